This design comes from an exercise in tuning for small area, a short achievable clock period and few clock cycles per item on the open sky130 flow, not from production work.
RTL that was checked went through simulation tests only; none was proved equivalent to the original.
The runs stand in the order in which they began. Some may have run side by side, so a run need not build on the results above it, and the first need not be the original design.
Some runs may be left out. An edit can pass the tests and still lose a function that they never use.
Only the layout flow was run in runs 2 to 8, 11, 17 and 18; the RTL was not checked for function there.

`design/flow/design.v`:
```
module line21_decoder (
    input  wire       clk,
    input  wire       rst,           
    input  wire       in_valid,
    output wire       in_ready,
    input  wire [7:0] in_data,
    input  wire       in_last,
    output wire       out_valid,
    input  wire       out_ready,
    output wire       out_ok,
    output wire [3:0] out_cause,
    output wire [7:0] out_byte0,
    output wire [7:0] out_byte1
);
    localparam WMAX = 256;           
    localparam IW   = 9;             
    localparam OW   = 12;            
    localparam C_NONE      = 4'd0;
    localparam C_BLANK     = 4'd1;
    localparam C_RUNIN_NF  = 4'd2;
    localparam C_RUNIN_OOR = 4'd3;
    localparam C_SANITY    = 4'd4;
    localparam C_OOR       = 4'd5;
    localparam C_PARITY    = 4'd6;
    localparam C_NOEDGE    = 4'd7;
    localparam C_ROW       = 4'd8;
    localparam S_LOAD     = 4'd0;
    localparam S_NORM     = 4'd1;
    localparam S_START    = 4'd2;
    localparam S_COUNT    = 4'd3;
    localparam S_CALIB    = 4'd4;
    localparam S_SANITY   = 4'd5;
    localparam S_ASSEMBLE = 4'd6;
    localparam S_VALIDATE = 4'd7;
    localparam S_OUT      = 4'd8;
    reg [3:0]    state;
    reg [7:0]    sr [0:WMAX-1];      
    reg          br [0:WMAX-1];      
    reg [IW-1:0] cnt;                
    reg          ovf;                
    reg [IW-1:0] w;                  
    reg [7:0]    maxluma;
    reg [IW-1:0] idx;                
    reg          prev;               
    reg [IW-1:0] start_ri;
    reg [IW-1:0] stop_ri;
    reg [3:0]    trans;              
    reg [7:0]    bw;                 
    reg signed [OW-1:0] off;         
    reg [4:0]    k;                  
    reg          oor;                
    reg [2:0]    sbits;              
    reg [15:0]   dbits;              
    reg          res_ok;
    reg [3:0]    res_cause;
    reg [7:0]    res_b0;
    reg [7:0]    res_b1;
    assign in_ready  = (state == S_LOAD);
    assign out_valid = (state == S_OUT);
    assign out_ok    = res_ok;
    assign out_cause = res_cause;
    assign out_byte0 = res_b0;
    assign out_byte1 = res_b1;
    wire [7:0] max_next = (in_data > maxluma) ? in_data : maxluma;
    wire [7:0]  s_cur = sr[idx[7:0]];
    wire [14:0] s100  = s_cur * 7'd100;
    wire [14:0] t45   = maxluma * 6'd45;
    wire [14:0] t56   = maxluma * 6'd56;
    wire        b_norm = (s100 >= t56) ? 1'b1 :
                         (s100 <  t45) ? 1'b0 : prev;
    wire        br_cur  = br[idx[7:0]];
    wire        br_prev = br[idx[7:0] - 8'd1];
    wire [IW+4:0] idx20   = idx * 5'd20;
    wire [IW+2:0] stop5   = idx * 3'd5;
    wire [IW+3:0] stop10  = idx * 4'd10;
    wire [IW+1:0] w3      = w * 2'd3;
    wire        stop_ok = ({3'b0, w} <= stop5) && (stop10 <= {2'b0, w3});
    wire [IW-1:0] run_len = stop_ri - start_ri;
    wire [15:0]   bw_num  = run_len * 6'd38 + 16'd250;
    wire [15:0]   bw_calc = bw_num / 16'd251;
    wire        off_out = (off < 0) || (off >= $signed({3'b0, w}));
    wire        br_off  = br[off[7:0]];
    wire        par0_ok = ^{dbits[7:0]};
    wire        par1_ok = ^{dbits[15:8]};
    always @(posedge clk) begin
        if (rst) begin
            state     <= S_LOAD;
            cnt       <= 0;
            ovf       <= 1'b0;
            maxluma   <= 8'd0;
            res_ok    <= 1'b0;
            res_cause <= C_NONE;
            res_b0    <= 8'd0;
            res_b1    <= 8'd0;
        end else begin
            case (state)
            S_LOAD: if (in_valid) begin
                if (cnt < WMAX)
                    sr[cnt[7:0]] <= in_data;
                else
                    ovf <= 1'b1;
                if (cnt < WMAX)
                    cnt <= cnt + 1'b1;
                maxluma <= max_next;
                if (in_last) begin
                    w     <= cnt + 1'b1;
                    idx   <= 0;
                    prev  <= 1'b0;
                    if (ovf || cnt == WMAX)
                        reject(C_ROW);
                    else if (max_next < 8'd32)
                        reject(C_BLANK);
                    else
                        state <= S_NORM;
                end
            end
            S_NORM: begin
                br[idx[7:0]] <= b_norm;
                prev <= b_norm;
                if (idx == w - 1'b1) begin
                    idx   <= 0;
                    state <= S_START;
                end else
                    idx <= idx + 1'b1;
            end
            S_START: begin
                if (br_cur) begin
                    start_ri <= idx;
                    if (idx20 > {5'b0, w})
                        reject(C_RUNIN_OOR);
                    else begin
                        trans <= 0;
                        idx   <= idx + 1'b1;
                        state <= S_COUNT;
                    end
                end else if (idx == w - 1'b1)
                    reject(C_RUNIN_NF);
                else
                    idx <= idx + 1'b1;
            end
            S_COUNT: begin
                if (idx >= w)
                    reject(C_RUNIN_NF);
                else if (br_cur != br_prev) begin
                    if (trans == 4'd12) begin
                        stop_ri <= idx;
                        if (!stop_ok)
                            reject(C_RUNIN_OOR);
                        else
                            state <= S_CALIB;
                    end else begin
                        trans <= trans + 1'b1;
                        idx   <= idx + 1'b1;
                    end
                end else
                    idx <= idx + 1'b1;
            end
            S_CALIB: begin
                bw <= bw_calc[7:0];
                if (idx >= w)
                    reject(C_NOEDGE);
                else if (br_cur) begin
                    off   <= $signed({3'b0, idx}) - $signed({3'b0, bw_calc[7:0], 1'b0})
                             + $signed({4'b0, bw_calc[7:1]});
                    k     <= 0;
                    oor   <= 1'b0;
                    state <= S_SANITY;
                end else
                    idx <= idx + 1'b1;
            end
            S_SANITY: begin
                if (off_out)
                    oor <= 1'b1;
                sbits <= {sbits[1:0], off_out ? 1'b0 : br_off};
                off   <= off + $signed({4'b0, bw});
                if (k == 5'd2) begin
                    k     <= 0;
                    state <= S_ASSEMBLE;
                    if (oor || off_out)
                        reject(C_OOR);
                    else if ({sbits[1:0], br_off} != 3'b001)
                        reject(C_SANITY);
                end else
                    k <= k + 1'b1;
            end
            S_ASSEMBLE: begin
                if (off_out)
                    oor <= 1'b1;
                dbits <= {off_out ? 1'b0 : br_off, dbits[15:1]};
                off   <= off + $signed({4'b0, bw});
                if (k == 5'd15) begin
                    if (oor || off_out)
                        reject(C_OOR);
                    else
                        state <= S_VALIDATE;
                end else
                    k <= k + 1'b1;
            end
            S_VALIDATE: begin
                if (!par0_ok || !par1_ok)
                    reject(C_PARITY);
                else begin
                    res_ok    <= 1'b1;
                    res_cause <= C_NONE;
                    res_b0    <= {1'b0, dbits[6:0]};
                    res_b1    <= {1'b0, dbits[14:8]};
                    state     <= S_OUT;
                end
            end
            S_OUT: if (out_ready) begin
                state   <= S_LOAD;
                cnt     <= 0;
                ovf     <= 1'b0;
                maxluma <= 8'd0;
            end
            default: state <= S_LOAD;
            endcase
        end
    end
    task reject(input [3:0] cause);
        begin
            res_ok    <= 1'b0;
            res_cause <= cause;
            res_b0    <= 8'd0;
            res_b1    <= 8'd0;
            state     <= S_OUT;
        end
    endtask
endmodule
```
`design/flow/run.sh`:
```
#!/bin/bash
# synth_recipe.tcl (not shown) runs the flow's synth.tcl, then flattens the netlist and writes it again
# the make line also repeats each setting of config.mk as NAME=value (left out here)
make -C /OpenROAD-flow-scripts/flow DESIGN_CONFIG=/design/flow/config.mk WORK_HOME=/design/flow/orfs CLKGATE_MAP_FILE= SYNTH_SCRIPT=/design/flow/synth_recipe.tcl finish
```
`design/flow/config.mk`:
```
export PLATFORM = sky130hd
export DESIGN_NAME = line21_decoder
export DESIGN_NICKNAME = line21_decoder
export VERILOG_FILES = /design/flow/design.v
export SDC_FILE = /design/flow/constraint.sdc
export NUM_CORES = 4
export LEC_CHECK = 0
export CAP_MARGIN = 20
export CORE_MARGIN = 2
export CORE_UTILIZATION = 40
export SLEW_MARGIN = 20
```
`design/flow/constraint.sdc`:
```
create_clock -name core_clock -period 14.0 [get_ports {clk}]
set_input_delay 2.8000 -clock core_clock [delete_from_list [all_inputs] [get_ports {clk}]]
set_output_delay 2.8000 -clock core_clock [all_outputs]
set_load 0.01 [all_outputs]
```
==> results of run 1 <==
[Yosys cell counts, drive strengths merged, types with 57 or more instances]
cell    instances
a21oi         121
buf           101
clkbuf        220
dfxtp          57
edfxtp       2389
ha            245
inv           181
mux4          934
nand2         163
nor2          674
o21ai          99
xnor2         126
[state kept, by name, summed over array words and instances (netlist names), 9 cells and up, named ones only]
name,flops
dbits,16
off,12
start_ri,9
sr,2048
idx,9
cnt,9
br,256
w,9
stop_ri,9
[area by class of cell]
| type | instances | area [µm²] |
|---|---|---|
| fillers | 23150 | 150200 |
| flip-flops and latches | 2446 | 72910 |
| well taps | 3589 | 4491 |
| inverters | 184 | 695.7 |
| multi-input cells | 3011 | 35040 |
| diodes | 4 | 10.01 |
| repair buffers | 178 | 1612 |
| clock buffers | 354 | 7305 |
| clock inverters | 107 | 917.1 |
[what timing repair did]
action | CTS | global route
setup buffers | 0 | 10
endpoints found under the setup margin | 0 | 16
resized for setup | 0 | 35
hold buffers | 0 | 0
[final timing paths]
check	cells after the start	to
hold reg to reg	2	res_cause[2]
setup / recovery	55	off[10]
hold / removal	2	res_cause[2]
setup reg to reg	55	off[10]
[through the flow]
| step | utilization [%] | cells | hold WS (ns) | area [µm²] |
|---|---|---|---|---|
| global placement | 41.89 | 9396 | 0.4417 | 114400 |
| detailed placement | 41.90 | 9396 | 0.4500 | 114400 |
| CTS | 44.91 | 9857 | 0.4643 | 122700 |
| floorplan | - | 5962 | 0.4280 | 109600 |
| finish | 45.02 | 9873 | 0.4623 | 123000 |
| global route | 45.02 | 9870 | 0.4853 | 123000 |
[tightest hold or removal path, delay by kind of cell, from the launching register on]
family | cells | cell delay, ns
flip-flops | 1 | 0.31
AND/OR/NAND/NOR | 1 | 0.06
AO/OA/AOI/OAI | 1 | 0.05
[cell families after synthesis]
kind of cell / Yosys count / share of synthesized area [%]
AO/OA/AOI/OAI: 479 / 3.053
XOR/XNOR: 172 / 1.387
adder cells (fa/ha/maj): 277 / 3.382
buffers and inverters: 505 / 1.749
flip-flops: 2446 / 66.51
multiplexers: 961 / 19.46
other: 2 / 0.006854
AND/OR/NAND/NOR: 1117 / 4.446
[metal layers]
metal  wire length [µm]  track usage, %
met5                  0               0
met4               5905           4.401
met3              18890           2.842
met2             130000           30.83
met1             118300           28.47
==> run summary, run 1 <==
- Final worst setup slack: roughly 0.87 ns
- Die Area: around 280,000 µm²
- Post-synth EDFFs: 2,389
- Pre-CTS WS: 0.1069 ns
- H-Tree Depth: 5
- Post-synthesis cell type count: between 100 and 150
- RR Startpoint: start_ri[1]
- Slew margin rel.: between 20% and 30%
- Commonest non-fill, non-tap cell in the layout: edfxtp_1
- Proportion of layout cells with a drive suffix above 1: 24.41%
- Clock slew seen by the registers of the worst setup and hold paths: 0.06 ns
- Crit path kind: reg2reg
- Setup violations, final: 0
- GRT Total Usage: 19.44%
- Initial antenna violation count: 18
- I/O Buffers: 33
- Gpl congestion: ~0.83
- Clock sink total: roughly 2,400
- Post-Synthesis Cells: 5,959
- Core ar.: 273,100 µm²
- Worst Path Buf+Inv: 6
- Share of the yosys chip area belonging to registers: 66.51%
- DR DRC count: 0
- HP Start: res_cause[2]
- CP required: 14.67 ns
- Worst-case clock skew: 0.05622 ns
- Area Growth Syn to Fin: 12.23%
- Vias in the first global route: 58,110
- Die height: between 500 and 600 µm
- Row cnt: 192
- Top delay family on crit path: compound AO/OA/AOI/OAI gates
- Outcome: complete, no violations
- Synth Register Bits: approximately 2,400
- Worst Tran Pin Value: 1.171 ns
- Clk Latency, worst-skew pair: roughly 0.85 ns
- Endpoints failing hold: 0
- Ys async rst share: 0%
- WP data arrival: ~14 ns
- Highest Clock Rate: about 76 MHz
- RSZ-0062 raised after global routing: no
- CP Capture Type: flop
- Longest Clk Path Bufs: 4
- Mapped Area: 109,600 µm²
- Main synth FF type: edfxtp_1
- R2R setup slack: 0.87 ns
- Critical-path top delay cell: or4b_4
- CTS tree: built
- TritonCTS Buffers: 270
- Final net count: 6,381
- Minimum clock period: 13.13 ns
- Slew Limit Fails: 0
- Most frequent cells in the layout: edfxtp_1, mux4_2, nor2_1, clkbuf_16, ha_1
- Crit Path Max Fanout: 8
- DR vias: 57,760
- First drt pass iteration count: 6
- Post-DP HPWL: 168,400 µm
- Worst Setup SP: start_ri[1]
- Synth warn: 1
- Max capacitance violation total: 0
- Synthesized area per cell: 18.39 µm²
- WL final: 273,200 µm
- Routed len/inst: 27.67 µm
- Initial Util: 40.12%
- Drt initial violations: 6,340
- Fin crit share: 93.76%
- IO Pins: 36
- Area fraction of the dominant cell type after synthesis: 65.47%
- Fin Setup TNS: 0 ns
- Die Span X: 527.4 µm
- Top post-synthesis cells by area: edfxtp_1, mux4_2, ha_1
- Pin count of the biggest net entering global routing: 178
- Remaining global-route overflow: 0
- CP Launch Type: flop
- Synth area leader: edfxtp_1
- Crit-path max cell delay: 0.59 ns
- Hold crit path type: reg2reg
- Root Driver: clkbuf_16
- ANT nets after route: 0
- Global-route wire length before repair: 401,600 µm
- DR vias/cell: roughly 6
Testbench counts, summed over its fixed seeds: cycles 361,000, frames 960.
Power of run 1 is not shown: the default activity estimate is doubtful for this run.
==> inputs of run 2 (changes only) <==
==> design/flow/design.v (replaced) <==
module line21_decoder (
    input  wire       clk,
    input  wire       rst,           
    input  wire       in_valid,
    output wire       in_ready,
    input  wire [7:0] in_data,
    input  wire       in_last,
    output wire       out_valid,
    input  wire       out_ready,
    output wire       out_ok,
    output wire [3:0] out_cause,
    output wire [7:0] out_byte0,
    output wire [7:0] out_byte1
);
    localparam N   = 256;            
    localparam D   = 4;              
    localparam PW  = 2;              
    localparam [7:0] BUB = 8'd1;
    integer j;
    reg       rdy;
    reg       a_v, a_l, b_v, b_l;
    reg [7:0] a_d, b_d;
    assign in_ready = rdy;
    wire acc = in_valid & rdy;
    reg [7:0] ring [0:N-1];
    wire [7:0] tail = ring[N-1];
    reg        fl;                   
    reg [7:0]  flc;
    reg        rpos;                 
    reg [10:0] rcnt;                 
    reg        uz;                   
    reg [8:0]  u;                    
    wire nb     = ~fl & (tail != BUB);
    wire cons   = nb & rpos;
    wire recirc = nb & ~rpos;
    reg          e_v    [0:D-1];
    reg          e_done [0:D-1];
    reg [8:0]    e_w    [0:D-1];     
    reg [7:0]    e_m    [0:D-1];     
    reg          e_ovf  [0:D-1];     
    reg [3:0]    e_rc   [0:D-1];     
    reg [13:0]   e_d    [0:D-1];     
    reg [PW-1:0] wp, cp, op;
    reg [8:0] cnt;                   
    reg [7:0] m;
    reg       ovf;
    wire store = ~cnt[8];
    wire a_go  = a_v & uz & ~recirc & (~a_l | ~e_v[wp]);
    wire a_free = ~a_v | a_go;
    wire wr    = a_go & store;
    wire row_done = a_go & a_l;
    wire [7:0] a_map = (a_d < 8'd15) ? 8'd0 : a_d;
    wire [7:0] m_nx  = (a_d > m) ? a_d : m;
    wire [8:0] cnt_nx = cnt + {8'd0, store};
    wire [7:0] head  = recirc ? tail : (wr ? a_map : BUB);
    wire b_v_nx = a_free ? 1'b0 : (b_v | acc);
    always @(posedge clk) begin
        ring[0] <= head;
        for (j = 1; j < N; j = j + 1)
            ring[j] <= ring[j-1];
    end
    always @(posedge clk) begin
        if (rst) begin
            a_v <= 1'b0;
            b_v <= 1'b0;
            rdy <= 1'b1;
        end else begin
            rdy <= ~b_v_nx;
            b_v <= b_v_nx;
            if (a_free)
                a_v <= b_v | acc;
        end
        if (a_free) begin
            a_d <= b_v ? b_d : in_data;
            a_l <= b_v ? b_l : in_last;
        end else if (acc) begin
            b_d <= in_data;
            b_l <= in_last;
        end
    end
    always @(posedge clk) begin
        if (rst) begin
            cnt <= 9'd0;
            m   <= 8'd0;
            ovf <= 1'b0;
        end else if (a_go) begin
            if (a_l) begin
                cnt <= 9'd0;
                m   <= 8'd0;
                ovf <= 1'b0;
            end else begin
                cnt <= cnt_nx;
                m   <= m_nx;
                ovf <= ovf | ~store;
            end
        end
    end
    wire [10:0] rcnt_nx = rcnt - {10'd0, cons} + (row_done ? {2'd0, cnt_nx} : 11'd0);
    always @(posedge clk) begin
        if (rst) begin
            fl   <= 1'b1;
            flc  <= 8'd255;
            rcnt <= 11'd0;
            rpos <= 1'b0;
            u    <= 9'd0;
            uz   <= 1'b1;
        end else begin
            if (fl) begin
                flc <= flc - 1'b1;
                if (flc == 8'd0)
                    fl <= 1'b0;
            end
            rcnt <= rcnt_nx;
            rpos <= (rcnt_nx != 11'd0);
            if (recirc) begin
                if (uz) begin
                    u  <= cnt - 1'b1;
                    uz <= (cnt == 9'd1);
                end else begin
                    u  <= u - 1'b1;
                    uz <= (u == 9'd1);
                end
            end
        end
    end
    reg [8:0]    tc;                 
    wire t_last  = (tc == e_w[cp]);
    wire t_first = (tc == 9'd1);
    reg          v1, f1, l1;
    reg [7:0]    s1;
    reg [PW-1:0] r1;
    always @(posedge clk) begin
        if (rst) begin
            tc <= 9'd1;
            cp <= {PW{1'b0}};
            v1 <= 1'b0;
        end else begin
            v1 <= cons;
            if (cons) begin
                if (t_last) begin
                    tc <= 9'd1;
                    cp <= (cp == D-1) ? {PW{1'b0}} : cp + 1'b1;
                end else
                    tc <= tc + 1'b1;
            end
        end
        s1 <= tail;
        f1 <= t_first;
        l1 <= t_last;
        r1 <= cp;
    end
    wire [7:0]  m1    = e_m[r1];
    wire [18:0] thi_p = {11'd0, m1} * 19'd1147 + 19'd1962;
    wire [17:0] tlo_p = {10'd0, m1} * 18'd461 + 18'd963;
    reg  [7:0]  thi, tlo;
    reg          v2, f2, l2;
    reg [7:0]    s2;
    reg [PW-1:0] r2;
    always @(posedge clk) begin
        if (rst)
            v2 <= 1'b0;
        else
            v2 <= v1;
        s2 <= s1;
        f2 <= f1;
        l2 <= l1;
        r2 <= r1;
        if (v1 & f1) begin
            thi <= thi_p[18:11];
            tlo <= tlo_p[17:10];
        end
    end
    reg         prevb;
    wire        b2 = (s2 >= thi) | ((s2 >= tlo) & ~f2 & prevb);
    reg [8:0]   w4;
    reg [10:0]  w34;
    reg          v3, b3, f3, l3;
    reg [PW-1:0] r3;
    always @(posedge clk) begin
        if (rst)
            v3 <= 1'b0;
        else
            v3 <= v2;
        if (v2)
            prevb <= b2;
        b3 <= b2;
        f3 <= f2;
        l3 <= l2;
        r3 <= r2;
        if (v2 & f2) begin
            w4  <= e_w[r2];
            w34 <= {2'd0, e_w[r2]} + {1'b0, e_w[r2], 1'b0};
        end
    end
    localparam PH_START = 3'd0, PH_COUNT = 3'd1, PH_RISE = 3'd2,
               PH_SAMP  = 3'd3, PH_FULL  = 3'd4, PH_FAIL = 3'd5;
    reg [2:0]  ph;
    reg [8:0]  ci;                   
    reg [3:0]  st;                   
    reg [3:0]  tn;                   
    reg [3:0]  bw;
    reg [3:0]  cd;                   
    reg [4:0]  k;                    
    reg [15:0] db;
    reg [23:0] hist;                 
    reg [3:0]  cz;
    wire [8:0] pos  = f3 ? 9'd0 : ci;
    wire [2:0] ph_e = f3 ? PH_START : ph;
    wire [7:0]  st20   = {pos[3:0], 4'd0} + {2'd0, pos[3:0], 2'd0};
    wire        st_bad = (pos > 9'd12) | ({1'b0, st20} > w4);
    wire [10:0] ci5    = {2'd0, ci} + {ci, 2'd0};
    wire        sp_bad = ({2'd0, w4} > ci5) | ({ci5, 1'b0} > {1'b0, w34});
    wire [8:0]  len    = ci - {5'd0, st};
    reg [3:0] bw_c;
    always @(*) begin
        case (len[6:0])
            7'd13:                                        bw_c = 4'd2;
            7'd14, 7'd15, 7'd16, 7'd17, 7'd18, 7'd19:     bw_c = 4'd3;
            7'd20, 7'd21, 7'd22, 7'd23, 7'd24, 7'd25, 7'd26: bw_c = 4'd4;
            7'd27, 7'd28, 7'd29, 7'd30, 7'd31, 7'd32, 7'd33: bw_c = 4'd5;
            7'd34, 7'd35, 7'd36, 7'd37, 7'd38, 7'd39:     bw_c = 4'd6;
            7'd40, 7'd41, 7'd42, 7'd43, 7'd44, 7'd45, 7'd46: bw_c = 4'd7;
            7'd47, 7'd48, 7'd49, 7'd50, 7'd51, 7'd52:     bw_c = 4'd8;
            7'd53, 7'd54, 7'd55, 7'd56, 7'd57, 7'd58, 7'd59: bw_c = 4'd9;
            7'd60, 7'd61, 7'd62, 7'd63, 7'd64, 7'd65, 7'd66: bw_c = 4'd10;
            7'd67, 7'd68, 7'd69, 7'd70, 7'd71, 7'd72:     bw_c = 4'd11;
            default:                                      bw_c = 4'd12;
        endcase
    end
    wire [4:0] bw2  = {bw, 1'b0};
    wire       s_m2 = hist[bw - 1'b1];
    wire       s_m3 = hist[bw2 - 1'b1];
    reg          fv;
    reg [PW-1:0] fr;
    always @(posedge clk) begin
        if (rst)
            fv <= 1'b0;
        else
            fv <= v3 & l3;
        fr <= r3;
        if (v3) begin
            ci   <= pos + 1'b1;
            hist <= {hist[22:0], b3};
            ph   <= ph_e;
            case (ph_e)
            PH_START: if (b3) begin
                st <= pos[3:0];
                tn <= 4'd0;
                if (st_bad) begin
                    ph <= PH_FAIL;
                    cz <= 4'd3;
                end else
                    ph <= PH_COUNT;
            end
            PH_COUNT: if (b3 != hist[0]) begin
                tn <= tn + 1'b1;
                bw <= bw_c;
                if (tn == 4'd12) begin
                    if (sp_bad) begin
                        ph <= PH_FAIL;
                        cz <= 4'd3;
                    end else
                        ph <= PH_RISE;
                end
            end
            PH_RISE: if (b3) begin
                ph <= PH_SAMP;
                cd <= {1'b0, bw[3:1]} - 1'b1;
                k  <= 5'd0;
            end
            PH_SAMP: if (cd == 4'd0) begin
                cd <= bw - 1'b1;
                k  <= k + 1'b1;
                if (k == 5'd0) begin
                    if (pos < {4'd0, bw2}) begin
                        ph <= PH_FAIL;
                        cz <= 4'd5;
                    end else if ({s_m3, s_m2, b3} != 3'b001) begin
                        ph <= PH_FAIL;
                        cz <= 4'd4;
                    end
                end else begin
                    db <= {b3, db[15:1]};
                    if (k == 5'd16)
                        ph <= PH_FULL;
                end
            end else
                cd <= cd - 1'b1;
            default: ;
            endcase
        end
    end
    wire       par = (^db[7:0]) & (^db[15:8]);
    reg  [3:0] rc;
    always @(*) begin
        if (e_ovf[fr])                rc = 4'd8;
        else if (e_m[fr] < 8'd32)     rc = 4'd1;
        else case (ph)
            PH_START, PH_COUNT:       rc = 4'd2;
            PH_RISE:                  rc = 4'd7;
            PH_SAMP:                  rc = 4'd5;
            PH_FULL:                  rc = par ? 4'd0 : 4'd6;
            default:                  rc = cz;
        endcase
    end
    reg       o_v, o_ok;
    reg [3:0] o_c;
    reg [6:0] o_b0, o_b1;
    assign out_valid = o_v;
    assign out_ok    = o_ok;
    assign out_cause = o_c;
    assign out_byte0 = {1'b0, o_b0};
    assign out_byte1 = {1'b0, o_b1};
    wire o_load = ~o_v & e_done[op];
    always @(posedge clk) begin
        if (rst) begin
            o_v <= 1'b0;
            wp  <= {PW{1'b0}};
            op  <= {PW{1'b0}};
            for (j = 0; j < D; j = j + 1) begin
                e_v[j]    <= 1'b0;
                e_done[j] <= 1'b0;
            end
        end else begin
            if (o_v & out_ready)
                o_v <= 1'b0;
            else if (o_load)
                o_v <= 1'b1;
            if (row_done) begin
                e_v[wp] <= 1'b1;
                wp      <= (wp == D-1) ? {PW{1'b0}} : wp + 1'b1;
            end
            if (fv)
                e_done[fr] <= 1'b1;
            if (o_load) begin
                e_v[op]    <= 1'b0;
                e_done[op] <= 1'b0;
                op         <= (op == D-1) ? {PW{1'b0}} : op + 1'b1;
            end
        end
        if (row_done) begin
            e_w[wp]   <= cnt_nx;
            e_m[wp]   <= m_nx;
            e_ovf[wp] <= ovf | ~store;
        end
        if (fv) begin
            e_rc[fr] <= rc;
            e_d[fr]  <= (rc == 4'd0) ? {db[14:8], db[6:0]} : 14'd0;
        end
        if (o_load) begin
            o_ok <= (e_rc[op] == 4'd0);
            o_c  <= e_rc[op];
            o_b0 <= e_d[op][6:0];
            o_b1 <= e_d[op][13:7];
        end
    end
endmodule
==> run summary, run 2 <==
- Outcome: complete, no violations
- Longest Clk Path Bufs: 3 (-1)
- ANT nets after route: 0 (unchanged)
- Drt initial violations: 1,257 (-80%)
- Max reg flops: 2,048 (unchanged)
- Synth warn: 2 (+1)
- Crit Path Max Fanout: 10 (+2)
- Top-count cell post-synth: dfxtp_1
- Mapped Area: 63,150 µm² (-42%)
- Commonest non-fill, non-tap cell in the layout: dfxtp_1
- CP Launch Type: flop
- Die Span X: 401.3 µm (-24%)
- Post-synthesis cell type count: 78 (-26%)
- Fin Setup TNS: 0 ns (unchanged)
- CTS tree: built
- Core Util, Final: 46.93% (+1.9 points)
- Gpl congestion: 0.7809 (-6.2%)
- RSZ-0062 raised after global routing: no
- Adder-cell share of the synthesized area: 5.631% (+2.2 points)
- CP Capture Type: flop
- H-Tree Depth: 4 (-1)
- Crit path kind: reg2reg
- Pin count of the biggest net entering global routing: 61 (-66%)
- Ys async rst share: 0% (unchanged)
- DR vias: 26,570 (-54%)
- Share of the yosys chip area belonging to registers: 82.57% (+16 points)
- Proportion of layout cells with a drive suffix above 1: 10.01% (-14 points)
- R2R setup slack: 7.63 ns (+6.75 ns)
- Largest family of logic cells by synthesized area: adder cells
- Die Area: 161,100 µm² (-42%)
- Post-Synthesis Cells: 3,897 (-35%)
- Core ar.: 156,600 µm² (-43%)
- Routed len/inst: 13.44 µm (-51%)
- Top post-synthesis cells by area: dfxtp_1, edfxtp_1, ha_1
- Root Driver: clkbuf_16
- DR vias/cell: 4.193 (-28%)
- Area fraction of the dominant cell type after synthesis: 68.64% (+3.2 points)
- TritonCTS Buffers: 207 (-23%)
- Row cnt: 145 (-24%)
- Clock slew seen by the registers of the worst setup and hold paths: 0.07 ns (about the same)
- Most frequent cells in the layout: dfxtp_1, edfxtp_1, inv_1, clkbuf_16, ha_1
- CTS resizes: 0 (unchanged)
- Vias in the first global route: 26,950 (-54%)
- Mux contribution to synthesized area: 2.168% (-17 points)
- Synth area leader: dfxtp_1
- Highest Clock Rate: 156.9 MHz (+110%)
- Seq. cell area: 52,140 µm² (-28%)
- IO Pins: 36 (unchanged)
- Clock sink total: 2,458 (+0.49%)
- First drt pass iteration count: 5 (-1)
- Clk Latency, worst-skew pair: 0.81 ns (-0.04 ns)
- Global-route wire length before repair: 141,300 µm (-65%)
- Initial Util: 40.33% (+0.21 points)
- Fin area: 73,480 µm² (-40%)
- Max capacitance violation total: 0 (unchanged)
- Setup Fix Bufs, Post-CTS: 0 (unchanged)
- Synth Register Bits: 2,458 (+0.49%)
- Slew Limit Fails: 0 (unchanged)
- Minimum clock period: 6.374 ns (-6.752 ns)
- CP required: 14.51 ns (-0.16 ns)
- Worst-case clock skew: 0.06547 ns (+0.009248 ns)
- Post-DP HPWL: 49,990 µm (-70%)
- Most common library cells after synthesis: dfxtp_1, edfxtp_1, inv_1
- Area post-placement: 65,920 µm² (-42%)
- GRT Total Usage: 10.78% (-8.7 points)
- WL final: 85,140 µm (-69%)
- Main synth FF type: dfxtp_1
- Area of the multi-input gates: 9940 µm² (-72%)
- Compound-Gate Fraction of Synth Area: 2.875% (-0.18 points)
- Post-synth EDFFs: 293 (-88%)
- Slew margin rel.: 29.48% (+7.5 points)
- Remaining global-route overflow: 0 (unchanged)
- Fill cells: 13,270 (-43%)
- Simple logic cell fraction of the synthesized area: 3.491% (-0.96 points)
- Die height: 401.3 µm (-24%)
- Endpoints failing hold: 0 (unchanged)
- Worst Tran Pin Value: 1.043 ns (-0.1275 ns)
- Hold crit path type: reg2reg
- I/O Buffers: 33 (unchanged)
- Area Growth Syn to Fin: 16.36%
- XOR/XNOR Fraction of Synth Area: 1.510% (+0.12 points)
- Initial antenna violation count: 3 (-15)
- Synthesized area per cell: 16.20 µm² (-12%)
- Final net count: 4,363 (-32%)
- WP data arrival: 6.89 ns (-6.91 ns)
- DR DRC count: 0 (unchanged)
- Fin crit share: 45.53% (-48 points)
- Setup violations, final: 0 (unchanged)
- Hold_buf cts: 0 (unchanged)
## run 2: changes by cell type after synthesis, moves of 21 or more
cell	delta
mux4_2	-895
edfxtp_1	-2096
a21oi_1	-38
ha_1	-36
a21o_1	-23
xnor2_1	-56
buf_1	-89
nor2_1	-528
nand2_1	-91
inv_1	+48
a22oi_1	-21
dfxtp_1	+2108
clkbuf_1	-180
o21ai_0	-35
## run 2: final timing paths
kind                startpoint            to  depth (start not counted)
hold / removal    ring[250][6]  ring[251][6]                          0
setup / recovery         r1[0]        thi[6]                         16
setup reg to reg         r1[0]        thi[6]                         16
hold reg to reg   ring[250][6]  ring[251][6]                          0
## run 2: area by class of cell
| type | instances | share of cell area (%) |
|---|---|---|
| inverter | 226 | 1.154 |
| clock inverter | 101 | 2.140 |
| clock buffer | 290 | 8.138 |
| multi-input combinational | 1155 | 13.53 |
| sequential | 2458 | 70.96 |
| timing repair buffer | 46 | 0.5755 |
| antenna | 1 | 0.003406 |
| tap | 2058 | 3.504 |
## run 2: worst max-delay path: stages (launching register included)
cell and delay, ns:
dfxtp_1 0.69, mux4_2 0.76, inv_1 0.42, ha_1 0.36
fa_1 0.54, inv_1 0.06, fa_1 0.53, inv_1 0.06
fa_1 0.52, inv_1 0.04, ha_1 0.30, a2111oi_0 0.54
nand2_1 0.11, o211ai_1 0.33, o21ai_0 0.26, o41ai_1 0.48
xnor2_1 0.11
## run 2: through the flow
step / setup slack (ns) / hold slack, ns / cells
after floorplan: 8.381 / 0.3096 / 3898
after global placement: 7.500 / 0.3098 / 5943
after detailed placement: 7.518 / 0.3121 / 5943
after CTS: 7.499 / 0.2759 / 6334
after global routing: 6.879 / 0.2874 / 6334
final: 7.626 / 0.2813 / 6335
## run 2: layer usage
metal  up-vias  global-route usage [%]  wire length, µm  part of all wire [%]
li1      13370                       -                -                     -
met1     12670                   15.50            43720                    51
met2       368                   15.58            35570                    42
met3       163                   2.653             3622                   4.3
met4         0                   4.244             2232                   2.6
met5         -                       0                0                     0
## run 2: kinds of logic (layout without fill, tap and decap cells)
| family | after synthesis | after routing |
|---|---|---|
| and+or+nand+nor | 437 | 437 |
| xor gates and xnor gates | 108 | 108 |
| adders and majority gates | 256 | 256 |
| other | 1 | 3 |
| muxes | 72 | 72 |
| DFF | 2458 | 2458 |
| AOI/OAI and AO/OA | 280 | 280 |
| buffers and inverters | 285 | 663 |
Power of run 2 is not shown: the default activity estimate is doubtful for this run.
==> inputs of run 3 (changes only) <==
==> design/flow/design.v (replaced) <==
module line21_decoder (
    input  wire       clk,
    input  wire       rst,           
    input  wire       in_valid,
    output wire       in_ready,
    input  wire [7:0] in_data,
    input  wire       in_last,
    output wire       out_valid,
    input  wire       out_ready,
    output wire       out_ok,
    output wire [3:0] out_cause,
    output wire [7:0] out_byte0,
    output wire [7:0] out_byte1
);
    localparam N   = 257;            
    localparam D   = 3;              
    localparam PW  = 2;              
    localparam [7:0] BUB = 8'd1;
    integer j;
    function [PW-1:0] inc;
        input [PW-1:0] p;
        inc = (p == D-1) ? {PW{1'b0}} : p + 1'b1;
    endfunction
    reg       rdy;
    reg       a_v, a_l, b_v, b_l;
    reg [7:0] a_d, b_d;
    assign in_ready = rdy;
    wire acc = in_valid & rdy;
    reg          e_v    [0:D-1];
    reg          e_done [0:D-1];
    reg [17:0]   e_f    [0:D-1];
    reg [PW-1:0] wp, cp, fp, op;
    reg [1:0]    nc;                 
    reg [7:0] ring [0:N-1];
    wire [7:0] tail = ring[N-1];
    reg        fl;                   
    reg [8:0]  tc;                   
    reg        tz;                   
    reg        h_v;                  
    reg [7:0]  h_d;
    wire rpos   = (nc != 2'd0);
    wire nb     = ~fl & (tail != BUB);
    wire cons   = nb & rpos;
    wire recirc = nb & ~rpos;
    wire uz     = fl | tz | rpos;    
    reg [8:0] cnt;                   
    reg [7:0] m;
    reg       ovf;
    wire [17:0] ecp    = e_f[cp];
    wire [8:0]  tc_end = rpos ? ecp[8:0] : cnt;
    wire        t_end  = (tc == tc_end);   
    wire store    = ~cnt[8];
    wire a_go     = a_v & (~(store | a_l) | (uz & ~recirc & ~h_v))
                        & (~a_l | ~e_v[wp]);
    wire a_free   = ~a_v | a_go;
    wire wr       = a_go & store;
    wire row_done = a_go & a_l;
    wire [7:0] a_map  = (a_d < 8'd15) ? 8'd0 : a_d;
    wire [7:0] m_nx   = (a_d > m) ? a_d : m;
    wire [8:0] cnt_nx = cnt + {8'd0, store};
    wire       pstart = recirc & tz & ~h_v;
    wire [7:0] head   = h_v ? h_d : (pstart ? BUB : (recirc ? tail : (wr ? a_map : BUB)));
    wire b_v_nx = a_free ? 1'b0 : (b_v | acc);
    always @(posedge clk) begin
        if (rst)
            h_v <= 1'b0;
        else if (h_v | pstart)
            h_v <= recirc;
        if (recirc)
            h_d <= tail;
    end
    always @(posedge clk) begin
        ring[0] <= head;
        for (j = 1; j < N; j = j + 1)
            ring[j] <= ring[j-1];
    end
    always @(posedge clk) begin
        if (rst) begin
            a_v <= 1'b0;
            b_v <= 1'b0;
            rdy <= 1'b1;
        end else begin
            rdy <= ~b_v_nx;
            b_v <= b_v_nx;
            if (a_free)
                a_v <= b_v | acc;
        end
        if (a_free) begin
            a_d <= b_v ? b_d : in_data;
            a_l <= b_v ? b_l : in_last;
        end else if (acc) begin
            b_d <= in_data;
            b_l <= in_last;
        end
    end
    always @(posedge clk) begin
        if (rst) begin
            cnt <= 9'd0;
            m   <= 8'd0;
            ovf <= 1'b0;
        end else if (a_go) begin
            if (a_l) begin
                cnt <= 9'd0;
                m   <= 8'd0;
                ovf <= 1'b0;
            end else begin
                cnt <= cnt_nx;
                m   <= m_nx;
                ovf <= ovf | ~store;
            end
        end
    end
    wire [18:0] thi_p = {11'd0, ecp[16:9]} * 19'd1147 + 19'd1962;
    wire [17:0] tlo_p = {10'd0, ecp[16:9]} * 18'd461 + 18'd963;
    reg  [7:0]  thi, tlo;
    reg         v1, f1, l1;
    reg [7:0]   s1;
    always @(posedge clk) begin
        if (rst) begin
            fl <= 1'b1;
            tc <= 9'd1 - N;          
            tz <= 1'b0;
            cp <= {PW{1'b0}};
            v1 <= 1'b0;
        end else begin
            v1 <= cons;
            if (fl) begin
                tc <= tc + 1'b1;
                tz <= (tc == 9'd0);
                if (tc == 9'd0)
                    fl <= 1'b0;
            end else if (nb) begin
                if (t_end) begin
                    tc <= 9'd1;
                    tz <= 1'b1;
                end else begin
                    tc <= tc + 1'b1;
                    tz <= 1'b0;
                end
                if (cons & t_end)
                    cp <= inc(cp);
            end
        end
        s1 <= tail;
        f1 <= tz;
        l1 <= t_end;
        if (tz) begin
            thi <= thi_p[18:11];
            tlo <= tlo_p[17:10];
        end
    end
    reg  prevb;
    wire b1 = (s1 >= thi) | ((s1 >= tlo) & ~f1 & prevb);
    reg  v2, b2, f2, l2;
    always @(posedge clk) begin
        if (rst)
            v2 <= 1'b0;
        else
            v2 <= v1;
        if (v1)
            prevb <= b1;
        b2 <= b1;
        f2 <= f1;
        l2 <= l1;
    end
    localparam PH_START = 3'd0, PH_COUNT = 3'd1, PH_RISE = 3'd2,
               PH_SAMP  = 3'd3, PH_FULL  = 3'd4, PH_FAIL = 3'd5;
    reg [2:0]  ph;
    reg [8:0]  ci;                   
    reg [3:0]  st;                   
    reg        stbig;                
    reg [6:0]  sp;                   
    reg        spbig;                
    reg [3:0]  tn;                   
    reg [3:0]  bw;
    reg [3:0]  cd;                   
    reg [4:0]  k;                    
    reg [15:0] db;
    reg [23:0] hist;                 
    reg        cz5;                  
    wire [8:0] pos  = f2 ? 9'd0 : ci;
    wire [2:0] ph_e = f2 ? PH_START : ph;
    wire [6:0] len  = ci[6:0] - {3'd0, st};
    reg [3:0] bw_c;
    always @(*) begin
        case (len)
            7'd13:                                           bw_c = 4'd2;
            7'd14, 7'd15, 7'd16, 7'd17, 7'd18, 7'd19:        bw_c = 4'd3;
            7'd20, 7'd21, 7'd22, 7'd23, 7'd24, 7'd25, 7'd26: bw_c = 4'd4;
            7'd27, 7'd28, 7'd29, 7'd30, 7'd31, 7'd32, 7'd33: bw_c = 4'd5;
            7'd34, 7'd35, 7'd36, 7'd37, 7'd38, 7'd39:        bw_c = 4'd6;
            7'd40, 7'd41, 7'd42, 7'd43, 7'd44, 7'd45, 7'd46: bw_c = 4'd7;
            7'd47, 7'd48, 7'd49, 7'd50, 7'd51, 7'd52:        bw_c = 4'd8;
            7'd53, 7'd54, 7'd55, 7'd56, 7'd57, 7'd58, 7'd59: bw_c = 4'd9;
            7'd60, 7'd61, 7'd62, 7'd63, 7'd64, 7'd65, 7'd66: bw_c = 4'd10;
            7'd67, 7'd68, 7'd69, 7'd70, 7'd71, 7'd72:        bw_c = 4'd11;
            default:                                         bw_c = 4'd12;
        endcase
    end
    wire [4:0] bw2  = {bw, 1'b0};
    wire       s_m2 = hist[bw - 1'b1];
    wire       s_m3 = hist[bw2 - 1'b1];
    reg fv;
    always @(posedge clk) begin
        if (rst)
            fv <= 1'b0;
        else
            fv <= v2 & l2;
        if (v2) begin
            ci   <= pos + 1'b1;
            hist <= {hist[22:0], b2};
            ph   <= ph_e;
            case (ph_e)
            PH_START: if (b2) begin
                st    <= pos[3:0];
                stbig <= (pos > 9'd12);
                tn    <= 4'd0;
                ph    <= PH_COUNT;
            end
            PH_COUNT: if (b2 != hist[0]) begin
                tn <= tn + 1'b1;
                if (tn == 4'd12) begin
                    sp    <= ci[6:0];
                    spbig <= (ci > 9'd76);
                    bw    <= bw_c;
                    ph    <= PH_RISE;
                end
            end
            PH_RISE: if (b2) begin
                ph <= PH_SAMP;
                cd <= {1'b0, bw[3:1]} - 1'b1;
                k  <= 5'd0;
            end
            PH_SAMP: if (cd == 4'd0) begin
                cd <= bw - 1'b1;
                k  <= k + 1'b1;
                if (k == 5'd0) begin
                    cz5 <= (pos < {4'd0, bw2});
                    if ((pos < {4'd0, bw2}) || ({s_m3, s_m2, b2} != 3'b001))
                        ph <= PH_FAIL;
                end else begin
                    db <= {b2, db[15:1]};
                    if (k == 5'd16)
                        ph <= PH_FULL;
                end
            end else
                cd <= cd - 1'b1;
            default: ;
            endcase
        end
    end
    wire [17:0] efp  = e_f[fp];
    wire [8:0]  w    = efp[8:0];
    wire [7:0]  st20 = {st, 4'd0} + {2'd0, st, 2'd0};
    wire        stfail = stbig | ({1'b0, st20} > w);
    wire [9:0]  sp5  = {3'd0, sp} + {1'b0, sp, 2'd0};
    wire [10:0] w3   = {2'd0, w} + {1'b0, w, 1'b0};
    wire        spfail = spbig | ({1'b0, w} > sp5) | ({sp5, 1'b0} > w3);
    wire        par  = (^db[7:0]) & (^db[15:8]);
    reg  [3:0] rc;
    always @(*) begin
        if (efp[17])                            rc = 4'd8;
        else if (efp[16:9] < 8'd32)             rc = 4'd1;
        else if (ph == PH_START)                rc = 4'd2;
        else if (stfail)                        rc = 4'd3;
        else if (ph == PH_COUNT)                rc = 4'd2;
        else if (spfail)                        rc = 4'd3;
        else case (ph)
            PH_RISE:                            rc = 4'd7;
            PH_SAMP:                            rc = 4'd5;
            PH_FULL:                            rc = par ? 4'd0 : 4'd6;
            default:                            rc = cz5 ? 4'd5 : 4'd4;
        endcase
    end
    reg       o_v, o_ok;
    reg [3:0] o_c;
    reg [6:0] o_b0, o_b1;
    assign out_valid = o_v;
    assign out_ok    = o_ok;
    assign out_cause = o_c;
    assign out_byte0 = {1'b0, o_b0};
    assign out_byte1 = {1'b0, o_b1};
    wire [17:0] eop    = e_f[op];
    wire        o_load = ~o_v & e_done[op];
    always @(posedge clk) begin
        if (rst) begin
            o_v <= 1'b0;
            wp  <= {PW{1'b0}};
            fp  <= {PW{1'b0}};
            op  <= {PW{1'b0}};
            nc  <= 2'd0;
            for (j = 0; j < D; j = j + 1) begin
                e_v[j]    <= 1'b0;
                e_done[j] <= 1'b0;
            end
        end else begin
            if (o_v & out_ready)
                o_v <= 1'b0;
            else if (o_load)
                o_v <= 1'b1;
            nc <= nc + {1'b0, row_done} - {1'b0, cons & t_end};
            if (row_done) begin
                e_v[wp] <= 1'b1;
                wp      <= inc(wp);
            end
            if (fv) begin
                e_done[fp] <= 1'b1;
                fp         <= inc(fp);
            end
            if (o_load) begin
                e_v[op]    <= 1'b0;
                e_done[op] <= 1'b0;
                op         <= inc(op);
            end
        end
        if (row_done)
            e_f[wp] <= {ovf | ~store, m_nx, cnt_nx};
        if (fv)
            e_f[fp] <= {rc, (rc == 4'd0) ? {db[14:8], db[6:0]} : 14'd0};
        if (o_load) begin
            o_ok <= (eop[17:14] == 4'd0);
            o_c  <= eop[17:14];
            o_b0 <= eop[6:0];
            o_b1 <= eop[13:7];
        end
    end
endmodule
==> run summary, run 3 <==
- Area Growth Syn to Fin: 16.85%
- Main synth FF type: dfxtp_1
- Synth area leader: dfxtp_1
- Fin crit share: 43.39% (-2.1 points)
- Ys async rst share: 0% (unchanged)
- Row cnt: 140 (-3.4%)
- Pin count of the biggest net entering global routing: 46 (-25%)
- Crit path kind: reg2reg
- First drt pass iteration count: 5 (unchanged)
- Vias in the first global route: 25,480 (-5.4%)
- Routed len/inst: 13.85 µm (+3.1%)
- Synth Register Bits: 2,331 (-5.2%)
- IO Pins: 36 (unchanged)
- Most common library cells after synthesis: dfxtp_1, edfxtp_1, ha_1
- Hold_buf cts: 0 (unchanged)
- CTS tree: built
- RR Endpoint: thi[3]
- GRT Total Usage: 11.34% (+0.56 points)
- I/O Buffers: 33 (unchanged)
- CTS resizes: 0 (unchanged)
- DR vias/cell: 4.265 (+1.7%)
- Synthesized area per cell: 15.68 µm² (-3.2%)
- Root Driver: clkbuf_16
- Fill cells: 12,390 (-6.7%)
- Crit-path max cell delay: 0.93 ns (+0.17 ns)
- RSZ-0062 raised after global routing: no
- Cells along the critical path: nor2_1 -> a21oi_1 -> inv_1 -> ha_1 -> inv_1 -> fa_1 -> fa_1 -> inv_1 -> fa_1 -> ha_1 -> a211oi_1 -> nor2_1 -> nor4_1 -> nor3b_1 -> or2_2 -> a211oi_1 -> nor3_1
- Post-synthesis cell type count: 79 (+1.3%)
- R2r worst-path depth: 17 (+1)
- Post-DP HPWL: 48,650 µm (-2.7%)
- Mapped Area: 58,640 µm² (-7.1%)
- Crit Path Max Fanout: 26 (+16)
- Core ar.: 145,600 µm² (-7.0%)
- Initial antenna violation count: 8 (+5)
- Longest Clk Path Bufs: 3 (unchanged)
- R2R setup slack: 7.93 ns (+0.30 ns)
- WP data arrival: 6.59 ns (-0.30 ns)
- Hold crit path type: reg2reg
- Setup Fix Bufs, Post-CTS: 0 (unchanged)
- Post-synth EDFFs: 199 (-32%)
- Setup violations, final: 0 (unchanged)
- Seq. cell area: 48,660 µm² (-6.7%)
- Worst-case clock skew: 0.05285 ns (-0.01262 ns)
- CP Launch Type: flop
- Proportion of layout cells with a drive suffix above 1: 10.05% (+0.037 points)
- Die Span X: 386.9 µm (-3.6%)
- # diodes: 0 (-1)
- WL final: 83,490 µm (-1.9%)
- Die Area: 149,700 µm² (-7.1%)
- TritonCTS Buffers: 205 (-0.97%)
- Slew Limit Fails: 0 (unchanged)
- Drt initial violations: 1,484 (+18%)
- Max reg flops: 2,056 (+0.39%)
- CP required: 14.51 ns (about the same)
- Remaining global-route overflow: 0 (unchanged)
- Fin Setup TNS: 0 ns (unchanged)
- Global-route wire length before repair: 136,800 µm (-3.2%)
- Most frequent cells in the layout: dfxtp_1, clkbuf_16, edfxtp_1, ha_1, inv_1
- CP Capture Type: flop
- Minimum clock period: 6.075 ns (-0.2996 ns)
- Worst Setup EP: thi[3]
- Area of the multi-input gates: 9170 µm² (-7.7%)
- Slew margin rel.: 22.04% (-7.4 points)
- Area fraction of the dominant cell type after synthesis: 72.79% (+4.2 points)
- Die height: 386.9 µm (-3.6%)
- Commonest non-fill, non-tap cell in the layout: dfxtp_1
- Top-count cell post-synth: dfxtp_1
- Clock sink total: 2,331 (-5.2%)
- Worst Tran Pin Value: 1.167 ns (+0.1238 ns)
- Final net count: 4,164 (-4.6%)
- H-Tree Depth: 4 (unchanged)
- Clk Latency, worst-skew pair: 0.79 ns (-0.02 ns)
- Clock slew seen by the registers of the worst setup and hold paths: 0.06 ns (about the same)
- Top post-synthesis cells by area: dfxtp_1, edfxtp_1, ha_1
- Max capacitance violation total: 0 (unchanged)
- Gpl congestion: 0.7979 (+2.2%)
- Share of the yosys chip area belonging to registers: 82.98% (+0.41 points)
- Endpoints failing hold: 0 (unchanged)
- Critical-path top delay cell: dfxtp_1
- Post-Synthesis Cells: 3,740 (-4.0%)
- DR vias: 25,710 (-3.2%)
- Synth warn: 2 (unchanged)
- Initial Util: 40.28% (-0.049 points)
- Highest Clock Rate: 164.6 MHz (+4.9%)
- DR DRC count: 0 (unchanged)
- ANT nets after route: 0 (unchanged)
- Outcome: complete, no violations
-- run 3: layout make-up --
| class | instances | area share [%] |
|---|---|---|
| repair buffers | 47 | 0.6282 |
| flip-flops and latches | 2331 | 71.01 |
| inverters | 156 | 0.8546 |
| clock buffers | 303 | 9.096 |
| clock inverters | 86 | 1.523 |
| multi-input cells | 1188 | 13.38 |
| well taps | 1917 | 3.501 |
-- run 3: how the worst min path moves through the flow --
stage / from / to / slack [ns] / cells past startpoint
after floorplan: l1 / l2 / 0.31 / 0
after global placement: ring[129][2] / ring[130][2] / 0.31 / 0
after detailed placement: ring[99][1] / ring[100][1] / 0.31 / 0
after CTS: ring[143][0] / ring[144][0] / 0.27 / 0
after global routing: ring[94][0] / ring[95][0] / 0.29 / 0
final: ring[143][0] / ring[144][0] / 0.28 / 0
-- run 3: per-layer routing --
| metal | GRT usage, % | up-vias | wire length [µm] |
|---|---|---|---|
| met1 | 16.64 | 12200 | 43250 |
| li1 | - | 12810 | - |
| met3 | 3.466 | 185 | 5299 |
| met4 | 5.191 | 12 | 2738 |
| met5 | 0 | - | 65 |
| met2 | 15.14 | 506 | 32130 |
-- run 3: kinds of logic after synthesis --
group,share of synthesized area (%)
DFF,82.98
and+or+nand+nor,3.820
AOI/OAI and AO/OA,3.685
adders and majority gates,5.356
buffers and inverters,1.459
xor gates and xnor gates,1.285
muxes,1.410
other,0.006395
-- run 3: critical path: cells and delay by family, from the launching register on --
family / cells / cell delay (ns)
buf+inv: 3 / 0.41
simple gates: 6 / 1.18
fa+ha+maj: 5 / 2.16
flops: 1 / 0.93
compound gates: 3 / 1.13
-- run 3: through the flow --
stage | setup slack, ns | util (%) | cell area, µm² | hold WS (ns) | std cells
CTS | 7.557 | 47.07 | 68520 | 0.2740 | 6028
global route | 7.552 | 47.07 | 68520 | 0.2857 | 6028
floorplan | 8.084 | - | 58640 | 0.3096 | 3741
global placement | 7.742 | 42.07 | 61240 | 0.3109 | 5639
finish | 7.925 | 47.07 | 68520 | 0.2757 | 6028
detailed placement | 7.596 | 42.07 | 61240 | 0.3121 | 5639
Power of run 3 is not shown: the default activity estimate is doubtful for this run.
==> inputs of run 4 (changes only) <==
--- a/design/flow/config.mk
+++ b/design/flow/config.mk
@@ -5,6 +5,7 @@
 export SDC_FILE = /design/flow/constraint.sdc
 export NUM_CORES = 4
 export LEC_CHECK = 0
+export ABC_CLOCK_PERIOD_IN_PS = 4000
 export CAP_MARGIN = 20
 export CORE_MARGIN = 2
 export CORE_UTILIZATION = 40
==> run summary, run 4 <==
- Setup violations, final: 0 (unchanged)
- Cells along the critical path: nor2_1 -> a21oi_1 -> inv_1 -> ha_1 -> inv_1 -> fa_1 -> fa_1 -> inv_1 -> fa_1 -> ha_1 -> a211oi_1 -> nor2_1 -> nor4_1 -> nor3b_1 -> or2_2 -> a211oi_1 -> nor3_1
- Area Growth Syn to Fin: 16.85% (unchanged)
- Drt initial violations: 1,484 (unchanged)
- Post-DP HPWL: 48,650 µm (unchanged)
- DR vias/cell: 4.265 (unchanged)
- Fin crit share: 43.39% (unchanged)
- Outcome: complete, no violations
- Core ar.: 145,600 µm² (unchanged)
- Row cnt: 140 (unchanged)
- Clk Latency, worst-skew pair: 0.79 ns (about the same)
- Worst hold slack: 0.2757 ns (unchanged)
- Worst Path Buf+Inv: 3 (unchanged)
- WL final: 83,490 µm (unchanged)
- Endpoints failing hold: 0 (unchanged)
- CP Capture Type: flop
- Most frequent cells in the layout: dfxtp_1, clkbuf_16, edfxtp_1, ha_1, inv_1
- Global-route wire length before repair: 136,800 µm (unchanged)
- Commonest non-fill, non-tap cell in the layout: dfxtp_1
- Proportion of layout cells with a drive suffix above 1: 10.05% (unchanged)
- Top post-synthesis cells by area: dfxtp_1, edfxtp_1, ha_1
- Highest Clock Rate: 164.6 MHz (unchanged)
- Worst Tran Pin Value: 1.167 ns (unchanged)
- IO Pins: 36 (unchanged)
- Max reg flops: 2,056 (unchanged)
- RSZ-0062 raised after global routing: no
- Root Driver: clkbuf_16
- Fin Setup TNS: 0 ns (unchanged)
- Post-synth EDFFs: 199 (unchanged)
- CTS resizes: 0 (unchanged)
- Main synth FF type: dfxtp_1
- Post-synthesis cell type count: 79 (unchanged)
- Setup Fix Bufs, Post-CTS: 0 (unchanged)
- Area post-placement: 61,240 µm² (unchanged)
- Synth area leader: dfxtp_1
- Clock slew seen by the registers of the worst setup and hold paths: 0.06 ns (about the same)
- Initial antenna violation count: 8 (unchanged)
- Area of the multi-input gates: 9170 µm² (unchanged)
- Core Util, Final: 47.07% (unchanged)
- # diodes: 0 (unchanged)
- Pin count of the biggest net entering global routing: 46 (unchanged)
- CP Launch Type: flop
- Area fraction of the dominant cell type after synthesis: 72.79% (unchanged)
- Critical-path top delay cell: dfxtp_1
- Minimum clock period: 6.075 ns (unchanged)
- Ys async rst share: 0% (unchanged)
- Die Area: 149,700 µm² (unchanged)
- Synth warn: 2 (unchanged)
- Top delay family on crit path: adder cells
- Crit Path Max Fanout: 26 (unchanged)
- Slew Limit Fails: 0 (unchanged)
- R2r worst-path depth: 17 (unchanged)
- Clock sink total: 2,331 (unchanged)
- Share of the yosys chip area belonging to registers: 82.98% (unchanged)
- Fill cells: 12,390 (unchanged)
- Hold crit path type: reg2reg
- Top-count cell post-synth: dfxtp_1
- Worst-case clock skew: 0.05285 ns (unchanged)
- ANT nets after route: 0 (unchanged)
- Slew margin rel.: 22.04% (unchanged)
- DR DRC count: 0 (unchanged)
- Most common library cells after synthesis: dfxtp_1, edfxtp_1, ha_1
- Hold_buf cts: 0 (unchanged)
- Worst Setup EP: thi[3]
- Die Span X: 386.9 µm (unchanged)
- RR Endpoint: thi[3]
- TritonCTS Buffers: 205 (unchanged)
- Vias in the first global route: 25,480 (unchanged)
- Mapped Area: 58,640 µm² (unchanged)
- GRT Total Usage: 11.34% (unchanged)
- H-Tree Depth: 4 (unchanged)
- Longest Clk Path Bufs: 3 (unchanged)
- Post-Synthesis Cells: 3,740 (unchanged)
- Die height: 386.9 µm (unchanged)
- DR vias: 25,710 (unchanged)
- Gpl congestion: 0.7979 (unchanged)
- R2R setup slack: 7.93 ns (about the same)
- Routed len/inst: 13.85 µm (unchanged)
- First drt pass iteration count: 5 (unchanged)
- Remaining global-route overflow: 0 (unchanged)
- WP depth: 17 (unchanged)
- Final net count: 4,164 (unchanged)
- Synthesized area per cell: 15.68 µm² (unchanged)
- Seq. cell area: 48,660 µm² (unchanged)
- Max capacitance violation total: 0 (unchanged)
- Crit-path max cell delay: 0.93 ns (about the same)
- I/O Buffers: 33 (unchanged)
- CP required: 14.51 ns (about the same)
- Synth Register Bits: 2,331 (unchanged)
- WP data arrival: 6.59 ns (about the same)
- CTS tree: built
- Initial Util: 40.28% (unchanged)
- Crit path kind: reg2reg
- Fin area: 68,520 µm² (unchanged)
-- run 4: cell counts after synthesis --
No cell type changed its count.
-- run 4: final cells by class --
cell class | count | area share (%)
multi-input cells | 1188 | 13.38
inverters | 156 | 0.8546
clock buffers | 303 | 9.096
well taps | 1917 | 3.501
flip-flops and latches | 2331 | 71.01
repair buffers | 47 | 0.6282
clock inverters | 86 | 1.523
-- run 4: cell families (layout without fill, tap and decap cells) --
family / Yosys count / after routing / share of synthesized area [%]
AOI/OAI and AO/OA: 341 / 341 / 3.685
xor gates and xnor gates: 86 / 86 / 1.285
adders and majority gates: 223 / 223 / 5.356
buffers and inverters: 222 / 592 / 1.459
DFF: 2331 / 2331 / 82.98
muxes: 76 / 76 / 1.410
other: 1 / 2 / 0.006395
and+or+nand+nor: 460 / 460 / 3.820
-- run 4: per-layer routing --
metal	vias to the layer above	track usage, %	routed length [µm]
li1	12810	-	-
met1	12200	16.64	43250
met2	506	15.14	32130
met3	185	3.466	5299
met4	12	5.191	2738
met5	-	0	65
-- run 4: worst min path at each step --
stage | startpoint | to | slack, ns | cells after the start
after floorplan | l1 | l2 | 0.31 | 0
after global placement | ring[129][2] | ring[130][2] | 0.31 | 0
after detailed placement | ring[99][1] | ring[100][1] | 0.31 | 0
after CTS | ring[143][0] | ring[144][0] | 0.27 | 0
after global routing | ring[94][0] | ring[95][0] | 0.29 | 0
final | ring[143][0] | ring[144][0] | 0.28 | 0
-- run 4: through the flow --
stage,std cells,setup slack (ns)
5_1_grt,6028,7.552
3_5_place_dp,5639,7.596
4_1_cts,6028,7.557
3_3_place_gp,5639,7.742
2_1_floorplan,3741,8.084
6_report,6028,7.925
Power of run 4 is not shown: the default activity estimate is doubtful for this run.
==> inputs of run 5 (changes only) <==
--- a/design/flow/design.v
+++ b/design/flow/design.v
@@ -39,7 +39,8 @@
     reg        h_v;                  
     reg [7:0]  h_d;
     wire rpos   = (nc != 2'd0);
-    wire nb     = ~fl & (tail != BUB);
+    reg  tbub;                       
+    wire nb     = ~fl & ~tbub;
     wire cons   = nb & rpos;
     wire recirc = nb & ~rpos;
     wire uz     = fl | tz | rpos;    
@@ -70,6 +71,7 @@
             h_d <= tail;
     end
     always @(posedge clk) begin
+        tbub    <= (ring[N-2] == BUB);
         ring[0] <= head;
         for (j = 1; j < N; j = j + 1)
             ring[j] <= ring[j-1];
@@ -110,8 +112,236 @@
             end
         end
     end
-    wire [18:0] thi_p = {11'd0, ecp[16:9]} * 19'd1147 + 19'd1962;
-    wire [17:0] tlo_p = {10'd0, ecp[16:9]} * 18'd461 + 18'd963;
+    reg  [7:0]  thi_c, tlo_c;
+    always @(*) begin
+        case (ecp[16:9])
+            8'd32: begin thi_c = 8'd18; tlo_c = 8'd15; end
+            8'd33: begin thi_c = 8'd19; tlo_c = 8'd15; end
+            8'd34: begin thi_c = 8'd20; tlo_c = 8'd16; end
+            8'd35: begin thi_c = 8'd20; tlo_c = 8'd16; end
+            8'd36: begin thi_c = 8'd21; tlo_c = 8'd17; end
+            8'd37: begin thi_c = 8'd21; tlo_c = 8'd17; end
+            8'd38: begin thi_c = 8'd22; tlo_c = 8'd18; end
+            8'd39: begin thi_c = 8'd22; tlo_c = 8'd18; end
+            8'd40: begin thi_c = 8'd23; tlo_c = 8'd18; end
+            8'd41: begin thi_c = 8'd23; tlo_c = 8'd19; end
+            8'd42: begin thi_c = 8'd24; tlo_c = 8'd19; end
+            8'd43: begin thi_c = 8'd25; tlo_c = 8'd20; end
+            8'd44: begin thi_c = 8'd25; tlo_c = 8'd20; end
+            8'd45: begin thi_c = 8'd26; tlo_c = 8'd21; end
+            8'd46: begin thi_c = 8'd26; tlo_c = 8'd21; end
+            8'd47: begin thi_c = 8'd27; tlo_c = 8'd22; end
+            8'd48: begin thi_c = 8'd27; tlo_c = 8'd22; end
+            8'd49: begin thi_c = 8'd28; tlo_c = 8'd23; end
+            8'd50: begin thi_c = 8'd28; tlo_c = 8'd23; end
+            8'd51: begin thi_c = 8'd29; tlo_c = 8'd23; end
+            8'd52: begin thi_c = 8'd30; tlo_c = 8'd24; end
+            8'd53: begin thi_c = 8'd30; tlo_c = 8'd24; end
+            8'd54: begin thi_c = 8'd31; tlo_c = 8'd25; end
+            8'd55: begin thi_c = 8'd31; tlo_c = 8'd25; end
+            8'd56: begin thi_c = 8'd32; tlo_c = 8'd26; end
+            8'd57: begin thi_c = 8'd32; tlo_c = 8'd26; end
+            8'd58: begin thi_c = 8'd33; tlo_c = 8'd27; end
+            8'd59: begin thi_c = 8'd34; tlo_c = 8'd27; end
+            8'd60: begin thi_c = 8'd34; tlo_c = 8'd27; end
+            8'd61: begin thi_c = 8'd35; tlo_c = 8'd28; end
+            8'd62: begin thi_c = 8'd35; tlo_c = 8'd28; end
+            8'd63: begin thi_c = 8'd36; tlo_c = 8'd29; end
+            8'd64: begin thi_c = 8'd36; tlo_c = 8'd29; end
+            8'd65: begin thi_c = 8'd37; tlo_c = 8'd30; end
+            8'd66: begin thi_c = 8'd37; tlo_c = 8'd30; end
+            8'd67: begin thi_c = 8'd38; tlo_c = 8'd31; end
+            8'd68: begin thi_c = 8'd39; tlo_c = 8'd31; end
+            8'd69: begin thi_c = 8'd39; tlo_c = 8'd32; end
+            8'd70: begin thi_c = 8'd40; tlo_c = 8'd32; end
+            8'd71: begin thi_c = 8'd40; tlo_c = 8'd32; end
+            8'd72: begin thi_c = 8'd41; tlo_c = 8'd33; end
+            8'd73: begin thi_c = 8'd41; tlo_c = 8'd33; end
+            8'd74: begin thi_c = 8'd42; tlo_c = 8'd34; end
+            8'd75: begin thi_c = 8'd42; tlo_c = 8'd34; end
+            8'd76: begin thi_c = 8'd43; tlo_c = 8'd35; end
+            8'd77: begin thi_c = 8'd44; tlo_c = 8'd35; end
+            8'd78: begin thi_c = 8'd44; tlo_c = 8'd36; end
+            8'd79: begin thi_c = 8'd45; tlo_c = 8'd36; end
+            8'd80: begin thi_c = 8'd45; tlo_c = 8'd36; end
+            8'd81: begin thi_c = 8'd46; tlo_c = 8'd37; end
+            8'd82: begin thi_c = 8'd46; tlo_c = 8'd37; end
+            8'd83: begin thi_c = 8'd47; tlo_c = 8'd38; end
+            8'd84: begin thi_c = 8'd48; tlo_c = 8'd38; end
+            8'd85: begin thi_c = 8'd48; tlo_c = 8'd39; end
+            8'd86: begin thi_c = 8'd49; tlo_c = 8'd39; end
+            8'd87: begin thi_c = 8'd49; tlo_c = 8'd40; end
+            8'd88: begin thi_c = 8'd50; tlo_c = 8'd40; end
+            8'd89: begin thi_c = 8'd50; tlo_c = 8'd41; end
+            8'd90: begin thi_c = 8'd51; tlo_c = 8'd41; end
+            8'd91: begin thi_c = 8'd51; tlo_c = 8'd41; end
+            8'd92: begin thi_c = 8'd52; tlo_c = 8'd42; end
+            8'd93: begin thi_c = 8'd53; tlo_c = 8'd42; end
+            8'd94: begin thi_c = 8'd53; tlo_c = 8'd43; end
+            8'd95: begin thi_c = 8'd54; tlo_c = 8'd43; end
+            8'd96: begin thi_c = 8'd54; tlo_c = 8'd44; end
+            8'd97: begin thi_c = 8'd55; tlo_c = 8'd44; end
+            8'd98: begin thi_c = 8'd55; tlo_c = 8'd45; end
+            8'd99: begin thi_c = 8'd56; tlo_c = 8'd45; end
+            8'd100: begin thi_c = 8'd56; tlo_c = 8'd45; end
+            8'd101: begin thi_c = 8'd57; tlo_c = 8'd46; end
+            8'd102: begin thi_c = 8'd58; tlo_c = 8'd46; end
+            8'd103: begin thi_c = 8'd58; tlo_c = 8'd47; end
+            8'd104: begin thi_c = 8'd59; tlo_c = 8'd47; end
+            8'd105: begin thi_c = 8'd59; tlo_c = 8'd48; end
+            8'd106: begin thi_c = 8'd60; tlo_c = 8'd48; end
+            8'd107: begin thi_c = 8'd60; tlo_c = 8'd49; end
+            8'd108: begin thi_c = 8'd61; tlo_c = 8'd49; end
+            8'd109: begin thi_c = 8'd62; tlo_c = 8'd50; end
+            8'd110: begin thi_c = 8'd62; tlo_c = 8'd50; end
+            8'd111: begin thi_c = 8'd63; tlo_c = 8'd50; end
+            8'd112: begin thi_c = 8'd63; tlo_c = 8'd51; end
+            8'd113: begin thi_c = 8'd64; tlo_c = 8'd51; end
+            8'd114: begin thi_c = 8'd64; tlo_c = 8'd52; end
+            8'd115: begin thi_c = 8'd65; tlo_c = 8'd52; end
+            8'd116: begin thi_c = 8'd65; tlo_c = 8'd53; end
+            8'd117: begin thi_c = 8'd66; tlo_c = 8'd53; end
+            8'd118: begin thi_c = 8'd67; tlo_c = 8'd54; end
+            8'd119: begin thi_c = 8'd67; tlo_c = 8'd54; end
+            8'd120: begin thi_c = 8'd68; tlo_c = 8'd54; end
+            8'd121: begin thi_c = 8'd68; tlo_c = 8'd55; end
+            8'd122: begin thi_c = 8'd69; tlo_c = 8'd55; end
+            8'd123: begin thi_c = 8'd69; tlo_c = 8'd56; end
+            8'd124: begin thi_c = 8'd70; tlo_c = 8'd56; end
+            8'd125: begin thi_c = 8'd70; tlo_c = 8'd57; end
+            8'd126: begin thi_c = 8'd71; tlo_c = 8'd57; end
+            8'd127: begin thi_c = 8'd72; tlo_c = 8'd58; end
+            8'd128: begin thi_c = 8'd72; tlo_c = 8'd58; end
+            8'd129: begin thi_c = 8'd73; tlo_c = 8'd59; end
+            8'd130: begin thi_c = 8'd73; tlo_c = 8'd59; end
+            8'd131: begin thi_c = 8'd74; tlo_c = 8'd59; end
+            8'd132: begin thi_c = 8'd74; tlo_c = 8'd60; end
+            8'd133: begin thi_c = 8'd75; tlo_c = 8'd60; end
+            8'd134: begin thi_c = 8'd76; tlo_c = 8'd61; end
+            8'd135: begin thi_c = 8'd76; tlo_c = 8'd61; end
+            8'd136: begin thi_c = 8'd77; tlo_c = 8'd62; end
+            8'd137: begin thi_c = 8'd77; tlo_c = 8'd62; end
+            8'd138: begin thi_c = 8'd78; tlo_c = 8'd63; end
+            8'd139: begin thi_c = 8'd78; tlo_c = 8'd63; end
+            8'd140: begin thi_c = 8'd79; tlo_c = 8'd63; end
+            8'd141: begin thi_c = 8'd79; tlo_c = 8'd64; end
+            8'd142: begin thi_c = 8'd80; tlo_c = 8'd64; end
+            8'd143: begin thi_c = 8'd81; tlo_c = 8'd65; end
+            8'd144: begin thi_c = 8'd81; tlo_c = 8'd65; end
+            8'd145: begin thi_c = 8'd82; tlo_c = 8'd66; end
+            8'd146: begin thi_c = 8'd82; tlo_c = 8'd66; end
+            8'd147: begin thi_c = 8'd83; tlo_c = 8'd67; end
+            8'd148: begin thi_c = 8'd83; tlo_c = 8'd67; end
+            8'd149: begin thi_c = 8'd84; tlo_c = 8'd68; end
+            8'd150: begin thi_c = 8'd84; tlo_c = 8'd68; end
+            8'd151: begin thi_c = 8'd85; tlo_c = 8'd68; end
+            8'd152: begin thi_c = 8'd86; tlo_c = 8'd69; end
+            8'd153: begin thi_c = 8'd86; tlo_c = 8'd69; end
+            8'd154: begin thi_c = 8'd87; tlo_c = 8'd70; end
+            8'd155: begin thi_c = 8'd87; tlo_c = 8'd70; end
+            8'd156: begin thi_c = 8'd88; tlo_c = 8'd71; end
+            8'd157: begin thi_c = 8'd88; tlo_c = 8'd71; end
+            8'd158: begin thi_c = 8'd89; tlo_c = 8'd72; end
+            8'd159: begin thi_c = 8'd90; tlo_c = 8'd72; end
+            8'd160: begin thi_c = 8'd90; tlo_c = 8'd72; end
+            8'd161: begin thi_c = 8'd91; tlo_c = 8'd73; end
+            8'd162: begin thi_c = 8'd91; tlo_c = 8'd73; end
+            8'd163: begin thi_c = 8'd92; tlo_c = 8'd74; end
+            8'd164: begin thi_c = 8'd92; tlo_c = 8'd74; end
+            8'd165: begin thi_c = 8'd93; tlo_c = 8'd75; end
+            8'd166: begin thi_c = 8'd93; tlo_c = 8'd75; end
+            8'd167: begin thi_c = 8'd94; tlo_c = 8'd76; end
+            8'd168: begin thi_c = 8'd95; tlo_c = 8'd76; end
+            8'd169: begin thi_c = 8'd95; tlo_c = 8'd77; end
+            8'd170: begin thi_c = 8'd96; tlo_c = 8'd77; end
+            8'd171: begin thi_c = 8'd96; tlo_c = 8'd77; end
+            8'd172: begin thi_c = 8'd97; tlo_c = 8'd78; end
+            8'd173: begin thi_c = 8'd97; tlo_c = 8'd78; end
+            8'd174: begin thi_c = 8'd98; tlo_c = 8'd79; end
+            8'd175: begin thi_c = 8'd98; tlo_c = 8'd79; end
+            8'd176: begin thi_c = 8'd99; tlo_c = 8'd80; end
+            8'd177: begin thi_c = 8'd100; tlo_c = 8'd80; end
+            8'd178: begin thi_c = 8'd100; tlo_c = 8'd81; end
+            8'd179: begin thi_c = 8'd101; tlo_c = 8'd81; end
+            8'd180: begin thi_c = 8'd101; tlo_c = 8'd81; end
+            8'd181: begin thi_c = 8'd102; tlo_c = 8'd82; end
+            8'd182: begin thi_c = 8'd102; tlo_c = 8'd82; end
+            8'd183: begin thi_c = 8'd103; tlo_c = 8'd83; end
+            8'd184: begin thi_c = 8'd104; tlo_c = 8'd83; end
+            8'd185: begin thi_c = 8'd104; tlo_c = 8'd84; end
+            8'd186: begin thi_c = 8'd105; tlo_c = 8'd84; end
+            8'd187: begin thi_c = 8'd105; tlo_c = 8'd85; end
+            8'd188: begin thi_c = 8'd106; tlo_c = 8'd85; end
+            8'd189: begin thi_c = 8'd106; tlo_c = 8'd86; end
+            8'd190: begin thi_c = 8'd107; tlo_c = 8'd86; end
+            8'd191: begin thi_c = 8'd107; tlo_c = 8'd86; end
+            8'd192: begin thi_c = 8'd108; tlo_c = 8'd87; end
+            8'd193: begin thi_c = 8'd109; tlo_c = 8'd87; end
+            8'd194: begin thi_c = 8'd109; tlo_c = 8'd88; end
+            8'd195: begin thi_c = 8'd110; tlo_c = 8'd88; end
+            8'd196: begin thi_c = 8'd110; tlo_c = 8'd89; end
+            8'd197: begin thi_c = 8'd111; tlo_c = 8'd89; end
+            8'd198: begin thi_c = 8'd111; tlo_c = 8'd90; end
+            8'd199: begin thi_c = 8'd112; tlo_c = 8'd90; end
+            8'd200: begin thi_c = 8'd112; tlo_c = 8'd90; end
+            8'd201: begin thi_c = 8'd113; tlo_c = 8'd91; end
+            8'd202: begin thi_c = 8'd114; tlo_c = 8'd91; end
+            8'd203: begin thi_c = 8'd114; tlo_c = 8'd92; end
+            8'd204: begin thi_c = 8'd115; tlo_c = 8'd92; end
+            8'd205: begin thi_c = 8'd115; tlo_c = 8'd93; end
+            8'd206: begin thi_c = 8'd116; tlo_c = 8'd93; end
+            8'd207: begin thi_c = 8'd116; tlo_c = 8'd94; end
+            8'd208: begin thi_c = 8'd117; tlo_c = 8'd94; end
+            8'd209: begin thi_c = 8'd118; tlo_c = 8'd95; end
+            8'd210: begin thi_c = 8'd118; tlo_c = 8'd95; end
+            8'd211: begin thi_c = 8'd119; tlo_c = 8'd95; end
+            8'd212: begin thi_c = 8'd119; tlo_c = 8'd96; end
+            8'd213: begin thi_c = 8'd120; tlo_c = 8'd96; end
+            8'd214: begin thi_c = 8'd120; tlo_c = 8'd97; end
+            8'd215: begin thi_c = 8'd121; tlo_c = 8'd97; end
+            8'd216: begin thi_c = 8'd121; tlo_c = 8'd98; end
+            8'd217: begin thi_c = 8'd122; tlo_c = 8'd98; end
+            8'd218: begin thi_c = 8'd123; tlo_c = 8'd99; end
+            8'd219: begin thi_c = 8'd123; tlo_c = 8'd99; end
+            8'd220: begin thi_c = 8'd124; tlo_c = 8'd99; end
+            8'd221: begin thi_c = 8'd124; tlo_c = 8'd100; end
+            8'd222: begin thi_c = 8'd125; tlo_c = 8'd100; end
+            8'd223: begin thi_c = 8'd125; tlo_c = 8'd101; end
+            8'd224: begin thi_c = 8'd126; tlo_c = 8'd101; end
+            8'd225: begin thi_c = 8'd126; tlo_c = 8'd102; end
+            8'd226: begin thi_c = 8'd127; tlo_c = 8'd102; end
+            8'd227: begin thi_c = 8'd128; tlo_c = 8'd103; end
+            8'd228: begin thi_c = 8'd128; tlo_c = 8'd103; end
+            8'd229: begin thi_c = 8'd129; tlo_c = 8'd104; end
+            8'd230: begin thi_c = 8'd129; tlo_c = 8'd104; end
+            8'd231: begin thi_c = 8'd130; tlo_c = 8'd104; end
+            8'd232: begin thi_c = 8'd130; tlo_c = 8'd105; end
+            8'd233: begin thi_c = 8'd131; tlo_c = 8'd105; end
+            8'd234: begin thi_c = 8'd132; tlo_c = 8'd106; end
+            8'd235: begin thi_c = 8'd132; tlo_c = 8'd106; end
+            8'd236: begin thi_c = 8'd133; tlo_c = 8'd107; end
+            8'd237: begin thi_c = 8'd133; tlo_c = 8'd107; end
+            8'd238: begin thi_c = 8'd134; tlo_c = 8'd108; end
+            8'd239: begin thi_c = 8'd134; tlo_c = 8'd108; end
+            8'd240: begin thi_c = 8'd135; tlo_c = 8'd108; end
+            8'd241: begin thi_c = 8'd135; tlo_c = 8'd109; end
+            8'd242: begin thi_c = 8'd136; tlo_c = 8'd109; end
+            8'd243: begin thi_c = 8'd137; tlo_c = 8'd110; end
+            8'd244: begin thi_c = 8'd137; tlo_c = 8'd110; end
+            8'd245: begin thi_c = 8'd138; tlo_c = 8'd111; end
+            8'd246: begin thi_c = 8'd138; tlo_c = 8'd111; end
+            8'd247: begin thi_c = 8'd139; tlo_c = 8'd112; end
+            8'd248: begin thi_c = 8'd139; tlo_c = 8'd112; end
+            8'd249: begin thi_c = 8'd140; tlo_c = 8'd113; end
+            8'd250: begin thi_c = 8'd140; tlo_c = 8'd113; end
+            8'd251: begin thi_c = 8'd141; tlo_c = 8'd113; end
+            8'd252: begin thi_c = 8'd142; tlo_c = 8'd114; end
+            8'd253: begin thi_c = 8'd142; tlo_c = 8'd114; end
+            8'd254: begin thi_c = 8'd143; tlo_c = 8'd115; end
+            8'd255: begin thi_c = 8'd143; tlo_c = 8'd115; end
+            default: begin thi_c = 8'd0; tlo_c = 8'd0; end
+        endcase
+    end
     reg  [7:0]  thi, tlo;
     reg         v1, f1, l1;
     reg [7:0]   s1;
@@ -145,8 +375,8 @@
         f1 <= tz;
         l1 <= t_end;
         if (tz) begin
-            thi <= thi_p[18:11];
-            tlo <= tlo_p[17:10];
+            thi <= thi_c;
+            tlo <= tlo_c;
         end
     end
     reg  prevb;
@@ -168,9 +398,8 @@
     reg [2:0]  ph;
     reg [8:0]  ci;                   
     reg [3:0]  st;                   
-    reg        stbig;                
-    reg [6:0]  sp;                   
-    reg        spbig;                
+    reg        stfail;               
+    reg        spfail;               
     reg [3:0]  tn;                   
     reg [3:0]  bw;
     reg [3:0]  cd;                   
@@ -181,6 +410,10 @@
     wire [8:0] pos  = f2 ? 9'd0 : ci;
     wire [2:0] ph_e = f2 ? PH_START : ph;
     wire [6:0] len  = ci[6:0] - {3'd0, st};
+    wire [8:0]  w    = e_f[fp][8:0];
+    wire [7:0]  st20 = {pos[3:0], 4'd0} + {2'd0, pos[3:0], 2'd0};
+    wire [10:0] ci5  = {2'd0, ci} + {ci, 2'd0};
+    wire [10:0] w3   = {2'd0, w} + {1'b0, w, 1'b0};
     reg [3:0] bw_c;
     always @(*) begin
         case (len)
@@ -212,16 +445,15 @@
             ph   <= ph_e;
             case (ph_e)
             PH_START: if (b2) begin
-                st    <= pos[3:0];
-                stbig <= (pos > 9'd12);
+                st     <= pos[3:0];
+                stfail <= (pos > 9'd12) | ({1'b0, st20} > w);
                 tn    <= 4'd0;
                 ph    <= PH_COUNT;
             end
             PH_COUNT: if (b2 != hist[0]) begin
                 tn <= tn + 1'b1;
                 if (tn == 4'd12) begin
-                    sp    <= ci[6:0];
-                    spbig <= (ci > 9'd76);
+                    spfail <= (ci > 9'd76) | ({2'd0, w} > ci5) | ({ci5[9:0], 1'b0} > w3);
                     bw    <= bw_c;
                     ph    <= PH_RISE;
                 end
@@ -250,12 +482,6 @@
         end
     end
     wire [17:0] efp  = e_f[fp];
-    wire [8:0]  w    = efp[8:0];
-    wire [7:0]  st20 = {st, 4'd0} + {2'd0, st, 2'd0};
-    wire        stfail = stbig | ({1'b0, st20} > w);
-    wire [9:0]  sp5  = {3'd0, sp} + {1'b0, sp, 2'd0};
-    wire [10:0] w3   = {2'd0, w} + {1'b0, w, 1'b0};
-    wire        spfail = spbig | ({1'b0, w} > sp5) | ({sp5, 1'b0} > w3);
     wire        par  = (^db[7:0]) & (^db[15:8]);
     reg  [3:0] rc;
     always @(*) begin
--- a/design/flow/config.mk
+++ b/design/flow/config.mk
@@ -5,7 +5,6 @@
 export SDC_FILE = /design/flow/constraint.sdc
 export NUM_CORES = 4
 export LEC_CHECK = 0
-export ABC_CLOCK_PERIOD_IN_PS = 4000
 export CAP_MARGIN = 20
 export CORE_MARGIN = 2
 export CORE_UTILIZATION = 40
==> run summary, run 5 <==
- Outcome: complete, no violations
- CP most frequent cell: a21oi_1
- Core Util, Final: 46.97% (-0.10 points)
- Compound-Gate Fraction of Synth Area: 5.286% (+1.6 points)
- Routed len/inst: 14.50 µm (+4.7%)
- CP Launch Type: flop
- CP Capture Type: flop
- Share of the yosys chip area belonging to registers: 84.08% (+1.1 points)
- Post-Synthesis Cells: 3,785 (+1.2%)
- CTS tree: built
- R2R setup slack: 9.16 ns (+1.24 ns)
- H-Tree Depth: 4 (unchanged)
- Hold Path Sink: ring[238][6]
- First drt pass iteration count: 5 (unchanged)
- RSZ-0062 raised after global routing: no
- Fin crit share: 34.54% (-8.8 points)
- Clock sink total: 2,324 (-0.30%)
- ANT nets after route: 0 (unchanged)
- Area post-placement: 60,130 µm² (-1.8%)
- Crit-path max cell delay: 0.77 ns (-0.16 ns)
- Core ar.: 143,300 µm² (-1.6%)
- Mapped Area: 57,610 µm² (-1.8%)
- Max capacitance violation total: 0 (unchanged)
- Fin Setup TNS: 0 ns (unchanged)
- TritonCTS Buffers: 206 (+0.49%)
- CTS resizes: 0 (unchanged)
- XOR/XNOR Fraction of Synth Area: 1.110% (-0.17 points)
- Final net count: 4,078 (-2.1%)
- Mux contribution to synthesized area: 1.594% (+0.18 points)
- Proportion of layout cells with a drive suffix above 1: 9.770% (-0.28 points)
- Worst hold slack: 0.3070 ns (+0.03130 ns)
- Top-count cell post-synth: dfxtp_1
- Die Span X: 383.5 µm (-0.87%)
- Drt initial violations: 1,446 (-2.6%)
- Pin count of the biggest net entering global routing: 53 (+15%)
- Synthesized area per cell: 15.22 µm² (-2.9%)
- Worst Tran Pin Value: 1.111 ns (-0.05563 ns)
- Post-synthesis cell type count: 83 (+5.1%)
- Crit Path Max Fanout: 12 (-54%)
- GRT Total Usage: 12.03% (+0.69 points)
- Minimum clock period: 4.836 ns (-1.239 ns)
- Cells along the critical path: mux2i_1 -> nor2_1 -> a21oi_1 -> inv_1 -> ha_1 -> inv_1 -> fa_1 -> nor2b_1 -> o21ai_0 -> a21oi_1 -> o21ai_0 -> nand2b_1 -> a21oi_1 -> o21bai_1 -> xnor2_1 -> ha_1 -> a21o_1 -> a211oi_1 -> a41oi_1 -> a2111oi_0 -> o31ai_1
- # diodes: 0 (unchanged)
- CP required: 14.54 ns (+0.03 ns)
- Adder-cell share of the synthesized area: 2.485% (-2.9 points)
- Most common library cells after synthesis: dfxtp_1, edfxtp_1, a21oi_1
- WL final: 87,400 µm (+4.7%)
- Commonest non-fill, non-tap cell in the layout: dfxtp_1
- Endpoints failing hold: 0 (unchanged)
- I/O Buffers: 33 (unchanged)
- Largest family of logic cells by synthesized area: compound AO/OA/AOI/OAI gates
- Synth warn: 2 (unchanged)
- Post-synth EDFFs: 191 (-4.0%)
- Top post-synthesis cells by area: dfxtp_1, edfxtp_1, ha_1
- Most frequent cells in the layout: dfxtp_1, clkbuf_16, edfxtp_1, a21oi_1, nand2_1
- Row cnt: 139 (-0.71%)
- Initial Util: 40.20% (-0.082 points)
- DR DRC count: 0 (unchanged)
- DR vias: 26,020 (+1.2%)
- Hold crit path type: reg2reg
- Remaining global-route overflow: 0 (unchanged)
- Hold Path Depth: 0 (unchanged)
- Post-DP HPWL: 49,470 µm (+1.7%)
- Ys async rst share: 0% (unchanged)
- DR vias/cell: 4.317 (+1.2%)
- RR Endpoint: spfail
- HP Start: ring[237][6]
- Main synth FF type: dfxtp_1
- Highest Clock Rate: 206.8 MHz (+26%)
- Root Driver: clkbuf_16
- Worst-case clock skew: 0.07219 ns (+0.01934 ns)
- Simple logic cell fraction of the synthesized area: 4.109% (+0.29 points)
- Area fraction of the dominant cell type after synthesis: 74.12% (+1.3 points)
- Area Growth Syn to Fin: 16.83% (about the same)
- Global-route wire length before repair: 141,300 µm (+3.3%)
- Setup violations, final: 0 (unchanged)
- Synth Register Bits: 2,324 (-0.30%)
- Fin area: 67,310 µm² (-1.8%)
- Longest Clk Path Bufs: 3 (unchanged)
- Setup Fix Bufs, Post-CTS: 0 (unchanged)
- Die Area: 147,100 µm² (-1.7%)
- Slew Limit Fails: 0 (unchanged)
- Slew margin rel.: 25.64% (+3.6 points)
- IO Pins: 36 (unchanged)
- Fill cells: 12,260 (-1.0%)
- Max reg flops: 2,056 (unchanged)
- Critical-path top delay cell: dfxtp_1
- WP data arrival: 5.38 ns (-1.21 ns)
- Vias in the first global route: 26,220 (+2.9%)
- Clk Latency, worst-skew pair: 0.81 ns (+0.02 ns)
- Gpl congestion: 0.8201 (+2.8%)
- Synth area leader: dfxtp_1
- Clock slew seen by the registers of the worst setup and hold paths: 0.06 ns (about the same)
- Die height: 383.5 µm (-0.87%)
- Initial antenna violation count: 2 (-6)
- Hold_buf cts: 0 (unchanged)
- Crit path kind: reg2reg
- R2r worst-path depth: 21 (+4)
==> run 5: changes by cell type after synthesis, moves of 13 or more <==
cell and change:
o22ai_1 -18, a21oi_1 +88, nor2_1 +31, o21ai_0 +18, inv_1 -60, nand3_1 -25
nand2_1 +30, ha_1 -67, buf_1 +13, mux2i_1 +17, o211ai_1 +16, fa_1 -43
==> run 5: cell type report <==
| type | instances | area (µm²) | share of cell area [%] |
|---|---|---|---|
| clock buffers | 281 | 5841 | 8.677 |
| clock inverters | 99 | 1286 | 1.911 |
| inverters | 98 | 367.9 | 0.5465 |
| multi-input cells | 1266 | 8443 | 12.54 |
| flip-flops and latches | 2324 | 48440 | 71.96 |
| well taps | 1903 | 2381 | 3.537 |
| repair buffers | 57 | 553.0 | 0.8216 |
==> run 5: worst max path at each step <==
stage | start | endpoint
2_1_floorplan | flop | spfail
3_3_place_gp | flop | spfail
3_5_place_dp | flop | spfail
4_1_cts | flop | spfail
5_1_grt | flop | spfail
6_report | flop | spfail
==> run 5: metrics by stage <==
stage | cells | setup WS, ns
after global placement | 5644 | 9.293
after floorplan | 3786 | 9.710
after CTS | 6025 | 9.185
after global routing | 6028 | 8.766
final | 6028 | 9.164
after detailed placement | 5645 | 9.204
==> run 5: logic make-up after synthesis <==
kind of cell,Yosys count
flops,2324
simple gates,504
compound gates,489
buf+inv,196
fa+ha+maj,112
mux,86
xor+xnor,73
other cells,1
==> run 5: critical path, delay by kind of cell, from the launching register on <==
family          cells  cell delay, ns
compound gates     11            2.19
flops               1            0.77
fa+ha+maj           3            0.74
mux                 1            0.26
buf+inv             2            0.23
simple gates        3            0.22
xor+xnor            1            0.13
==> run 5: per-layer routing <==
layer	vias to the layer above	track usage [%]	share of wire (%)
li1	13040	-	-
met3	212	3.251	5.3
met1	12240	17.19	50
met4	2	5.309	3.3
met2	533	17.03	41
met5	-	0	0.018
Power of run 5 is not shown: the default activity estimate is doubtful for this run.
==> inputs of run 6 (changes only) <==
--- a/design/flow/config.mk
+++ b/design/flow/config.mk
@@ -8,4 +8,6 @@
 export CAP_MARGIN = 20
 export CORE_MARGIN = 2
 export CORE_UTILIZATION = 40
+export CTS_CLUSTER_DIAMETER = 100
+export CTS_CLUSTER_SIZE = 30
 export SLEW_MARGIN = 20
==> run summary, run 6 <==
- Outcome: complete, no violations
- R2R setup slack: 9.14 ns (-0.02 ns)
- Area Growth Syn to Fin: 9.124%
- Most common library cells after synthesis: dfxtp_1, edfxtp_1, a21oi_1
- RSZ-0062 raised after global routing: no
- Crit Path Max Fanout: 12 (unchanged)
- Mux contribution to synthesized area: 1.594% (unchanged)
- Largest family of logic cells by synthesized area: compound AO/OA/AOI/OAI gates
- Die height: 383.5 µm (unchanged)
- Worst Tran Pin Value: 1.117 ns (+0.005916 ns)
- Post-synth EDFFs: 191 (unchanged)
- Highest Clock Rate: 205.9 MHz (-0.45%)
- Commonest non-fill, non-tap cell in the layout: dfxtp_1
- CP Launch Type: flop
- Mapped Area: 57,610 µm² (unchanged)
- CP Capture Type: flop
- Die Span X: 383.5 µm (unchanged)
- Pin count of the biggest net entering global routing: 53 (unchanged)
- Setup violations, final: 0 (unchanged)
- Hold Path Depth: 0 (unchanged)
- Slew Limit Fails: 0 (unchanged)
- Root Driver: clkbuf_16
- GRT Total Usage: 11.39% (-0.64 points)
- Ys async rst share: 0% (unchanged)
- Seq. cell area: 48,440 µm² (unchanged)
- Synth warn: 2 (unchanged)
- Slew margin rel.: 25.24% (-0.40 points)
- Most frequent cells in the layout: dfxtp_1, edfxtp_1, a21oi_1, nand2_1, nor2_1
- CTS tree: built
- First drt pass iteration count: 5 (unchanged)
- Max capacitance violation total: 0 (unchanged)
- CTS resizes: 0 (unchanged)
- Top-count cell post-synth: dfxtp_1
- Crit path kind: reg2reg
- Max reg flops: 2,056 (unchanged)
- CP required: 14.44 ns (-0.10 ns)
- Post-DP HPWL: 49,470 µm (unchanged)
- XOR/XNOR Fraction of Synth Area: 1.110% (unchanged)
- Area fraction of the dominant cell type after synthesis: 74.12% (unchanged)
- Adder-cell share of the synthesized area: 2.485% (unchanged)
- Clock sink total: 2,324 (unchanged)
- Initial Util: 40.20% (unchanged)
- Clk Latency, worst-skew pair: 0.71 ns (-0.10 ns)
- Post-Synthesis Cells: 3,785 (unchanged)
- Simple logic cell fraction of the synthesized area: 4.109% (unchanged)
- Proportion of layout cells with a drive suffix above 1: 4.480% (-5.3 points)
- Initial antenna violation count: 2 (unchanged)
- Hold_buf cts: 0 (unchanged)
- Synth area leader: dfxtp_1
- Longest Clk Path Bufs: 3 (unchanged)
- DR vias/cell: 4.358 (+0.95%)
- Area of the multi-input gates: 8443 µm² (unchanged)
- Vias in the first global route: 24,730 (-5.7%)
- Endpoints failing hold: 0 (unchanged)
- Synth Register Bits: 2,324 (unchanged)
- H-Tree Depth: 3 (-1)
- TritonCTS Buffers: 91 (-56%)
- WP data arrival: 5.29 ns (-0.09 ns)
- DR DRC count: 0 (unchanged)
- Row cnt: 139 (unchanged)
- Synthesized area per cell: 15.22 µm² (unchanged)
- Core ar.: 143,300 µm² (unchanged)
- Hold crit path type: reg2reg
- # diodes: 0 (unchanged)
- Remaining global-route overflow: 0 (unchanged)
- Worst-case clock skew: 0.03137 ns (-0.04082 ns)
- Fin crit share: 34.70% (+0.16 points)
- Fin Setup TNS: 0 ns (unchanged)
- ANT nets after route: 0 (unchanged)
- Post-synthesis cell type count: 83 (unchanged)
- Global-route wire length before repair: 135,100 µm (-4.4%)
- Fill cells: 12,640 (+3.1%)
- HP Start: ring[19][5]
- Routed len/inst: 14.51 µm (about the same)
- Compound-Gate Fraction of Synth Area: 5.286% (unchanged)
- Clock slew seen by the registers of the worst setup and hold paths: 0.12 ns (+0.06 ns)
- Main synth FF type: dfxtp_1
- Share of the yosys chip area belonging to registers: 84.08% (unchanged)
- Gpl congestion: 0.8201 (unchanged)
- DR vias: 25,130 (-3.5%)
- I/O Buffers: 33 (unchanged)
- R2r worst-path depth: 21 (unchanged)
- Die Area: 147,100 µm² (unchanged)
- Final net count: 3,963 (-2.8%)
- WL final: 83,640 µm (-4.3%)
- Setup Fix Bufs, Post-CTS: 0 (unchanged)
- Drt initial violations: 1,504 (+4.0%)
- Core Util, Final: 43.87% (-3.1 points)
- Top post-synthesis cells by area: dfxtp_1, edfxtp_1, ha_1
- IO Pins: 36 (unchanged)
- Minimum clock period: 4.858 ns (+0.02176 ns)
[run 6: path summary, 6_finish.rpt]
kind                               endpoint
worst max-delay path                 spfail
worst min-delay path            ring[20][5]
worst max register to register       spfail
worst min register to register  ring[20][5]
[run 6: cells by family after synthesis]
| logic type | Yosys count |
|---|---|
| AO/OA/AOI/OAI | 489 |
| XOR/XNOR | 73 |
| adder cells (fa/ha/maj) | 112 |
| buffers and inverters | 196 |
| flip-flops | 2324 |
| multiplexers | 86 |
| other | 1 |
| AND/OR/NAND/NOR | 504 |
[run 6: routing by layer]
metal  vias up  global-route usage (%)  wire [µm]
met1     11860                   16.94      43300
met2       460                   16.48      33940
met3       149                   1.984       3965
met5         -                       0         13
li1      12650                       -          -
met4         2                   4.350       2420
[run 6: stage by stage]
stage               hold WS [ns]  std cells  cell area, µm²  worst slack (ns)
global route              0.3189       5765           62870             8.743
CTS                       0.3180       5762           62820             9.164
global placement          0.3100       5644           60100             9.293
finish                    0.3138       5765           62870             9.142
floorplan                 0.3096       3786           57610             9.710
detailed placement        0.3121       5645           60130             9.204
[run 6: area by class of cell]
type                       count  area share, %
sequential                  2324          77.05
multi-input combinational   1266          13.43
tap                         1903          3.787
clock buffer                  98          3.664
timing repair buffer          57         0.8797
clock inverter                19         0.6070
inverter                      98         0.5851
[run 6: worst max-delay path: stages (launching register included)]
cell	delay (ns)
dfxtp_1	0.78
mux2i_1	0.27
nor2_1	0.06
a21oi_1	0.39
inv_1	0.16
ha_1	0.25
inv_1	0.07
fa_1	0.20
nor2b_1	0.05
o21ai_0	0.25
a21oi_1	0.12
o21ai_0	0.20
nand2b_1	0.11
a21oi_1	0.15
o21bai_1	0.09
xnor2_1	0.13
ha_1	0.29
a21o_1	0.16
a211oi_1	0.24
a41oi_1	0.09
a2111oi_0	0.39
o31ai_1	0.13
Power of run 6 is not shown: the default activity estimate is doubtful for this run.
==> inputs of run 7 (changes only) <==
--- a/design/flow/design.v
+++ b/design/flow/design.v
@@ -21,11 +21,12 @@
         input [PW-1:0] p;
         inc = (p == D-1) ? {PW{1'b0}} : p + 1'b1;
     endfunction
-    reg       rdy;
+    reg       rdy;                   
+    reg       rdy_i;                 
     reg       a_v, a_l, b_v, b_l;
     reg [7:0] a_d, b_d;
     assign in_ready = rdy;
-    wire acc = in_valid & rdy;
+    wire acc = in_valid & rdy_i;
     reg          e_v    [0:D-1];
     reg          e_done [0:D-1];
     reg [17:0]   e_f    [0:D-1];
@@ -62,6 +63,7 @@
     wire       pstart = recirc & tz & ~h_v;
     wire [7:0] head   = h_v ? h_d : (pstart ? BUB : (recirc ? tail : (wr ? a_map : BUB)));
     wire b_v_nx = a_free ? 1'b0 : (b_v | acc);
+    wire rdy_nx = a_free | ~(b_v | (in_valid & rdy));
     always @(posedge clk) begin
         if (rst)
             h_v <= 1'b0;
@@ -78,11 +80,13 @@
     end
     always @(posedge clk) begin
         if (rst) begin
-            a_v <= 1'b0;
-            b_v <= 1'b0;
-            rdy <= 1'b1;
+            a_v   <= 1'b0;
+            b_v   <= 1'b0;
+            rdy   <= 1'b1;
+            rdy_i <= 1'b1;
         end else begin
-            rdy <= ~b_v_nx;
+            rdy   <= rdy_nx;
+            rdy_i <= ~b_v_nx;
             b_v <= b_v_nx;
             if (a_free)
                 a_v <= b_v | acc;
@@ -412,8 +416,10 @@
     wire [6:0] len  = ci[6:0] - {3'd0, st};
     wire [8:0]  w    = e_f[fp][8:0];
     wire [7:0]  st20 = {pos[3:0], 4'd0} + {2'd0, pos[3:0], 2'd0};
-    wire [10:0] ci5  = {2'd0, ci} + {ci, 2'd0};
-    wire [10:0] w3   = {2'd0, w} + {1'b0, w, 1'b0};
+    wire [17:0] q5_p   = ({9'd0, w} + 18'd4) * 18'd205;
+    wire [18:0] q310_p = {10'd0, w} * 19'd307 + 19'd50;
+    reg  [5:0]  q5;
+    reg  [6:0]  q310;
     reg [3:0] bw_c;
     always @(*) begin
         case (len)
@@ -435,6 +441,8 @@
     wire       s_m3 = hist[bw2 - 1'b1];
     reg fv;
     always @(posedge clk) begin
+        q5   <= q5_p[15:10];
+        q310 <= q310_p[16:10];
         if (rst)
             fv <= 1'b0;
         else
@@ -453,7 +461,7 @@
             PH_COUNT: if (b2 != hist[0]) begin
                 tn <= tn + 1'b1;
                 if (tn == 4'd12) begin
-                    spfail <= (ci > 9'd76) | ({2'd0, w} > ci5) | ({ci5[9:0], 1'b0} > w3);
+                    spfail <= (ci < {3'd0, q5}) | (ci > {2'd0, q310});
                     bw    <= bw_c;
                     ph    <= PH_RISE;
                 end
@@ -507,10 +515,12 @@
     assign out_byte0 = {1'b0, o_b0};
     assign out_byte1 = {1'b0, o_b1};
     wire [17:0] eop    = e_f[op];
-    wire        o_load = ~o_v & e_done[op];
+    reg         o_busy;              
+    wire        o_load = ~o_busy & e_done[op];
     always @(posedge clk) begin
         if (rst) begin
-            o_v <= 1'b0;
+            o_v    <= 1'b0;
+            o_busy <= 1'b0;
             wp  <= {PW{1'b0}};
             fp  <= {PW{1'b0}};
             op  <= {PW{1'b0}};
@@ -520,10 +530,8 @@
                 e_done[j] <= 1'b0;
             end
         end else begin
-            if (o_v & out_ready)
-                o_v <= 1'b0;
-            else if (o_load)
-                o_v <= 1'b1;
+            o_v    <= o_load | (o_v & ~out_ready);
+            o_busy <= o_load | (o_busy & ~out_ready);
             nc <= nc + {1'b0, row_done} - {1'b0, cons & t_end};
             if (row_done) begin
                 e_v[wp] <= 1'b1;
==> run summary, run 7 <==
- WL final: 86,160 µm (+3.0%)
- CTS resizes: 0 (unchanged)
- I/O Buffers: 33 (unchanged)
- Hold Path Depth: 0 (unchanged)
- WP data arrival: 6.96 ns (+1.67 ns)
- Hold crit path type: reg2reg
- Area fraction of the dominant cell type after synthesis: 71.83% (-2.3 points)
- Synthesized area per cell: 14.98 µm² (-1.6%)
- Post-DP HPWL: 51,950 µm (+5.0%)
- First drt pass iteration count: 5 (unchanged)
- Core ar.: 148,200 µm² (+3.4%)
- Endpoints failing hold: 0 (unchanged)
- H-Tree Depth: 3 (unchanged)
- DR vias/cell: 4.417 (+1.3%)
- # diodes: 0 (unchanged)
- Post-Synthesis Cells: 3,997 (+5.6%)
- Final net count: 4,274 (+7.8%)
- Commonest non-fill, non-tap cell in the layout: dfxtp_1
- Worst Tran Pin Value: 0.9743 ns (-0.1429 ns)
- HP Start: ring[157][5]
- Most frequent cells in the layout: dfxtp_1, edfxtp_1, a21oi_1, ha_1, nor2_1
- Hold_buf cts: 0 (unchanged)
- Final worst setup slack: 7.678 ns (-1.465 ns)
- Pre-CTS WS: 7.738 ns (-1.466 ns)
- Gpl congestion: 0.8335 (+1.6%)
- Top-count cell post-synth: dfxtp_1
- TritonCTS Buffers: 91 (unchanged)
- RR Endpoint: q5[5]
- Die height: 390.9 µm (+1.9%)
- Share of the yosys chip area belonging to registers: 81.41% (-2.7 points)
- Post-synth EDFFs: 191 (unchanged)
- RSZ-0062 raised after global routing: no
- Setup Fix Bufs, Post-CTS: 0 (unchanged)
- Crit path kind: reg2reg
- Ys async rst share: 0% (unchanged)
- GRT Total Usage: 11.37% (-0.019 points)
- CTS tree: built
- Setup violations, final: 0 (unchanged)
- Row cnt: 141 (+1.4%)
- Hold Path Sink: ring[158][5]
- Crit Path Max Fanout: 13 (+1)
- Root Driver: clkbuf_16
- CP Capture Type: flop
- Mapped Area: 59,870 µm² (+3.9%)
- Proportion of layout cells with a drive suffix above 1: 4.220% (-0.26 points)
- DR DRC count: 0 (unchanged)
- Initial antenna violation count: 5 (+3)
- Max reg flops: 2,056 (unchanged)
- Minimum clock period: 6.322 ns (+1.465 ns)
- Slew margin rel.: 34.96% (+9.7 points)
- Main synth FF type: dfxtp_1
- Initial Util: 40.40% (+0.20 points)
- Area Growth Syn to Fin: 8.661%
- Post-synthesis cell type count: 83 (unchanged)
- Longest Clk Path Bufs: 3 (unchanged)
- Pin count of the biggest net entering global routing: 53 (unchanged)
- Fin Setup TNS: 0 ns (unchanged)
- Clk Latency, worst-skew pair: 0.73 ns (+0.02 ns)
- Synth warn: 2 (unchanged)
- IO Pins: 36 (unchanged)
- Synth Register Bits: 2,339 (+0.65%)
- Core Util, Final: 43.90% (about the same)
- Synth area leader: dfxtp_1
- CP required: 14.64 ns (+0.20 ns)
- Fin crit share: 45.16% (+10 points)
- Most common library cells after synthesis: dfxtp_1, edfxtp_1, a21oi_1
- Remaining global-route overflow: 0 (unchanged)
- DR vias: 26,530 (+5.6%)
- R2r worst-path depth: 24 (+14%)
- Clock sink total: 2,339 (+0.65%)
- Slew Limit Fails: 0 (unchanged)
- Global-route wire length before repair: 140,900 µm (+4.3%)
- Worst hold slack: 0.3178 ns (+0.004035 ns)
- Routed len/inst: 14.35 µm (-1.1%)
- Highest Clock Rate: 158.2 MHz (-23%)
- Worst-case clock skew: 0.03670 ns (+0.005333 ns)
- CP Launch Type: flop
- Drt initial violations: 1,827 (+21%)
- Die Span X: 390.9 µm (+1.9%)
- ANT nets after route: 0 (unchanged)
- Top post-synthesis cells by area: dfxtp_1, edfxtp_1, ha_1
- Max capacitance violation total: 0 (unchanged)
- Vias in the first global route: 25,860 (+4.5%)
- R2R setup slack: 7.68 ns (-1.46 ns)
- Die Area: 152,800 µm² (+3.9%)
- Clock slew seen by the registers of the worst setup and hold paths: 0.12 ns (about the same)
- Outcome: complete, no violations
==> run 7: worst max path at each step <==
| stage | depth (start not counted) | startpoint | to | slack, ns |
|---|---|---|---|---|
| floorplan | 25 | flop | q5[5] | 8.73 |
| global placement | 24 | flop | q5[5] | 7.72 |
| detailed placement | 24 | flop | q5[5] | 7.74 |
| CTS | 24 | flop | q5[5] | 7.66 |
| global route | 24 | flop | q5[5] | 7.18 |
| finish | 24 | flop | q5[5] | 7.68 |
==> run 7: area by class of cell <==
cell class / count / area [µm²]
flip-flops and latches: 2339 / 48740
clock inverters: 13 / 262.8
inverters: 162 / 608.1
fillers: 13190 / 83140
multi-input cells: 1401 / 10160
clock buffers: 105 / 2372
well taps: 1930 / 2415
repair buffers: 56 / 495.5
==> run 7: logic make-up (layout without fill, tap and decap cells) <==
logic type	count (synthesis)	after routing	synth area share [%]
flip-flops	2339	2339	81.41
AND/OR/NAND/NOR	511	511	4.073
AO/OA/AOI/OAI	501	501	5.166
buffers and inverters	258	336	1.676
adder cells (fa/ha/maj)	210	210	4.790
multiplexers	89	89	1.593
XOR/XNOR	88	88	1.287
other	1	2	0.006264
==> run 7: per-layer routing <==
metal | part of all wire [%] | GRT usage [%]
met1 | 54 | 17.88
met5 | 0 | 0
met4 | 2.3 | 3.847
met2 | 39 | 15.63
met3 | 4.7 | 1.842
==> run 7: critical path: stages (launching register included) <==
cell and delay (ns):
dfxtp_1 0.84, mux2i_1 0.26, nor2_1 0.05, a21oi_1 0.50, inv_1 0.23, ha_1 0.31, nand2_1 0.09, xor2_1 0.35
ha_1 0.20, inv_1 0.07, fa_1 0.48, inv_1 0.05, fa_1 0.54, inv_1 0.06, fa_1 0.53, inv_1 0.04
ha_1 0.20, a21o_1 0.16, a21oi_1 0.14, nand2_1 0.06, a21oi_1 0.33, o21ai_0 0.23, o21ai_0 0.25, a21oi_1 0.10
a31oi_1 0.17
==> run 7: metrics by stage <==
stage	cell area, µm²	cells
after global routing	65050	6006
after CTS	65040	6005
final	65050	6006
after detailed placement	62410	5887
after global placement	62410	5887
after floorplan	59870	3998
Power of run 7 is not shown: the default activity estimate is doubtful for this run.
==> inputs of run 8 (changes only) <==
--- a/design/flow/config.mk
+++ b/design/flow/config.mk
@@ -7,7 +7,8 @@
 export LEC_CHECK = 0
 export CAP_MARGIN = 20
 export CORE_MARGIN = 2
-export CORE_UTILIZATION = 40
+export CORE_UTILIZATION = 65
 export CTS_CLUSTER_DIAMETER = 100
 export CTS_CLUSTER_SIZE = 30
+export PLACE_DENSITY = 0.75
 export SLEW_MARGIN = 20
==> run summary, run 8 <==
- Synth area leader: dfxtp_1
- Crit-path max cell delay: 0.86 ns (+0.02 ns)
- Worst Tran Pin Value: 1.016 ns (+0.04133 ns)
- Root Driver: clkbuf_16
- Hold crit path type: reg2reg
- Most frequent cells in the layout: dfxtp_1, edfxtp_1, a21oi_1, ha_1, nor2_1
- GR Layer Usage met3: 3.042% (+1.2 points)
- Clock sink total: 2,339 (unchanged)
- CP Launch Type: flop
- Compound-Gate Fraction of Synth Area: 5.166% (unchanged)
- I/O Buffers: 33 (unchanged)
- Post-synth EDFFs: 191 (unchanged)
- DR vias/cell: 5.048 (+14%)
- Hold_buf cts: 0 (unchanged)
- Highest Clock Rate: 165.5 MHz (+4.6%)
- Post-Synthesis Cells: 3,997 (unchanged)
- Minimum clock period: 6.043 ns (-0.2789 ns)
- Longest Clk Path Bufs: 3 (unchanged)
- Ys async rst share: 0% (unchanged)
- Outcome: complete, no violations
- H-Tree Depth: 3 (unchanged)
- Clock slew seen by the registers of the worst setup and hold paths: 0.12 ns (about the same)
- Critical-path top delay cell: dfxtp_1
- XOR/XNOR Fraction of Synth Area: 1.287% (unchanged)
- Row cnt: 111 (-21%)
- Synth Register Bits: 2,339 (unchanged)
- Pin count of the biggest net entering global routing: 53 (unchanged)
- Clk Latency, worst-skew pair: 0.70 ns (-0.03 ns)
- DR DRC count: 0 (unchanged)
- WP depth: 24 (unchanged)
- CP required: 14.61 ns (-0.03 ns)
- Proportion of layout cells with a drive suffix above 1: 4.080% (-0.14 points)
- TritonCTS Buffers: 89 (-2.2%)
- Adder-cell share of the synthesized area: 4.790% (unchanged)
- Mux contribution to synthesized area: 1.593% (unchanged)
- Met2 GRT Util: 29.38% (+14 points)
- Die Area: 94,550 µm² (-38%)
- Simple logic cell fraction of the synthesized area: 4.073% (unchanged)
- WP data arrival: 6.65 ns (-0.31 ns)
- Core ar.: 91,520 µm² (-38%)
- First drt pass iteration count: 6 (+1)
- Met1 Resource Use GR: 27.84% (+10 points)
- IO Pins: 36 (unchanged)
- Global-route wire length before repair: 142,600 µm (+1.2%)
- Die Span X: 307.5 µm (-21%)
- Max capacitance violation total: 0 (unchanged)
- Die height: 307.5 µm (-21%)
- Largest family of logic cells by synthesized area: compound AO/OA/AOI/OAI gates
- Setup violations, final: 0 (unchanged)
- Cells along the critical path: mux2i_1 -> nor2_1 -> a21oi_1 -> inv_1 -> ha_1 -> nand2_1 -> xor2_1 -> ha_1 -> inv_1 -> fa_1 -> inv_1 -> fa_1 -> inv_1 -> fa_1 -> inv_1 -> ha_1 -> a21o_1 -> a21oi_1 -> nand2_1 -> a21oi_1 -> o21ai_0 -> o21ai_0 -> a21oi_1 -> a31oi_1
- Layer with the highest usage: met2
- Gpl congestion: 0.8891 (+6.7%)
- Post-DP HPWL: 50,920 µm (-2.0%)
- Slew Limit Fails: 0 (unchanged)
- Crit Path Max Fanout: 13 (unchanged)
- RSZ-0062 raised after global routing: no
- Setup Fix Bufs, Post-CTS: 0 (unchanged)
- ANT nets after route: 0 (unchanged)
- Main synth FF type: dfxtp_1
- Fin Setup TNS: 0 ns (unchanged)
- GRT Total Usage: 18.92% (+7.6 points)
- Top post-synthesis cells by area: dfxtp_1, edfxtp_1, ha_1
- WL final: 88,410 µm (+2.6%)
- Initial antenna violation count: 3 (-2)
- Top-count cell post-synth: dfxtp_1
- CP most frequent cell: inv_1
- Most common library cells after synthesis: dfxtp_1, edfxtp_1, a21oi_1
- CTS tree: built
- Post-synthesis cell type count: 83 (unchanged)
- Area fraction of the dominant cell type after synthesis: 71.83% (unchanged)
- Area Growth Syn to Fin: 6.870%
- Routed len/inst: 16.82 µm (+17%)
- Top delay family on crit path: adder cells
- Initial Util: 65.41% (+25 points)
- Vias in the first global route: 26,330 (+1.8%)
- Slew margin rel.: 32.29% (-2.7 points)
- Mapped Area: 59,870 µm² (unchanged)
- # diodes: 0 (unchanged)
- Max reg flops: 2,056 (unchanged)
- Final net count: 4,272 (-0.047%)
- Hold Path Depth: 0 (unchanged)
- Synthesized area per cell: 14.98 µm² (unchanged)
- DR vias: 26,530 (unchanged)
- R2r worst-path depth: 24 (unchanged)
- Fin crit share: 43.17% (-2.0 points)
- Endpoints failing hold: 0 (unchanged)
- Share of the yosys chip area belonging to registers: 81.41% (unchanged)
- Remaining global-route overflow: 0 (unchanged)
- Drt initial violations: 2,150 (+18%)
- Worst Path Buf+Inv: 5 (unchanged)
- Worst-case clock skew: 0.03786 ns (+0.001161 ns)
- Commonest non-fill, non-tap cell in the layout: dfxtp_1
- CP Capture Type: flop
- CTS resizes: 0 (unchanged)
- Synth warn: 2 (unchanged)
- Crit path kind: reg2reg
-- run 8: changes by cell type in the layout (fill, tap and decap cells not counted), sizes merged --
cell    before  now
clkbuf     105  102
bufinv       1    0
inv        167  166
clkinv       7    5
-- run 8: cell type report --
class / instances / area (µm²)
clock buffer: 102 / 2340
tap: 1186 / 1484
timing repair buffer: 56 / 505.5
inverter: 162 / 608.1
sequential: 2339 / 48740
clock inverter: 9 / 146.4
multi-input combinational: 1401 / 10160
fill: 5985 / 27540
-- run 8: metrics by stage --
step / hold WS, ns / instances / setup WS [ns] / util, % / area (µm²)
after detailed placement: 0.3121 / 5142 / 8.012 / 67.16 / 61470
after CTS: 0.3245 / 5253 / 7.937 / 69.87 / 63950
after floorplan: 0.3096 / 3998 / 8.731 / - / 59870
final: 0.3203 / 5255 / 7.957 / 69.91 / 63980
after global placement: 0.3103 / 5142 / 8.051 / 67.16 / 61470
after global routing: 0.3280 / 5255 / 7.489 / 69.91 / 63980
-- run 8: per-layer routing --
metal	vias up	part of all wire (%)	wire, µm
li1	13300	-	-
met1	12470	49	42930
met2	614	44	39100
met3	145	5.2	4580
met4	4	2.0	1776
met5	-	0.031	27
-- run 8: cell families after synthesis --
family | count (synthesis)
other | 1
and+or+nand+nor | 511
DFF | 2339
AOI/OAI and AO/OA | 501
xor gates and xnor gates | 88
buffers and inverters | 258
adders and majority gates | 210
muxes | 89
-- run 8: path summary, 6_finish.rpt --
kind	from	endpoint	slack (ns)
max	flop	q5[5]	7.96
min	ring[209][7]	ring[210][7]	0.32
max reg2reg	flop	q5[5]	7.96
min reg2reg	ring[209][7]	ring[210][7]	0.32
-- run 8: worst reg2reg max path: cells and delay by family (launching register included) --
kind                     cells  cell delay, ns
buffers and inverters        5            0.42
XOR/XNOR                     1            0.30
AO/OA/AOI/OAI                8            1.66
AND/OR/NAND/NOR              3            0.21
adder cells (fa/ha/maj)      6            2.25
multiplexers                 1            0.26
flip-flops                   1            0.86
Power of run 8 is not shown: the default activity estimate is doubtful for this run.
==> inputs of run 9 (changes only) <==
--- a/design/flow/design.v
+++ b/design/flow/design.v
@@ -416,10 +416,8 @@
     wire [6:0] len  = ci[6:0] - {3'd0, st};
     wire [8:0]  w    = e_f[fp][8:0];
     wire [7:0]  st20 = {pos[3:0], 4'd0} + {2'd0, pos[3:0], 2'd0};
-    wire [17:0] q5_p   = ({9'd0, w} + 18'd4) * 18'd205;
-    wire [18:0] q310_p = {10'd0, w} * 19'd307 + 19'd50;
-    reg  [5:0]  q5;
-    reg  [6:0]  q310;
+    wire [10:0] ci5  = {2'd0, ci} + {ci, 2'd0};
+    reg  [9:0]  w3q;                 
     reg [3:0] bw_c;
     always @(*) begin
         case (len)
@@ -441,8 +439,7 @@
     wire       s_m3 = hist[bw2 - 1'b1];
     reg fv;
     always @(posedge clk) begin
-        q5   <= q5_p[15:10];
-        q310 <= q310_p[16:10];
+        w3q <= {1'b0, w} + {w, 1'b0};
         if (rst)
             fv <= 1'b0;
         else
@@ -461,7 +458,7 @@
             PH_COUNT: if (b2 != hist[0]) begin
                 tn <= tn + 1'b1;
                 if (tn == 4'd12) begin
-                    spfail <= (ci < {3'd0, q5}) | (ci > {2'd0, q310});
+                    spfail <= ({2'd0, w} > ci5) | ({ci5, 1'b0} > {2'd0, w3q});
                     bw    <= bw_c;
                     ph    <= PH_RISE;
                 end
==> design/flow/flow/run.sh (new file) <==
#!/bin/bash
# Layout flow: the standard flow (standard synthesis, floorplan, power
# grid, placement, CTS, routing), with one change: the buffers that the flow
# puts on every input and output port are buf_4 cells instead of the
# buffer_ports default (a clkdlybuf4s50 delay cell).
set -o pipefail
export BUFFER_PORTS_ARGS="-buffer_cell sky130_fd_sc_hd__buf_4"
bash standard.sh > standard.log 2>&1
==> design/flow/standard.sh (new file) <==
#!/bin/bash
# synth_recipe.tcl (not shown) runs the flow's synth.tcl, then flattens the netlist and writes it again
# the make line also repeats each setting of config.mk as NAME=value (left out here)
make -C /OpenROAD-flow-scripts/flow DESIGN_CONFIG=/design/flow/config.mk WORK_HOME=/design/flow/orfs CLKGATE_MAP_FILE= SYNTH_SCRIPT=/design/flow/synth_recipe.tcl "${@:-finish}"
--- a/design/flow/config.mk
+++ b/design/flow/config.mk
@@ -7,8 +7,7 @@
 export LEC_CHECK = 0
 export CAP_MARGIN = 20
 export CORE_MARGIN = 2
-export CORE_UTILIZATION = 65
+export CORE_UTILIZATION = 40
 export CTS_CLUSTER_DIAMETER = 100
 export CTS_CLUSTER_SIZE = 30
-export PLACE_DENSITY = 0.75
 export SLEW_MARGIN = 20
removed: design/flow/run.sh
==> run summary, run 9 <==
- Outcome: complete, no violations
- Area fraction of the dominant cell type after synthesis: 73.74% (+1.9 points)
- WL final: 81,800 µm (-7.5%)
- Placed cells: 5,680 (+10%)
- Cells along the critical path: buf_4
- Crit Path Max Fanout: 1 (-12)
- Worst Setup SP: o_b0[6]
- Fin area: 63,280 µm² (-1.1%)
- Synth Register Bits: 2,336 (-0.13%)
- Proportion of layout cells with a drive suffix above 1: 5.822% (+1.7 points)
- Post-synth EDFFs: 191 (unchanged)
- Crit-path max cell delay: 0.39 ns (-0.47 ns)
- R2R setup slack: 10.13 ns (+2.17 ns)
- TritonCTS Buffers: 92 (+3.4%)
- Setup violations, final: 0 (unchanged)
- IO Pins: 36 (unchanged)
- I/O Buffers: 33 (unchanged)
- Longest Clk Path Bufs: 3 (unchanged)
- ANT nets after route: 0 (unchanged)
- Final net count: 3,980 (-6.8%)
- Main synth FF type: dfxtp_1
- Vias in the first global route: 24,810 (-5.8%)
- CTS tree: built
- Post-Synthesis Cells: 3,810 (-4.7%)
- Worst Setup EP: out_byte0[6]
- Most frequent cells in the layout: dfxtp_1, edfxtp_1, a21oi_1, nand2_1, nor2_1
- Final worst setup slack: 9.939 ns (+1.982 ns)
- Global-route wire length before repair: 134,100 µm (-5.9%)
- DR vias: 25,470 (-4.0%)
- Die Span X: 385.5 µm (+25%)
- Mapped Area: 58,230 µm² (-2.7%)
- GRT Total Usage: 11.09% (-7.8 points)
- Worst Tran Pin Value: 1.092 ns (+0.07675 ns)
- Clk Latency, worst-skew pair: 0.73 ns (+0.03 ns)
- Root Driver: clkbuf_16
- Highest Clock Rate: 246.2 MHz (+49%)
- H-Tree Depth: 3 (unchanged)
- Synth area leader: dfxtp_1
- Drt initial violations: 1,530 (-29%)
- Share of the yosys chip area belonging to registers: 83.59% (+2.2 points)
- CP required: 11.20 ns (-3.41 ns)
- # diodes: 0 (unchanged)
- Worst-case clock skew: 0.04109 ns (+0.003228 ns)
- Finished Layout Cells: 5,799 (+10%)
- Initial antenna violation count: 0 (-3)
- Top-count cell post-synth: dfxtp_1
- Slew margin rel.: 27.08% (-5.2 points)
- R2r worst-path depth: 13 (-46%)
- Fin crit share: 29.01% (-14 points)
- Top post-synthesis cells by area: dfxtp_1, edfxtp_1, ha_1
- First drt pass iteration count: 7 (+1)
- Worst Path Buf+Inv: 1 (-4)
- CTS resizes: 0 (unchanged)
- Slew Limit Fails: 0 (unchanged)
- Commonest non-fill, non-tap cell in the layout: dfxtp_1
- Top delay family on crit path: flip-flops
- WP data arrival: 1.26 ns (-5.39 ns)
- Fin Setup TNS: 0 ns (unchanged)
- Post-DP HPWL: 48,090 µm (-5.6%)
- RSZ-0062 raised after global routing: no
- Clock sink total: 2,336 (-0.13%)
- Synth warn: 2 (unchanged)
- Row cnt: 140 (+26%)
- DR DRC count: 0 (unchanged)
- Synthesized area per cell: 15.28 µm² (+2.0%)
- Max reg flops: 2,056 (unchanged)
- Critical-path top delay cell: edfxtp_1
- Remaining global-route overflow: 0 (unchanged)
- Ys async rst share: 0% (unchanged)
- Die Area: 148,600 µm² (+57%)
- Initial Util: 40.15% (-25 points)
- Setup Fix Bufs, Post-CTS: 0 (unchanged)
- Most common library cells after synthesis: dfxtp_1, edfxtp_1, a21oi_1
- Pre-CTS WS: 9.583 ns (+1.571 ns)
- CP Launch Type: flop
- Die height: 385.5 µm (+25%)
- CP Capture Type: output pin
- RR Endpoint: tlo[1]
- DR vias/cell: 4.393 (-13%)
- Pin count of the biggest net entering global routing: 51 (-3.8%)
- Routed len/inst: 14.11 µm (-16%)
- Hold_buf cts: 0 (unchanged)
- Post-synthesis cell type count: 100 (+20%)
- Endpoints failing hold: 0 (unchanged)
- Gpl congestion: 0.8393 (-5.6%)
- Clock slew seen by the registers of the worst setup and hold paths: 0.12 ns (about the same)
- Area post-placement: 60,570 µm² (-1.5%)
- Hold crit path type: reg2reg
- WP depth: 1 (-96%)
- Core ar.: 145,000 µm² (+58%)
- Area Growth Syn to Fin: 8.672%
- Minimum clock period: 4.061 ns (-1.982 ns)
- Max capacitance violation total: 0 (unchanged)
- Crit path kind: reg2out
[run 9: cell count changes in the layout (fill, tap and decap cells not counted), moves of 11 or more]
cell / change
ha_1: -72
inv_1: -51
nor2_1: -47
clkdlybuf4s50_1: -32
buf_4: +29
fa_1: -28
nand2_1: +20
a21oi_1: -17
o21a_1: +12
o21ai_0: -11
xnor2_1: -11
[run 9: how the worst min path moves through the flow]
stage | start | to | slack [ns] | cells past startpoint
floorplan | l1 | l2 | 0.31 | 0
global route | ring[232][0] | ring[233][0] | 0.32 | 0
global placement | ring[254][4] | ring[255][4] | 0.31 | 0
CTS | ring[226][0] | ring[227][0] | 0.30 | 0
finish | ring[232][0] | ring[233][0] | 0.31 | 0
detailed placement | ring[104][4] | ring[105][4] | 0.31 | 0
[run 9: cells by family (layout without fill, tap and decap cells)]
group	count (synthesis)	count (layout)	share of synthesized area, %
compound gates	502	502	5.595
xor+xnor	76	76	1.143
fa+ha+maj	111	111	2.432
buf+inv	209	280	1.493
flops	2336	2336	83.59
mux	89	89	1.687
other cells	1	2	0.006440
simple gates	486	486	4.048
[run 9: routing by layer]
| metal | wire (µm) | share of wire (%) | GRT usage (%) |
|---|---|---|---|
| met5 | 0 | 0 | 0 |
| met2 | 33440 | 41 | 16.17 |
| met4 | 2356 | 2.9 | 3.711 |
| met1 | 42640 | 52 | 16.53 |
| met3 | 3359 | 4.1 | 2.011 |
[run 9: area by class of cell]
cell class | count | area (µm²)
well taps | 1917 | 2399
clock buffers | 98 | 2325
clock inverters | 21 | 389.1
inverters | 110 | 412.9
fillers | 12890 | 81760
multi-input cells | 1266 | 8695
flip-flops and latches | 2336 | 48680
repair buffers | 51 | 382.9
[run 9: through the flow]
| step | util (%) | hold slack (ns) |
|---|---|---|
| global placement | 41.76 | 0.3102 |
| detailed placement | 41.76 | 0.3121 |
| finish | 43.63 | 0.3093 |
| floorplan | - | 0.3096 |
| global route | 43.63 | 0.3165 |
| CTS | 43.63 | 0.3010 |
Testbench counts for the RTL of run 9, summed over its fixed seeds: cycles 158,646, frames 960.
Power of run 9 is not shown: the default activity estimate is doubtful for this run.
==> inputs of run 10 (changes only) <==
==> design/flow/run.sh (new file) <==
#!/bin/bash
# synth_recipe.tcl (not shown) runs the flow's synth.tcl, then flattens the netlist and writes it again
# the make line also repeats each setting of config.mk as NAME=value (left out here)
make -C /OpenROAD-flow-scripts/flow DESIGN_CONFIG=/design/flow/config.mk WORK_HOME=/design/flow/orfs CLKGATE_MAP_FILE= SYNTH_SCRIPT=/design/flow/synth_recipe.tcl finish
removed: design/flow/flow/run.sh
removed: design/flow/standard.sh
==> run summary, run 10 <==
- Fin crit share: 32.09% (+3.1 points)
- IO Pins: 36 (unchanged)
- Seq. cell area: 48,680 µm² (unchanged)
- DR vias/cell: 4.374 (-0.43%)
- Gpl congestion: 0.8231 (-1.9%)
- Minimum clock period: 4.492 ns (+0.4308 ns)
- Core ar.: 145,000 µm² (unchanged)
- Area of the multi-input gates: 8700 µm² (about the same)
- Top-count cell post-synth: dfxtp_1
- Remaining global-route overflow: 0 (unchanged)
- Critical-path top delay cell: clkdlybuf4s50_1
- Crit path kind: reg2out
- Proportion of layout cells with a drive suffix above 1: 4.951% (-0.87 points)
- Final worst setup slack: 9.508 ns (-0.4308 ns)
- Hold_buf cts: 0 (unchanged)
- Drt initial violations: 1,655 (+8.2%)
- CTS resizes: 0 (unchanged)
- Max capacitance violation total: 0 (unchanged)
- Fin Setup TNS: 0 ns (unchanged)
- Endpoints failing hold: 0 (unchanged)
- Synth area leader: dfxtp_1
- GRT Total Usage: 11.16% (+0.077 points)
- Setup Fix Bufs, Post-CTS: 0 (unchanged)
- Max reg flops: 2,056 (unchanged)
- CTS tree: built
- Ys async rst share: 0% (unchanged)
- Area Growth Syn to Fin: 8.687% (about the same)
- WP data arrival: 1.69 ns (+0.43 ns)
- Clock slew seen by the registers of the worst setup and hold paths: 0.11 ns (about the same)
- Commonest non-fill, non-tap cell in the layout: dfxtp_1
- CP required: 11.20 ns (about the same)
- Die height: 385.5 µm (unchanged)
- Post-synthesis cell type count: 100 (unchanged)
- Final net count: 3,979 (-0.025%)
- Top post-synthesis cells by area: dfxtp_1, edfxtp_1, ha_1
- Finished Layout Cells: 5,795 (-0.069%)
- Crit Path Max Fanout: 2 (+1)
- Worst-case clock skew: 0.03567 ns (-0.005420 ns)
- Global-route wire length before repair: 134,500 µm (+0.26%)
- Crit-path max cell delay: 0.63 ns (+0.24 ns)
- Share of the yosys chip area belonging to registers: 83.59% (unchanged)
- Die Span X: 385.5 µm (unchanged)
- Top delay family on crit path: buffers and inverters
- Clock sink total: 2,336 (unchanged)
- Hold crit path type: reg2reg
- Main synth FF type: dfxtp_1
- Clk Latency, worst-skew pair: 0.73 ns (about the same)
- Mapped Area: 58,230 µm² (unchanged)
- Post-DP HPWL: 48,240 µm (+0.33%)
- Initial Util: 40.15% (unchanged)
- Die Area: 148,600 µm² (unchanged)
- H-Tree Depth: 3 (unchanged)
- Area fraction of the dominant cell type after synthesis: 73.74% (unchanged)
- Cells along the critical path: clkdlybuf4s50_1
- Core Util, Final: 43.64% (about the same)
- ANT nets after route: 0 (unchanged)
- Synthesized area per cell: 15.28 µm² (unchanged)
- Initial antenna violation count: 0 (unchanged)
- DR vias: 25,350 (-0.50%)
- First drt pass iteration count: 5 (-2)
- Row cnt: 140 (unchanged)
- Most common library cells after synthesis: dfxtp_1, edfxtp_1, a21oi_1
- Longest Clk Path Bufs: 3 (unchanged)
- Pre-CTS WS: 9.475 ns (-0.1079 ns)
- Most frequent cells in the layout: dfxtp_1, edfxtp_1, a21oi_1, nand2_1, nor2_1
- Post-Synthesis Cells: 3,810 (unchanged)
- Routed len/inst: 14.25 µm (+1.0%)
- Placed cells: 5,679 (-0.018%)
- RSZ-0062 raised after global routing: no
- Worst Path Buf+Inv: 1 (unchanged)
- Setup violations, final: 0 (unchanged)
- CP Launch Type: flop
- DR DRC count: 0 (unchanged)
- Pin count of the biggest net entering global routing: 51 (unchanged)
- Slew margin rel.: 18.59% (-8.5 points)
- Highest Clock Rate: 222.6 MHz (-9.6%)
- Fill cells: 12,830 (-0.50%)
- Vias in the first global route: 24,720 (-0.37%)
- Worst Tran Pin Value: 1.213 ns (+0.1207 ns)
- Synth Register Bits: 2,336 (unchanged)
- Slew Limit Fails: 0 (unchanged)
- Root Driver: clkbuf_16
- Outcome: complete, no violations
- # diodes: 0 (unchanged)
- WL final: 82,580 µm (+0.95%)
- Post-synth EDFFs: 191 (unchanged)
- Synth warn: 2 (unchanged)
- I/O Buffers: 33 (unchanged)
- CP Capture Type: output pin
- TritonCTS Buffers: 91 (-1.1%)
run 10: area by class of cell:
class	instances	share of cell area (%)
inverter	110	0.6524
timing repair buffer	51	0.7592
tap	1917	3.790
clock buffer	98	3.689
multi-input combinational	1266	13.75
sequential	2336	76.91
clock inverter	17	0.4508
run 10: final timing paths:
kind,cells past startpoint,endpoint,slack (ns),from
worst max-delay path,1,out_valid,9.51,o_v
worst min-delay path,0,ring[105][7],0.31,ring[104][7]
worst max register to register,11,thi[3],10.27,flop
worst min register to register,0,ring[105][7],0.31,ring[104][7]
run 10: through the flow:
stage                     hold slack, ns  instance area (µm²)
after floorplan                   0.3096                58230
after global placement            0.3098                60640
after detailed placement          0.3121                60640
after CTS                         0.3079                63260
after global routing              0.3163                63290
final                             0.3073                63290
run 10: metal layers:
metal	wire length (µm)	global-route usage [%]
met1	43090	16.69
met2	33800	16.30
met3	3406	1.994
met4	2289	3.617
met5	0	0
run 10: kinds of logic after synthesis:
group           after synthesis  synth area share (%)
fa+ha+maj                   111                 2.432
mux                          89                 1.687
simple gates                486                 4.048
xor+xnor                     76                 1.143
buf+inv                     209                 1.493
other cells                   1              0.006440
flops                      2336                 83.59
compound gates              502                 5.595
Power of run 10 is not shown: the default activity estimate is doubtful for this run.
==> inputs of run 11 (changes only) <==
==> design/flow/design.v (replaced) <==
module line21_decoder (
    input  wire       clk,
    input  wire       rst,           
    input  wire       in_valid,
    output wire       in_ready,
    input  wire [7:0] in_data,
    input  wire       in_last,
    output wire       out_valid,
    input  wire       out_ready,
    output wire       out_ok,
    output wire [3:0] out_cause,
    output wire [7:0] out_byte0,
    output wire [7:0] out_byte1
);
    localparam N   = 257;            
    localparam D   = 3;              
    localparam PW  = 2;              
    localparam [7:0] BUB = 8'd1;
    integer j;
    function [PW-1:0] inc;
        input [PW-1:0] p;
        inc = (p == D-1) ? {PW{1'b0}} : p + 1'b1;
    endfunction
    reg       rdy;                   
    reg       rdy_i;                 
    reg       a_v, a_l, b_v, b_l;
    reg [7:0] a_d, b_d;
    assign in_ready = rdy;
    wire acc = in_valid & rdy_i;
    reg          e_v    [0:D-1];
    reg          e_done [0:D-1];
    reg [17:0]   e_f    [0:D-1];
    reg [PW-1:0] wp, cp, fp, op;
    reg [1:0]    nc;                 
    reg [7:0] ring [0:N-1];
    wire [7:0] tail = ring[N-1];
    reg        fl;                   
    reg [8:0]  tc;                   
    reg        tz;                   
    reg        h_v;                  
    reg [7:0]  h_d;
    wire rpos   = (nc != 2'd0);
    reg  tbub;                       
    wire nb     = ~fl & ~tbub;
    wire cons   = nb & rpos;
    wire recirc = nb & ~rpos;
    wire uz     = fl | tz | rpos;    
    reg [8:0] cnt;                   
    reg [7:0] m;
    reg       ovf;
    wire [17:0] ecp    = e_f[cp];
    wire [8:0]  tc_end = rpos ? ecp[8:0] : cnt;
    wire        t_end  = (tc == tc_end);   
    wire store    = ~cnt[8];
    wire a_go     = a_v & (~(store | a_l) | (uz & ~recirc & ~h_v))
                        & (~a_l | ~e_v[wp]);
    wire a_free   = ~a_v | a_go;
    wire wr       = a_go & store;
    wire row_done = a_go & a_l;
    wire [7:0] a_map  = (a_d < 8'd15) ? 8'd0 : a_d;
    wire [7:0] m_nx   = (a_d > m) ? a_d : m;
    wire [8:0] cnt_nx = cnt + {8'd0, store};
    wire       pstart = recirc & tz & ~h_v;
    wire [7:0] head   = h_v ? h_d : (pstart ? BUB : (recirc ? tail : (wr ? a_map : BUB)));
    wire b_v_nx = a_free ? 1'b0 : (b_v | acc);
    wire rdy_nx = a_free | ~(b_v | (in_valid & rdy));
    always @(posedge clk) begin
        if (rst)
            h_v <= 1'b0;
        else if (h_v | pstart)
            h_v <= recirc;
        if (recirc)
            h_d <= tail;
    end
    always @(posedge clk) begin
        tbub    <= (ring[N-2] == BUB);
        ring[0] <= head;
        for (j = 1; j < N; j = j + 1)
            ring[j] <= ring[j-1];
    end
    always @(posedge clk) begin
        if (rst) begin
            a_v   <= 1'b0;
            b_v   <= 1'b0;
            rdy   <= 1'b1;
            rdy_i <= 1'b1;
        end else begin
            rdy   <= rdy_nx;
            rdy_i <= ~b_v_nx;
            b_v <= b_v_nx;
            if (a_free)
                a_v <= b_v | acc;
        end
        if (a_free) begin
            a_d <= b_v ? b_d : in_data;
            a_l <= b_v ? b_l : in_last;
        end else if (acc) begin
            b_d <= in_data;
            b_l <= in_last;
        end
    end
    always @(posedge clk) begin
        if (rst) begin
            cnt <= 9'd0;
            m   <= 8'd0;
            ovf <= 1'b0;
        end else if (a_go) begin
            if (a_l) begin
                cnt <= 9'd0;
                m   <= 8'd0;
                ovf <= 1'b0;
            end else begin
                cnt <= cnt_nx;
                m   <= m_nx;
                ovf <= ovf | ~store;
            end
        end
    end
    wire [7:0]  mcp  = ecp[16:9];
    wire [11:0] k14c = {mcp, 4'd0} - {3'd0, mcp, 1'b0};
    wire [11:0] k9c  = {1'b0, mcp, 3'd0} + {4'd0, mcp};
    reg  [11:0] k14, k9;
    reg         v1, f1, l1;
    reg [7:0]   s1;
    always @(posedge clk) begin
        if (rst) begin
            fl <= 1'b1;
            tc <= 9'd1 - N;          
            tz <= 1'b0;
            cp <= {PW{1'b0}};
            v1 <= 1'b0;
        end else begin
            v1 <= cons;
            if (fl) begin
                tc <= tc + 1'b1;
                tz <= (tc == 9'd0);
                if (tc == 9'd0)
                    fl <= 1'b0;
            end else if (nb) begin
                if (t_end) begin
                    tc <= 9'd1;
                    tz <= 1'b1;
                end else begin
                    tc <= tc + 1'b1;
                    tz <= 1'b0;
                end
                if (cons & t_end)
                    cp <= inc(cp);
            end
        end
        s1 <= tail;
        f1 <= tz;
        l1 <= t_end;
        if (tz) begin
            k14 <= k14c;
            k9  <= k9c;
        end
    end
    reg  prevb;
    wire [12:0] s25 = {s1, 4'd0} + {1'b0, s1, 3'd0} + {5'd0, s1};
    wire [12:0] s20 = {s1, 4'd0} + {2'd0, s1, 2'd0};
    wire b1 = (s25 >= {1'b0, k14}) | ((s20 >= {1'b0, k9}) & ~f1 & prevb);
    reg  v2, b2, f2, l2;
    always @(posedge clk) begin
        if (rst)
            v2 <= 1'b0;
        else
            v2 <= v1;
        if (v1)
            prevb <= b1;
        b2 <= b1;
        f2 <= f1;
        l2 <= l1;
    end
    localparam PH_START = 3'd0, PH_COUNT = 3'd1, PH_RISE = 3'd2,
               PH_SAMP  = 3'd3, PH_FULL  = 3'd4, PH_FAIL = 3'd5;
    reg [2:0]  ph;
    reg [8:0]  ci;                   
    reg [3:0]  st;                   
    reg        stfail;               
    reg        spfail;               
    reg [3:0]  tn;                   
    reg [3:0]  bw;
    reg [3:0]  cd;                   
    reg [4:0]  k;                    
    reg [15:0] db;
    reg [23:0] hist;                 
    reg        cz5;                  
    wire [8:0] pos  = f2 ? 9'd0 : ci;
    wire [2:0] ph_e = f2 ? PH_START : ph;
    wire [6:0] len  = ci[6:0] - {3'd0, st};
    wire [8:0]  w    = e_f[fp][8:0];
    wire [7:0]  st20 = {pos[3:0], 4'd0} + {2'd0, pos[3:0], 2'd0};
    wire [10:0] ci5  = {2'd0, ci} + {ci, 2'd0};
    reg  [9:0]  w3q;                 
    reg [3:0] bw_c;
    always @(*) begin
        case (len)
            7'd13:                                           bw_c = 4'd2;
            7'd14, 7'd15, 7'd16, 7'd17, 7'd18, 7'd19:        bw_c = 4'd3;
            7'd20, 7'd21, 7'd22, 7'd23, 7'd24, 7'd25, 7'd26: bw_c = 4'd4;
            7'd27, 7'd28, 7'd29, 7'd30, 7'd31, 7'd32, 7'd33: bw_c = 4'd5;
            7'd34, 7'd35, 7'd36, 7'd37, 7'd38, 7'd39:        bw_c = 4'd6;
            7'd40, 7'd41, 7'd42, 7'd43, 7'd44, 7'd45, 7'd46: bw_c = 4'd7;
            7'd47, 7'd48, 7'd49, 7'd50, 7'd51, 7'd52:        bw_c = 4'd8;
            7'd53, 7'd54, 7'd55, 7'd56, 7'd57, 7'd58, 7'd59: bw_c = 4'd9;
            7'd60, 7'd61, 7'd62, 7'd63, 7'd64, 7'd65, 7'd66: bw_c = 4'd10;
            7'd67, 7'd68, 7'd69, 7'd70, 7'd71, 7'd72:        bw_c = 4'd11;
            default:                                         bw_c = 4'd12;
        endcase
    end
    wire [4:0] bw2  = {bw, 1'b0};
    wire       s_m2 = hist[bw - 1'b1];
    wire       s_m3 = hist[bw2 - 1'b1];
    reg fv;
    always @(posedge clk) begin
        w3q <= {1'b0, w} + {w, 1'b0};
        if (rst)
            fv <= 1'b0;
        else
            fv <= v2 & l2;
        if (v2) begin
            ci   <= pos + 1'b1;
            hist <= {hist[22:0], b2};
            ph   <= ph_e;
            case (ph_e)
            PH_START: if (b2) begin
                st     <= pos[3:0];
                stfail <= (pos > 9'd12) | ({1'b0, st20} > w);
                tn    <= 4'd0;
                ph    <= PH_COUNT;
            end
            PH_COUNT: if (b2 != hist[0]) begin
                tn <= tn + 1'b1;
                if (tn == 4'd12) begin
                    spfail <= ({2'd0, w} > ci5) | ({ci5, 1'b0} > {2'd0, w3q});
                    bw    <= bw_c;
                    ph    <= PH_RISE;
                end
            end
            PH_RISE: if (b2) begin
                ph <= PH_SAMP;
                cd <= {1'b0, bw[3:1]} - 1'b1;
                k  <= 5'd0;
            end
            PH_SAMP: if (cd == 4'd0) begin
                cd <= bw - 1'b1;
                k  <= k + 1'b1;
                if (k == 5'd0) begin
                    cz5 <= (pos < {4'd0, bw2});
                    if ((pos < {4'd0, bw2}) || ({s_m3, s_m2, b2} != 3'b001))
                        ph <= PH_FAIL;
                end else begin
                    db <= {b2, db[15:1]};
                    if (k == 5'd16)
                        ph <= PH_FULL;
                end
            end else
                cd <= cd - 1'b1;
            default: ;
            endcase
        end
    end
    wire [17:0] efp  = e_f[fp];
    wire        par  = (^db[7:0]) & (^db[15:8]);
    reg  [3:0] rc;
    always @(*) begin
        if (efp[17])                            rc = 4'd8;
        else if (efp[16:9] < 8'd32)             rc = 4'd1;
        else if (ph == PH_START)                rc = 4'd2;
        else if (stfail)                        rc = 4'd3;
        else if (ph == PH_COUNT)                rc = 4'd2;
        else if (spfail)                        rc = 4'd3;
        else case (ph)
            PH_RISE:                            rc = 4'd7;
            PH_SAMP:                            rc = 4'd5;
            PH_FULL:                            rc = par ? 4'd0 : 4'd6;
            default:                            rc = cz5 ? 4'd5 : 4'd4;
        endcase
    end
    reg       o_v, o_ok;
    reg [3:0] o_c;
    reg [6:0] o_b0, o_b1;
    assign out_valid = o_v;
    assign out_ok    = o_ok;
    assign out_cause = o_c;
    assign out_byte0 = {1'b0, o_b0};
    assign out_byte1 = {1'b0, o_b1};
    wire [17:0] eop    = e_f[op];
    reg         o_busy;              
    wire        o_load = ~o_busy & e_done[op];
    always @(posedge clk) begin
        if (rst) begin
            o_v    <= 1'b0;
            o_busy <= 1'b0;
            wp  <= {PW{1'b0}};
            fp  <= {PW{1'b0}};
            op  <= {PW{1'b0}};
            nc  <= 2'd0;
            for (j = 0; j < D; j = j + 1) begin
                e_v[j]    <= 1'b0;
                e_done[j] <= 1'b0;
            end
        end else begin
            o_v    <= o_load | (o_v & ~out_ready);
            o_busy <= o_load | (o_busy & ~out_ready);
            nc <= nc + {1'b0, row_done} - {1'b0, cons & t_end};
            if (row_done) begin
                e_v[wp] <= 1'b1;
                wp      <= inc(wp);
            end
            if (fv) begin
                e_done[fp] <= 1'b1;
                fp         <= inc(fp);
            end
            if (o_load) begin
                e_v[op]    <= 1'b0;
                e_done[op] <= 1'b0;
                op         <= inc(op);
            end
        end
        if (row_done)
            e_f[wp] <= {ovf | ~store, m_nx, cnt_nx};
        if (fv)
            e_f[fp] <= {rc, (rc == 4'd0) ? {db[14:8], db[6:0]} : 14'd0};
        if (o_load) begin
            o_ok <= (eop[17:14] == 4'd0);
            o_c  <= eop[17:14];
            o_b0 <= eop[6:0];
            o_b1 <= eop[13:7];
        end
    end
endmodule
==> design/flow/flow/run.sh (new file) <==
#!/bin/bash
# Layout flow: the standard flow (standard synthesis, floorplan, power
# grid, placement, CTS, routing), with one change: the buffers that the flow
# puts on every input and output port are buf_4 cells instead of the
# buffer_ports default (a clkdlybuf4s50 delay cell).
set -o pipefail
export BUFFER_PORTS_ARGS="-buffer_cell sky130_fd_sc_hd__buf_4"
bash standard.sh > standard.log 2>&1
==> design/flow/standard.sh (new file) <==
#!/bin/bash
# synth_recipe.tcl (not shown) runs the flow's synth.tcl, then flattens the netlist and writes it again
# the make line also repeats each setting of config.mk as NAME=value (left out here)
make -C /OpenROAD-flow-scripts/flow DESIGN_CONFIG=/design/flow/config.mk WORK_HOME=/design/flow/orfs CLKGATE_MAP_FILE= SYNTH_SCRIPT=/design/flow/synth_recipe.tcl "${@:-finish}"
removed: design/flow/run.sh
==> run summary, run 11 <==
- RR Endpoint: k14[9]
- Synthesized area per cell: 15.90 µm² (+4.0%)
- Largest family of logic cells by synthesized area: compound AO/OA/AOI/OAI gates
- Row cnt: 138 (-1.4%)
- DR vias: 23,690 (-6.5%)
- CTS tree: built
- Clock sink total: 2,343 (+0.30%)
- Crit Path Max Fanout: 2 (unchanged)
- Crit-path max cell delay: 0.36 ns (-0.27 ns)
- Mux contribution to synthesized area: 1.394% (-0.29 points)
- Longest Clk Path Bufs: 3 (unchanged)
- Fin Setup TNS: 0 ns (unchanged)
- CTS resizes: 0 (unchanged)
- First drt pass iteration count: 5 (unchanged)
- Mapped Area: 57,370 µm² (-1.5%)
- IO Pins: 36 (unchanged)
- # diodes: 0 (unchanged)
- GRT Total Usage: 10.31% (-0.86 points)
- Proportion of layout cells with a drive suffix above 1: 4.987% (+0.036 points)
- Die height: 382.7 µm (-0.74%)
- DR vias/cell: 4.231 (-3.3%)
- Setup Fix Bufs, Post-CTS: 0 (unchanged)
- Final net count: 3,835 (-3.6%)
- Ys async rst share: 0% (unchanged)
- Main synth FF type: dfxtp_1
- Max reg flops: 2,056 (unchanged)
- Cells along the critical path: buf_4
- Synth Register Bits: 2,343 (+0.30%)
- Simple logic cell fraction of the synthesized area: 3.607% (-0.44 points)
- Vias in the first global route: 22,870 (-7.5%)
- Root Driver: clkbuf_16
- Slew margin rel.: 25.05% (+6.5 points)
- Top delay family on crit path: flip-flops
- Endpoints failing hold: 0 (unchanged)
- Initial Util: 40.42% (+0.27 points)
- DR DRC count: 0 (unchanged)
- Placed cells: 5,485 (-3.4%)
- Pin count of the biggest net entering global routing: 48 (-5.9%)
- Fin crit share: 28.96% (-3.1 points)
- Hold crit path type: reg2reg
- WL final: 75,860 µm (-8.1%)
- Highest Clock Rate: 246.7 MHz (+11%)
- Top-count cell post-synth: dfxtp_1
- H-Tree Depth: 3 (unchanged)
- Pre-CTS WS: 9.915 ns (+0.4401 ns)
- Drt initial violations: 1,332 (-20%)
- Synth warn: 2 (unchanged)
- Fill cells: 12,450 (-3.0%)
- WP depth: 1 (unchanged)
- ANT nets after route: 0 (unchanged)
- Clk Latency, worst-skew pair: 0.72 ns (about the same)
- Gpl congestion: 0.8346 (+1.4%)
- I/O Buffers: 33 (unchanged)
- Finished Layout Cells: 5,600 (-3.4%)
- R2r worst-path depth: 10 (-1)
- XOR/XNOR Fraction of Synth Area: 1.542% (+0.40 points)
- Post-DP HPWL: 44,400 µm (-8.0%)
- Remaining global-route overflow: 0 (unchanged)
- CP Capture Type: output pin
- Area Growth Syn to Fin: 8.700% (about the same)
- Hold_buf cts: 0 (unchanged)
- Commonest non-fill, non-tap cell in the layout: dfxtp_1
- Area fraction of the dominant cell type after synthesis: 74.85% (+1.1 points)
- Global-route wire length before repair: 122,700 µm (-8.7%)
- Routed len/inst: 13.55 µm (-4.9%)
- Outcome: complete, no violations
- Setup violations, final: 0 (unchanged)
- Most common library cells after synthesis: dfxtp_1, edfxtp_1, inv_1
- Clock slew seen by the registers of the worst setup and hold paths: 0.12 ns (about the same)
- RSZ-0062 raised after global routing: no
- HP Start: ring[254][3]
- Worst-case clock skew: 0.03198 ns (-0.003684 ns)
- Crit path kind: reg2out
- R2R setup slack: 10.23 ns (-0.04 ns)
- Max capacitance violation total: 0 (unchanged)
- Worst Setup SP: o_v
- Worst Setup EP: out_valid
- Post-Synthesis Cells: 3,609 (-5.3%)
- Die Area: 146,500 µm² (-1.5%)
- Minimum clock period: 4.054 ns (-0.4381 ns)
- Core ar.: 141,900 µm² (-2.1%)
- Post-synth EDFFs: 198 (+3.7%)
- Worst Path Buf+Inv: 1 (unchanged)
- Final worst setup slack: 9.946 ns (+0.4381 ns)
- Synth area leader: dfxtp_1
- CP required: 11.20 ns (about the same)
- Top post-synthesis cells by area: dfxtp_1, edfxtp_1, ha_1
- CP Launch Type: flop
- Initial antenna violation count: 1 (+1)
- Worst Tran Pin Value: 1.123 ns (-0.09034 ns)
- Adder-cell share of the synthesized area: 3.067% (+0.63 points)
- TritonCTS Buffers: 90 (-1.1%)
- Die Span X: 382.7 µm (-0.74%)
- Most frequent cells in the layout: dfxtp_1, edfxtp_1, inv_1, ha_1, nand2_1
- Critical-path top delay cell: dfxtp_1
- Slew Limit Fails: 0 (unchanged)
- Compound-Gate Fraction of Synth Area: 3.810% (-1.8 points)
- Post-synthesis cell type count: 81 (-19%)
- WP data arrival: 1.25 ns (-0.44 ns)
- Share of the yosys chip area belonging to registers: 85.22% (+1.6 points)
run 11: cell types whose count changed in the layout (fill, tap and decap cells not counted), sizes merged, moves of 12 or more:
cell           before  now
a211oi             30    7
a21oi             166  102
buf                19   42
clkdlybuf4s50      32    0
ha                106  123
inv               119  145
nand2             149  120
nor2              120  107
nor3               57   35
o21a               27   15
o21ai             106   87
o22ai               4   29
xnor2              46   73
run 11: final cells by class:
type / count / area [µm²] / area share, %
well taps: 1890 / 2365 / 3.792
clock inverters: 14 / 237.7 / 0.3812
multi-input cells: 1072 / 7712 / 12.37
clock buffers: 100 / 2300 / 3.688
flip-flops and latches: 2343 / 48890 / 78.40
repair buffers: 42 / 335.3 / 0.5377
inverters: 139 / 521.8 / 0.8367
run 11: cell families (layout without fill, tap and decap cells):
logic type      after synthesis  after routing
fa+ha+maj                   134            134
buf+inv                     195            295
compound gates              348            348
other cells                   1              2
mux                          74             74
xor+xnor                    101            101
simple gates                413            413
flops                      2343           2343
run 11: worst min path at each step:
stage	to	slack, ns	cells past startpoint
5_1_grt	ring[66][0]	0.32	0
6_report	ring[255][3]	0.31	0
4_1_cts	ring[75][2]	0.32	0
3_5_place_dp	ring[11][6]	0.31	0
2_1_floorplan	l2	0.31	0
3_3_place_gp	ring[18][3]	0.31	0
run 11: metrics by stage:
step | hold WS [ns] | utilization [%] | instance area, µm²
final | 0.3095 | 43.94 | 62360
after global routing | 0.3151 | 43.94 | 62360
after CTS | 0.3153 | 43.91 | 62320
after detailed placement | 0.3121 | 42.12 | 59790
after global placement | 0.3110 | 42.12 | 59790
after floorplan | 0.3096 | - | 57370
run 11: routing by layer:
metal / part of all wire, % / GRT usage (%) / vias to the layer above / routed length (µm)
li1: - / - / 11960 / -
met1: 54 / 15.70 / 11180 / 40770
met2: 37 / 13.84 / 387 / 28410
met3: 4.6 / 2.149 / 167 / 3519
met4: 4.1 / 4.768 / 2 / 3146
met5: 0.018 / 0 / - / 14
Power of run 11 is not shown: the default activity estimate is doubtful for this run.
==> inputs of run 12 (changes only) <==
--- a/design/flow/design.v
+++ b/design/flow/design.v
@@ -176,19 +176,18 @@
                PH_SAMP  = 3'd3, PH_FULL  = 3'd4, PH_FAIL = 3'd5;
     reg [2:0]  ph;
     reg [8:0]  ci;                   
-    reg [3:0]  st;                   
+    reg [3:0]  sc;                   
     reg        stfail;               
     reg        spfail;               
-    reg [3:0]  tn;                   
+    reg [4:0]  kn;                   
     reg [3:0]  bw;
-    reg [3:0]  cd;                   
-    reg [4:0]  k;                    
-    reg [15:0] db;
     reg [23:0] hist;                 
     reg        cz5;                  
     wire [8:0] pos  = f2 ? 9'd0 : ci;
     wire [2:0] ph_e = f2 ? PH_START : ph;
-    wire [6:0] len  = ci[6:0] - {3'd0, st};
+    wire [6:0] len  = ci[6:0] - {3'd0, sc};
+    wire       take = (sc == 4'd0);
+    wire       hsh  = (ph_e < PH_SAMP) | ((ph_e == PH_SAMP) & ((kn == 5'd0) | take));
     wire [8:0]  w    = e_f[fp][8:0];
     wire [7:0]  st20 = {pos[3:0], 4'd0} + {2'd0, pos[3:0], 2'd0};
     wire [10:0] ci5  = {2'd0, ci} + {ci, 2'd0};
@@ -221,48 +220,48 @@
             fv <= v2 & l2;
         if (v2) begin
             ci   <= pos + 1'b1;
-            hist <= {hist[22:0], b2};
+            if (hsh)
+                hist <= {hist[22:0], b2};
             ph   <= ph_e;
             case (ph_e)
             PH_START: if (b2) begin
-                st     <= pos[3:0];
+                sc     <= pos[3:0];
                 stfail <= (pos > 9'd12) | ({1'b0, st20} > w);
-                tn    <= 4'd0;
-                ph    <= PH_COUNT;
+                kn     <= 5'd0;
+                ph     <= PH_COUNT;
             end
             PH_COUNT: if (b2 != hist[0]) begin
-                tn <= tn + 1'b1;
-                if (tn == 4'd12) begin
+                kn <= kn + 1'b1;
+                if (kn == 5'd12) begin
                     spfail <= ({2'd0, w} > ci5) | ({ci5, 1'b0} > {2'd0, w3q});
-                    bw    <= bw_c;
-                    ph    <= PH_RISE;
+                    bw     <= bw_c;
+                    ph     <= PH_RISE;
                 end
             end
             PH_RISE: if (b2) begin
                 ph <= PH_SAMP;
-                cd <= {1'b0, bw[3:1]} - 1'b1;
-                k  <= 5'd0;
+                sc <= {1'b0, bw[3:1]} - 1'b1;
+                kn <= 5'd0;
             end
-            PH_SAMP: if (cd == 4'd0) begin
-                cd <= bw - 1'b1;
-                k  <= k + 1'b1;
-                if (k == 5'd0) begin
+            PH_SAMP: if (take) begin
+                sc <= bw - 1'b1;
+                kn <= kn + 1'b1;
+                if (kn == 5'd0) begin
                     cz5 <= (pos < {4'd0, bw2});
                     if ((pos < {4'd0, bw2}) || ({s_m3, s_m2, b2} != 3'b001))
                         ph <= PH_FAIL;
-                end else begin
-                    db <= {b2, db[15:1]};
-                    if (k == 5'd16)
-                        ph <= PH_FULL;
-                end
+                end else if (kn == 5'd16)
+                    ph <= PH_FULL;
             end else
-                cd <= cd - 1'b1;
+                sc <= sc - 1'b1;
             default: ;
             endcase
         end
     end
+    wire [6:0] byte0 = {hist[9], hist[10], hist[11], hist[12], hist[13], hist[14], hist[15]};
+    wire [6:0] byte1 = {hist[1], hist[2], hist[3], hist[4], hist[5], hist[6], hist[7]};
     wire [17:0] efp  = e_f[fp];
-    wire        par  = (^db[7:0]) & (^db[15:8]);
+    wire        par  = (^hist[15:8]) & (^hist[7:0]);
     reg  [3:0] rc;
     always @(*) begin
         if (efp[17])                            rc = 4'd8;
@@ -322,7 +321,7 @@
         if (row_done)
             e_f[wp] <= {ovf | ~store, m_nx, cnt_nx};
         if (fv)
-            e_f[fp] <= {rc, (rc == 4'd0) ? {db[14:8], db[6:0]} : 14'd0};
+            e_f[fp] <= {rc, (rc == 4'd0) ? {byte1, byte0} : 14'd0};
         if (o_load) begin
             o_ok <= (eop[17:14] == 4'd0);
             o_c  <= eop[17:14];
==> run summary, run 12 <==
- Post-synth EDFFs: 174 (-12%)
- Gpl congestion: 0.8022 (-3.9%)
- Most common library cells after synthesis: dfxtp_1, edfxtp_1, inv_1
- Top-count cell post-synth: dfxtp_1
- Final net count: 3,830 (-0.13%)
- CP required: 11.20 ns (about the same)
- Fin area: 61,810 µm² (-0.87%)
- Die height: 380.6 µm (-0.54%)
- I/O Buffers: 33 (unchanged)
- Top delay family on crit path: flip-flops
- Worst Tran Pin Value: 1.038 ns (-0.08434 ns)
- DR vias/cell: 4.181 (-1.2%)
- WP data arrival: 1.27 ns (+0.02 ns)
- Longest Clk Path Bufs: 3 (unchanged)
- Worst Setup EP: out_cause[3]
- Crit-path max cell delay: 0.39 ns (+0.03 ns)
- Post-synthesis cell type count: 83 (+2.5%)
- DR DRC count: 0 (unchanged)
- Clock slew seen by the registers of the worst setup and hold paths: 0.11 ns (about the same)
- Drt initial violations: 1,315 (-1.3%)
- Top post-synthesis cells by area: dfxtp_1, edfxtp_1, ha_1
- Setup violations, final: 0 (unchanged)
- Area of the multi-input gates: 7797 µm² (+1.1%)
- Routed len/inst: 13.45 µm (-0.73%)
- Clk Latency, worst-skew pair: 0.74 ns (+0.02 ns)
- Proportion of layout cells with a drive suffix above 1: 5.097% (+0.11 points)
- RSZ-0062 raised after global routing: no
- Hold crit path type: reg2reg
- Seq. cell area: 48,170 µm² (-1.5%)
- Hold_buf cts: 0 (unchanged)
- TritonCTS Buffers: 90 (unchanged)
- RR Endpoint: prevb
- Outcome: complete, no violations
- ANT nets after route: 0 (unchanged)
- Minimum clock period: 4.070 ns (+0.01623 ns)
- Row cnt: 138 (unchanged)
- Synth area leader: dfxtp_1
- Core ar.: 141,200 µm² (-0.49%)
- Fill cells: 12,520 (+0.63%)
- Ys async rst share: 0% (unchanged)
- Initial Util: 40.17% (-0.25 points)
- Mapped Area: 56,740 µm² (-1.1%)
- Post-DP HPWL: 45,390 µm (+2.2%)
- Max reg flops: 2,056 (unchanged)
- CP Capture Type: output pin
- Fin crit share: 29.07% (+0.12 points)
- Most frequent cells in the layout: dfxtp_1, edfxtp_1, inv_1, ha_1, nor2_1
- Highest Clock Rate: 245.7 MHz (-0.40%)
- RR Startpoint: s1[1]
- H-Tree Depth: 3 (unchanged)
- First drt pass iteration count: 7 (+2)
- Pin count of the biggest net entering global routing: 48 (unchanged)
- Remaining global-route overflow: 0 (unchanged)
- Critical-path top delay cell: edfxtp_1
- Endpoints failing hold: 0 (unchanged)
- Die Area: 144,900 µm² (-1.1%)
- Root Driver: clkbuf_16
- Synth Register Bits: 2,319 (-1.0%)
- Slew Limit Fails: 0 (unchanged)
- IO Pins: 36 (unchanged)
- Worst Setup SP: o_c[3]
- Commonest non-fill, non-tap cell in the layout: dfxtp_1
- Initial antenna violation count: 2 (+1)
- WP depth: 1 (unchanged)
- Vias in the first global route: 22,850 (-0.079%)
- Main synth FF type: dfxtp_1
- Post-Synthesis Cells: 3,607 (-0.055%)
- Area fraction of the dominant cell type after synthesis: 75.68% (+0.83 points)
- Share of the yosys chip area belonging to registers: 84.89% (-0.32 points)
- Worst Path Buf+Inv: 1 (unchanged)
- Area Growth Syn to Fin: 8.949%
- Crit Path Max Fanout: 1 (-1)
- DR vias: 23,410 (-1.2%)
- Max capacitance violation total: 0 (unchanged)
- Synthesized area per cell: 15.73 µm² (-1.0%)
- R2R setup slack: 10.41 ns (+0.18 ns)
- Crit path kind: reg2out
- Synth warn: 2 (unchanged)
- Cells along the critical path: buf_4
- CTS resizes: 0 (unchanged)
- CTS tree: built
- Die Span X: 380.6 µm (-0.54%)
- Clock sink total: 2,319 (-1.0%)
- GRT Total Usage: 10.41% (+0.11 points)
- Setup Fix Bufs, Post-CTS: 0 (unchanged)
- Global-route wire length before repair: 122,600 µm (about the same)
- Worst-case clock skew: 0.06650 ns (+0.03452 ns)
- Slew margin rel.: 30.61% (+5.6 points)
- CP Launch Type: flop
- Fin Setup TNS: 0 ns (unchanged)
- WL final: 75,290 µm (-0.75%)
- Area post-placement: 59,170 µm² (-1.0%)
- R2r worst-path depth: 15 (+5)
[run 12: stage by stage]
| step | setup slack [ns] | utilization, % | instances | hold WS (ns) |
|---|---|---|---|---|
| final | 9.930 | 43.77 | 5599 | 0.3078 |
| after global routing | 9.849 | 43.76 | 5598 | 0.3120 |
| after CTS | 9.843 | 43.76 | 5598 | 0.3050 |
| after detailed placement | 9.781 | 41.89 | 5481 | 0.3121 |
| after global placement | 9.803 | 41.89 | 5481 | 0.3096 |
| after floorplan | 10.27 | - | 3608 | 0.3096 |
[run 12: how the worst min path moves through the flow]
stage                       from      endpoint  slack (ns)  depth (start not counted)
finish              ring[220][1]  ring[221][1]        0.31                          0
detailed placement  ring[102][5]  ring[103][5]        0.31                          0
global route        ring[220][1]  ring[221][1]        0.31                          0
global placement     ring[25][4]   ring[26][4]        0.31                          0
CTS                 ring[220][1]  ring[221][1]        0.31                          0
floorplan                     l1            l2        0.31                          0
[run 12: logic make-up (layout without fill, tap and decap cells)]
family          after synthesis  after routing  synth area share, %
flops                      2319           2319                84.89
simple gates                431            431                3.709
compound gates              345            345                3.828
buf+inv                     197            297                1.387
fa+ha+maj                   135            135                3.118
xor+xnor                     98             98                1.513
mux                          81             81                1.544
other cells                   1              3             0.006609
[run 12: layout make-up]
class | instances | area share, %
Antenna cell | 1 | 0.004048
Inverter | 135 | 0.8198
Timing Repair Buffer | 45 | 0.5465
Multi-Input combinational cell | 1092 | 12.61
Clock inverter | 16 | 0.5060
Clock buffer | 101 | 3.761
Sequential cell | 2319 | 77.92
Tap cell | 1890 | 3.826
[run 12: metal layers]
metal  wire length, µm  track usage, %  up-vias
li1                  -               -    11890
met1             39880           15.54    11050
met2             30050           14.90      339
met3              3043           1.717      128
met4              2319           4.384        0
met5                 0               0        -
Testbench counts for the RTL of run 12, summed over its fixed seeds: cycles 158,646, frames 960.
Power of run 12 is not shown: the default activity estimate is doubtful for this run.
==> inputs of run 13 (changes only) <==
--- a/design/flow/design.v
+++ b/design/flow/design.v
@@ -12,7 +12,7 @@
     output wire [7:0] out_byte0,
     output wire [7:0] out_byte1
 );
-    localparam N   = 257;            
+    localparam N   = 256;            
     localparam D   = 3;              
     localparam PW  = 2;              
     localparam [7:0] BUB = 8'd1;
@@ -52,7 +52,7 @@
     wire [8:0]  tc_end = rpos ? ecp[8:0] : cnt;
     wire        t_end  = (tc == tc_end);   
     wire store    = ~cnt[8];
-    wire a_go     = a_v & (~(store | a_l) | (uz & ~recirc & ~h_v))
+    wire a_go     = a_v & (~(store | a_l) | (uz & ~recirc & (~h_v | ~store)))
                         & (~a_l | ~e_v[wp]);
     wire a_free   = ~a_v | a_go;
     wire wr       = a_go & store;
@@ -116,10 +116,7 @@
             end
         end
     end
-    wire [7:0]  mcp  = ecp[16:9];
-    wire [11:0] k14c = {mcp, 4'd0} - {3'd0, mcp, 1'b0};
-    wire [11:0] k9c  = {1'b0, mcp, 3'd0} + {4'd0, mcp};
-    reg  [11:0] k14, k9;
+    reg  [7:0]  mq;                  
     reg         v1, f1, l1;
     reg [7:0]   s1;
     always @(posedge clk) begin
@@ -151,12 +148,12 @@
         s1 <= tail;
         f1 <= tz;
         l1 <= t_end;
-        if (tz) begin
-            k14 <= k14c;
-            k9  <= k9c;
-        end
+        if (tz)
+            mq <= ecp[16:9];
     end
     reg  prevb;
+    wire [11:0] k14 = {mq, 4'd0} - {3'd0, mq, 1'b0};
+    wire [11:0] k9  = {1'b0, mq, 3'd0} + {4'd0, mq};
     wire [12:0] s25 = {s1, 4'd0} + {1'b0, s1, 3'd0} + {5'd0, s1};
     wire [12:0] s20 = {s1, 4'd0} + {2'd0, s1, 2'd0};
     wire b1 = (s25 >= {1'b0, k14}) | ((s20 >= {1'b0, k9}) & ~f1 & prevb);
==> run summary, run 13 <==
- TritonCTS Buffers: 89 (-1.1%)
- Top post-synthesis cells by area: dfxtp_1, edfxtp_1, ha_1
- Fill cells: 12,370 (-1.2%)
- Finished Layout Cells: 5,513 (-1.5%)
- CP required: 11.20 ns (about the same)
- Post-Synthesis Cells: 3,536 (-2.0%)
- Slew Limit Fails: 0 (unchanged)
- Area fraction of the dominant cell type after synthesis: 76.40% (+0.72 points)
- Max capacitance violation total: 0 (unchanged)
- Worst-case clock skew: 0.03845 ns (-0.02805 ns)
- Worst Tran Pin Value: 1.085 ns (+0.04660 ns)
- Area of the multi-input gates: 7729 µm² (-0.88%)
- Critical-path top delay cell: edfxtp_1
- RR Startpoint: ci[2]
- Remaining global-route overflow: 0 (unchanged)
- GRT Total Usage: 10.44% (+0.028 points)
- Most common library cells after synthesis: dfxtp_1, edfxtp_1, a21oi_1
- Synth area leader: dfxtp_1
- WP data arrival: 1.28 ns (about the same)
- Row cnt: 137 (-0.72%)
- Routed len/inst: 13.32 µm (-0.98%)
- IO Pins: 36 (unchanged)
- Most frequent cells in the layout: dfxtp_1, edfxtp_1, a21oi_1, ha_1, nor2_1
- WL final: 73,410 µm (-2.5%)
- H-Tree Depth: 3 (unchanged)
- Endpoints failing hold: 0 (unchanged)
- Fin crit share: 29.16% (+0.088 points)
- Clk Latency, worst-skew pair: 0.73 ns (about the same)
- Initial antenna violation count: 2 (unchanged)
- Minimum clock period: 4.082 ns (+0.01234 ns)
- Die Span X: 378.2 µm (-0.65%)
- Pin count of the biggest net entering global routing: 40 (-17%)
- Setup violations, final: 0 (unchanged)
- RSZ-0062 raised after global routing: no
- Root Driver: clkbuf_16
- Ys async rst share: 0% (unchanged)
- CTS resizes: 0 (unchanged)
- Hold Path Depth: 0 (unchanged)
- Area Growth Syn to Fin: 8.817%
- Proportion of layout cells with a drive suffix above 1: 5.226% (+0.13 points)
- Max reg flops: 2,048 (-0.39%)
- DR vias/cell: 4.212 (+0.74%)
- Placed cells: 5,397 (-1.5%)
- Commonest non-fill, non-tap cell in the layout: dfxtp_1
- Core ar.: 139,200 µm² (-1.5%)
- Initial Util: 40.23% (+0.059 points)
- Hold Path Sink: ring[26][6]
- Top-count cell post-synth: dfxtp_1
- Die Area: 143,000 µm² (-1.3%)
- Fin Setup TNS: 0 ns (unchanged)
- Outcome: complete, no violations
- DR vias: 23,220 (-0.80%)
- Share of the yosys chip area belonging to registers: 84.98% (+0.088 points)
- Clock slew seen by the registers of the worst setup and hold paths: 0.10 ns (about the same)
- Synthesized area per cell: 15.84 µm² (+0.67%)
- Post-DP HPWL: 43,030 µm (-5.2%)
- Seq. cell area: 47,590 µm² (-1.2%)
- Vias in the first global route: 22,820 (-0.15%)
- Global-route wire length before repair: 120,900 µm (-1.4%)
- I/O Buffers: 33 (unchanged)
- Synth Register Bits: 2,297 (-0.95%)
- Gpl congestion: 0.8107 (+1.1%)
- RR Endpoint: spfail
- Synth warn: 2 (unchanged)
- Worst Path Buf+Inv: 1 (unchanged)
- Worst Setup SP: o_b1[3]
- CP Capture Type: output pin
- Cells along the critical path: buf_4
- Clock sink total: 2,297 (-0.95%)
- Drt initial violations: 1,347 (+2.4%)
- DR DRC count: 0 (unchanged)
- Mapped Area: 55,990 µm² (-1.3%)
- HP Start: ring[25][6]
- Post-synthesis cell type count: 84 (+1.2%)
- R2R setup slack: 10.30 ns (-0.11 ns)
- Slew margin rel.: 26.90% (-3.7 points)
- CP Launch Type: flop
- Highest Clock Rate: 244.9 MHz (-0.30%)
- Crit Path Max Fanout: 1 (unchanged)
- WP depth: 1 (unchanged)
- Crit path kind: reg2out
- Hold_buf cts: 0 (unchanged)
- Final net count: 3,759 (-1.9%)
- Longest Clk Path Bufs: 3 (unchanged)
- Main synth FF type: dfxtp_1
- Hold crit path type: reg2reg
- First drt pass iteration count: 6 (-1)
- R2r worst-path depth: 13 (-2)
- Die height: 378.2 µm (-0.65%)
- Post-synth EDFFs: 160 (-8.0%)
- ANT nets after route: 0 (unchanged)
- Crit-path max cell delay: 0.41 ns (+0.02 ns)
- Setup Fix Bufs, Post-CTS: 0 (unchanged)
- CTS tree: built
- Top delay family on crit path: flip-flops
[run 13: metrics by stage]
step	setup slack, ns	hold slack [ns]	util [%]	cell area (µm²)
2_1_floorplan	10.38	0.3096	-	56000
3_3_place_gp	9.731	0.3099	41.95	58380
3_5_place_dp	9.723	0.3121	41.95	58380
4_1_cts	9.822	0.2909	43.77	60930
5_1_grt	9.812	0.3089	43.77	60930
6_report	9.918	0.3045	43.78	60930
[run 13: cell type report]
cell class / count / area share (%)
Clock buffer: 100 / 3.739
Clock inverter: 15 / 0.4353
Multi-Input combinational cell: 1073 / 12.68
Inverter: 109 / 0.6715
Antenna cell: 1 / 0.004107
Tap cell: 1876 / 3.852
Sequential cell: 2297 / 78.10
Timing Repair Buffer: 42 / 0.5175
[run 13: layer usage]
layer,up-vias,share of wire [%],track usage [%]
met5,-,0,0
met4,0,2.8,4.225
met3,119,4.2,1.871
met2,328,42,15.53
met1,11050,51,15.02
li1,11730,-,-
[run 13: cells by family (layout without fill, tap and decap cells)]
family                   count (synthesis)  after routing  share of synthesized area [%]
flip-flops                            2297           2297                          84.98
AND/OR/NAND/NOR                        394            394                          3.544
AO/OA/AOI/OAI                          369            369                          4.098
buffers and inverters                  167            266                          1.245
adder cells (fa/ha/maj)                135            135                          3.160
XOR/XNOR                                98             98                          1.533
multiplexers                            75             75                          1.432
other                                    1              3                       0.006697
[run 13: worst max path at each step]
stage,end
CTS,out_byte1[3]
finish,out_byte1[3]
global route,spfail
global placement,m[0]
floorplan,b_d[0]
detailed placement,m[0]
Testbench counts for the RTL of run 13, summed over its fixed seeds: cycles 158,631, frames 960.
Power of run 13 is not shown: the default activity estimate is doubtful for this run.
==> inputs of run 14 (changes only) <==
--- a/design/flow/config.mk
+++ b/design/flow/config.mk
@@ -9,5 +9,5 @@
 export CORE_MARGIN = 2
 export CORE_UTILIZATION = 40
 export CTS_CLUSTER_DIAMETER = 100
-export CTS_CLUSTER_SIZE = 30
+export CTS_CLUSTER_SIZE = 25
 export SLEW_MARGIN = 20
==> run summary, run 14 <==
- Initial Util: 40.23% (unchanged)
- Hold Path Sink: ring[13][1]
- Adder-cell share of the synthesized area: 3.160% (unchanged)
- HP Start: ring[12][1]
- Drt initial violations: 1,349 (+0.15%)
- Die Span X: 378.2 µm (unchanged)
- Top-count cell post-synth: dfxtp_1
- Critical-path top delay cell: edfxtp_1
- TritonCTS Buffers: 104 (+17%)
- IO Pins: 36 (unchanged)
- GRT Total Usage: 10.51% (+0.073 points)
- Gpl congestion: 0.8107 (unchanged)
- Cells along the critical path: buf_4
- Mux contribution to synthesized area: 1.432% (unchanged)
- Post-synthesis cell type count: 84 (unchanged)
- Setup violations, final: 0 (unchanged)
- R2R setup slack: 10.28 ns (-0.02 ns)
- Worst-case clock skew: 0.02673 ns (-0.01172 ns)
- Final net count: 3,774 (+0.40%)
- Largest family of logic cells by synthesized area: compound AO/OA/AOI/OAI gates
- Worst hold slack: 0.3114 ns (+0.006851 ns)
- Row cnt: 137 (unchanged)
- RSZ-0062 raised after global routing: no
- Area Growth Syn to Fin: 9.403%
- WP data arrival: 1.28 ns (about the same)
- I/O Buffers: 33 (unchanged)
- Top post-synthesis cells by area: dfxtp_1, edfxtp_1, ha_1
- WL final: 73,650 µm (+0.33%)
- CTS resizes: 0 (unchanged)
- Most common library cells after synthesis: dfxtp_1, edfxtp_1, a21oi_1
- Ys async rst share: 0% (unchanged)
- Fin Setup TNS: 0 ns (unchanged)
- ANT nets after route: 0 (unchanged)
- Crit-path max cell delay: 0.41 ns (about the same)
- Area fraction of the dominant cell type after synthesis: 76.40% (unchanged)
- Simple logic cell fraction of the synthesized area: 3.544% (unchanged)
- Clk Latency, worst-skew pair: 0.72 ns (about the same)
- WP depth: 1 (unchanged)
- Outcome: complete, no violations
- Fin crit share: 29.14% (about the same)
- Share of the yosys chip area belonging to registers: 84.98% (unchanged)
- Clock sink total: 2,297 (unchanged)
- Clock slew seen by the registers of the worst setup and hold paths: 0.10 ns (about the same)
- Hold_buf cts: 0 (unchanged)
- Routed len/inst: 13.33 µm (+0.11%)
- RR Endpoint: spfail
- Crit path kind: reg2out
- Remaining global-route overflow: 0 (unchanged)
- CP Capture Type: output pin
- Core Util, Final: 44.01% (+0.24 points)
- Die height: 378.2 µm (unchanged)
- Crit Path Max Fanout: 1 (unchanged)
- CTS tree: built
- Top delay family on crit path: flip-flops
- Worst Tran Pin Value: 1.059 ns (-0.02603 ns)
- Max capacitance violation total: 0 (unchanged)
- R2r worst-path depth: 13 (unchanged)
- Synth warn: 2 (unchanged)
- Post-synth EDFFs: 160 (unchanged)
- Highest Clock Rate: 245.1 MHz (about the same)
- Synthesized area per cell: 15.84 µm² (unchanged)
- Synth area leader: dfxtp_1
- Proportion of layout cells with a drive suffix above 1: 5.536% (+0.31 points)
- Mapped Area: 55,990 µm² (unchanged)
- Initial antenna violation count: 1 (-1)
- Synth Register Bits: 2,297 (unchanged)
- CP Launch Type: flop
- Most frequent cells in the layout: dfxtp_1, edfxtp_1, a21oi_1, ha_1, nor2_1
- Longest Clk Path Bufs: 3 (unchanged)
- Commonest non-fill, non-tap cell in the layout: dfxtp_1
- DR vias: 23,300 (+0.33%)
- CP required: 11.20 ns (about the same)
- XOR/XNOR Fraction of Synth Area: 1.533% (unchanged)
- RR Startpoint: ci[2]
- First drt pass iteration count: 5 (-1)
- Minimum clock period: 4.080 ns (-0.002390 ns)
- Compound-Gate Fraction of Synth Area: 4.098% (unchanged)
- Root Driver: clkbuf_16
- Post-DP HPWL: 43,030 µm (unchanged)
- Worst Path Buf+Inv: 1 (unchanged)
- Core ar.: 139,200 µm² (unchanged)
- # diodes: 0 (-1)
- Post-Synthesis Cells: 3,536 (unchanged)
- Endpoints failing hold: 0 (unchanged)
- Hold crit path type: reg2reg
- Main synth FF type: dfxtp_1
- Max reg flops: 2,048 (unchanged)
- Vias in the first global route: 23,030 (+0.92%)
- DR DRC count: 0 (unchanged)
- Hold Path Depth: 0 (unchanged)
- Setup Fix Bufs, Post-CTS: 0 (unchanged)
- Global-route wire length before repair: 121,500 µm (+0.57%)
- DR vias/cell: 4.216 (+0.11%)
- Die Area: 143,000 µm² (unchanged)
- Slew Limit Fails: 0 (unchanged)
- Slew margin rel.: 29.23% (+2.3 points)
- H-Tree Depth: 3 (unchanged)
- Pin count of the biggest net entering global routing: 40 (unchanged)
[run 14: cell counts after synthesis]
No cell type changed its count.
[run 14: worst max path at each step]
stage / slack, ns / end / startpoint
6_report: 9.92 / out_byte1[3] / o_b1[3]
5_1_grt: 9.79 / spfail / ci[2]
4_1_cts: 9.82 / out_byte1[3] / o_b1[3]
3_5_place_dp: 9.72 / m[0] / rst
3_3_place_gp: 9.73 / m[0] / rst
2_1_floorplan: 10.38 / b_d[0] / in_valid
[run 14: worst register-to-register path, cell delays in order (launching register included)]
cell and delay (ns):
edfxtp_1 0.56, ha_1 0.24, inv_1 0.05, fa_1 0.40, nor2b_1 0.12, o21ai_0 0.10, a21oi_1 0.22, nor2_1 0.09
xnor2_1 0.22, ha_1 0.30, a2111oi_0 0.37, a21boi_0 0.16, a2111oi_0 0.47, o211ai_1 0.16
[run 14: cell families (layout without fill, tap and decap cells)]
group                    Yosys count  in the layout
adder cells (fa/ha/maj)          135            135
multiplexers                      75             75
flip-flops                      2297           2297
XOR/XNOR                          98             98
AO/OA/AOI/OAI                    369            369
AND/OR/NAND/NOR                  394            394
other                              1              2
buffers and inverters            167            279
[run 14: routing by layer]
layer | vias to the layer above | part of all wire [%] | GRT usage (%) | wire [µm]
met5 | - | 0 | 0 | 0
li1 | 11730 | - | - | -
met1 | 11100 | 51 | 14.94 | 37680
met3 | 145 | 3.9 | 1.885 | 2882
met2 | 315 | 41 | 15.58 | 30530
met4 | 0 | 3.5 | 4.833 | 2554
[run 14: per-stage QoR]
step | cells | setup slack [ns] | area (µm²)
after floorplan | 3537 | 10.38 | 56000
after global placement | 5397 | 9.731 | 58380
after detailed placement | 5397 | 9.723 | 58380
after CTS | 5525 | 9.816 | 61260
after global routing | 5525 | 9.789 | 61260
final | 5525 | 9.920 | 61260
[run 14: final cells by class]
type                    instances  area [µm²]
inverters                     109       409.1
clock buffers                 116        2669
flip-flops and latches       2297       47590
fillers                     12340       77930
clock inverters                12       205.2
well taps                    1876        2347
repair buffers                 42       315.3
multi-input cells            1073        7729
Power of run 14 is not shown: the default activity estimate is doubtful for this run.
==> inputs of run 15 (changes only) <==
--- a/design/flow/design.v
+++ b/design/flow/design.v
@@ -170,24 +170,24 @@
         l2 <= l1;
     end
     localparam PH_START = 3'd0, PH_COUNT = 3'd1, PH_RISE = 3'd2,
-               PH_SAMP  = 3'd3, PH_FULL  = 3'd4, PH_FAIL = 3'd5;
+               PH_SAMP  = 3'd3, PH_FULL  = 3'd4,
+               PH_F3    = 3'd5, PH_F4    = 3'd6, PH_F5   = 3'd7;    
     reg [2:0]  ph;
-    reg [8:0]  ci;                   
+    reg [6:0]  ci;                   
     reg [3:0]  sc;                   
-    reg        stfail;               
-    reg        spfail;               
     reg [4:0]  kn;                   
     reg [3:0]  bw;
     reg [23:0] hist;                 
-    reg        cz5;                  
-    wire [8:0] pos  = f2 ? 9'd0 : ci;
+    wire [6:0] pos  = f2 ? 7'd0 : ci;
     wire [2:0] ph_e = f2 ? PH_START : ph;
-    wire [6:0] len  = ci[6:0] - {3'd0, sc};
+    wire [6:0] len  = ci - {3'd0, sc};
     wire       take = (sc == 4'd0);
     wire       hsh  = (ph_e < PH_SAMP) | ((ph_e == PH_SAMP) & ((kn == 5'd0) | take));
     wire [8:0]  w    = e_f[fp][8:0];
     wire [7:0]  st20 = {pos[3:0], 4'd0} + {2'd0, pos[3:0], 2'd0};
-    wire [10:0] ci5  = {2'd0, ci} + {ci, 2'd0};
+    wire [9:0]  ci5  = {3'd0, ci} + {1'b0, ci, 2'd0};
+    wire        stfail = (pos > 7'd12) | ({1'b0, st20} > w);
+    wire        spfail = ({1'b0, w} > ci5) | ({ci5, 1'b0} > {1'b0, w3q});
     reg  [9:0]  w3q;                 
     reg [3:0] bw_c;
     always @(*) begin
@@ -216,23 +216,21 @@
         else
             fv <= v2 & l2;
         if (v2) begin
-            ci   <= pos + 1'b1;
+            ci   <= (pos == 7'd127) ? pos : pos + 1'b1;
             if (hsh)
                 hist <= {hist[22:0], b2};
             ph   <= ph_e;
             case (ph_e)
             PH_START: if (b2) begin
                 sc     <= pos[3:0];
-                stfail <= (pos > 9'd12) | ({1'b0, st20} > w);
                 kn     <= 5'd0;
-                ph     <= PH_COUNT;
+                ph     <= stfail ? PH_F3 : PH_COUNT;
             end
             PH_COUNT: if (b2 != hist[0]) begin
                 kn <= kn + 1'b1;
                 if (kn == 5'd12) begin
-                    spfail <= ({2'd0, w} > ci5) | ({ci5, 1'b0} > {2'd0, w3q});
                     bw     <= bw_c;
-                    ph     <= PH_RISE;
+                    ph     <= spfail ? PH_F3 : PH_RISE;
                 end
             end
             PH_RISE: if (b2) begin
@@ -244,9 +242,10 @@
                 sc <= bw - 1'b1;
                 kn <= kn + 1'b1;
                 if (kn == 5'd0) begin
-                    cz5 <= (pos < {4'd0, bw2});
-                    if ((pos < {4'd0, bw2}) || ({s_m3, s_m2, b2} != 3'b001))
-                        ph <= PH_FAIL;
+                    if (pos < {2'd0, bw2})
+                        ph <= PH_F5;
+                    else if ({s_m3, s_m2, b2} != 3'b001)
+                        ph <= PH_F4;
                 end else if (kn == 5'd16)
                     ph <= PH_FULL;
             end else
@@ -263,15 +262,13 @@
     always @(*) begin
         if (efp[17])                            rc = 4'd8;
         else if (efp[16:9] < 8'd32)             rc = 4'd1;
-        else if (ph == PH_START)                rc = 4'd2;
-        else if (stfail)                        rc = 4'd3;
-        else if (ph == PH_COUNT)                rc = 4'd2;
-        else if (spfail)                        rc = 4'd3;
         else case (ph)
+            PH_START, PH_COUNT:                 rc = 4'd2;
             PH_RISE:                            rc = 4'd7;
-            PH_SAMP:                            rc = 4'd5;
+            PH_SAMP, PH_F5:                     rc = 4'd5;
             PH_FULL:                            rc = par ? 4'd0 : 4'd6;
-            default:                            rc = cz5 ? 4'd5 : 4'd4;
+            PH_F3:                              rc = 4'd3;
+            default:                            rc = 4'd4;
         endcase
     end
     reg       o_v, o_ok;
==> run summary, run 15 <==
- Longest Clk Path Bufs: 3 (unchanged)
- GRT Total Usage: 10.41% (-0.10 points)
- Fin crit share: 29.79% (+0.65 points)
- Synth Register Bits: 2,292 (-0.22%)
- Final worst setup slack: 9.829 ns (-0.09058 ns)
- DR vias/cell: 4.194 (-0.52%)
- Top-count cell post-synth: dfxtp_1
- ANT nets after route: 0 (unchanged)
- HP Start: ring[168][4]
- CP Launch Type: flop
- CTS resizes: 0 (unchanged)
- Crit-path max cell delay: 0.46 ns (+0.05 ns)
- Drt initial violations: 1,402 (+3.9%)
- Most frequent cells in the layout: dfxtp_1, edfxtp_1, a21oi_1, ha_1, inv_1
- Ys async rst share: 0% (unchanged)
- Layer with the highest usage: met1
- Worst Setup SP: o_v
- Max capacitance violation total: 0 (unchanged)
- Die height: 377.4 µm (-0.20%)
- Crit Path Max Fanout: 2 (+1)
- Core ar.: 139,000 µm² (-0.12%)
- Die Span X: 377.4 µm (-0.20%)
- WL final: 73,440 µm (-0.29%)
- Area fraction of the dominant cell type after synthesis: 76.72% (+0.32 points)
- Post-Synthesis Cells: 3,520 (-0.45%)
- Synth warn: 2 (unchanged)
- Worst Path Buf+Inv: 1 (unchanged)
- Die Area: 142,400 µm² (-0.41%)
- Area Growth Syn to Fin: 9.440% (about the same)
- DR vias: 23,120 (-0.77%)
- Core Util, Final: 43.90% (-0.11 points)
- Slew Limit Fails: 0 (unchanged)
- Minimum clock period: 4.171 ns (+0.09058 ns)
- Initial antenna violation count: 0 (-1)
- Pre-CTS WS: 9.783 ns (+0.05991 ns)
- Clk Latency, worst-skew pair: 0.75 ns (+0.03 ns)
- Hold_buf cts: 0 (unchanged)
- Outcome: complete, no violations
- Endpoints failing hold: 0 (unchanged)
- Synth area leader: dfxtp_1
- Remaining global-route overflow: 0 (unchanged)
- Setup violations, final: 0 (unchanged)
- CP required: 11.20 ns (about the same)
- WP data arrival: 1.37 ns (+0.09 ns)
- Top post-synthesis cells by area: dfxtp_1, edfxtp_1, ha_1
- I/O Buffers: 33 (unchanged)
- Pin count of the biggest net entering global routing: 49 (+23%)
- CTS tree: built
- Clock slew seen by the registers of the worst setup and hold paths: 0.10 ns (about the same)
- IO Pins: 36 (unchanged)
- Commonest non-fill, non-tap cell in the layout: dfxtp_1
- Met2 GRT Util: 14.74% (-0.84 points)
- Worst Tran Pin Value: 1.053 ns (-0.006059 ns)
- R2R setup slack: 10.03 ns (-0.25 ns)
- Worst-case clock skew: 0.03755 ns (+0.01082 ns)
- Max reg flops: 2,048 (unchanged)
- Proportion of layout cells with a drive suffix above 1: 5.447% (-0.089 points)
- Main synth FF type: dfxtp_1
- Share of the yosys chip area belonging to registers: 85.07% (about the same)
- Post-synth EDFFs: 155 (-3.1%)
- Row cnt: 137 (unchanged)
- Top delay family on crit path: flip-flops
- RR Startpoint: ci[2]
- Post-synthesis cell type count: 75 (-11%)
- Setup Fix Bufs, Post-CTS: 0 (unchanged)
- Clock sink total: 2,292 (-0.22%)
- Synthesized area per cell: 15.84 µm² (about the same)
- Post-DP HPWL: 43,820 µm (+1.9%)
- H-Tree Depth: 3 (unchanged)
- # diodes: 0 (unchanged)
- Hold crit path type: reg2reg
- Critical-path top delay cell: dfxtp_1
- Highest Clock Rate: 239.8 MHz (-2.2%)
- Routed len/inst: 13.33 µm (about the same)
- TritonCTS Buffers: 103 (-0.96%)
- Cells along the critical path: buf_4
- GR Layer Usage met3: 1.962% (+0.077 points)
- Fin Setup TNS: 0 ns (unchanged)
- Root Driver: clkbuf_16
- Met1 Resource Use GR: 15.43% (+0.49 points)
- Final net count: 3,755 (-0.50%)
- CP Capture Type: output pin
- Most common library cells after synthesis: dfxtp_1, edfxtp_1, a21oi_1
- Crit path kind: reg2out
- DR DRC count: 0 (unchanged)
- RSZ-0062 raised after global routing: no
- Initial Util: 40.11% (-0.12 points)
- Gpl congestion: 0.8125 (+0.22%)
- Slew margin rel.: 29.21% (about the same)
- Vias in the first global route: 22,550 (-2.1%)
- Mapped Area: 55,760 µm² (-0.41%)
- Global-route wire length before repair: 120,100 µm (-1.2%)
- First drt pass iteration count: 5 (unchanged)
==> run 15: metrics by stage <==
stage               std cells  cell area, µm²  hold WS (ns)
floorplan                3521           55770        0.3096
CTS                      5511           61030        0.2953
finish                   5511           61030        0.2950
global placement         5381           58180        0.3099
global route             5511           61030        0.3022
detailed placement       5381           58180        0.3121
==> run 15: cell type report <==
type,instances,area (µm²)
inverter,108,405.4
multi-input combinational,1062,7665
sequential,2292,47440
clock inverter,13,200.2
clock buffer,117,2651
fill,12170,77990
tap,1876,2347
timing repair buffer,43,322.8
==> run 15: cell families after synthesis <==
group           synth area share [%]
compound gates                 4.111
xor+xnor                       1.492
fa+ha+maj                      3.110
buf+inv                        1.212
flops                          85.07
mux                            1.595
other cells                 0.006725
simple gates                   3.408
==> run 15: worst paths after layout <==
kind / end / depth (start not counted)
hold / removal: ring[169][4] / 0
setup reg to reg: ph[0] / 15
hold reg to reg: ring[169][4] / 0
setup / recovery: out_valid / 1
==> run 15: metal layers <==
layer / wire [µm] / share of wire [%] / vias to the layer above
met5: 0 / 0 / -
met3: 3116 / 4.2 / 132
met2: 28860 / 39 / 339
met1: 39060 / 53 / 10940
met4: 2400 / 3.3 / 0
li1: - / - / 11710
Testbench counts for the RTL of run 15, summed over its fixed seeds: cycles 158,631, frames 960.
Power of run 15 is not shown: the default activity estimate is doubtful for this run.
==> inputs of run 16 (changes only) <==
--- a/design/flow/config.mk
+++ b/design/flow/config.mk
@@ -9,5 +9,5 @@
 export CORE_MARGIN = 2
 export CORE_UTILIZATION = 40
 export CTS_CLUSTER_DIAMETER = 100
-export CTS_CLUSTER_SIZE = 25
+export CTS_CLUSTER_SIZE = 28
 export SLEW_MARGIN = 20
==> run summary, run 16 <==
- Outcome: complete, no violations
- WP data arrival: 1.37 ns (about the same)
- CTS tree: built
- CTS resizes: 0 (unchanged)
- Crit-path max cell delay: 0.46 ns (about the same)
- Row cnt: 137 (unchanged)
- CP Launch Type: flop
- DR vias/cell: 4.203 (+0.21%)
- Area of the multi-input gates: 7665 µm² (unchanged)
- Core ar.: 139,000 µm² (unchanged)
- Highest Clock Rate: 240.1 MHz (+0.13%)
- Hold_buf cts: 0 (unchanged)
- RSZ-0062 raised after global routing: no
- I/O Buffers: 33 (unchanged)
- Seq. cell area: 47,440 µm² (unchanged)
- TritonCTS Buffers: 92 (-11%)
- Synth warn: 2 (unchanged)
- CP Capture Type: output pin
- Pin count of the biggest net entering global routing: 49 (unchanged)
- Global-route wire length before repair: 119,600 µm (-0.41%)
- CP required: 11.20 ns (about the same)
- WP depth: 1 (unchanged)
- DR DRC count: 0 (unchanged)
- DR vias: 23,110 (-0.043%)
- Share of the yosys chip area belonging to registers: 85.07% (unchanged)
- Max reg flops: 2,048 (unchanged)
- Root Driver: clkbuf_16
- Main synth FF type: dfxtp_1
- Worst Setup SP: o_v
- Clock sink total: 2,292 (unchanged)
- Ys async rst share: 0% (unchanged)
- Cells along the critical path: buf_4
- Remaining global-route overflow: 0 (unchanged)
- RR Endpoint: ph[0]
- Placed cells: 5,381 (unchanged)
- Post-DP HPWL: 43,820 µm (unchanged)
- GRT Total Usage: 10.35% (-0.067 points)
- H-Tree Depth: 3 (unchanged)
- ANT nets after route: 0 (unchanged)
- Gpl congestion: 0.8125 (unchanged)
- Synthesized area per cell: 15.84 µm² (unchanged)
- Finished Layout Cells: 5,497 (-0.25%)
- R2r worst-path depth: 15 (unchanged)
- Slew Limit Fails: 0 (unchanged)
- Top post-synthesis cells by area: dfxtp_1, edfxtp_1, ha_1
- Slew margin rel.: 29.30% (+0.097 points)
- Crit path kind: reg2out
- Top-count cell post-synth: dfxtp_1
- Post-synthesis cell type count: 75 (unchanged)
- Mapped Area: 55,760 µm² (unchanged)
- Final net count: 3,744 (-0.29%)
- Area fraction of the dominant cell type after synthesis: 76.72% (unchanged)
- Fin area: 60,730 µm² (-0.49%)
- Endpoints failing hold: 0 (unchanged)
- Most common library cells after synthesis: dfxtp_1, edfxtp_1, a21oi_1
- Initial antenna violation count: 0 (unchanged)
- Clk Latency, worst-skew pair: 0.73 ns (-0.02 ns)
- Area Growth Syn to Fin: 8.906%
- Die Area: 142,400 µm² (unchanged)
- Clock slew seen by the registers of the worst setup and hold paths: 0.12 ns (+0.02 ns)
- Setup Fix Bufs, Post-CTS: 0 (unchanged)
- Area post-placement: 58,180 µm² (unchanged)
- Longest Clk Path Bufs: 3 (unchanged)
- # diodes: 0 (unchanged)
- R2R setup slack: 10.06 ns (+0.03 ns)
- Top delay family on crit path: flip-flops
- Setup violations, final: 0 (unchanged)
- Worst Tran Pin Value: 1.051 ns (-0.001439 ns)
- Worst-case clock skew: 0.04191 ns (+0.004361 ns)
- Hold crit path type: reg2reg
- Routed len/inst: 13.28 µm (-0.31%)
- Die Span X: 377.4 µm (unchanged)
- Post-Synthesis Cells: 3,520 (unchanged)
- RR Startpoint: ci[2]
- Commonest non-fill, non-tap cell in the layout: dfxtp_1
- Most frequent cells in the layout: dfxtp_1, edfxtp_1, a21oi_1, ha_1, inv_1
- Post-synth EDFFs: 155 (unchanged)
- Critical-path top delay cell: dfxtp_1
- Die height: 377.4 µm (unchanged)
- IO Pins: 36 (unchanged)
- Crit Path Max Fanout: 2 (unchanged)
- Drt initial violations: 1,358 (-3.1%)
- Initial Util: 40.11% (unchanged)
- Worst Path Buf+Inv: 1 (unchanged)
- First drt pass iteration count: 5 (unchanged)
- WL final: 73,020 µm (-0.56%)
- Proportion of layout cells with a drive suffix above 1: 5.081% (-0.37 points)
- Fin Setup TNS: 0 ns (unchanged)
- Fin crit share: 29.75% (-0.039 points)
- Minimum clock period: 4.165 ns (-0.005430 ns)
- Worst Setup EP: out_valid
- Fill cells: 12,200 (+0.26%)
- Max capacitance violation total: 0 (unchanged)
- Synth Register Bits: 2,292 (unchanged)
- Synth area leader: dfxtp_1
- Vias in the first global route: 22,350 (-0.89%)
[run 16: stage by stage]
step / hold slack, ns / utilization (%) / worst slack, ns
3_5_place_dp: 0.3121 / 41.85 / 9.783
2_1_floorplan: 0.3096 / - / 10.38
6_report: 0.3068 / 43.68 / 9.835
3_3_place_gp: 0.3099 / 41.85 / 9.782
4_1_cts: 0.3098 / 43.68 / 9.766
5_1_grt: 0.3164 / 43.68 / 9.771
[run 16: how the worst min path moves through the flow]
stage	from	to	depth (start not counted)
after floorplan	l1	l2	0
after global placement	ring[158][3]	ring[159][3]	0
after detailed placement	ring[117][1]	ring[118][1]	0
after CTS	ring[253][3]	ring[254][3]	0
after global routing	ring[253][3]	ring[254][3]	0
final	ring[227][3]	ring[228][3]	0
[run 16: logic make-up after synthesis]
logic type | count (synthesis) | share of synthesized area, %
other cells | 1 | 0.006725
fa+ha+maj | 132 | 3.110
xor+xnor | 95 | 1.492
mux | 81 | 1.595
flops | 2292 | 85.07
compound gates | 370 | 4.111
buf+inv | 167 | 1.212
simple gates | 382 | 3.408
[run 16: layout make-up]
| type | instances | area share, % |
|---|---|---|
| Sequential cell | 2292 | 78.11 |
| Multi-Input combinational cell | 1062 | 12.62 |
| Clock buffer | 106 | 3.912 |
| Tap cell | 1876 | 3.865 |
| Inverter | 108 | 0.6675 |
| Timing Repair Buffer | 43 | 0.5316 |
| Clock inverter | 10 | 0.2926 |
[run 16: per-layer routing]
layer  track usage [%]  wire length [µm]
met2             14.87             29360
met5                 0                 0
met1             15.50             39040
met3             1.698              2697
met4             4.015              1927
Power of run 16 is not shown: the default activity estimate is doubtful for this run.
==> inputs of run 17 (changes only) <==
--- a/design/flow/design.v
+++ b/design/flow/design.v
@@ -22,11 +22,10 @@
         inc = (p == D-1) ? {PW{1'b0}} : p + 1'b1;
     endfunction
     reg       rdy;                   
-    reg       rdy_i;                 
     reg       a_v, a_l, b_v, b_l;
     reg [7:0] a_d, b_d;
     assign in_ready = rdy;
-    wire acc = in_valid & rdy_i;
+    wire acc = in_valid & ~b_v;
     reg          e_v    [0:D-1];
     reg          e_done [0:D-1];
     reg [17:0]   e_f    [0:D-1];
@@ -63,7 +62,6 @@
     wire       pstart = recirc & tz & ~h_v;
     wire [7:0] head   = h_v ? h_d : (pstart ? BUB : (recirc ? tail : (wr ? a_map : BUB)));
     wire b_v_nx = a_free ? 1'b0 : (b_v | acc);
-    wire rdy_nx = a_free | ~(b_v | (in_valid & rdy));
     always @(posedge clk) begin
         if (rst)
             h_v <= 1'b0;
@@ -83,10 +81,8 @@
             a_v   <= 1'b0;
             b_v   <= 1'b0;
             rdy   <= 1'b1;
-            rdy_i <= 1'b1;
         end else begin
-            rdy   <= rdy_nx;
-            rdy_i <= ~b_v_nx;
+            rdy   <= ~b_v_nx;
             b_v <= b_v_nx;
             if (a_free)
                 a_v <= b_v | acc;
@@ -185,7 +181,7 @@
     wire       hsh  = (ph_e < PH_SAMP) | ((ph_e == PH_SAMP) & ((kn == 5'd0) | take));
     wire [8:0]  w    = e_f[fp][8:0];
     wire [7:0]  st20 = {pos[3:0], 4'd0} + {2'd0, pos[3:0], 2'd0};
-    wire [9:0]  ci5  = {3'd0, ci} + {1'b0, ci, 2'd0};
+    reg  [9:0]  ci5;                 
     wire        stfail = (pos > 7'd12) | ({1'b0, st20} > w);
     wire        spfail = ({1'b0, w} > ci5) | ({ci5, 1'b0} > {1'b0, w3q});
     reg  [9:0]  w3q;                 
@@ -216,7 +212,10 @@
         else
             fv <= v2 & l2;
         if (v2) begin
-            ci   <= (pos == 7'd127) ? pos : pos + 1'b1;
+            if (pos != 7'd127) begin
+                ci  <= pos + 1'b1;
+                ci5 <= (f2 ? 10'd0 : ci5) + 10'd5;
+            end
             if (hsh)
                 hist <= {hist[22:0], b2};
             ph   <= ph_e;
@@ -280,12 +279,12 @@
     assign out_byte0 = {1'b0, o_b0};
     assign out_byte1 = {1'b0, o_b1};
     wire [17:0] eop    = e_f[op];
-    reg         o_busy;              
-    wire        o_load = ~o_busy & e_done[op];
+    reg         o_free;              
+    wire        o_load = o_free & e_done[op];
     always @(posedge clk) begin
         if (rst) begin
             o_v    <= 1'b0;
-            o_busy <= 1'b0;
+            o_free <= 1'b1;
             wp  <= {PW{1'b0}};
             fp  <= {PW{1'b0}};
             op  <= {PW{1'b0}};
@@ -295,8 +294,8 @@
                 e_done[j] <= 1'b0;
             end
         end else begin
-            o_v    <= o_load | (o_v & ~out_ready);
-            o_busy <= o_load | (o_busy & ~out_ready);
+            o_v    <= o_load | (~o_free & ~out_ready);
+            o_free <= ~o_load & (o_free | out_ready);
             nc <= nc + {1'b0, row_done} - {1'b0, cons & t_end};
             if (row_done) begin
                 e_v[wp] <= 1'b1;
--- a/design/flow/config.mk
+++ b/design/flow/config.mk
@@ -9,5 +9,5 @@
 export CORE_MARGIN = 2
 export CORE_UTILIZATION = 40
 export CTS_CLUSTER_DIAMETER = 100
-export CTS_CLUSTER_SIZE = 28
+export CTS_CLUSTER_SIZE = 25
 export SLEW_MARGIN = 20
==> run summary, run 17 <==
- Hold_buf cts: 0 (unchanged)
- Commonest non-fill, non-tap cell in the layout: dfxtp_1
- Routed len/inst: 13.57 µm (+2.1%)
- Hold Path Sink: ring[57][0]
- DR vias: 23,410 (+1.3%)
- Proportion of layout cells with a drive suffix above 1: 5.356% (+0.27 points)
- Cells along the critical path: buf_4
- Mapped Area: 56,010 µm² (+0.44%)
- Die Area: 143,000 µm² (+0.44%)
- # diodes: 0 (unchanged)
- Core ar.: 139,200 µm² (+0.12%)
- Crit path kind: reg2out
- Post-synth EDFFs: 165 (+6.5%)
- HP Start: ring[56][0]
- CP Launch Type: flop
- Top-count cell post-synth: dfxtp_1
- Drt initial violations: 1,771 (+30%)
- Worst-case clock skew: 0.02995 ns (-0.01196 ns)
- Die height: 378.2 µm (+0.22%)
- Pin count of the biggest net entering global routing: 47 (-4.1%)
- WL final: 75,350 µm (+3.2%)
- Fin area: 61,350 µm² (+1.0%)
- Gpl congestion: 0.8096 (-0.36%)
- Die Span X: 378.2 µm (+0.22%)
- Endpoints failing hold: 0 (unchanged)
- Crit-path max cell delay: 0.38 ns (-0.08 ns)
- R2R setup slack: 10.06 ns (about the same)
- Minimum clock period: 4.046 ns (-0.1194 ns)
- Area post-placement: 58,440 µm² (+0.45%)
- Area fraction of the dominant cell type after synthesis: 76.34% (-0.38 points)
- IO Pins: 36 (unchanged)
- Synthesized area per cell: 15.72 µm² (-0.80%)
- Fin crit share: 28.90% (-0.85 points)
- Top delay family on crit path: flip-flops
- Root Driver: clkbuf_16
- Fin Setup TNS: 0 ns (unchanged)
- Slew Limit Fails: 0 (unchanged)
- DR vias/cell: 4.214 (+0.26%)
- R2r worst-path depth: 6 (-9)
- Outcome: complete, no violations
- Final net count: 3,788 (+1.2%)
- Post-synthesis cell type count: 77 (+2.7%)
- Setup violations, final: 0 (unchanged)
- TritonCTS Buffers: 103 (+12%)
- Post-DP HPWL: 44,590 µm (+1.8%)
- RR Startpoint: tz
- Area Growth Syn to Fin: 9.532%
- Ys async rst share: 0% (unchanged)
- Clk Latency, worst-skew pair: 0.72 ns (about the same)
- Crit Path Max Fanout: 1 (-1)
- Top post-synthesis cells by area: dfxtp_1, edfxtp_1, ha_1
- Synth Register Bits: 2,301 (+0.39%)
- Clock slew seen by the registers of the worst setup and hold paths: 0.09 ns (-0.03 ns)
- CP required: 11.20 ns (about the same)
- First drt pass iteration count: 5 (unchanged)
- Max reg flops: 2,048 (unchanged)
- Initial antenna violation count: 5 (+5)
- Hold Path Depth: 0 (unchanged)
- CP Capture Type: output pin
- Synth area leader: dfxtp_1
- CTS resizes: 0 (unchanged)
- Global-route wire length before repair: 123,700 µm (+3.4%)
- Initial Util: 40.24% (+0.13 points)
- Setup Fix Bufs, Post-CTS: 0 (unchanged)
- Hold crit path type: reg2reg
- Worst Path Buf+Inv: 1 (unchanged)
- H-Tree Depth: 3 (unchanged)
- Main synth FF type: dfxtp_1
- Synth warn: 2 (unchanged)
- Max capacitance violation total: 0 (unchanged)
- Worst Tran Pin Value: 1.086 ns (+0.03417 ns)
- Clock sink total: 2,301 (+0.39%)
- Remaining global-route overflow: 0 (unchanged)
- Most frequent cells in the layout: dfxtp_1, edfxtp_1, a21oi_1, inv_1, ha_1
- Slew margin rel.: 27.54% (-1.8 points)
- DR DRC count: 0 (unchanged)
- Post-Synthesis Cells: 3,564 (+1.3%)
- I/O Buffers: 33 (unchanged)
- RSZ-0062 raised after global routing: no
- Share of the yosys chip area belonging to registers: 85.19% (+0.12 points)
- Highest Clock Rate: 247.2 MHz (+3.0%)
- Longest Clk Path Bufs: 3 (unchanged)
- Row cnt: 137 (unchanged)
- CTS tree: built
- Most common library cells after synthesis: dfxtp_1, edfxtp_1, a21oi_1
- ANT nets after route: 0 (unchanged)
- RR Endpoint: b_d[0]
- Critical-path top delay cell: edfxtp_1
- GRT Total Usage: 10.76% (+0.41 points)
- WP data arrival: 1.25 ns (-0.12 ns)
- Vias in the first global route: 22,720 (+1.7%)
==> run 17: cell count changes after synthesis, sizes merged, moves of 5 or more <==
cell    delta
or3        +7
mux2i     -10
nand3      +8
nor2      +17
ha         -6
clkbuf     +5
inv       +10
o21ai      +5
edfxtp    +10
nand2b     -5
nor2b      -6
==> run 17: worst max-delay path by stage <==
stage          startpoint            to  slack [ns]  cells after the start
2_1_floorplan    in_valid        b_d[0]       10.07                      1
3_3_place_gp          rst     e_done[3]        9.91                      4
3_5_place_dp          rst     e_done[3]        9.89                      4
4_1_cts           o_b0[0]  out_byte0[0]        9.86                      1
5_1_grt                tz        b_d[0]        9.82                      6
6_report          o_b0[0]  out_byte0[0]        9.95                      1
==> run 17: kinds of logic (layout without fill, tap and decap cells) <==
group	after synthesis	after routing	share of synthesized area, %
other	1	2	0.006695
buffers and inverters	184	297	1.305
and+or+nand+nor	400	400	3.458
muxes	69	69	1.309
xor gates and xnor gates	95	95	1.486
adders and majority gates	124	124	2.891
AOI/OAI and AO/OA	390	390	4.356
DFF	2301	2301	85.19
==> run 17: worst reg2reg max path, delay by kind of cell, from the launching register on <==
kind | cells | cell delay (ns)
compound gates | 2 | 1.61
buf+inv | 1 | 0.26
flops | 1 | 0.51
simple gates | 3 | 1.25
==> run 17: routing by layer <==
metal | up-vias | part of all wire (%) | GRT usage (%)
met4 | 2 | 2.2 | 3.668
met2 | 395 | 37 | 14.17
met5 | - | 0.020 | 0
li1 | 11870 | - | -
met1 | 11010 | 56 | 17.20
met3 | 126 | 5.1 | 2.112
==> run 17: final cells by class <==
cell class | count | area, µm²
repair buffers | 48 | 360.3
clock inverters | 14 | 267.8
multi-input cells | 1080 | 7576
well taps | 1876 | 2347
fillers | 12300 | 77840
inverters | 117 | 439.2
flip-flops and latches | 2301 | 47720
clock buffers | 118 | 2644
==> run 17: stage by stage <==
stage	hold slack, ns	std cells	util, %	setup slack [ns]
after CTS	0.3027	5554	44.08	9.864
final	0.3101	5554	44.08	9.954
after floorplan	0.3096	3565	-	10.07
after detailed placement	0.3121	5422	41.98	9.886
after global placement	0.3111	5422	41.98	9.907
after global routing	0.3135	5554	44.08	9.822
Power of run 17 is not shown: the default activity estimate is doubtful for this run.
==> inputs of run 18 (changes only) <==
--- a/design/flow/design.v
+++ b/design/flow/design.v
@@ -181,7 +181,7 @@
     wire       hsh  = (ph_e < PH_SAMP) | ((ph_e == PH_SAMP) & ((kn == 5'd0) | take));
     wire [8:0]  w    = e_f[fp][8:0];
     wire [7:0]  st20 = {pos[3:0], 4'd0} + {2'd0, pos[3:0], 2'd0};
-    reg  [9:0]  ci5;                 
+    wire [9:0]  ci5  = {3'd0, ci} + {1'b0, ci, 2'd0};
     wire        stfail = (pos > 7'd12) | ({1'b0, st20} > w);
     wire        spfail = ({1'b0, w} > ci5) | ({ci5, 1'b0} > {1'b0, w3q});
     reg  [9:0]  w3q;                 
@@ -212,10 +212,7 @@
         else
             fv <= v2 & l2;
         if (v2) begin
-            if (pos != 7'd127) begin
-                ci  <= pos + 1'b1;
-                ci5 <= (f2 ? 10'd0 : ci5) + 10'd5;
-            end
+            ci   <= (pos == 7'd127) ? pos : pos + 1'b1;
             if (hsh)
                 hist <= {hist[22:0], b2};
             ph   <= ph_e;
==> run summary, run 18 <==
- Core ar.: 137,800 µm² (-0.97%)
- Synth warn: 2 (unchanged)
- DR vias: 23,220 (-0.79%)
- WP data arrival: 1.27 ns (+0.02 ns)
- Fin crit share: 29.08% (+0.18 points)
- Crit path kind: reg2out
- Setup violations, final: 0 (unchanged)
- Synthesized area per cell: 15.81 µm² (+0.59%)
- First drt pass iteration count: 5 (unchanged)
- Mapped Area: 55,710 µm² (-0.54%)
- Die height: 377.2 µm (-0.27%)
- Worst Tran Pin Value: 1.031 ns (-0.05416 ns)
- Most common library cells after synthesis: dfxtp_1, edfxtp_1, a21oi_1
- Row cnt: 136 (-0.73%)
- Clk Latency, worst-skew pair: 0.75 ns (+0.03 ns)
- GRT Total Usage: 10.66% (-0.092 points)
- CTS tree: built
- CP Launch Type: flop
- Post-synthesis cell type count: 79 (+2.6%)
- I/O Buffers: 33 (unchanged)
- ANT nets after route: 0 (unchanged)
- Area fraction of the dominant cell type after synthesis: 76.76% (+0.41 points)
- Commonest non-fill, non-tap cell in the layout: dfxtp_1
- Hold_buf cts: 0 (unchanged)
- RSZ-0062 raised after global routing: no
- Remaining global-route overflow: 0 (unchanged)
- Crit Path Max Fanout: 1 (unchanged)
- Main synth FF type: dfxtp_1
- Drt initial violations: 1,240 (-30%)
- Longest Clk Path Bufs: 3 (unchanged)
- TritonCTS Buffers: 103 (unchanged)
- Area Growth Syn to Fin: 9.345%
- Endpoints failing hold: 0 (unchanged)
- Max reg flops: 2,048 (unchanged)
- DR vias/cell: 4.273 (+1.4%)
- CP required: 11.20 ns (about the same)
- Synth area leader: dfxtp_1
- Post-Synthesis Cells: 3,524 (-1.1%)
- Setup Fix Bufs, Post-CTS: 0 (unchanged)
- Vias in the first global route: 22,850 (+0.54%)
- Die Area: 142,300 µm² (-0.53%)
- DR DRC count: 0 (unchanged)
- Most frequent cells in the layout: dfxtp_1, edfxtp_1, a21oi_1, ha_1, inv_1
- Critical-path top delay cell: edfxtp_1
- Pin count of the biggest net entering global routing: 47 (unchanged)
- Clock sink total: 2,291 (-0.43%)
- Post-DP HPWL: 45,080 µm (+1.1%)
- Max capacitance violation total: 0 (unchanged)
- Fin Setup TNS: 0 ns (unchanged)
- Die Span X: 377.2 µm (-0.27%)
- WL final: 74,850 µm (-0.66%)
- Post-synth EDFFs: 155 (-6.1%)
- Cells along the critical path: buf_4
- Proportion of layout cells with a drive suffix above 1: 5.577% (+0.22 points)
- Global-route wire length before repair: 122,100 µm (-1.3%)
- Worst Path Buf+Inv: 1 (unchanged)
- Clock slew seen by the registers of the worst setup and hold paths: 0.10 ns (about the same)
- Initial Util: 40.42% (+0.18 points)
- Slew margin rel.: 30.93% (+3.4 points)
- Final net count: 3,760 (-0.74%)
- Gpl congestion: 0.8320 (+2.8%)
- Root Driver: clkbuf_16
- Synth Register Bits: 2,291 (-0.43%)
- Fill cells: 12,100 (-1.6%)
- Outcome: complete, no violations
- Worst-case clock skew: 0.05174 ns (+0.02179 ns)
- Slew Limit Fails: 0 (unchanged)
- Routed len/inst: 13.77 µm (+1.5%)
- Highest Clock Rate: 245.6 MHz (-0.63%)
- IO Pins: 36 (unchanged)
- CTS resizes: 0 (unchanged)
- Top-count cell post-synth: dfxtp_1
- CP Capture Type: output pin
- Minimum clock period: 4.072 ns (+0.02568 ns)
- Initial antenna violation count: 1 (-4)
- Hold crit path type: reg2reg
- Ys async rst share: 0% (unchanged)
- Crit-path max cell delay: 0.40 ns (+0.02 ns)
- H-Tree Depth: 3 (unchanged)
- Worst hold slack: 0.2783 ns (-0.03185 ns)
- Share of the yosys chip area belonging to registers: 85.11% (about the same)
- Top delay family on crit path: flip-flops
- Top post-synthesis cells by area: dfxtp_1, edfxtp_1, ha_1
## run 18: final cells by class
type / instances / area [µm²] / share of cell area [%]
sequential: 2291 / 47420 / 77.84
multi-input combinational: 1060 / 7625 / 12.52
clock buffer: 117 / 2630 / 4.317
tap: 1794 / 2245 / 3.685
inverter: 113 / 424.2 / 0.6963
timing repair buffer: 46 / 345.3 / 0.5669
clock inverter: 13 / 229.0 / 0.3759
antenna: 1 / 2.502 / 0.004108
## run 18: final timing paths
kind,from,end,slack (ns),cells after the start
worst max-delay path,o_b0[2],out_byte0[2],9.93,1
worst min-delay path,ring[244][0],ring[245][0],0.28,0
worst max register to register,tz,b_d[7],10.03,5
worst min register to register,ring[244][0],ring[245][0],0.28,0
## run 18: stage by stage
stage               util (%)  area, µm²  setup WS [ns]  std cells
finish                 44.20      60920          9.928       5435
global route           44.19      60910          9.727       5434
CTS                    44.19      60910          9.615       5434
detailed placement     42.12      58050          9.598       5304
global placement       42.11      58040          9.735       5304
floorplan                  -      55710          10.07       3525
## run 18: per-layer routing
metal  track usage, %  up-vias  part of all wire (%)
li1                 -    11710                     -
met1            15.29    11100                    52
met2            15.94      285                    42
met3            1.864      124                   3.6
met4            4.362        0                   2.8
met5                0        -                     0
## run 18: cell families (layout without fill, tap and decap cells)
logic type	after synthesis	after routing	share of synthesized area, %
other	1	3	0.006731
adders and majority gates	132	132	3.113
muxes	69	69	1.350
buffers and inverters	174	289	1.244
AOI/OAI and AO/OA	383	383	4.321
and+or+nand+nor	381	381	3.394
xor gates and xnor gates	93	93	1.462
DFF	2291	2291	85.11
Power of run 18 is not shown: the default activity estimate is doubtful for this run.
==> inputs of run 19 (changes only) <==
--- a/design/flow/design.v
+++ b/design/flow/design.v
@@ -90,7 +90,8 @@
         if (a_free) begin
             a_d <= b_v ? b_d : in_data;
             a_l <= b_v ? b_l : in_last;
-        end else if (acc) begin
+        end
+        if (~b_v) begin              
             b_d <= in_data;
             b_l <= in_last;
         end
--- a/design/flow/config.mk
+++ b/design/flow/config.mk
@@ -9,5 +9,5 @@
 export CORE_MARGIN = 2
 export CORE_UTILIZATION = 40
 export CTS_CLUSTER_DIAMETER = 100
-export CTS_CLUSTER_SIZE = 25
+export CTS_CLUSTER_SIZE = 28
 export SLEW_MARGIN = 20
==> run summary, run 19 <==
- Crit-path max cell delay: 0.39 ns (about the same)
- DR vias: 23,140 (-0.34%)
- Global-route wire length before repair: 121,800 µm (-0.28%)
- Compound-Gate Fraction of Synth Area: 4.158% (-0.16 points)
- Critical-path top delay cell: edfxtp_1
- First drt pass iteration count: 5 (unchanged)
- Highest Clock Rate: 248.0 MHz (+0.98%)
- Proportion of layout cells with a drive suffix above 1: 5.237% (-0.34 points)
- Die Span X: 377.0 µm (about the same)
- Mux contribution to synthesized area: 1.495% (+0.15 points)
- Routed len/inst: 13.71 µm (-0.48%)
- GRT Total Usage: 10.60% (-0.065 points)
- Drt initial violations: 1,577 (+27%)
- Fill cells: 12,140 (+0.31%)
- Most frequent cells in the layout: dfxtp_1, edfxtp_1, a21oi_1, ha_1, inv_1
- Worst Path Buf+Inv: 1 (unchanged)
- Max capacitance violation total: 0 (unchanged)
- TritonCTS Buffers: 93 (-9.7%)
- Clock sink total: 2,291 (unchanged)
- Synth warn: 2 (unchanged)
- Worst-case clock skew: 0.02769 ns (-0.02405 ns)
- CP Launch Type: flop
- Top post-synthesis cells by area: dfxtp_1, edfxtp_1, ha_1
- Main synth FF type: dfxtp_1
- Area Growth Syn to Fin: 8.929%
- Hold Path Sink: ring[68][5]
- Simple logic cell fraction of the synthesized area: 3.449% (+0.056 points)
- Die Area: 142,100 µm² (-0.12%)
- Vias in the first global route: 22,470 (-1.6%)
- RSZ-0062 raised after global routing: no
- Share of the yosys chip area belonging to registers: 85.05% (about the same)
- Top delay family on crit path: flip-flops
- Synth Register Bits: 2,291 (unchanged)
- Pin count of the biggest net entering global routing: 48 (+2.1%)
- RR Startpoint: ci[1]
- R2r worst-path depth: 14 (+9)
- DR DRC count: 0 (unchanged)
- Endpoints failing hold: 0 (unchanged)
- Fin crit share: 28.80% (-0.28 points)
- Die height: 377.0 µm (about the same)
- Top-count cell post-synth: dfxtp_1
- Setup Fix Bufs, Post-CTS: 0 (unchanged)
- Finished Layout Cells: 5,424 (-0.20%)
- ANT nets after route: 0 (unchanged)
- Gpl congestion: 0.8092 (-2.7%)
- Pre-CTS WS: 9.931 ns (+0.3327 ns)
- Placed cells: 5,305 (+0.019%)
- WP data arrival: 1.23 ns (-0.04 ns)
- Adder-cell share of the synthesized area: 3.094% (-0.019 points)
- XOR/XNOR Fraction of Synth Area: 1.491% (+0.029 points)
- CP required: 11.20 ns (about the same)
- Hold crit path type: reg2reg
- Post-Synthesis Cells: 3,528 (+0.11%)
- Slew margin rel.: 30.59% (-0.34 points)
- Root Driver: clkbuf_16
- Row cnt: 136 (unchanged)
- Final worst setup slack: 9.968 ns (+0.03968 ns)
- DR vias/cell: 4.267 (-0.14%)
- H-Tree Depth: 3 (unchanged)
- Mapped Area: 55,640 µm² (-0.12%)
- Area fraction of the dominant cell type after synthesis: 77.17% (+0.42 points)
- Crit path kind: reg2out
- Clock slew seen by the registers of the worst setup and hold paths: 0.10 ns (about the same)
- Post-DP HPWL: 44,390 µm (-1.5%)
- Initial Util: 40.37% (-0.050 points)
- Remaining global-route overflow: 0 (unchanged)
- Post-synth EDFFs: 146 (-5.8%)
- Seq. cell area: 47,330 µm² (-0.19%)
- CP Capture Type: output pin
- Outcome: complete, no violations
- Post-synthesis cell type count: 80 (+1.3%)
- Most common library cells after synthesis: dfxtp_1, edfxtp_1, a21oi_1
- Synthesized area per cell: 15.77 µm² (-0.24%)
- Slew Limit Fails: 0 (unchanged)
- CTS resizes: 0 (unchanged)
- Max reg flops: 2,048 (unchanged)
- CTS tree: built
- Minimum clock period: 4.032 ns (-0.03968 ns)
- RR Endpoint: ph[0]
- Largest family of logic cells by synthesized area: compound AO/OA/AOI/OAI gates
- Worst hold slack: 0.3205 ns (+0.04220 ns)
- WL final: 74,350 µm (-0.68%)
- IO Pins: 36 (unchanged)
- Core ar.: 137,800 µm² (unchanged)
- R2R setup slack: 10.29 ns (+0.26 ns)
- HP Start: ring[67][5]
- Worst Tran Pin Value: 1.033 ns (+0.001686 ns)
- Area of the multi-input gates: 7634 µm² (+0.11%)
- Ys async rst share: 0% (unchanged)
- Fin Setup TNS: 0 ns (unchanged)
- Cells along the critical path: buf_4
- Hold Path Depth: 0 (unchanged)
- I/O Buffers: 33 (unchanged)
- Final net count: 3,750 (-0.27%)
- Hold_buf cts: 0 (unchanged)
- Setup violations, final: 0 (unchanged)
- Initial antenna violation count: 4 (+3)
- Clk Latency, worst-skew pair: 0.70 ns (-0.05 ns)
- Commonest non-fill, non-tap cell in the layout: dfxtp_1
- Crit Path Max Fanout: 1 (unchanged)
- Longest Clk Path Bufs: 3 (unchanged)
- Synth area leader: dfxtp_1
[run 19: cell types whose count changed after synthesis, sizes merged, moves of 6 or more]
cell	before	now
mux2i	53	64
xnor2	58	68
dfxtp	2136	2145
a22oi	7	18
nand3	17	27
edfxtp	155	146
xor2	35	25
a32oi	9	1
a21o	22	15
o2111ai	1	7
[run 19: cell type report]
type	instances	share of cell area (%)
Antenna cell	2	0.008257
Clock buffer	104	3.978
Clock inverter	13	0.4025
Inverter	113	0.6998
Multi-Input combinational cell	1064	12.59
Sequential cell	2291	78.08
Tap cell	1794	3.703
Timing Repair Buffer	43	0.5326
[run 19: logic make-up (layout without fill, tap and decap cells)]
| group | Yosys count | count (layout) |
|---|---|---|
| AOI/OAI and AO/OA | 371 | 371 |
| xor gates and xnor gates | 93 | 93 |
| adders and majority gates | 131 | 131 |
| buffers and inverters | 174 | 273 |
| DFF | 2291 | 2291 |
| muxes | 78 | 78 |
| other | 1 | 4 |
| and+or+nand+nor | 389 | 389 |
[run 19: routing by layer]
layer	track usage, %	vias to the layer above	routed length (µm)
li1	-	11680	-
met1	16.86	10950	40770
met2	13.95	378	27470
met3	2.238	137	3966
met4	3.577	2	2128
met5	0	-	19
[run 19: how the worst max path moves through the flow]
stage | from | end | slack (ns) | depth (start not counted)
after floorplan | rst | tc[2] | 10.44 | 3
after global placement | rst | e_v[3] | 9.94 | 4
after detailed placement | rst | e_done[3] | 9.93 | 4
after CTS | o_b0[2] | out_byte0[2] | 9.89 | 1
after global routing | o_b0[2] | out_byte0[2] | 9.88 | 1
final | o_b1[5] | out_byte1[5] | 9.97 | 1
[run 19: through the flow]
step	cell area (µm²)	util (%)
detailed placement	57950	42.04
CTS	60600	43.97
global route	60610	43.97
finish	60610	43.97
floorplan	55650	-
global placement	57950	42.04
Testbench counts for the RTL of run 19, summed over its fixed seeds: cycles 158,631, frames 960.
Power of run 19 is not shown: the default activity estimate is doubtful for this run.
==> inputs of run 20 (changes only) <==
--- a/design/flow/config.mk
+++ b/design/flow/config.mk
@@ -9,5 +9,5 @@
 export CORE_MARGIN = 2
 export CORE_UTILIZATION = 40
 export CTS_CLUSTER_DIAMETER = 100
-export CTS_CLUSTER_SIZE = 28
+export CTS_CLUSTER_SIZE = 25
 export SLEW_MARGIN = 20
==> run summary, run 20 <==
- Met2 GRT Util: 14.17% (+0.22 points)
- Setup Fix Bufs, Post-CTS: 0 (unchanged)
- Worst Path Buf+Inv: 1 (unchanged)
- Ys async rst share: 0% (unchanged)
- DR vias: 23,200 (+0.22%)
- R2r worst-path depth: 14 (unchanged)
- Fin crit share: 28.89% (+0.091 points)
- Max capacitance violation total: 0 (unchanged)
- Initial antenna violation count: 5 (+1)
- XOR/XNOR Fraction of Synth Area: 1.491% (unchanged)
- ANT nets after route: 0 (unchanged)
- Root Driver: clkbuf_16
- Mux contribution to synthesized area: 1.495% (unchanged)
- Die Span X: 377.0 µm (unchanged)
- Fill cells: 12,110 (-0.24%)
- Synth warn: 2 (unchanged)
- Die Area: 142,100 µm² (unchanged)
- Setup violations, final: 0 (unchanged)
- Worst Tran Pin Value: 1.043 ns (+0.009996 ns)
- Crit-path max cell delay: 0.39 ns (about the same)
- Endpoints failing hold: 0 (unchanged)
- Worst-case clock skew: 0.03414 ns (+0.006455 ns)
- I/O Buffers: 33 (unchanged)
- Fin Setup TNS: 0 ns (unchanged)
- Post-Synthesis Cells: 3,528 (unchanged)
- Longest Clk Path Bufs: 3 (unchanged)
- Clock slew seen by the registers of the worst setup and hold paths: 0.10 ns (about the same)
- Hold Path Sink: ring[196][2]
- Final net count: 3,759 (+0.24%)
- Crit path kind: reg2out
- Worst hold slack: 0.3088 ns (-0.01171 ns)
- Post-DP HPWL: 44,390 µm (unchanged)
- Crit Path Max Fanout: 1 (unchanged)
- H-Tree Depth: 3 (unchanged)
- Post-synthesis cell type count: 80 (unchanged)
- Area Growth Syn to Fin: 9.215%
- CP Launch Type: flop
- Global-route wire length before repair: 122,600 µm (+0.67%)
- Simple logic cell fraction of the synthesized area: 3.449% (unchanged)
- Minimum clock period: 4.045 ns (+0.01280 ns)
- Top delay family on crit path: flip-flops
- RR Endpoint: ph[0]
- WP data arrival: 1.24 ns (about the same)
- Most common library cells after synthesis: dfxtp_1, edfxtp_1, a21oi_1
- Pin count of the biggest net entering global routing: 48 (unchanged)
- Highest Clock Rate: 247.2 MHz (-0.32%)
- WL final: 74,910 µm (+0.75%)
- Synth Register Bits: 2,291 (unchanged)
- CP required: 11.20 ns (about the same)
- Cells along the critical path: buf_4
- Adder-cell share of the synthesized area: 3.094% (unchanged)
- Max reg flops: 2,048 (unchanged)
- Area fraction of the dominant cell type after synthesis: 77.17% (unchanged)
- TritonCTS Buffers: 102 (+9.7%)
- CTS tree: built
- Outcome: complete, no violations
- Die height: 377.0 µm (unchanged)
- RSZ-0062 raised after global routing: no
- Clk Latency, worst-skew pair: 0.73 ns (+0.03 ns)
- Share of the yosys chip area belonging to registers: 85.05% (unchanged)
- Remaining global-route overflow: 0 (unchanged)
- R2R setup slack: 10.31 ns (+0.02 ns)
- Top-count cell post-synth: dfxtp_1
- GR Layer Usage met3: 2.434% (+0.20 points)
- Slew Limit Fails: 0 (unchanged)
- Top post-synthesis cells by area: dfxtp_1, edfxtp_1, ha_1
- Row cnt: 136 (unchanged)
- Commonest non-fill, non-tap cell in the layout: dfxtp_1
- HP Start: ring[195][2]
- Core ar.: 137,800 µm² (unchanged)
- Post-synth EDFFs: 146 (unchanged)
- Synthesized area per cell: 15.77 µm² (unchanged)
- Met1 Resource Use GR: 16.79% (-0.076 points)
- Hold Path Depth: 0 (unchanged)
- IO Pins: 36 (unchanged)
- Clock sink total: 2,291 (unchanged)
- RR Startpoint: ci[1]
- First drt pass iteration count: 5 (unchanged)
- DR vias/cell: 4.271 (about the same)
- Hold crit path type: reg2reg
- Synth area leader: dfxtp_1
- Mapped Area: 55,640 µm² (unchanged)
- CTS resizes: 0 (unchanged)
- DR DRC count: 0 (unchanged)
- Drt initial violations: 1,665 (+5.6%)
- Compound-Gate Fraction of Synth Area: 4.158% (unchanged)
- Critical-path top delay cell: edfxtp_1
- Layer with the highest usage: met1
- Main synth FF type: dfxtp_1
- Worst Setup SP: o_b1[5]
- Gpl congestion: 0.8092 (unchanged)
- Vias in the first global route: 22,670 (+0.90%)
- Routed len/inst: 13.79 µm (+0.62%)
- Largest family of logic cells by synthesized area: compound AO/OA/AOI/OAI gates
- GRT Total Usage: 10.70% (+0.099 points)
- Hold_buf cts: 0 (unchanged)
- Proportion of layout cells with a drive suffix above 1: 5.394% (+0.16 points)
- Slew margin rel.: 29.92% (-0.67 points)
- Initial Util: 40.37% (unchanged)
- CP Capture Type: output pin
- Most frequent cells in the layout: dfxtp_1, edfxtp_1, a21oi_1, ha_1, inv_1
==> run 20: cell counts after synthesis <==
Identical to the previous run, type by type.
==> run 20: worst max-delay path by stage <==
stage	end	cells past startpoint	slack, ns
5_1_grt	out_byte1[5]	1	9.88
3_5_place_dp	e_done[3]	4	9.93
6_report	out_byte1[5]	1	9.96
2_1_floorplan	tc[2]	3	10.44
4_1_cts	out_byte1[5]	1	9.89
3_3_place_gp	e_v[3]	4	9.94
==> run 20: layout make-up <==
class | instances | area, µm² | area share (%)
clock inverter | 11 | 200.2 | 0.3294
sequential | 2291 | 47330 | 77.88
clock buffer | 112 | 2611 | 4.297
timing repair buffer | 43 | 322.8 | 0.5312
inverter | 113 | 424.2 | 0.6980
tap | 1794 | 2245 | 3.694
multi-input combinational | 1064 | 7634 | 12.56
antenna | 3 | 7.507 | 0.01235
==> run 20: kinds of logic (layout without fill, tap and decap cells) <==
logic type | Yosys count | after routing
DFF | 2291 | 2291
and+or+nand+nor | 389 | 389
AOI/OAI and AO/OA | 371 | 371
buffers and inverters | 174 | 279
adders and majority gates | 131 | 131
xor gates and xnor gates | 93 | 93
muxes | 78 | 78
other | 1 | 5
==> run 20: metrics by stage <==
step	instance area (µm²)	setup WS, ns	utilization (%)	cells
2_1_floorplan	55650	10.44	-	3529
3_3_place_gp	57950	9.938	42.04	5305
3_5_place_dp	57950	9.931	42.04	5305
4_1_cts	60760	9.887	44.08	5428
5_1_grt	60760	9.885	44.08	5428
6_report	60770	9.955	44.09	5431
==> run 20: per-layer routing <==
layer | routed length [µm] | part of all wire, %
met5 | 19 | 0.025
met4 | 2153 | 2.9
met3 | 3516 | 4.7
met2 | 28050 | 37
met1 | 41170 | 55
Power of run 20 is not shown: the default activity estimate is doubtful for this run.

-- port drivers added, routing unchanged --
No port has a modelled driver above. Below, the same layouts with a new extraction and two added sets of constraints.
Step 1 assumes that a clkbuf_16 drives the clock port and a buf_2 every other input.
Step 2 also shifts input and output timing later by t, the mid clock arrival at the registers, as if the neighbouring blocks saw the same clock.
a / b / c = no drivers / after step 1 / after step 2; a / b = the first two.
| run | t, ns | setup slack, ns | clock arrival spread, ns | slew at the worst register clock pin (ns) |
|---|---|---|---|---|
| run 1 | 0.910 | 0.874 / 0.874 / 0.874 | 0.056 / 0.056 | 0.08 / 0.08 |
| run 2 | 0.861 | 7.626 / 7.626 / 7.626 | 0.077 / 0.077 | 0.07 / 0.07 |
| run 3 | 0.843 | 7.925 / 7.925 / 7.925 | 0.066 / 0.066 | 0.07 / 0.07 |
| run 4 | 0.843 | 7.925 / 7.925 / 7.925 | 0.066 / 0.066 | 0.07 / 0.07 |
| run 5 | 0.844 | 9.164 / 9.164 / 9.164 | 0.072 / 0.072 | 0.07 / 0.07 |
| run 6 | 0.762 | 9.142 / 9.142 / 9.142 | 0.038 / 0.038 | 0.12 / 0.12 |
| run 7 | 0.780 | 7.678 / 7.678 / 7.678 | 0.050 / 0.050 | 0.12 / 0.12 |
| run 8 | 0.743 | 7.957 / 7.957 / 7.957 | 0.040 / 0.040 | 0.12 / 0.12 |
| run 9 | 0.780 | 9.939 / 9.869 / 9.603 | 0.047 / 0.047 | 0.12 / 0.12 |
| run 10 | 0.776 | 9.508 / 9.442 / 9.490 | 0.041 / 0.040 | 0.12 / 0.12 |
| run 11 | 0.762 | 9.946 / 9.878 / 9.960 | 0.045 / 0.045 | 0.12 / 0.12 |
| run 12 | 0.771 | 9.930 / 9.865 / 9.723 | 0.070 / 0.070 | 0.12 / 0.12 |
| run 13 | 0.778 | 9.918 / 9.843 / 9.772 | 0.050 / 0.051 | 0.12 / 0.12 |
| run 14 | 0.776 | 9.920 / 9.846 / 9.760 | 0.029 / 0.029 | 0.11 / 0.11 |
| run 15 | 0.779 | 9.829 / 9.764 / 9.828 | 0.073 / 0.073 | 0.11 / 0.11 |
| run 16 | 0.768 | 9.835 / 9.773 / 9.816 | 0.046 / 0.047 | 0.12 / 0.12 |
| run 17 | 0.773 | 9.954 / 9.889 / 9.845 | 0.032 / 0.032 | 0.11 / 0.11 |
| run 18 | 0.794 | 9.928 / 9.851 / 9.974 | 0.061 / 0.061 | 0.11 / 0.11 |
| run 19 | 0.754 | 9.968 / 9.903 / 9.921 | 0.033 / 0.033 | 0.11 / 0.11 |
| run 20 | 0.782 | 9.955 / 9.889 / 9.917 | 0.043 / 0.043 | 0.11 / 0.11 |
After both steps every run listed still meets setup and hold. For run 9, which loses most, drivers alone change the setup slack by -0.070 ns; drivers and shift together by -0.336 ns.
